What follows belongs to an exercise in optimizing a design on an open flow for small area, a short achievable clock period and few clock cycles per item; a production flow would make more cautious choices.
RTL that was checked went through simulation tests only; none was proved equivalent to the original.
Runs are listed by start time; runs that overlapped did not see each other's results, and the first one shown may already differ from the original design.
Some runs may be left out. An edit can pass the tests and still lose a function that they never use.
Function not checked in runs 2 to 4, 7 and 8: the RTL went through the layout flow alone.
Power figures rest on the tool's default switching activity, not on a simulated workload.

==> flow/design.v <==
module m64p_unit (
    input  wire        clk,
    input  wire        rst,
    input  wire        in_valid,
    output wire        in_ready,
    input  wire [2:0]  in_kind,
    input  wire [3:0]  in_reg,
    input  wire [63:0] in_data,
    output reg         out_valid,
    output reg  [63:0] out_data
);
    localparam [63:0] PRNG_RESET_S0 = 64'h9E3779B97F4A7C15;
    localparam [63:0] PRNG_RESET_S1 = 64'hBF58476D1CE4E5B9;
    localparam [2:0] K_WRITE_REG  = 3'd0;
    localparam [2:0] K_READ_REG   = 3'd1;
    localparam [2:0] K_COMMAND    = 3'd2;
    localparam [2:0] K_READ_STAT  = 3'd3;
    localparam [2:0] K_READ_FAULT = 3'd4;
    localparam [7:0] OP_ADD     = 8'h01;
    localparam [7:0] OP_XOR     = 8'h02;
    localparam [7:0] OP_SHIFT   = 8'h03;
    localparam [7:0] OP_SHIFTI  = 8'h04;
    localparam [7:0] OP_MUL32   = 8'h05;
    localparam [7:0] OP_IMUL32  = 8'h06;
    localparam [7:0] OP_MUL     = 8'h07;
    localparam [7:0] OP_IMUL    = 8'h08;
    localparam [7:0] OP_DIVMOD  = 8'h09;
    localparam [7:0] OP_LDSTATE = 8'h10;
    localparam [7:0] OP_RDSTATE = 8'h11;
    localparam [7:0] OP_NEXT    = 8'h12;
    localparam [7:0] OP_DRAW32  = 8'h13;
    localparam [7:0] OP_PICK    = 8'h14;
    localparam [3:0] CAUSE_ILLEGAL = 4'd1;
    localparam [3:0] CAUSE_DIVZERO = 4'd2;
    localparam [3:0] CAUSE_EMPTY   = 4'd3;
    localparam [1:0] ST_IDLE = 2'd0;
    localparam [1:0] ST_EXEC = 2'd1;
    localparam [1:0] ST_MUL  = 2'd2;
    localparam [1:0] ST_DIV  = 2'd3;
    reg  [1:0]  state;
    reg  [2:0]  kind_q;
    reg  [3:0]  reg_q;
    reg  [63:0] data_q;
    reg  [63:0] W [0:15];
    reg  [63:0] s0, s1;
    reg         faulted;
    reg  [3:0]  cause;
    reg  [31:0] faultword;
    reg  [1:0]   mcnt;
    reg  [127:0] acc;
    reg  [4:0]   dcnt;
    reg  [31:0]  quo;
    reg  [31:0]  rem;
    reg  [31:0]  divisor;
    assign in_ready = (state == ST_IDLE);
    wire [31:0] cw   = data_q[31:0];
    wire [7:0]  op   = cw[31:24];
    wire [3:0]  rd   = cw[23:20];
    wire [3:0]  ra   = cw[19:16];
    wire [3:0]  rb   = cw[15:12];
    wire [3:0]  re   = cw[11:8];
    wire [7:0]  imm8 = cw[7:0];
    wire [3:0]  raddr_a = (kind_q == K_READ_REG) ? reg_q : ra;
    wire [63:0] opa = W[raddr_a];
    wire [63:0] opb = W[rb];
    reg        known;
    reg [31:0] mask;
    always @(*) begin
        known = 1'b1;
        mask  = 32'hFF000FFF;
        case (op)
            OP_ADD, OP_XOR, OP_SHIFT, OP_MUL32, OP_IMUL32, OP_IMUL, OP_DIVMOD:
                mask = 32'hFF000FFF;
            OP_SHIFTI:          mask = 32'hFF00FF00;
            OP_MUL:             mask = 32'hFF0000FF;
            OP_LDSTATE:         mask = 32'hFFF00FFF;
            OP_RDSTATE:         mask = 32'hFF0FF0FF;
            OP_NEXT, OP_DRAW32: mask = 32'hFF0FFFFF;
            OP_PICK:            mask = 32'hFF00FFFF;
            default: known = 1'b0;
        endcase
    end
    wire illegal = !known
                || ((cw & mask) != {op, 24'h000000})
                || (((op == OP_MUL) || (op == OP_RDSTATE)) && (rd == re));
    wire divzero = (op == OP_DIVMOD) && (opb[31:0] == 32'd0);
    wire empty   = (op == OP_PICK)   && (opa[31:0] == 32'd0);
    wire [31:0] sh_n   = (op == OP_SHIFT) ? opb[31:0] : {{24{imm8[7]}}, imm8};
    wire [31:0] sh_neg = 32'd0 - sh_n;
    reg  [63:0] sh_out;
    always @(*) begin
        if (sh_n == 32'd0)
            sh_out = opa;
        else if (!sh_n[31])
            sh_out = (sh_n > 32'd63) ? 64'd0 : (opa >> sh_n[5:0]);
        else
            sh_out = (sh_neg > 32'd63) ? 64'd0 : (opa << sh_neg[5:0]);
    end
    wire [63:0] px       = s0 ^ (s0 >> 23);
    wire [63:0] s1_next  = px ^ s1 ^ (px << 17) ^ (s1 << 26);
    wire [63:0] prng_out = s1_next + s1;
    reg  [31:0] mul_a, mul_b;
    always @(*) begin
        if (state == ST_MUL) begin
            mul_a = mcnt[1] ? opa[63:32] : opa[31:0];
            mul_b = mcnt[0] ? opb[63:32] : opb[31:0];
        end else begin
            mul_a = opa[31:0];
            mul_b = opb[31:0];
        end
    end
    wire [63:0] mul_p = mul_a * mul_b;
    reg [127:0] mul_term;
    always @(*) begin
        case (mcnt)
            2'd0:    mul_term = {64'd0, mul_p};
            2'd1:    mul_term = {32'd0, mul_p, 32'd0};
            2'd2:    mul_term = {32'd0, mul_p, 32'd0};
            default: mul_term = {mul_p, 64'd0};
        endcase
    end
    wire [127:0] acc_next = acc + mul_term;
    wire [32:0] div_trial = {rem[31:0], quo[31]} - {1'b0, divisor};
    wire        div_ge    = !div_trial[32];
    wire [31:0] rem_next  = div_ge ? div_trial[31:0] : {rem[30:0], quo[31]};
    wire [31:0] quo_next  = {quo[30:0], div_ge};
    reg        we0, we1;
    reg [3:0]  wa0, wa1;
    reg [63:0] wd0, wd1;
    always @(*) begin
        we0 = 1'b0; wa0 = rd; wd0 = 64'd0;
        we1 = 1'b0; wa1 = re; wd1 = 64'd0;
        case (state)
            ST_EXEC: begin
                if (kind_q == K_WRITE_REG) begin
                    we0 = 1'b1; wa0 = reg_q; wd0 = data_q;
                end else if (kind_q == K_COMMAND && !faulted && !illegal) begin
                    case (op)
                        OP_ADD:    begin we0 = 1'b1; wd0 = opa + opb; end
                        OP_XOR:    begin we0 = 1'b1; wd0 = opa ^ opb; end
                        OP_SHIFT,
                        OP_SHIFTI: begin we0 = 1'b1; wd0 = sh_out; end
                        OP_MUL32:  begin we0 = 1'b1; wd0 = mul_p; end
                        OP_IMUL32: begin we0 = 1'b1; wd0 = {32'd0, mul_p[31:0]}; end
                        OP_RDSTATE: begin
                            we0 = 1'b1; wd0 = s0;
                            we1 = 1'b1; wd1 = s1;
                        end
                        OP_NEXT:   begin we0 = 1'b1; wd0 = prng_out; end
                        OP_DRAW32: begin we0 = 1'b1; wd0 = {32'd0, prng_out[31:0]}; end
                        default: ;
                    endcase
                end
            end
            ST_MUL: begin
                if (mcnt == 2'd3) begin
                    if (op == OP_MUL) begin
                        we0 = 1'b1; wd0 = acc_next[127:64];
                        we1 = 1'b1; wd1 = acc_next[63:0];
                    end else begin
                        we0 = 1'b1; wd0 = acc_next[63:0];
                    end
                end
            end
            ST_DIV: begin
                if (dcnt == 5'd31) begin
                    we0 = 1'b1;
                    if (op == OP_DIVMOD)
                        wd0 = {quo_next, rem_next[31:0]};
                    else
                        wd0 = {32'd0, rem_next[31:0]};
                end
            end
            default: ;
        endcase
    end
    integer i;
    always @(posedge clk) begin
        if (rst) begin
            for (i = 0; i < 16; i = i + 1)
                W[i] <= 64'd0;
        end else begin
            for (i = 0; i < 16; i = i + 1) begin
                if (we0 && wa0 == i[3:0])
                    W[i] <= wd0;
                else if (we1 && wa1 == i[3:0])
                    W[i] <= wd1;
            end
        end
    end
    always @(posedge clk) begin
        if (rst) begin
            state     <= ST_IDLE;
            kind_q    <= 3'd0;
            reg_q     <= 4'd0;
            data_q    <= 64'd0;
            s0        <= PRNG_RESET_S0;
            s1        <= PRNG_RESET_S1;
            faulted   <= 1'b0;
            cause     <= 4'd0;
            faultword <= 32'd0;
            mcnt      <= 2'd0;
            acc       <= 128'd0;
            dcnt      <= 5'd0;
            quo       <= 32'd0;
            rem       <= 32'd0;
            divisor   <= 32'd0;
            out_valid <= 1'b0;
            out_data  <= 64'd0;
        end else begin
            out_valid <= 1'b0;
            case (state)
                ST_IDLE: begin
                    if (in_valid) begin
                        kind_q <= in_kind;
                        reg_q  <= in_reg;
                        data_q <= in_data;
                        state  <= ST_EXEC;
                    end
                end
                ST_EXEC: begin
                    state <= ST_IDLE;
                    case (kind_q)
                        K_READ_REG:   begin out_valid <= 1'b1; out_data <= opa; end
                        K_READ_STAT:  begin out_valid <= 1'b1; out_data <= {56'd0, cause, 3'd0, faulted}; end
                        K_READ_FAULT: begin out_valid <= 1'b1; out_data <= {32'd0, faultword}; end
                        K_COMMAND: begin
                            if (faulted) begin
                                out_valid <= 1'b1; out_data <= 64'd0;
                            end else if (illegal) begin
                                faulted   <= 1'b1;
                                cause     <= CAUSE_ILLEGAL;
                                faultword <= cw;
                                out_valid <= 1'b1; out_data <= 64'd0;
                            end else if (divzero || empty) begin
                                faulted   <= 1'b1;
                                cause     <= divzero ? CAUSE_DIVZERO : CAUSE_EMPTY;
                                faultword <= cw;
                                out_valid <= 1'b1; out_data <= 64'd0;
                            end else begin
                                case (op)
                                    OP_MUL, OP_IMUL: begin
                                        mcnt  <= 2'd0;
                                        acc   <= 128'd0;
                                        state <= ST_MUL;
                                    end
                                    OP_DIVMOD: begin
                                        quo     <= opa[31:0];
                                        rem     <= 32'd0;
                                        divisor <= opb[31:0];
                                        dcnt    <= 5'd0;
                                        state   <= ST_DIV;
                                    end
                                    OP_PICK: begin
                                        s0      <= s1;
                                        s1      <= s1_next;
                                        quo     <= prng_out[31:0];
                                        rem     <= 32'd0;
                                        divisor <= opa[31:0];
                                        dcnt    <= 5'd0;
                                        state   <= ST_DIV;
                                    end
                                    OP_LDSTATE: begin
                                        s0 <= opa;
                                        s1 <= opb;
                                        out_valid <= 1'b1; out_data <= 64'd0;
                                    end
                                    OP_NEXT, OP_DRAW32: begin
                                        s0 <= s1;
                                        s1 <= s1_next;
                                        out_valid <= 1'b1; out_data <= 64'd0;
                                    end
                                    default: begin
                                        out_valid <= 1'b1; out_data <= 64'd0;
                                    end
                                endcase
                            end
                        end
                        default: begin out_valid <= 1'b1; out_data <= 64'd0; end
                    endcase
                end
                ST_MUL: begin
                    acc  <= acc_next;
                    mcnt <= mcnt + 2'd1;
                    if (mcnt == 2'd3) begin
                        state     <= ST_IDLE;
                        out_valid <= 1'b1;
                        out_data  <= 64'd0;
                    end
                end
                ST_DIV: begin
                    quo  <= quo_next;
                    rem  <= rem_next;
                    dcnt <= dcnt + 5'd1;
                    if (dcnt == 5'd31) begin
                        state     <= ST_IDLE;
                        out_valid <= 1'b1;
                        out_data  <= 64'd0;
                    end
                end
            endcase
        end
    end
endmodule
==> flow/run.sh <==
#!/bin/bash
# synth_recipe.tcl (not shown) runs the flow's synth.tcl, then flattens the netlist and writes it again
# the make line also repeats each setting of config.mk as NAME=value (left out here)
make -C /OpenROAD-flow-scripts/flow DESIGN_CONFIG=/design/flow/config.mk WORK_HOME=/design/flow/orfs CLKGATE_MAP_FILE= SYNTH_SCRIPT=/design/flow/synth_recipe.tcl finish
==> flow/config.mk <==
export PLATFORM = sky130hd
export DESIGN_NAME = m64p_unit
export DESIGN_NICKNAME = m64p_unit
export VERILOG_FILES = /design/flow/design.v
export SDC_FILE = /design/flow/constraint.sdc
export NUM_CORES = 8
export LEC_CHECK = 0
export CAP_MARGIN = 30
export CORE_MARGIN = 2
export CORE_UTILIZATION = 22
export GPL_ROUTABILITY_DRIVEN = 1
export PLACE_DENSITY = 0.32
export SLEW_MARGIN = 20
==> flow/constraint.sdc <==
create_clock -name core_clock -period 18.0 [get_ports {clk}]
set_input_delay 3.6000 -clock core_clock [delete_from_list [all_inputs] [get_ports {clk}]]
set_output_delay 3.6000 -clock core_clock [all_outputs]
set_load 0.01 [all_outputs]
==> results of run 1 <==
==> layout make-up <==
type                    count  share of cell area (%)
diodes                    152                   0.200
clock inverters            85                   0.636
flip-flops and latches   1562                    16.5
multi-input cells       15700                    60.3
inverters                1181                    2.34
repair buffers           2199                    10.4
clock buffers             326                    3.46
well taps                9300                    6.13
==> synth_stat cells (92+ instances only) <==
cell	number	area (µm²)
and2_1	133	832
nor2_1	2719	10200
nand2b_1	124	776
xnor2_1	358	3140
a21oi_1	1316	6590
nand3_1	416	2080
a31oi_1	135	845
a22oi_1	407	3060
xor2_1	136	1190
a22o_1	248	2170
and3_1	95	594
inv_1	1165	4370
clkbuf_1	1423	5340
nand2_1	1838	6900
fa_1	899	18000
buf_2	266	1330
a221oi_1	163	1430
o22ai_1	170	1060
o211ai_1	227	1700
nor3_1	430	2150
dfxtp_1	1562	31300
mux2i_1	384	3840
a211oi_1	1590	11900
o31ai_1	92	691
buf_1	110	413
nand4_1	184	1150
ha_1	557	6970
a21o_1	307	2300
o21ai_0	778	3890
a222oi_1	102	1020
==> worst paths after layout <==
check | startpoint | endpoint | slack (ns) | depth (start not counted)
min | acc[80] | acc[80] | 0.46 | 2
max reg2reg | reg_q[3] | W[1][32] | 0.37 | 65
max | reg_q[3] | W[1][32] | 0.37 | 65
min reg2reg | acc[80] | acc[80] | 0.46 | 2
==> logic make-up (layout without fill, tap and decap cells) <==
family | after synthesis | in the layout | share of synthesized area, %
and+or+nand+nor | 6523 | 6524 | 18.8
muxes | 509 | 509 | 3.62
DFF | 1562 | 1562 | 20.1
other | 0 | 152 | 0
xor gates and xnor gates | 494 | 494 | 2.78
AOI/OAI and AO/OA | 6691 | 6691 | 30.6
buffers and inverters | 3074 | 3791 | 7.99
adders and majority gates | 1456 | 1456 | 16.1
==> layout by cell type (no fill, tap or decap), types with 69 or more instances in the layout <==
cell type,n
clkbuf_16,224
nor2_1,2672
o31ai_1,85
nand3b_1,78
nand2_1,1812
xor2_1,133
o211ai_1,227
a222oi_1,102
nor3_1,411
diode_2,152
xnor2_1,345
o22ai_1,165
a221oi_1,159
nand3_1,412
inv_1,1161
o21ai_0,752
mux2_2,73
o221ai_1,78
and3_1,91
a22o_1,248
nor2b_1,73
nand2b_1,124
o21bai_1,69
mux2i_1,339
a21oi_1,1284
a22oi_1,406
a31oi_1,118
buf_4,1795
and2_1,132
a21o_1,302
buf_12,193
nand4_1,184
dfxtp_1,1548
a311oi_1,89
a211oi_1,1579
clkdlybuf4s50_1,138
o21ai_1,74
ha_1,552
fa_1,898
==> routing by layer <==
metal	part of all wire, %	up-vias	global-route usage (%)
met5	0.065	-	0.180
met4	7.3	94	22.7
met3	11	2682	12.1
met2	38	13200	50.9
met1	43	96400	52.5
li1	-	74600	-
==> worst max-delay path: cells and delay by family (launching register included) <==
family | cells | cell delay [ns]
compound gates | 22 | 5.53
xor+xnor | 2 | 0.43
fa+ha+maj | 10 | 4.48
buf+inv | 22 | 3.64
flops | 1 | 0.74
mux | 1 | 0.90
simple gates | 8 | 1.67
==> through the flow <==
stage	util, %	TNS (ns)
finish	27.0	0
detailed placement	25.8	-1.74
global placement	25.6	-58.39
CTS	26.9	0
global route	26.9	0
floorplan	-	0
==> repair_timing <==
item / 4_1_cts / 5_1_grt
endpoints found under the setup margin: 93 / 587
pin swaps: 0 / 3
hold buffers: 0 / 0
setup buffers: 0 / 9
gates resized for setup: 2 / 15
gates cloned: 0 / 1
==> impl_metrics.csv, run 1 <==
group,metric,value,unit
yosys,synth_seq_cells,1562,
clock_network,root_buffer,"clkbuf_16",
flow_run,maxCapViolCount,0,
placement,placed_area,181000,µm²
route,wl_per_cell,46.7,µm
clock_network,cts_sinks,1562,
critical_path,cpMostUsedCell,"buf_4",
global_routing,grt_pass1_vias,169000,
final_layout,multi_input_area,115000,µm²
final_layout,largest_reg_flops,1024,
yosys,ys_seq_area_share,20.1,%
yosys,synthCells,20300,
placement,place_ws,-0.123,ns
final_layout,syn_to_final_growth,22.2,%
clock_network,clkTransAtPathRegs,0.06,ns
final_layout,drive_gt1_share,15.5,%
critical_path,crit_path_start_kind,"flip-flop",
critical_path,cp-end-kind,"flip-flop",
placement,hpwl,1110000,µm
yosys,ys_types,144,
yosys,synth_edf_count,0,
die,placementRows,308,
global_routing,grtUsageTotal,38.0,%
critical_path,path_class,"flip-flop to flip-flop",
route,antenna_left,0,
route,drt_iter0_drc,31800,
global_routing,grt_max_degree,141,
die,io_pins,140,
critical_path,slowest_delay,0.90,ns
clock_network,cts_buffer_depth,4,
global_routing,grt.overflow.total,0,
clock_network,numCtsBuffers,223,
clock_network,cts_tree,"done",
placement,dpl.cell_count,29900,
critical_path,path_max_fanout,26,
die,initial_core_util,22.1,%
timing,hold_viol,0,
route,drc_errors,0,
timing,skew,0.207,ns
critical_path,cp_data_arrival_time,18.63,ns
yosys,synth_area,155000,µm²
route,routed-via-count,187000,
global_routing,antenna_found_initial,279,
die,core,704000,µm²
critical_path,required,19.00,ns
final_layout,fin_cells,30500,
clock_network,insertion_delay,1.21,ns
route,drt-pass1-iter-count,10,
run_status,status,"complete, no violations",
timing,setup_viol,0,
timing,worst_slew_pin_slew,1.31,ns
final_layout,stdcell_area,190000,µm²
placement,routabilityCongestion,1.04,
timing,maxSlewHeadroom,12.9,%
die,dieArea,713000,µm²
final_layout,ff_latch_area,31300,µm²
die,die_h,844,µm
clock_network,htreeDepth,4,
timing,worst_hold_slack,0.456,ns
min_path,min_path_type,"flip-flop to flip-flop",
timing,slew_violations,0,
yosys,avgSynthCellArea,7.65,µm²
die,die_w,844,µm
final_layout,nNetsFinal,22400,
timing,rsz0062_at_grt,"no",
timing,fin_crit_sh,98.0,%
final_layout,reg.largest.list,"W x1024, acc x128",
yosys,mappedNetlistNets,21800,
timing,fmaxAchievable,56.7,MHz
timing,post-route-min-period,17.63,ns
final_layout,top_register,"W",
route,vias_per_cell,6.13,
route,wl,1420000,µm
placement,port-buffer-count,139,
yosys,ys_async_sr_fraction,0,%
timing,fin_ws,0.367,ns
global_routing,grt_first_pass_wirelength,1810000,µm
yosys,yosysWarningCount,2,
final_layout,nFillCells,77100,
yosys,ys.flop_type,"dfxtp_1",
critical_path,cpMaxStageDelayCell,"mux2_2",
Testbench counts, summed over its fixed seeds: cycles 106,736, txns 16,168.
Power of run 1 is left out: the tool's default activity adds up to more than one toggle a clock period on the data nets, which glitch-free logic cannot reach.
==> inputs of run 2 (changes only) <==
==> flow/design.v (replaced) <==
module m64p_unit (
    input  wire        clk,
    input  wire        rst,
    input  wire        in_valid,
    output wire        in_ready,
    input  wire [2:0]  in_kind,
    input  wire [3:0]  in_reg,
    input  wire [63:0] in_data,
    output reg         out_valid,
    output reg  [63:0] out_data
);
    localparam [63:0] PRNG_RESET_S0 = 64'h9E3779B97F4A7C15;
    localparam [63:0] PRNG_RESET_S1 = 64'hBF58476D1CE4E5B9;
    localparam [2:0] K_WRITE_REG  = 3'd0;
    localparam [2:0] K_READ_REG   = 3'd1;
    localparam [2:0] K_COMMAND    = 3'd2;
    localparam [2:0] K_READ_STAT  = 3'd3;
    localparam [2:0] K_READ_FAULT = 3'd4;
    localparam [7:0] OP_ADD     = 8'h01;
    localparam [7:0] OP_XOR     = 8'h02;
    localparam [7:0] OP_SHIFT   = 8'h03;
    localparam [7:0] OP_SHIFTI  = 8'h04;
    localparam [7:0] OP_MUL32   = 8'h05;
    localparam [7:0] OP_IMUL32  = 8'h06;
    localparam [7:0] OP_MUL     = 8'h07;
    localparam [7:0] OP_IMUL    = 8'h08;
    localparam [7:0] OP_DIVMOD  = 8'h09;
    localparam [7:0] OP_LDSTATE = 8'h10;
    localparam [7:0] OP_RDSTATE = 8'h11;
    localparam [7:0] OP_NEXT    = 8'h12;
    localparam [7:0] OP_DRAW32  = 8'h13;
    localparam [7:0] OP_PICK    = 8'h14;
    localparam [3:0] CAUSE_ILLEGAL = 4'd1;
    localparam [3:0] CAUSE_DIVZERO = 4'd2;
    localparam [3:0] CAUSE_EMPTY   = 4'd3;
    reg         sk_v;
    reg  [2:0]  sk_kind;
    reg  [3:0]  sk_reg;
    reg  [63:0] sk_data;
    reg         ir_v;
    reg  [2:0]  ir_kind;
    reg  [3:0]  ir_reg;
    reg  [63:0] ir_data;
    reg  [3:0]  ir_ra;       
    reg         ir_ph;       
    wire        issue;
    wire        ir_free = !ir_v || issue;
    assign in_ready = !sk_v;
    wire   acc      = in_valid && !sk_v;
    always @(posedge clk) begin
        if (rst) begin
            sk_v <= 1'b0;
            ir_v <= 1'b0;
        end else begin
            if (ir_free) begin
                ir_v <= sk_v || acc;
                sk_v <= 1'b0;
            end else if (acc) begin
                sk_v <= 1'b1;
            end
        end
        if (!sk_v) begin
            sk_kind <= in_kind;
            sk_reg  <= in_reg;
            sk_data <= in_data;
        end
        if (ir_free) begin
            if (sk_v) begin
                ir_kind <= sk_kind;
                ir_reg  <= sk_reg;
                ir_data <= sk_data;
                ir_ra   <= (sk_kind == K_READ_REG) ? sk_reg : sk_data[19:16];
            end else begin
                ir_kind <= in_kind;
                ir_reg  <= in_reg;
                ir_data <= in_data;
                ir_ra   <= (in_kind == K_READ_REG) ? in_reg : in_data[19:16];
            end
        end
    end
    reg  [63:0] W [0:15];
    reg  [63:0] s0, s1;
    reg         faulted;
    reg  [3:0]  cause;
    reg  [31:0] faultword;
    reg  [15:0] pend;        
    wire [31:0] cw   = ir_data[31:0];
    wire [7:0]  op   = cw[31:24];
    wire [3:0]  rd   = cw[23:20];
    wire [3:0]  ra   = cw[19:16];
    wire [3:0]  rb   = cw[15:12];
    wire [3:0]  re   = cw[11:8];
    wire [7:0]  imm8 = cw[7:0];
    wire k_wr  = (ir_kind == K_WRITE_REG);
    wire k_rd  = (ir_kind == K_READ_REG);
    wire k_cmd = (ir_kind == K_COMMAND);
    wire k_st  = (ir_kind == K_READ_STAT);
    wire k_fw  = (ir_kind == K_READ_FAULT);
    reg        known;
    reg [31:0] mask;
    always @(*) begin
        known = 1'b1;
        mask  = 32'hFF000FFF;
        case (op)
            OP_ADD, OP_XOR, OP_SHIFT, OP_MUL32, OP_IMUL32, OP_IMUL, OP_DIVMOD:
                mask = 32'hFF000FFF;
            OP_SHIFTI:          mask = 32'hFF00FF00;
            OP_MUL:             mask = 32'hFF0000FF;
            OP_LDSTATE:         mask = 32'hFFF00FFF;
            OP_RDSTATE:         mask = 32'hFF0FF0FF;
            OP_NEXT, OP_DRAW32: mask = 32'hFF0FFFFF;
            OP_PICK:            mask = 32'hFF00FFFF;
            default: known = 1'b0;
        endcase
    end
    wire illegal = !known
                || ((cw & mask) != {op, 24'h000000})
                || (((op == OP_MUL) || (op == OP_RDSTATE)) && (rd == re));
    wire o_add   = (op == OP_ADD);
    wire o_xor   = (op == OP_XOR);
    wire o_sh    = (op == OP_SHIFT);
    wire o_shi   = (op == OP_SHIFTI);
    wire o_mul32 = (op == OP_MUL32);
    wire o_imul32= (op == OP_IMUL32);
    wire o_mul   = (op == OP_MUL);
    wire o_imul  = (op == OP_IMUL);
    wire o_div   = (op == OP_DIVMOD);
    wire o_ld    = (op == OP_LDSTATE);
    wire o_rds   = (op == OP_RDSTATE);
    wire o_next  = (op == OP_NEXT);
    wire o_draw  = (op == OP_DRAW32);
    wire o_pick  = (op == OP_PICK);
    wire o_mulc  = o_mul32 | o_imul32 | o_mul | o_imul;
    wire use_ra  = o_add | o_xor | o_sh | o_shi | o_mulc | o_div | o_ld | o_pick;
    wire use_rb  = o_add | o_xor | o_sh | o_mulc | o_div | o_ld;
    wire def_rd  = !o_ld;
    wire def_re  = o_mul | o_rds;
    wire cmd_ok  = k_cmd && !faulted && !illegal;
    wire [63:0] opa = W[ir_ra];
    wire [63:0] opb = W[rb];
    wire divzero = o_div  && (opb[31:0] == 32'd0);
    wire empty   = o_pick && (opa[31:0] == 32'd0);
    reg         m_busy;
    reg         d_busy;
    wire haz_cmd = cmd_ok && ((use_ra && pend[ra]) || (use_rb && pend[rb]) ||
                              (def_rd && pend[rd]) || (def_re && pend[re]) ||
                              (o_mulc && m_busy) || ((o_div || o_pick) && d_busy));
    wire haz_reg = (k_wr || k_rd) && pend[ir_reg];
    wire go      = ir_v && !haz_cmd && !haz_reg;      
    wire rds_one = cmd_ok && o_rds && !ir_ph;         
    assign issue = go && !rds_one;
    always @(posedge clk) begin
        if (rst)
            ir_ph <= 1'b0;
        else if (issue)
            ir_ph <= 1'b0;
        else if (go && rds_one)
            ir_ph <= 1'b1;
    end
    wire [31:0] sh_n   = o_sh ? opb[31:0] : {{24{imm8[7]}}, imm8};
    wire        sh_rgt = (sh_n[31:6] == 26'd0);
    wire        sh_lft = (sh_n[31:6] == 26'h3FFFFFF) && (sh_n[5:0] != 6'd0);
    wire [5:0]  sh_lam = 6'd0 - sh_n[5:0];
    wire [63:0] sh_out = sh_rgt ? (opa >> sh_n[5:0]) :
                         sh_lft ? (opa << sh_lam) : 64'd0;
    wire [63:0] px       = s0 ^ (s0 >> 23);
    wire [63:0] s1_next  = px ^ s1 ^ (px << 17) ^ (s1 << 26);
    wire [63:0] prng_out = s1_next + s1;
    wire iw_en = go && (k_wr || (cmd_ok && (o_add || o_xor || o_sh || o_shi ||
                                            o_next || o_draw || o_rds)));
    wire [3:0] iw_addr = k_wr ? ir_reg : (o_rds && ir_ph) ? re : rd;
    reg  [63:0] iw_data;
    always @(*) begin
        if (k_wr)                  iw_data = ir_data;
        else if (o_add)            iw_data = opa + opb;
        else if (o_xor)            iw_data = opa ^ opb;
        else if (o_sh || o_shi)    iw_data = sh_out;
        else if (o_next)           iw_data = prng_out;
        else if (o_draw)           iw_data = {32'd0, prng_out[31:0]};
        else if (ir_ph)            iw_data = s1;
        else                       iw_data = s0;
    end
    localparam [1:0] M_IDLE = 2'd0, M_RUN = 2'd1, M_WB1 = 2'd2, M_WB2 = 2'd3;
    reg  [1:0]  m_st;
    reg  [1:0]  m_step;
    reg  [1:0]  m_op;        
    reg  [3:0]  m_rd, m_re;
    reg  [63:0] m_a, m_b;
    reg  [65:0] m_w;
    reg  [63:0] m_l;
    wire [31:0] m_x = m_step[1] ? m_a[63:32] : m_a[31:0];
    wire [31:0] m_y = m_step[0] ? m_b[63:32] : m_b[31:0];
    wire [63:0] m_p = m_x * m_y;
    wire [65:0] m_base = (m_step == 2'd0) ? 66'd0 :
                         (m_step == 2'd2) ? m_w : {32'd0, m_w[65:32]};
    wire [65:0] m_sum  = m_base + {2'd0, m_p};
    wire        m_last = (m_op[1] == 1'b0) ? 1'b1 :
                         (m_op[0] ? (m_step == 2'd2) : (m_step == 2'd3));
    wire m_start = issue && cmd_ok && o_mulc;
    reg  [63:0] m_res;
    always @(*) begin
        case (m_op)
            2'd0: m_res = m_w[63:0];
            2'd1: m_res = {32'd0, m_w[31:0]};
            2'd2: m_res = (m_st == M_WB2) ? m_l : m_w[63:0];
            default: m_res = {m_w[31:0], m_l[31:0]};
        endcase
    end
    wire [3:0] m_wa = (m_st == M_WB2) ? m_re : m_rd;
    wire       m_req = m_st[1];
    localparam [1:0] D_IDLE = 2'd0, D_NORM = 2'd1, D_RUN = 2'd2, D_WB = 2'd3;
    reg  [1:0]  d_st;
    reg         d_pick;
    reg  [3:0]  d_rd;
    reg  [31:0] d_rem;
    reg  [31:0] d_div;
    reg  [31:0] d_q;
    reg  [4:0]  d_cnt;
    function [5:0] bitlen32;
        input [31:0] v;
        integer k;
        begin
            bitlen32 = 6'd0;
            for (k = 0; k < 32; k = k + 1)
                if (v[k]) bitlen32 = k + 1;
        end
    endfunction
    wire [5:0]  d_bx   = bitlen32(d_rem);
    wire [5:0]  d_bn   = bitlen32(d_div);
    wire        d_none = (d_bx < d_bn);
    wire [4:0]  d_k    = d_bx[4:0] - d_bn[4:0];
    wire [32:0] d_tr   = {1'b0, d_rem} - {1'b0, d_div};
    wire        d_ge   = !d_tr[32];
    wire d_start = issue && cmd_ok && ((o_div && !divzero) || (o_pick && !empty));
    wire [63:0] d_res = d_pick ? {32'd0, d_rem} : {d_q, d_rem};
    wire        d_req = (d_st == D_WB);
    wire m_go = !iw_en && m_req;
    wire d_go = !iw_en && !m_req && d_req;
    wire        wr_en   = iw_en || m_go || d_go;
    wire [3:0]  wr_addr = iw_en ? iw_addr : m_go ? m_wa : d_rd;
    wire [63:0] wr_data = iw_en ? iw_data : m_go ? m_res : d_res;
    wire [63:0] wr_val  = rst ? 64'd0 : wr_data;
    genvar gi;
    generate
        for (gi = 0; gi < 16; gi = gi + 1) begin : g_w
            wire wen = rst || (wr_en && (wr_addr == gi));
            always @(posedge clk)
                if (wen) W[gi] <= wr_val;
        end
    endgenerate
    wire do_step = issue && cmd_ok && (o_next || o_draw || (o_pick && !empty));
    wire do_ld   = issue && cmd_ok && o_ld;
    wire do_flt  = issue && k_cmd && !faulted && (illegal || divzero || empty);
    always @(posedge clk) begin
        if (rst) begin
            s0        <= PRNG_RESET_S0;
            s1        <= PRNG_RESET_S1;
            faulted   <= 1'b0;
            cause     <= 4'd0;
            faultword <= 32'd0;
            pend      <= 16'd0;
            m_st      <= M_IDLE;
            m_busy    <= 1'b0;
            d_st      <= D_IDLE;
            d_busy    <= 1'b0;
            out_valid <= 1'b0;
            out_data  <= 64'd0;
        end else begin
            out_valid <= issue;
            if (issue)
                out_data <= k_rd ? opa :
                            k_st ? {56'd0, cause, 3'd0, faulted} :
                            k_fw ? {32'd0, faultword} : 64'd0;
            if (do_step) begin
                s0 <= s1;
                s1 <= s1_next;
            end else if (do_ld) begin
                s0 <= opa;
                s1 <= opb;
            end
            if (do_flt) begin
                faulted   <= 1'b1;
                cause     <= illegal ? CAUSE_ILLEGAL :
                             divzero ? CAUSE_DIVZERO : CAUSE_EMPTY;
                faultword <= cw;
            end
            begin : pend_upd
                reg [15:0] p;
                p = pend;
                if (m_go) p[m_wa] = 1'b0;
                if (d_go) p[d_rd] = 1'b0;
                if (m_start) begin
                    p[rd] = 1'b1;
                    if (o_mul) p[re] = 1'b1;
                end
                if (d_start) p[rd] = 1'b1;
                pend <= p;
            end
            case (m_st)
                M_IDLE: if (m_start) begin
                    m_st   <= M_RUN;
                    m_busy <= 1'b1;
                end
                M_RUN: if (m_last) m_st <= M_WB1;
                M_WB1: if (m_go) begin
                    if (m_op == 2'd2) m_st <= M_WB2;
                    else begin m_st <= M_IDLE; m_busy <= 1'b0; end
                end
                default: if (m_go) begin m_st <= M_IDLE; m_busy <= 1'b0; end
            endcase
            case (d_st)
                D_IDLE: if (d_start) begin
                    d_st   <= D_NORM;
                    d_busy <= 1'b1;
                end
                D_NORM: d_st <= d_none ? D_WB : D_RUN;
                D_RUN:  if (d_cnt == 5'd0) d_st <= D_WB;
                default: if (d_go) begin d_st <= D_IDLE; d_busy <= 1'b0; end
            endcase
        end
        if (m_start) begin
            m_a    <= opa;
            m_b    <= opb;
            m_rd   <= rd;
            m_re   <= re;
            m_op   <= o_mul32 ? 2'd0 : o_imul32 ? 2'd1 : o_mul ? 2'd2 : 2'd3;
            m_step <= 2'd0;
        end else if (m_st == M_RUN) begin
            m_step <= m_step + 2'd1;
            m_w    <= m_sum;
            if (m_step == 2'd1 || m_step == 2'd3)
                m_l[32*m_step[1] +: 32] <= m_w[31:0];
        end
        if (d_start) begin
            d_pick <= o_pick;
            d_rd   <= rd;
            d_rem  <= o_pick ? prng_out[31:0] : opa[31:0];
            d_div  <= o_pick ? opa[31:0] : opb[31:0];
            d_q    <= 32'd0;
        end else if (d_st == D_NORM) begin
            d_div  <= d_div << d_k;
            d_cnt  <= d_k;
        end else if (d_st == D_RUN) begin
            if (d_ge) d_rem <= d_tr[31:0];
            d_q    <= {d_q[30:0], d_ge};
            d_div  <= d_div >> 1;
            d_cnt  <= d_cnt - 5'd1;
        end
    end
endmodule
==> run 2 against run 1 <==
  * Still clean
  * Sequential cell count up 243
  * Worst setup slack better by 6.7 ns
  * Clock-buffer cell count down 40
  * Non-clock buffer count down 1386
==> impl_metrics.csv, run 2 <==
group,metric,value,unit
critical_path,worstRegToRegCells,28,
critical_path,required,18.68,ns
yosys,synth_most_common_cell,"nand2_1",
yosys,ys_types,121,
yosys,synthTopCellsByArea,"edfxtp_1 31%, fa_1 14%, dfxtp_1 5.2%",
placement,routabilityCongestion,0.988,
global_routing,grt_max_degree,104,
clock_network,cts_resized,0,
yosys,synth_edf_count,1441,
final_layout,layout_common_cells,"1688 x nand2_1, 1441 x edfxtp_1, 1164 x inv_1",
critical_path,r2r_setup_slack,7.11,ns
placement,hpwl,660000,µm
die,io_pins,140,
yosys,synth_seq_cells,1805,
critical_path,r2r_start,"m_step[1]",
critical_path,path_max_fanout,36,
route,wl,906000,µm
clock_network,clkTransAtPathRegs,0.07,ns
yosys,yosysWarningCount,2,
critical_path,slowest_delay,0.87,ns
min_path,hold_depth,2,
timing,post-route-min-period,10.89,ns
yosys,ys.flop_type,"edfxtp_1",
die,initial_core_util,22.1,%
placement,placed_area,156000,µm²
yosys,ys_async_sr_fraction,0,%
yosys,synth_area,141000,µm²
clock_network,post_cts_buffers,0,
critical_path,cpMostUsedCell,"fa_1",
route,drt_iter0_drc,16700,
placement,port-buffer-count,139,
critical_path,path_class,"flip-flop to flip-flop",
route,vias_per_cell,5.44,
placement,dpl.cell_count,22400,
yosys,yosys.area_share.simple,12.7,%
yosys,synth_mux_area_share,8.86,%
die,die_h,806,µm
clock_network,htreeDepth,4,
yosys,synth_top_area_share,30.6,%
critical_path,r2r_end,"m_w[64]",
die,dieArea,649000,µm²
final_layout,drive_gt1_share,12.9,%
yosys,synthCells,14100,
timing,slew_violations,0,
final_layout,final_common_cell,"nand2_1",
global_routing,grt_pass1_vias,122000,
final_layout,top_register,"W",
final_layout,multi_input_area,83400,µm²
flow_run,maxCapViolCount,0,
timing,rsz0062_at_grt,"no",
clock_network,cts_sinks,1805,
critical_path,cp-end-kind,"flip-flop",
die,die_w,806,µm
clock_network,cts_tree,"done",
die,placementRows,294,
run_status,status,"complete, no violations",
route,wl_per_cell,39.5,µm
yosys,synth_compound_area_share,16.3,%
die,core,641000,µm²
timing,fmaxAchievable,91.8,MHz
min_path,min_path_type,"flip-flop to flip-flop",
route,drc_errors,0,
final_layout,reg.largest.list,"W x1024, m_w x66",
yosys,synth_xor_area_share,2.36,%
final_layout,nFillCells,68700,
timing,maxSlewHeadroom,15.6,%
timing,setup_viol,0,
route,antenna_left,0,
clock_network,insertion_delay,1.07,ns
timing,hold_viol,0,
clock_network,cts_buffer_depth,4,
yosys,ys_seq_area_share,35.8,%
yosys,synth_comb_area_leader,"adder cells",
timing,worst_slew_pin_slew,1.23,ns
critical_path,cp_data_arrival_time,11.57,ns
final_layout,largest_reg_flops,1024,
timing,skew,0.176,ns
global_routing,antenna_found_initial,168,
critical_path,crit_path_start_kind,"flip-flop",
clock_network,numCtsBuffers,235,
yosys,synth_top_cells_by_count,"1699 x nand2_1, 1441 x edfxtp_1, 1166 x inv_1",
final_layout,syn_to_final_growth,16.3,%
yosys,synth.largest_area_cell,"edfxtp_1",
critical_path,cpMaxStageDelayCell,"mux2_2",
timing,fin_crit_sh,60.5,%
yosys,mappedNetlistNets,15600,
final_layout,nNetsFinal,15600,
min_path,hp-start,"s1[62]",
global_routing,grtUsageTotal,27.0,%
clock_network,cts_hold_buf,0,
global_routing,grt_first_pass_wirelength,1190000,µm
final_layout,ff_latch_area,50600,µm²
min_path,hold_path_end,"s0[62]",
final_layout,stdcell_area,164000,µm²
final_layout,fin_cells,23000,
route,drt-pass1-iter-count,6,
route,routed-via-count,125000,
timing,final.setup.tns,0,ns
yosys,synthAdderAreaFrac,17.6,%
global_routing,grt.overflow.total,0,
clock_network,root_buffer,"clkbuf_16",
yosys,avgSynthCellArea,10.0,µm²
-- run 2: worst max-delay path by stage --
stage                            to  slack (ns)        start
after detailed placement    m_w[64]        7.09    m_step[1]
after global routing        m_w[64]        6.58    m_step[1]
final                       m_w[64]        7.11    m_step[1]
after CTS                   m_w[64]        7.02    m_step[1]
after floorplan           flip-flop        4.32  ir_data[12]
after global placement      m_w[64]        6.25    m_step[1]
-- run 2: cells by family (layout without fill, tap and decap cells) --
logic type / Yosys count / in the layout
AO/OA/AOI/OAI: 3295 / 3295
AND/OR/NAND/NOR: 3897 / 3897
flip-flops: 1805 / 1805
buffers and inverters: 2236 / 2436
other: 0 / 90
XOR/XNOR: 381 / 381
multiplexers: 1074 / 1074
adder cells (fa/ha/maj): 1406 / 1406
-- run 2: cell type report --
class / count / area share [%]
flip-flops and latches: 1805 / 30.8
inverters: 1181 / 2.70
repair buffers: 813 / 4.14
clock buffers: 286 / 3.79
clock inverters: 156 / 1.21
diodes: 90 / 0.137
multi-input cells: 10100 / 50.7
well taps: 8584 / 6.53
-- run 2: worst max-delay path: cells and delay by family (launching register included) --
| kind | cells | cell delay, ns |
|---|---|---|
| buffers and inverters | 6 | 0.92 |
| flip-flops | 1 | 0.71 |
| AND/OR/NAND/NOR | 1 | 0.19 |
| adder cells (fa/ha/maj) | 9 | 4.47 |
| AO/OA/AOI/OAI | 10 | 3.29 |
| multiplexers | 1 | 0.87 |
| XOR/XNOR | 1 | 0.07 |
-- run 2: per-layer routing --
layer | wire [µm] | share of wire [%] | GRT usage (%)
met5 | 158 | 0.017 | 0
met4 | 55000 | 6.1 | 14.1
met3 | 65700 | 7.2 | 4.28
met1 | 391000 | 43 | 36.8
met2 | 395000 | 44 | 41.2
-- run 2: per-stage QoR --
| stage | setup slack (ns) | util (%) | hold slack, ns |
|---|---|---|---|
| 6_report | 7.11 | 25.7 | 0.472 |
| 5_1_grt | 6.58 | 25.6 | 0.485 |
| 4_1_cts | 7.02 | 25.6 | 0.466 |
| 3_5_place_dp | 7.09 | 24.3 | 0.462 |
| 3_3_place_gp | 6.25 | 24.2 | 0.459 |
| 2_1_floorplan | 4.32 | - | 0.424 |
Power of run 2 is left out for the same reason.
==> run 3: too many edits to list; what changed since run 2 <==
flow/design.v: 350 -> 3764 lines; modules unchanged: 0
  m64p_unit: edited, 350 -> 483 lines
  m64p_mac32: new, 3281 lines, shown in part
==> module m64p_unit as of run 3 <==
module m64p_unit (
    input  wire        clk,
    input  wire        rst,
    input  wire        in_valid,
    output wire        in_ready,
    input  wire [2:0]  in_kind,
    input  wire [3:0]  in_reg,
    input  wire [63:0] in_data,
    output reg         out_valid,
    output reg  [63:0] out_data
);
    localparam [63:0] PRNG_RESET_S0 = 64'h9E3779B97F4A7C15;
    localparam [63:0] PRNG_RESET_S1 = 64'hBF58476D1CE4E5B9;
    localparam [2:0] K_WRITE_REG  = 3'd0;
    localparam [2:0] K_READ_REG   = 3'd1;
    localparam [2:0] K_COMMAND    = 3'd2;
    localparam [2:0] K_READ_STAT  = 3'd3;
    localparam [2:0] K_READ_FAULT = 3'd4;
    localparam [7:0] OP_ADD     = 8'h01;
    localparam [7:0] OP_XOR     = 8'h02;
    localparam [7:0] OP_SHIFT   = 8'h03;
    localparam [7:0] OP_SHIFTI  = 8'h04;
    localparam [7:0] OP_MUL32   = 8'h05;
    localparam [7:0] OP_IMUL32  = 8'h06;
    localparam [7:0] OP_MUL     = 8'h07;
    localparam [7:0] OP_IMUL    = 8'h08;
    localparam [7:0] OP_DIVMOD  = 8'h09;
    localparam [7:0] OP_LDSTATE = 8'h10;
    localparam [7:0] OP_RDSTATE = 8'h11;
    localparam [7:0] OP_NEXT    = 8'h12;
    localparam [7:0] OP_DRAW32  = 8'h13;
    localparam [7:0] OP_PICK    = 8'h14;
    localparam [3:0] CAUSE_ILLEGAL = 4'd1;
    localparam [3:0] CAUSE_DIVZERO = 4'd2;
    localparam [3:0] CAUSE_EMPTY   = 4'd3;
    reg         sk_v;
    reg  [2:0]  sk_kind;
    reg  [3:0]  sk_reg;
    reg  [63:0] sk_data;
    reg         ir_v;
    reg  [2:0]  ir_kind;
    reg  [3:0]  ir_reg;
    reg  [63:0] ir_data;
    reg  [3:0]  ir_ra;       
    reg         ir_ph;       
    wire        adv;         
    wire        ir_free = !ir_v || adv;
    assign in_ready = !sk_v;
    wire   acc      = in_valid && !sk_v;
    always @(posedge clk) begin
        if (rst) begin
            sk_v <= 1'b0;
            ir_v <= 1'b0;
        end else begin
            if (ir_free) begin
                ir_v <= sk_v || acc;
                sk_v <= 1'b0;
            end else if (acc) begin
                sk_v <= 1'b1;
            end
        end
        if (!sk_v) begin
            sk_kind <= in_kind;
            sk_reg  <= in_reg;
            sk_data <= in_data;
        end
        if (ir_free) begin
            if (sk_v) begin
                ir_kind <= sk_kind;
                ir_reg  <= sk_reg;
                ir_data <= sk_data;
                ir_ra   <= (sk_kind == K_READ_REG) ? sk_reg : sk_data[19:16];
            end else begin
                ir_kind <= in_kind;
                ir_reg  <= in_reg;
                ir_data <= in_data;
                ir_ra   <= (in_kind == K_READ_REG) ? in_reg : in_data[19:16];
            end
        end
    end
    reg  [63:0] W [0:15];
    reg  [63:0] s0, s1;
    reg         faulted;
    reg  [3:0]  cause;
    reg  [31:0] faultword;
    reg  [15:0] pend;        
    wire [31:0] cw   = ir_data[31:0];
    wire [7:0]  op   = cw[31:24];
    wire [3:0]  rd   = cw[23:20];
    wire [3:0]  ra   = cw[19:16];
    wire [3:0]  rb   = cw[15:12];
    wire [3:0]  re   = cw[11:8];
    wire [7:0]  imm8 = cw[7:0];
    wire k_wr  = (ir_kind == K_WRITE_REG);
    wire k_rd  = (ir_kind == K_READ_REG);
    wire k_cmd = (ir_kind == K_COMMAND);
    wire k_st  = (ir_kind == K_READ_STAT);
    wire k_fw  = (ir_kind == K_READ_FAULT);
    reg        known;
    reg [31:0] mask;
    always @(*) begin
        known = 1'b1;
        mask  = 32'hFF000FFF;
        case (op)
            OP_ADD, OP_XOR, OP_SHIFT, OP_MUL32, OP_IMUL32, OP_IMUL, OP_DIVMOD:
                mask = 32'hFF000FFF;
            OP_SHIFTI:          mask = 32'hFF00FF00;
            OP_MUL:             mask = 32'hFF0000FF;
            OP_LDSTATE:         mask = 32'hFFF00FFF;
            OP_RDSTATE:         mask = 32'hFF0FF0FF;
            OP_NEXT, OP_DRAW32: mask = 32'hFF0FFFFF;
            OP_PICK:            mask = 32'hFF00FFFF;
            default: known = 1'b0;
        endcase
    end
    wire illegal = !known
                || ((cw & mask) != {op, 24'h000000})
                || (((op == OP_MUL) || (op == OP_RDSTATE)) && (rd == re));
    wire o_add   = (op == OP_ADD);
    wire o_xor   = (op == OP_XOR);
    wire o_sh    = (op == OP_SHIFT);
    wire o_shi   = (op == OP_SHIFTI);
    wire o_mul32 = (op == OP_MUL32);
    wire o_imul32= (op == OP_IMUL32);
    wire o_mul   = (op == OP_MUL);
    wire o_imul  = (op == OP_IMUL);
    wire o_div   = (op == OP_DIVMOD);
    wire o_ld    = (op == OP_LDSTATE);
    wire o_rds   = (op == OP_RDSTATE);
    wire o_next  = (op == OP_NEXT);
    wire o_draw  = (op == OP_DRAW32);
    wire o_pick  = (op == OP_PICK);
    wire o_mulc  = o_mul32 | o_imul32 | o_mul | o_imul;
    wire o_divc  = o_div | o_pick;
    wire use_ra  = o_add | o_xor | o_sh | o_shi | o_mulc | o_div | o_ld | o_pick;
    wire use_rb  = o_add | o_xor | o_sh | o_mulc | o_div | o_ld;
    wire def_rd  = !o_ld;
    wire def_re  = o_mul | o_rds;
    wire c_ok    = k_cmd && !illegal;        
    wire        m_go, d_go;
    wire [3:0]  m_wa;
    reg  [3:0]  d_rd;
    wire [63:0] m_res_w, d_res_w;
    reg         x_v;
    reg         xk_wr, xk_rd, xk_cmd, xk_st, xk_fw;
    reg         x_ill;
    reg         x_add, x_xor, x_sh, x_mul32, x_imul32, x_mul, x_imul, x_div;
    reg         x_ld, x_rds, x_next, x_draw, x_pick;
    reg         x_ph;
    reg  [3:0]  x_wa;        
    reg  [3:0]  x_d, x_e;    
    reg  [63:0] x_a, x_b;
    reg  [31:0] x_cw;
    reg         m_busy;
    reg         d_busy;
    wire x_mop = x_v && xk_cmd && !x_ill && (x_mul32 || x_imul32 || x_mul || x_imul);
    wire x_dop = x_v && xk_cmd && !x_ill && (x_div || x_pick);
    function bsy;
        input [3:0] r;
        begin
            bsy = (pend[r] && !(m_go && (m_wa == r)) && !(d_go && (d_rd == r))) || (x_mop && ((x_d == r) || (x_mul && (x_e == r))))
                          || (x_dop && (x_d == r));
        end
    endfunction
    wire haz_cmd = c_ok && ((use_ra && bsy(ra)) || (use_rb && bsy(rb)) ||
                            (def_rd && bsy(rd)) || (def_re && bsy(re)) ||
                            (o_mulc && (m_busy || x_mop)) ||
                            (o_divc && (d_busy || x_dop)));
    wire haz_reg = (k_wr || k_rd) && bsy(ir_reg);
    wire go      = ir_v && !haz_cmd && !haz_reg;      
    wire rds_one = c_ok && o_rds && !ir_ph;           
    assign adv   = go && !rds_one;
    always @(posedge clk) begin
        if (rst)
            ir_ph <= 1'b0;
        else if (adv)
            ir_ph <= 1'b0;
        else if (go)
            ir_ph <= 1'b1;
    end
    wire        x_we;
    wire [63:0] x_wd;
    wire [63:0] ra_val = (x_we && (x_wa == ir_ra)) ? x_wd :
                         (m_go && (m_wa == ir_ra)) ? m_res_w :
                         (d_go && (d_rd == ir_ra)) ? d_res_w : W[ir_ra];
    wire [63:0] rb_val = (x_we && (x_wa == rb))    ? x_wd :
                         (m_go && (m_wa == rb))    ? m_res_w :
                         (d_go && (d_rd == rb))    ? d_res_w : W[rb];
    always @(posedge clk) begin
        if (rst)
            x_v <= 1'b0;
        else
            x_v <= go;
        if (go) begin
            xk_wr   <= k_wr;
            xk_rd   <= k_rd;
            xk_cmd  <= k_cmd;
            xk_st   <= k_st;
            xk_fw   <= k_fw;
            x_ill   <= illegal;
            x_add   <= o_add;
            x_xor   <= o_xor;
            x_sh    <= o_sh || o_shi;
            x_mul32 <= o_mul32;
            x_imul32<= o_imul32;
            x_mul   <= o_mul;
            x_imul  <= o_imul;
            x_div   <= o_div;
            x_ld    <= o_ld;
            x_rds   <= o_rds;
            x_next  <= o_next;
            x_draw  <= o_draw;
            x_pick  <= o_pick;
            x_ph    <= ir_ph;
            x_wa    <= k_wr ? ir_reg : (o_rds && ir_ph) ? re : rd;
            x_d     <= rd;
            x_e     <= re;
            x_a     <= k_wr ? ir_data : ra_val;
            x_b     <= o_shi ? {{56{imm8[7]}}, imm8} : rb_val;
            x_cw    <= cw;
        end
    end
    wire x_cok   = xk_cmd && !faulted && !x_ill;
    wire divzero = x_div  && (x_b[31:0] == 32'd0);
    wire empty   = x_pick && (x_a[31:0] == 32'd0);
    wire x_flt   = x_v && xk_cmd && !faulted && (x_ill || divzero || empty);
    wire x_exec  = x_v && x_cok && !divzero && !empty;      
    wire [31:0] sh_n   = x_b[31:0];
    wire        sh_rgt = (sh_n[31:6] == 26'd0);
    wire        sh_lft = (sh_n[31:6] == 26'h3FFFFFF) && (sh_n[5:0] != 6'd0);
    wire [5:0]  sh_lam = 6'd0 - sh_n[5:0];
    wire [63:0] sh_out = sh_rgt ? (x_a >> sh_n[5:0]) :
                         sh_lft ? (x_a << sh_lam) : 64'd0;
    function [63:0] mix;
        input [63:0] a, b;
        reg   [63:0] x;
        begin
            x   = a ^ (a >> 23);
            mix = x ^ b ^ (x << 17) ^ (b << 26);
        end
    endfunction
    reg  [63:0] t;
    wire [63:0] prng_out = t + s1;
    wire [31:0] dv_x  = x_div ? x_a[31:0] : prng_out[31:0];    
    wire [31:0] dv_n  = x_pick ? x_a[31:0] : x_b[31:0];        
    wire        dv_lt = (dv_x < dv_n);                          
    assign x_we = x_v && (xk_wr || (x_cok && (x_add || x_xor || x_sh || x_next ||
                                              x_draw || x_rds ||
                                              (x_div && !divzero) ||
                                              (x_pick && !empty))));
    reg  [63:0] x_res;
    always @(*) begin
        if (xk_wr)                  x_res = x_a;
        else if (x_add)             x_res = x_a + x_b;
        else if (x_xor)             x_res = x_a ^ x_b;
        else if (x_sh)              x_res = sh_out;
        else if (x_next)            x_res = prng_out;
        else if (x_draw || x_div || x_pick)
                                    x_res = {32'd0, dv_x};
        else if (x_ph)              x_res = s1;
        else                        x_res = s0;
    end
    assign x_wd = x_res;
    localparam [1:0] M_IDLE = 2'd0, M_RUN = 2'd1, M_FIN = 2'd2, M_FIN2 = 2'd3;
    reg  [1:0]  m_st;
    reg  [1:0]  m_step;
    reg  [1:0]  m_op;        
    reg  [3:0]  m_rd, m_re;
    reg  [31:0] m_x, m_y, m_ah, m_bo;
    reg  [65:0] m_s, m_c;
    reg  [63:0] m_l;
    reg         m_cy;
    wire        m_run = (m_st == M_RUN);
    wire        m_sh  = m_step[0];                  
    wire [65:0] m_si  = !m_run ? 66'd0 : m_sh ? {32'd0, m_s[65:32]} : m_s;
    wire [65:0] m_ci  = !m_run ? 66'd0 : m_sh ? {32'd0, m_c[65:32]} : m_c;
    wire [65:0] m_so, m_co;
    m64p_mac32 u_mac (.x(m_x), .y(m_y), .si(m_si), .ci(m_ci), .so(m_so), .co(m_co));
    wire [63:0] m_f   = m_s[63:0] + m_c[63:0] + {63'd0, m_cy};
    wire        m_f32 = m_f[32] ^ m_s[32] ^ m_c[32];    
    wire        m_last  = m_op[0] ? (m_step == 2'd2) : (m_step == 2'd3);
    wire        m_start = x_exec && (x_mul32 || x_imul32 || x_mul || x_imul);
    reg  [63:0] m_res;
    always @(*) begin
        case (m_op)
            2'd0: m_res = m_f;
            2'd1: m_res = {32'd0, m_f[31:0]};
            2'd2: m_res = (m_st == M_FIN2) ? m_l : m_f;
            default: m_res = {m_f[31:0], m_l[31:0]};
        endcase
    end
    assign     m_wa  = (m_st == M_FIN2) ? m_re : m_rd;
    assign     m_res_w = m_res;
    wire       m_req = m_st[1];
    localparam [1:0] D_IDLE = 2'd0, D_NORM = 2'd1, D_RUN = 2'd2, D_WB = 2'd3;
    reg  [1:0]  d_st;
    reg         d_pick;
    reg  [31:0] d_rem;
    reg  [31:0] d_div;       
    reg  [33:0] d_d3;        
    reg  [31:0] d_q;
    reg  [4:0]  d_cnt;
    function [5:0] bitlen32;
        input [31:0] v;
        integer k;
        begin
            bitlen32 = 6'd0;
            for (k = 0; k < 32; k = k + 1)
                if (v[k]) bitlen32 = k + 1;
        end
    endfunction
    wire [5:0]  d_bx   = bitlen32(d_rem);
    wire [5:0]  d_bn   = bitlen32(d_div);
    wire [4:0]  d_k    = d_bx[4:0] - d_bn[4:0];
    wire [33:0] d_n3   = {2'b0, d_div} + {1'b0, d_div, 1'b0};
    wire [64:0] d_n3s  = {31'd0, d_n3} << d_k;
    wire [34:0] d_t1   = {3'b0, d_rem} - {3'b0, d_div};
    wire [34:0] d_t2   = {3'b0, d_rem} - {4'b0, d_div[31:1]};
    wire [34:0] d_t3   = {3'b0, d_rem} - {1'b0, d_d3};
    wire        d_g1   = !d_t1[34];
    wire        d_g2   = !d_t2[34];
    wire        d_g3   = !d_t3[34];
    wire        d_one  = (d_cnt == 5'd0);
    wire        d_end  = (d_cnt[4:1] == 4'd0);
    wire [31:0] d_rn   = d_one ? (d_g1 ? d_t1[31:0] : d_rem) :
                         d_g1  ? (d_g3 ? d_t3[31:0] : d_t1[31:0]) :
                                 (d_g2 ? d_t2[31:0] : d_rem);
    wire [31:0] d_qn   = d_one ? {d_q[30:0], d_g1} :
                                 {d_q[29:0], d_g1, d_g1 ? d_g3 : d_g2};
    wire d_start = x_exec && (x_div || x_pick) && !dv_lt;
    wire        d_fin = (d_st == D_RUN) && d_end;
    wire [63:0] d_res = d_fin ? (d_pick ? {32'd0, d_rn} : {d_qn, d_rn})
                              : (d_pick ? {32'd0, d_rem} : {d_q, d_rem});
    wire        d_req = (d_st == D_WB) || d_fin;
    assign      d_res_w = d_res;
    reg rst_q;
    always @(posedge clk) rst_q <= rst;
    wire [1:0] xb = x_wa[1:0];
    wire [1:0] mb = m_wa[1:0];
    wire [1:0] db = d_rd[1:0];
    assign m_go = m_req && !(x_we && (xb == mb));
    assign d_go = d_req && !(x_we && (xb == db)) && !(m_go && (mb == db));
    genvar gi, gb;
    generate
        for (gb = 0; gb < 4; gb = gb + 1) begin : g_bank
            wire        bx = x_we && (xb == gb);
            wire        bm = m_go && (mb == gb);
            wire [63:0] bd = bx ? x_wd : bm ? m_res : d_res;
            wire [63:0] bv = rst_q ? 64'd0 : bd;
            for (gi = gb; gi < 16; gi = gi + 4) begin : g_w
                wire wen = rst_q || (x_we && (x_wa == gi)) ||
                           (m_go && (m_wa == gi)) || (d_go && (d_rd == gi));
                always @(posedge clk)
                    if (wen) W[gi] <= bv;
            end
        end
    endgenerate
    wire do_step = x_exec && (x_next || x_draw || x_pick);
    wire do_ld   = x_exec && x_ld;
    always @(posedge clk) begin
        if (rst_q) begin
            s0        <= PRNG_RESET_S0;
            s1        <= PRNG_RESET_S1;
            t         <= mix(PRNG_RESET_S0, PRNG_RESET_S1);
            faulted   <= 1'b0;
            cause     <= 4'd0;
            faultword <= 32'd0;
        end else begin
            if (do_step) begin
                s0 <= s1;
                s1 <= t;
                t  <= mix(s1, t);
            end else if (do_ld) begin
                s0 <= x_a;
                s1 <= x_b;
                t  <= mix(x_a, x_b);
            end
            if (x_flt) begin
                faulted   <= 1'b1;
                cause     <= x_ill ? CAUSE_ILLEGAL :
                             divzero ? CAUSE_DIVZERO : CAUSE_EMPTY;
                faultword <= x_cw;
            end
        end
    end
    always @(posedge clk) begin
        if (x_v)
            out_data <= xk_rd ? x_a :
                        xk_st ? {56'd0, cause, 3'd0, faulted} :
                        xk_fw ? {32'd0, faultword} : 64'd0;
        if (rst) begin
            pend      <= 16'd0;
            m_st      <= M_IDLE;
            m_busy    <= 1'b0;
            d_st      <= D_IDLE;
            d_busy    <= 1'b0;
            out_valid <= 1'b0;
        end else begin
            out_valid <= x_v && !(xk_cmd && !x_ill && x_rds && !x_ph);
            begin : pend_upd
                reg [15:0] p;
                p = pend;
                if (m_go) p[m_wa] = 1'b0;
                if (d_go) p[d_rd] = 1'b0;
                if (m_start) begin
                    p[x_d] = 1'b1;
                    if (x_mul) p[x_e] = 1'b1;
                end
                if (d_start) p[x_d] = 1'b1;
                pend <= p;
            end
            case (m_st)
                M_IDLE: if (m_start) begin
                    m_st   <= (x_mul32 || x_imul32) ? M_FIN : M_RUN;
                    m_busy <= 1'b1;
                end
                M_RUN: if (m_last) m_st <= M_FIN;
                M_FIN: if (m_go) begin
                    if (m_op == 2'd2) m_st <= M_FIN2;
                    else begin m_st <= M_IDLE; m_busy <= 1'b0; end
                end
                default: if (m_go) begin m_st <= M_IDLE; m_busy <= 1'b0; end
            endcase
            case (d_st)
                D_IDLE: if (d_start) begin
                    d_st   <= D_NORM;
                    d_busy <= 1'b1;
                end
                D_NORM: d_st <= D_RUN;
                D_RUN:  if (d_end) begin
                    if (d_go) begin d_st <= D_IDLE; d_busy <= 1'b0; end
                    else d_st <= D_WB;
                end
                default: if (d_go) begin d_st <= D_IDLE; d_busy <= 1'b0; end
            endcase
        end
        if (go && c_ok && o_mulc && !m_busy) begin
            m_x  <= ra_val[31:0];
            m_ah <= ra_val[63:32];
            m_y  <= rb_val[31:0];
            m_bo <= rb_val[63:32];
        end else if (m_start || m_run) begin
            m_y  <= m_bo;
            m_bo <= m_y;
            if (m_run && m_step == 2'd1)
                m_x <= m_ah;
        end
        if (m_start) begin
            m_rd   <= x_d;
            m_re   <= x_e;
            m_op   <= x_mul32 ? 2'd0 : x_imul32 ? 2'd1 : x_mul ? 2'd2 : 2'd3;
            m_step <= 2'd1;
            m_cy   <= 1'b0;
            m_s    <= m_so;
            m_c    <= m_co;
        end else if (m_run) begin
            m_step <= m_step + 2'd1;
            m_s    <= m_so;
            m_c    <= m_co;
            if (m_sh) begin
                m_l[32*m_step[1] +: 32] <= m_f[31:0];
                m_cy <= m_f32;
            end
        end
        if (d_start) begin
            d_pick <= x_pick;
            d_rd   <= x_d;
            d_rem  <= dv_x;
            d_div  <= dv_n;
            d_q    <= 32'd0;
        end else if (d_st == D_NORM) begin
            d_div  <= d_div << d_k;
            d_d3   <= d_n3s[34:1];
            d_cnt  <= d_k;
        end else if (d_st == D_RUN) begin
            d_rem  <= d_rn;
            d_q    <= d_qn;
            d_div  <= d_div >> 2;
            d_d3   <= d_d3 >> 2;
            d_cnt  <= d_cnt - 5'd2;
        end
    end
endmodule
==> module m64p_mac32 as of run 3, first 64 of 3281 lines <==
module m64p_mac32 (
    input  wire [31:0] x,
    input  wire [31:0] y,
    input  wire [65:0] si,
    input  wire [65:0] ci,
    output wire [65:0] so,
    output wire [65:0] co
);
    wire p1 = x[0] & y[0];
    wire p2 = x[1] & y[0];
    wire p3 = x[2] & y[0];
    wire p4 = x[3] & y[0];
    wire p5 = x[4] & y[0];
    wire p6 = x[5] & y[0];
    wire p7 = x[6] & y[0];
    wire p8 = x[7] & y[0];
    wire p9 = x[8] & y[0];
    wire p10 = x[9] & y[0];
    wire p11 = x[10] & y[0];
    wire p12 = x[11] & y[0];
    wire p13 = x[12] & y[0];
    wire p14 = x[13] & y[0];
    wire p15 = x[14] & y[0];
    wire p16 = x[15] & y[0];
    wire p17 = x[16] & y[0];
    wire p18 = x[17] & y[0];
    wire p19 = x[18] & y[0];
    wire p20 = x[19] & y[0];
    wire p21 = x[20] & y[0];
    wire p22 = x[21] & y[0];
    wire p23 = x[22] & y[0];
    wire p24 = x[23] & y[0];
    wire p25 = x[24] & y[0];
    wire p26 = x[25] & y[0];
    wire p27 = x[26] & y[0];
    wire p28 = x[27] & y[0];
    wire p29 = x[28] & y[0];
    wire p30 = x[29] & y[0];
    wire p31 = x[30] & y[0];
    wire p32 = x[31] & y[0];
    wire p33 = x[0] & y[1];
    wire p34 = x[1] & y[1];
    wire p35 = x[2] & y[1];
    wire p36 = x[3] & y[1];
    wire p37 = x[4] & y[1];
    wire p38 = x[5] & y[1];
    wire p39 = x[6] & y[1];
    wire p40 = x[7] & y[1];
    wire p41 = x[8] & y[1];
    wire p42 = x[9] & y[1];
    wire p43 = x[10] & y[1];
    wire p44 = x[11] & y[1];
    wire p45 = x[12] & y[1];
    wire p46 = x[13] & y[1];
    wire p47 = x[14] & y[1];
    wire p48 = x[15] & y[1];
    wire p49 = x[16] & y[1];
    wire p50 = x[17] & y[1];
    wire p51 = x[18] & y[1];
    wire p52 = x[19] & y[1];
    wire p53 = x[20] & y[1];
    wire p54 = x[21] & y[1];
    wire p55 = x[22] & y[1];
    wire p56 = x[23] & y[1];
removed: flow/run.sh
==> flow/flow/run.sh (new file) <==
#!/bin/bash
set -euo pipefail
cd "$(dirname "$0")/.."
# synthesis .. CTS: the CTS-stage repair aims at about 5.4 ns
bash standard.sh SETUP_SLACK_MARGIN=12.6 cts > flow_to_cts.log 2>&1
# global route .. finish: a lighter repair after global routing
bash standard.sh SETUP_SLACK_MARGIN=12.3 TNS_END_PERCENT=10 finish > flow_to_finish.log 2>&1
==> flow/standard.sh (new file) <==
#!/bin/bash
# synth_recipe.tcl (not shown) runs the flow's synth.tcl, then flattens the netlist and writes it again
# the make line also repeats each setting of config.mk as NAME=value (left out here)
make -C /OpenROAD-flow-scripts/flow DESIGN_CONFIG=/design/flow/config.mk WORK_HOME=/design/flow/orfs CLKGATE_MAP_FILE= SYNTH_SCRIPT=/design/flow/synth_recipe.tcl "${@:-finish}"
--- a/flow/config.mk
+++ b/flow/config.mk
@@ -8,6 +8,6 @@
 export CAP_MARGIN = 30
 export CORE_MARGIN = 2
-export CORE_UTILIZATION = 22
+export CORE_UTILIZATION = 40
 export GPL_ROUTABILITY_DRIVEN = 1
-export PLACE_DENSITY = 0.32
+export PLACE_DENSITY = 0.55
 export SLEW_MARGIN = 20
==> run 3 against run 2 <==
  * Still clean on timing, DRC and antenna
  * Clock-buffer cell count increased by 47
  * Final area increased by 18%
  * Global-route usage increased by 16 points
  * Critical path type unchanged
  * Highest routed layer unchanged
==> impl_metrics.csv, run 3 <==
group,metric,value,unit
timing,rsz0062_at_grt,"yes",
die,die_w,661,µm
pwr,clockPowerShare,18.6,%
clock_network,insertion_delay,1.03,ns
final_layout,drive_gt1_share,11.9,%
placement,port-buffer-count,139,
global_routing,grt_first_pass_wirelength,1310000,µm
pwr,finalPower,29.7,mW
die,io_pins,140,
clock_network,root_buffer,"clkbuf_16",
yosys,synth_top_cells_by_count,"1789 x edfxtp_1, 1477 x nand2_1, 1305 x inv_1",
placement,hpwl,660000,µm
pwr,pwr-share-seq,25.7,%
pwr,share_comb_of_total_power,55.7,%
timing,fmaxAchievable,171,MHz
clock_network,clkTransAtPathRegs,0.06,ns
die,initial_core_util,40.1,%
flow_run,maxCapViolCount,0,
final_layout,largest_reg_flops,1024,
clock_network,cts_tree,"done",
final_layout,nFillCells,41100,
global_routing,antenna_found_initial,108,
placement,routabilityCongestion,1.05,
critical_path,path_max_fanout,64,
route,vias_per_cell,6.94,
die,core,430000,µm²
clock_network,htreeDepth,5,
yosys,ys_seq_area_share,35.4,%
die,die_h,661,µm
global_routing,grt.overflow.total,0,
yosys,synth_area,173000,µm²
yosys,yosysWarningCount,2,
timing,slew_violations,0,
route,antenna_left,0,
route,wl,973000,µm
pwr,vdd_drop_max,0.152,mV
clock_network,numCtsBuffers,265,
yosys,synth_seq_cells,2156,
die,dieArea,437000,µm²
pwr,cell_internal_pwr,15.8,mW
global_routing,grt_max_degree,144,
final_layout,top_register,"W",
timing,post-route-min-period,5.84,ns
critical_path,cp-end-kind,"flip-flop",
timing,skew,0.124,ns
placement,place_ws,10.66,ns
timing,fin_crit_sh,32.4,%
timing,worst_slew_pin_slew,1.20,ns
yosys,ys_async_sr_fraction,0,%
final_layout,layout_common_cells,"1789 x edfxtp_1, 1454 x nand2_1, 1298 x inv_1",
yosys,avgSynthCellArea,9.66,µm²
yosys,synth_top_area_share,31.1,%
die,placementRows,241,
final_layout,final_common_cell,"edfxtp_1",
yosys,ys_types,118,
final_layout,syn_to_final_growth,12.5,%
run_status,status,"complete, no violations",
placement,placed_area,182000,µm²
final_layout,stdcell_area,194000,µm²
timing,final.setup.tns,0,ns
timing,hold_viol,0,
critical_path,cp_data_arrival_time,6.53,ns
critical_path,crit_path_start_kind,"flip-flop",
clock_network,cts_sinks,2156,
critical_path,path_class,"flip-flop to flip-flop",
min_path,min_path_type,"flip-flop to flip-flop",
yosys,synthCells,17900,
global_routing,grt_pass1_vias,154000,
timing,worst_hold_slack,0.455,ns
yosys,synth.largest_area_cell,"edfxtp_1",
pwr,leakagePower,73.3,nW
pwr,power_density,153,nW/µm²
route,wl_per_cell,41.1,µm
global_routing,grtUsageTotal,43.3,%
final_layout,reg.largest.list,"W x1024, m_c x66, m_s x66",
pwr,switching_share,46.7,%
final_layout,nNetsFinal,19200,
timing,fin_ws,12.16,ns
pwr,power_switching,13.9,mW
timing,setup_viol,0,
yosys,synth_most_common_cell,"edfxtp_1",
route,drt-pass1-iter-count,10,
clock_network,cts_buffer_depth,4,
critical_path,required,18.69,ns
route,drc_errors,0,
yosys,synthTopCellsByArea,"edfxtp_1 31%, fa_1 12%, dfxtp_1 4.3%",
route,drt_iter0_drc,27900,
yosys,mappedNetlistNets,19400,
yosys,ys.flop_type,"edfxtp_1",
route,routed-via-count,164000,
yosys,synth_edf_count,1789,
timing,maxSlewHeadroom,17.9,%
[run 3: changes by cell type after synthesis, moves of 139 or more]
cell | before | now
mux2i_1 | 649 | 408
clkbuf_1 | 685 | 1154
edfxtp_1 | 1441 | 1789
a21oi_1 | 660 | 1242
inv_1 | 1166 | 1305
nand2_1 | 1699 | 1477
nor2_1 | 937 | 1096
a22oi_1 | 326 | 759
and2_1 | 117 | 1007
xnor2_1 | 283 | 511
nand4_1 | 77 | 233
o21ai_0 | 490 | 716
[run 3: repair_timing]
action	CTS	global route
setup buffers	100	1
pin swaps	33	1
hold buffers	0	0
gates resized for setup	459	8
cloned	15	0
endpoints found under the setup margin	3051	143
endpoints found under the hold margin	0	0
[run 3: area by class of cell]
cell class / count / area, µm² / share of cell area (%)
multi-input combinational: 13000 / 104000 / 53.4
sequential: 2156 / 61100 / 31.4
timing repair buffer: 947 / 8710 / 4.48
tap: 5710 / 7140 / 3.68
clock buffer: 333 / 7140 / 3.67
inverter: 1317 / 4960 / 2.55
clock inverter: 140 / 1410 / 0.727
antenna: 73 / 183 / 0.0940
[run 3: power by group through the flow]
stage,logic (mW),registers (mW),clock network (mW)
after floorplan,9.69,7.34,0
after global placement,15.4,7.73,0
after detailed placement,15.6,7.72,0
after CTS,16.0,7.58,5.50
after global routing,17.9,7.64,5.67
final,16.5,7.62,5.52
[run 3: worst max-delay path, cell delays in order, from the launching register on]
cell,delay (ns)
edfxtp_1,0.67
inv_1,0.25
ha_1,0.44
and3_1,0.25
nand2_1,0.08
o31ai_2,0.44
o21a_1,0.28
o21ai_2,0.16
o21ai_4,0.17
buf_6,0.46
o21ai_4,0.17
buf_4,0.25
nand3_1,0.09
o21ai_0,0.14
a21oi_1,0.65
o221ai_2,0.49
mux2_2,0.48
[run 3: cells by family (layout without fill, tap and decap cells)]
| family | Yosys count | count (layout) | synth area share (%) |
|---|---|---|---|
| adders and majority gates | 1450 | 1450 | 15.0 |
| and+or+nand+nor | 4899 | 4903 | 13.8 |
| buffers and inverters | 2729 | 2737 | 6.05 |
| other | 0 | 73 | 0 |
| muxes | 836 | 836 | 6.34 |
| AOI/OAI and AO/OA | 5123 | 5125 | 20.0 |
| DFF | 2156 | 2156 | 35.4 |
| xor gates and xnor gates | 685 | 685 | 3.47 |
[run 3: worst paths after layout]
check / start / endpoint / slack (ns) / cells past startpoint
worst max-delay path: d_div[9] / x_b[3] / 12.16 / 16
worst min-delay path: faultword[6] / faultword[6] / 0.46 / 2
worst max register to register: d_div[9] / x_b[3] / 12.16 / 16
worst min register to register: faultword[6] / faultword[6] / 0.46 / 2
[run 3: stage by stage]
stage	util [%]	cells
after global routing	45.1	23600
after floorplan	-	17900
final	45.2	23700
after detailed placement	42.4	23000
after CTS	45.1	23600
after global placement	42.2	23000
[run 3: layer usage]
| metal | global-route usage [%] | routed length, µm | up-vias |
|---|---|---|---|
| li1 | - | - | 64600 |
| met1 | 53.1 | 344000 | 81300 |
| met2 | 61.1 | 392000 | 14400 |
| met3 | 16.0 | 139000 | 4017 |
| met4 | 34.1 | 97100 | 60 |
| met5 | 0.377 | 766 | - |
==> inputs of run 4 (changes only) <==
--- a/flow/design.v
+++ b/flow/design.v
@@ -138,5 +138,6 @@
     wire def_re  = o_mul | o_rds;
     wire c_ok    = k_cmd && !illegal;        
-    wire        m_go, d_go;
+    wire        m_go, d_go, m_free;
+    wire        m_wr, d_wr;          
     wire [3:0]  m_wa;
     reg  [3:0]  d_rd;
@@ -151,5 +152,5 @@
     reg  [3:0]  x_d, x_e;    
     reg  [63:0] x_a, x_b;
-    reg  [31:0] x_cw;
+    reg  [3:0]  x_ra, x_rb;  
     reg         m_busy;
     reg         d_busy;
@@ -159,13 +160,14 @@
         input [3:0] r;
         begin
-            bsy = (pend[r] && !(m_go && (m_wa == r)) && !(d_go && (d_rd == r))) || (x_mop && ((x_d == r) || (x_mul && (x_e == r))))
-                          || (x_dop && (x_d == r));
+            bsy = (pend[r] && !(x_we && (x_wa == r)) && !(m_wr && (m_wa == r)) &&
+                   !(d_wr && (d_rd == r))) ||
+                  (x_mop && ((x_d == r) || (x_mul && (x_e == r)))) ||
+                  (x_dop && (x_d == r));
         end
     endfunction
     wire haz_cmd = c_ok && ((use_ra && bsy(ra)) || (use_rb && bsy(rb)) ||
-                            (def_rd && bsy(rd)) || (def_re && bsy(re)) ||
-                            (o_mulc && (m_busy || x_mop)) ||
-                            (o_divc && (d_busy || x_dop)));
-    wire haz_reg = (k_wr || k_rd) && bsy(ir_reg);
+                            (o_mulc && ((m_busy && !m_free) || x_mop)) ||
+                            (o_divc && ((d_busy && !d_go) || x_dop)));
+    wire haz_reg = k_rd && bsy(ir_reg);
     wire go      = ir_v && !haz_cmd && !haz_reg;      
     wire rds_one = c_ok && o_rds && !ir_ph;           
@@ -182,9 +184,9 @@
     wire [63:0] x_wd;
     wire [63:0] ra_val = (x_we && (x_wa == ir_ra)) ? x_wd :
-                         (m_go && (m_wa == ir_ra)) ? m_res_w :
-                         (d_go && (d_rd == ir_ra)) ? d_res_w : W[ir_ra];
+                         (m_wr && (m_wa == ir_ra)) ? m_res_w :
+                         (d_wr && (d_rd == ir_ra)) ? d_res_w : W[ir_ra];
     wire [63:0] rb_val = (x_we && (x_wa == rb))    ? x_wd :
-                         (m_go && (m_wa == rb))    ? m_res_w :
-                         (d_go && (d_rd == rb))    ? d_res_w : W[rb];
+                         (m_wr && (m_wa == rb))    ? m_res_w :
+                         (d_wr && (d_rd == rb))    ? d_res_w : W[rb];
     always @(posedge clk) begin
         if (rst)
@@ -217,6 +219,8 @@
             x_e     <= re;
             x_a     <= k_wr ? ir_data : ra_val;
-            x_b     <= o_shi ? {{56{imm8[7]}}, imm8} : rb_val;
-            x_cw    <= cw;
+            x_b     <= illegal ? {32'd0, cw} :
+                       o_shi ? {{56{imm8[7]}}, imm8} : rb_val;
+            x_ra    <= ra;
+            x_rb    <= rb;
         end
     end
@@ -264,4 +268,5 @@
     localparam [1:0] M_IDLE = 2'd0, M_RUN = 2'd1, M_FIN = 2'd2, M_FIN2 = 2'd3;
     reg  [1:0]  m_st;
+    reg         m_lv_d, m_lv_e;      
     reg  [1:0]  m_step;
     reg  [1:0]  m_op;        
@@ -269,5 +274,4 @@
     reg  [31:0] m_x, m_y, m_ah, m_bo;
     reg  [65:0] m_s, m_c;
-    reg  [63:0] m_l;
     reg         m_cy;
     wire        m_run = (m_st == M_RUN);
@@ -286,6 +290,6 @@
             2'd0: m_res = m_f;
             2'd1: m_res = {32'd0, m_f[31:0]};
-            2'd2: m_res = (m_st == M_FIN2) ? m_l : m_f;
-            default: m_res = {m_f[31:0], m_l[31:0]};
+            2'd2: m_res = (m_st == M_FIN2) ? {m_x, m_ah} : m_f;
+            default: m_res = {m_f[31:0], m_ah};
         endcase
     end
@@ -293,6 +297,8 @@
     assign     m_res_w = m_res;
     wire       m_req = m_st[1];
-    localparam [1:0] D_IDLE = 2'd0, D_NORM = 2'd1, D_RUN = 2'd2, D_WB = 2'd3;
+    assign     m_free = m_go && !((m_st == M_FIN) && (m_op == 2'd2));
+    localparam [1:0] D_IDLE = 2'd0, D_RUN = 2'd2, D_WB = 2'd3;
     reg  [1:0]  d_st;
+    reg         d_lv;                
     reg         d_pick;
     reg  [31:0] d_rem;
@@ -310,9 +316,9 @@
         end
     endfunction
-    wire [5:0]  d_bx   = bitlen32(d_rem);
-    wire [5:0]  d_bn   = bitlen32(d_div);
-    wire [4:0]  d_k    = d_bx[4:0] - d_bn[4:0];
-    wire [33:0] d_n3   = {2'b0, d_div} + {1'b0, d_div, 1'b0};
-    wire [64:0] d_n3s  = {31'd0, d_n3} << d_k;
+    wire [5:0]  dv_bx  = bitlen32(dv_x);
+    wire [5:0]  dv_bn  = bitlen32(dv_n);
+    wire [4:0]  dv_k   = dv_bx[4:0] - dv_bn[4:0];
+    wire [33:0] dv_n3  = {2'b0, dv_n} + {1'b0, dv_n, 1'b0};
+    wire [64:0] dv_n3s = {31'd0, dv_n3} << dv_k;
     wire [34:0] d_t1   = {3'b0, d_rem} - {3'b0, d_div};
     wire [34:0] d_t2   = {3'b0, d_rem} - {4'b0, d_div[31:1]};
@@ -339,16 +345,19 @@
     wire [1:0] mb = m_wa[1:0];
     wire [1:0] db = d_rd[1:0];
-    assign m_go = m_req && !(x_we && (xb == mb));
-    assign d_go = d_req && !(x_we && (xb == db)) && !(m_go && (mb == db));
+    wire   m_need = (m_st == M_FIN2) ? m_lv_e : m_lv_d;
+    assign m_go = m_req && (!m_need || !(x_we && (xb == mb)));
+    assign m_wr = m_go && m_need;
+    assign d_go = d_req && (!d_lv || (!(x_we && (xb == db)) && !(m_wr && (mb == db))));
+    assign d_wr = d_go && d_lv;
     genvar gi, gb;
     generate
         for (gb = 0; gb < 4; gb = gb + 1) begin : g_bank
             wire        bx = x_we && (xb == gb);
-            wire        bm = m_go && (mb == gb);
+            wire        bm = m_wr && (mb == gb);
             wire [63:0] bd = bx ? x_wd : bm ? m_res : d_res;
             wire [63:0] bv = rst_q ? 64'd0 : bd;
             for (gi = gb; gi < 16; gi = gi + 4) begin : g_w
                 wire wen = rst_q || (x_we && (x_wa == gi)) ||
-                           (m_go && (m_wa == gi)) || (d_go && (d_rd == gi));
+                           (m_wr && (m_wa == gi)) || (d_wr && (d_rd == gi));
                 always @(posedge clk)
                     if (wen) W[gi] <= bv;
@@ -380,5 +389,7 @@
                 cause     <= x_ill ? CAUSE_ILLEGAL :
                              divzero ? CAUSE_DIVZERO : CAUSE_EMPTY;
-                faultword <= x_cw;
+                faultword <= x_ill ? x_b[31:0] :
+                             {x_div ? OP_DIVMOD : OP_PICK, x_d, x_ra,
+                              x_div ? x_rb : 4'd0, 12'd0};
             end
         end
@@ -401,6 +412,7 @@
                 reg [15:0] p;
                 p = pend;
-                if (m_go) p[m_wa] = 1'b0;
-                if (d_go) p[d_rd] = 1'b0;
+                if (m_wr) p[m_wa] = 1'b0;
+                if (d_wr) p[d_rd] = 1'b0;
+                if (x_we) p[x_wa] = 1'b0;
                 if (m_start) begin
                     p[x_d] = 1'b1;
@@ -424,8 +436,7 @@
             case (d_st)
                 D_IDLE: if (d_start) begin
-                    d_st   <= D_NORM;
+                    d_st   <= D_RUN;
                     d_busy <= 1'b1;
                 end
-                D_NORM: d_st <= D_RUN;
                 D_RUN:  if (d_end) begin
                     if (d_go) begin d_st <= D_IDLE; d_busy <= 1'b0; end
@@ -435,5 +446,19 @@
             endcase
         end
-        if (go && c_ok && o_mulc && !m_busy) begin
+        if (m_start) begin
+            m_lv_d <= 1'b1;
+            m_lv_e <= x_mul;
+        end else begin
+            if ((x_we && (x_wa == m_rd)) || (d_start && (x_d == m_rd)))
+                m_lv_d <= 1'b0;
+            if ((x_we && (x_wa == m_re)) || (d_start && (x_d == m_re)))
+                m_lv_e <= 1'b0;
+        end
+        if (d_start)
+            d_lv <= 1'b1;
+        else if ((x_we && (x_wa == d_rd)) ||
+                 (m_start && ((x_d == d_rd) || (x_mul && (x_e == d_rd)))))
+            d_lv <= 1'b0;
+        if (go && c_ok && o_mulc) begin
             m_x  <= ra_val[31:0];
             m_ah <= ra_val[63:32];
@@ -443,6 +468,10 @@
             m_y  <= m_bo;
             m_bo <= m_y;
-            if (m_run && m_step == 2'd1)
-                m_x <= m_ah;
+            if (m_run && m_step == 2'd1) begin
+                m_x  <= m_ah;
+                m_ah <= m_f[31:0];
+            end
+            if (m_run && m_step == 2'd3)
+                m_x  <= m_f[31:0];
         end
         if (m_start) begin
@@ -458,8 +487,6 @@
             m_s    <= m_so;
             m_c    <= m_co;
-            if (m_sh) begin
-                m_l[32*m_step[1] +: 32] <= m_f[31:0];
+            if (m_sh)
                 m_cy <= m_f32;
-            end
         end
         if (d_start) begin
@@ -467,10 +494,8 @@
             d_rd   <= x_d;
             d_rem  <= dv_x;
-            d_div  <= dv_n;
+            d_div  <= dv_n << dv_k;
+            d_d3   <= dv_n3s[34:1];
+            d_cnt  <= dv_k;
             d_q    <= 32'd0;
-        end else if (d_st == D_NORM) begin
-            d_div  <= d_div << d_k;
-            d_d3   <= d_n3s[34:1];
-            d_cnt  <= d_k;
         end else if (d_st == D_RUN) begin
             d_rem  <= d_rn;
--- a/flow/config.mk
+++ b/flow/config.mk
@@ -8,6 +8,6 @@
 export CAP_MARGIN = 30
 export CORE_MARGIN = 2
-export CORE_UTILIZATION = 40
+export CORE_UTILIZATION = 30
 export GPL_ROUTABILITY_DRIVEN = 1
-export PLACE_DENSITY = 0.55
+export PLACE_DENSITY = 0.45
 export SLEW_MARGIN = 20
==> run 4 against run 3 <==
  * Still clean on timing, DRC and antenna
  * Die area up 30%
  * Clock power up 4.5%
  * Cell count up 8.5%
  * Clock-buffer cell count up 25
  * Power down 41%
  * Critical path type unchanged
  * Sequential share of layout area down 2.0 points
  * Global-route usage down 7.6 points
  * Final area up 2.7%
  * Critical endpoint is now d_div[19]
  * Combinational power down 63%
  * Routed wire length up 8.8%
  * Worst setup slack worse by 0.32 ns
  * Critical path depth up 12
==> impl_metrics.csv, run 4 <==
group,metric,value,unit
yosys,synth_area,169000,µm²
die,core,562000,µm²
pwr,share_comb_of_total_power,34.6,%
global_routing,grtUsageTotal,35.7,%
final_layout,layout_common_cells,"1710 x edfxtp_1, 1511 x nand2_1, 1304 x inv_1",
yosys,avgSynthCellArea,9.49,µm²
timing,post-route-min-period,6.16,ns
clock_network,numCtsBuffers,277,
run_status,status,"complete, no violations",
yosys,synthTopCellsByArea,"edfxtp_1 30%, fa_1 12%, dfxtp_1 4.4%",
final_layout,largest_reg_flops,1024,
route,wl_per_cell,41.2,µm
pwr,switching_share,38.7,%
timing,fin_crit_sh,34.2,%
critical_path,required,18.73,ns
yosys,synth_seq_cells,2079,
die,placementRows,275,
timing,rsz0062_at_grt,"yes",
yosys,yosysWarningCount,2,
critical_path,cp-end-kind,"flip-flop",
yosys,synthCells,17800,
final_layout,fin_cells,25700,
pwr,power_density,87.7,nW/µm²
pwr,clockPowerShare,33.0,%
critical_path,r2r_setup_slack,11.84,ns
critical_path,cpMaxStageDelayCell,"fa_2",
yosys,synth.largest_area_cell,"edfxtp_1",
yosys,synth_top_cells_by_count,"1710 x edfxtp_1, 1575 x nand2_1, 1322 x inv_1",
timing,slew_violations,0,
final_layout,top_register,"W",
final_layout,final_common_cell,"edfxtp_1",
placement,hpwl,729000,µm
yosys,ys_seq_area_share,34.7,%
clock_network,root_buffer,"clkbuf_16",
timing,maxSlewHeadroom,18.3,%
placement,port-buffer-count,139,
critical_path,cp_data_arrival_time,6.90,ns
yosys,synth_edf_count,1710,
placement,routabilityCongestion,1.03,
global_routing,grt_max_degree,185,
timing,setup_viol,0,
timing,fmaxAchievable,162,MHz
route,wl,1060000,µm
placement,dpl.cell_count,24800,
yosys,synth_most_common_cell,"edfxtp_1",
timing,skew,0.146,ns
final_layout,ff_latch_area,58800,µm²
min_path,min_path_type,"flip-flop to flip-flop",
route,routed-via-count,165000,
die,io_pins,140,
route,drc_errors,0,
pwr,pwr-share-seq,32.5,%
yosys,mappedNetlistNets,19400,
pwr,vdd_drop_max,0.0957,mV
pwr,finalPower,17.5,mW
critical_path,path_max_fanout,8,
clock_network,cts_buffer_depth,4,
die,die_w,755,µm
final_layout,nNetsFinal,19400,
yosys,ys_types,120,
yosys,ys_async_sr_fraction,0,%
timing,hold_viol,0,
yosys,ys.flop_type,"edfxtp_1",
final_layout,nFillCells,56900,
die,dieArea,570000,µm²
clock_network,insertion_delay,1.09,ns
clock_network,clkTransAtPathRegs,0.06,ns
critical_path,path_delay_family,"compound AO/OA/AOI/OAI gates",
timing,final.setup.tns,0,ns
final_layout,syn_to_final_growth,17.8,%
critical_path,cpMostUsedCell,"nor2_1",
critical_path,crit_path_start_kind,"flip-flop",
critical_path,path_class,"flip-flop to flip-flop",
global_routing,antenna_found_initial,131,
global_routing,grt_pass1_vias,155000,
clock_network,cts_tree,"done",
flow_run,maxCapViolCount,0,
final_layout,multi_input_area,104000,µm²
final_layout,reg.largest.list,"W x1024, m_c x66, m_s x66",
pwr,power_switching,6.77,mW
clock_network,htreeDepth,5,
route,antenna_left,0,
global_routing,grt_first_pass_wirelength,1400000,µm
route,drt-pass1-iter-count,9,
yosys,synth_top_area_share,30.3,%
timing,worst_slew_pin_slew,1.21,ns
pwr,cell_internal_pwr,10.7,mW
pwr,leakagePower,76.4,nW
clock_network,cts_sinks,2079,
route,vias_per_cell,6.41,
critical_path,worst-path-buf-inv,4,
die,initial_core_util,30.2,%
global_routing,grt.overflow.total,0,
die,die_h,755,µm
final_layout,drive_gt1_share,14.8,%
route,drt_iter0_drc,25900,
critical_path,slowest_delay,0.46,ns
run 4: what timing repair did:
item                       in CTS  in global routing
pin swaps                     212                 61
setup buffers                 246                 13
gates resized for setup      1146                 63
gates cloned                   75                  0
setup endpoints to repair    2831                210
hold buffers                    0                  0
run 4: power by group through the flow:
stage	logic, mW	registers (mW)	clock network (mW)
5_1_grt	6.07	5.69	5.97
2_1_floorplan	2.54	5.68	0
3_5_place_dp	4.68	5.78	0
3_3_place_gp	4.69	5.78	0
4_1_cts	5.59	5.67	5.80
6_report	6.05	5.68	5.77
run 4: final timing paths:
| check | depth (start not counted) | start | end |
|---|---|---|---|
| worst max-delay path | 28 | s1[0] | d_div[19] |
| worst max register to register | 28 | s1[0] | d_div[19] |
| worst min-delay path | 2 | s0[2] | s0[2] |
| worst min register to register | 2 | s0[2] | s0[2] |
run 4: final cells by class:
class / instances / share of cell area [%]
Antenna cell: 73 / 0.0916
Clock buffer: 358 / 3.74
Clock inverter: 142 / 0.810
Inverter: 1335 / 2.55
Multi-Input combinational cell: 13000 / 52.3
Sequential cell: 2079 / 29.5
Tap cell: 7479 / 4.69
Timing Repair Buffer: 1192 / 6.29
Timing Repair inverter: 11 / 0.105
run 4: kinds of logic (layout without fill, tap and decap cells):
logic type / count (synthesis) / count (layout) / synth area share [%]
adder cells (fa/ha/maj): 1449 / 1449 / 15.3
flip-flops: 2079 / 2079 / 34.7
other: 0 / 73 / 0
XOR/XNOR: 686 / 686 / 3.56
AO/OA/AOI/OAI: 5128 / 5129 / 20.5
multiplexers: 751 / 751 / 5.71
buffers and inverters: 2765 / 3038 / 6.29
AND/OR/NAND/NOR: 4987 / 4997 / 13.9
run 4: metrics by stage:
stage          hold WS, ns  utilization, %  cell area (µm²)  setup WS (ns)
6_report             0.435            35.5           200000          11.84
4_1_cts              0.433            35.4           199000          12.04
2_1_floorplan        0.408               -           170000          11.75
5_1_grt              0.452            35.5           199000          11.67
3_5_place_dp         0.424            32.4           182000          10.31
3_3_place_gp         0.416            32.2           181000          10.23
run 4: layer usage:
| metal | track usage (%) | up-vias | wire length, µm |
|---|---|---|---|
| met5 | 0.690 | - | 1050 |
| met4 | 26.3 | 76 | 98700 |
| met3 | 12.0 | 3519 | 131000 |
| met2 | 52.0 | 12800 | 437000 |
| met1 | 43.9 | 83400 | 391000 |
| li1 | - | 64800 | - |
run 4: worst reg2reg max path: cells and delay by family, from the launching register on:
kind	cells	cell delay [ns]
and+or+nand+nor	3	0.30
DFF	1	0.35
xor gates and xnor gates	1	0.14
adders and majority gates	3	1.03
buffers and inverters	4	0.57
muxes	2	0.36
AOI/OAI and AO/OA	15	3.14
## Run 5: large edit since run 4, in outline
flow/design.v: 3789 -> 3821 lines; modules unchanged: 0
  m64p_unit: edited, 508 -> 540 lines
  m64p_mac32: edited, 3281 -> 3281 lines, shown in part
==> module m64p_unit, changes in run 5 <==
@@ -7,6 +7,6 @@
     input  wire [3:0]  in_reg,
     input  wire [63:0] in_data,
-    output reg         out_valid,
-    output reg  [63:0] out_data
+    output wire        out_valid,
+    output wire [63:0] out_data
 );
     localparam [63:0] PRNG_RESET_S0 = 64'h9E3779B97F4A7C15;
@@ -140,4 +140,5 @@
     wire        m_go, d_go, m_free;
     wire        m_wr, d_wr;          
+    wire        d_fin;               
     wire [3:0]  m_wa;
     reg  [3:0]  d_rd;
@@ -161,5 +162,5 @@
         begin
             bsy = (pend[r] && !(x_we && (x_wa == r)) && !(m_wr && (m_wa == r)) &&
-                   !(d_wr && (d_rd == r))) ||
+                   !(d_wr && !d_fin && (d_rd == r))) ||
                   (x_mop && ((x_d == r) || (x_mul && (x_e == r)))) ||
                   (x_dop && (x_d == r));
@@ -167,5 +168,6 @@
     endfunction
     wire haz_cmd = c_ok && ((use_ra && bsy(ra)) || (use_rb && bsy(rb)) ||
-                            (o_mulc && ((m_busy && !m_free) || x_mop)) ||
+                            (o_mulc && ((m_busy && !m_free) ||
+                                        (x_mop && !(x_mul32 || x_imul32)))) ||
                             (o_divc && ((d_busy && !d_go) || x_dop)));
     wire haz_reg = k_rd && bsy(ir_reg);
@@ -183,15 +185,34 @@
     wire        x_we;
     wire [63:0] x_wd;
-    wire [63:0] ra_val = (x_we && (x_wa == ir_ra)) ? x_wd :
-                         (m_wr && (m_wa == ir_ra)) ? m_res_w :
-                         (d_wr && (d_rd == ir_ra)) ? d_res_w : W[ir_ra];
-    wire [63:0] rb_val = (x_we && (x_wa == rb))    ? x_wd :
-                         (m_wr && (m_wa == rb))    ? m_res_w :
-                         (d_wr && (d_rd == rb))    ? d_res_w : W[rb];
+    wire        x_flt;
+    wire [3:0]  flt_cause;
+    wire [31:0] flt_word;
+    wire [3:0]  st_cause = x_flt ? flt_cause : cause;
+    wire        st_flt   = x_flt || faulted;
+    wire [31:0] st_word  = x_flt ? flt_word : faultword;
+    reg x_resp;
+    assign out_valid = x_resp;
+    assign out_data  = x_a;
+    wire        a_reg  = !(k_wr || k_st || k_fw);
+    wire        b_reg  = !(illegal || o_shi);
+    wire [63:0] a_base = k_wr ? ir_data :
+                         k_st ? {56'd0, st_cause, 3'd0, st_flt} :
+                         k_fw ? {32'd0, st_word} : W[ir_ra];
+    wire [63:0] b_base = illegal ? {32'd0, cw} :
+                         o_shi ? {{56{imm8[7]}}, imm8} : W[rb];
+    wire [63:0] xa_n   = (a_reg && x_we && (x_wa == ir_ra)) ? x_wd :
+                         (a_reg && m_wr && (m_wa == ir_ra)) ? m_res_w :
+                         (a_reg && d_wr && !d_fin && (d_rd == ir_ra)) ? d_res_w : a_base;
+    wire [63:0] xb_n   = (b_reg && x_we && (x_wa == rb)) ? x_wd :
+                         (b_reg && m_wr && (m_wa == rb)) ? m_res_w :
+                         (b_reg && d_wr && !d_fin && (d_rd == rb)) ? d_res_w : b_base;
     always @(posedge clk) begin
-        if (rst)
-            x_v <= 1'b0;
-        else
-            x_v <= go;
+        if (rst) begin
+            x_v    <= 1'b0;
+            x_resp <= 1'b0;
+        end else begin
+            x_v    <= go;
+            x_resp <= adv;
+        end
         if (go) begin
             xk_wr   <= k_wr;
@@ -218,7 +239,6 @@
             x_d     <= rd;
             x_e     <= re;
-            x_a     <= k_wr ? ir_data : ra_val;
-            x_b     <= illegal ? {32'd0, cw} :
-                       o_shi ? {{56{imm8[7]}}, imm8} : rb_val;
+            x_a     <= xa_n;
+            x_b     <= xb_n;
             x_ra    <= ra;
             x_rb    <= rb;
@@ -228,12 +248,25 @@
     wire divzero = x_div  && (x_b[31:0] == 32'd0);
     wire empty   = x_pick && (x_a[31:0] == 32'd0);
-    wire x_flt   = x_v && xk_cmd && !faulted && (x_ill || divzero || empty);
+    assign x_flt = x_v && xk_cmd && !faulted && (x_ill || divzero || empty);
+    assign flt_cause = x_ill ? CAUSE_ILLEGAL : divzero ? CAUSE_DIVZERO : CAUSE_EMPTY;
+    assign flt_word  = x_ill ? x_b[31:0] :
+                       {x_div ? OP_DIVMOD : OP_PICK, x_d, x_ra,
+                        x_div ? x_rb : 4'd0, 12'd0};
     wire x_exec  = x_v && x_cok && !divzero && !empty;      
+    function [63:0] rev64;
+        input [63:0] v;
+        integer k;
+        begin
+            for (k = 0; k < 64; k = k + 1)
+                rev64[k] = v[63 - k];
+        end
+    endfunction
     wire [31:0] sh_n   = x_b[31:0];
     wire        sh_rgt = (sh_n[31:6] == 26'd0);
     wire        sh_lft = (sh_n[31:6] == 26'h3FFFFFF) && (sh_n[5:0] != 6'd0);
-    wire [5:0]  sh_lam = 6'd0 - sh_n[5:0];
-    wire [63:0] sh_out = sh_rgt ? (x_a >> sh_n[5:0]) :
-                         sh_lft ? (x_a << sh_lam) : 64'd0;
+    wire [5:0]  sh_amt = sh_lft ? (6'd0 - sh_n[5:0]) : sh_n[5:0];
+    wire [63:0] sh_in  = sh_lft ? rev64(x_a) : x_a;
+    wire [63:0] sh_r   = sh_in >> sh_amt;
+    wire [63:0] sh_out = sh_lft ? rev64(sh_r) : sh_rgt ? sh_r : 64'd0;
     function [63:0] mix;
         input [63:0] a, b;
@@ -281,5 +314,6 @@
     wire [65:0] m_so, m_co;
     m64p_mac32 u_mac (.x(m_x), .y(m_y), .si(m_si), .ci(m_ci), .so(m_so), .co(m_co));
-    wire [63:0] m_f   = m_s[63:0] + m_c[63:0] + {63'd0, m_cy};
+    wire [64:0] m_fc  = {m_s[63:0], 1'b1} + {m_c[63:0], m_cy};    
+    wire [63:0] m_f   = m_fc[64:1];
     wire        m_f32 = m_f[32] ^ m_s[32] ^ m_c[32];    
     wire        m_last  = m_op[0] ? (m_step == 2'd2) : (m_step == 2'd3);
@@ -305,4 +339,5 @@
     reg  [31:0] d_div;       
     reg  [33:0] d_d3;        
+    reg         d_first;
     reg  [31:0] d_q;
     reg  [4:0]  d_cnt;
@@ -320,8 +355,10 @@
     wire [4:0]  dv_k   = dv_bx[4:0] - dv_bn[4:0];
     wire [33:0] dv_n3  = {2'b0, dv_n} + {1'b0, dv_n, 1'b0};
-    wire [64:0] dv_n3s = {31'd0, dv_n3} << dv_k;
-    wire [34:0] d_t1   = {3'b0, d_rem} - {3'b0, d_div};
-    wire [34:0] d_t2   = {3'b0, d_rem} - {4'b0, d_div[31:1]};
-    wire [34:0] d_t3   = {3'b0, d_rem} - {1'b0, d_d3};
+    wire [31:0] d_dv   = d_first ? (d_div << d_cnt) : d_div;
+    wire [64:0] d_d3s  = {31'd0, d_d3} << d_cnt;
+    wire [33:0] d_dv3  = d_first ? d_d3s[34:1] : d_d3;
+    wire [34:0] d_t1   = {3'b0, d_rem} - {3'b0, d_dv};
+    wire [34:0] d_t2   = {3'b0, d_rem} - {4'b0, d_dv[31:1]};
+    wire [34:0] d_t3   = {3'b0, d_rem} - {1'b0, d_dv3};
     wire        d_g1   = !d_t1[34];
     wire        d_g2   = !d_t2[34];
@@ -335,5 +372,5 @@
                                  {d_q[29:0], d_g1, d_g1 ? d_g3 : d_g2};
     wire d_start = x_exec && (x_div || x_pick) && !dv_lt;
-    wire        d_fin = (d_st == D_RUN) && d_end;
+    assign      d_fin = (d_st == D_RUN) && d_end;
     wire [63:0] d_res = d_fin ? (d_pick ? {32'd0, d_rn} : {d_qn, d_rn})
                               : (d_pick ? {32'd0, d_rem} : {d_q, d_rem});
@@ -387,17 +424,10 @@
             if (x_flt) begin
                 faulted   <= 1'b1;
-                cause     <= x_ill ? CAUSE_ILLEGAL :
-                             divzero ? CAUSE_DIVZERO : CAUSE_EMPTY;
-                faultword <= x_ill ? x_b[31:0] :
-                             {x_div ? OP_DIVMOD : OP_PICK, x_d, x_ra,
-                              x_div ? x_rb : 4'd0, 12'd0};
+                cause     <= flt_cause;
+                faultword <= flt_word;
             end
         end
     end
     always @(posedge clk) begin
-        if (x_v)
-            out_data <= xk_rd ? x_a :
-                        xk_st ? {56'd0, cause, 3'd0, faulted} :
-                        xk_fw ? {32'd0, faultword} : 64'd0;
         if (rst) begin
             pend      <= 16'd0;
@@ -406,7 +436,5 @@
             d_st      <= D_IDLE;
             d_busy    <= 1'b0;
-            out_valid <= 1'b0;
         end else begin
-            out_valid <= x_v && !(xk_cmd && !x_ill && x_rds && !x_ph);
             begin : pend_upd
                 reg [15:0] p;
@@ -428,5 +456,7 @@
                 end
                 M_RUN: if (m_last) m_st <= M_FIN;
-                M_FIN: if (m_go) begin
+                M_FIN: if (m_start)
+                    m_st <= (x_mul32 || x_imul32) ? M_FIN : M_RUN;
+                else if (m_go) begin
                     if (m_op == 2'd2) m_st <= M_FIN2;
                     else begin m_st <= M_IDLE; m_busy <= 1'b0; end
@@ -461,8 +491,8 @@
             d_lv <= 1'b0;
         if (go && c_ok && o_mulc) begin
-            m_x  <= ra_val[31:0];
-            m_ah <= ra_val[63:32];
-            m_y  <= rb_val[31:0];
-            m_bo <= rb_val[63:32];
+            m_x  <= xa_n[31:0];
+            m_ah <= xa_n[63:32];
+            m_y  <= xb_n[31:0];
+            m_bo <= xb_n[63:32];
         end else if (m_start || m_run) begin
             m_y  <= m_bo;
@@ -494,13 +524,15 @@
             d_rd   <= x_d;
             d_rem  <= dv_x;
-            d_div  <= dv_n << dv_k;
-            d_d3   <= dv_n3s[34:1];
+            d_div  <= dv_n;
+            d_d3   <= dv_n3;
             d_cnt  <= dv_k;
+            d_first <= 1'b1;
             d_q    <= 32'd0;
         end else if (d_st == D_RUN) begin
             d_rem  <= d_rn;
             d_q    <= d_qn;
-            d_div  <= d_div >> 2;
-            d_d3   <= d_d3 >> 2;
+            d_div  <= d_dv >> 2;
+            d_d3   <= d_dv3 >> 2;
+            d_first <= 1'b0;
             d_cnt  <= d_cnt - 5'd2;
         end
==> module m64p_mac32 as of run 5, first 64 of 3281 lines <==
module m64p_mac32 (
    input  wire [31:0] x,
    input  wire [31:0] y,
    input  wire [65:0] si,
    input  wire [65:0] ci,
    output wire [65:0] so,
    output wire [65:0] co
);
    wire p1 = x[0] & y[0];
    wire p2 = x[1] & y[0];
    wire p3 = x[2] & y[0];
    wire p4 = x[3] & y[0];
    wire p5 = x[4] & y[0];
    wire p6 = x[5] & y[0];
    wire p7 = x[6] & y[0];
    wire p8 = x[7] & y[0];
    wire p9 = x[8] & y[0];
    wire p10 = x[9] & y[0];
    wire p11 = x[10] & y[0];
    wire p12 = x[11] & y[0];
    wire p13 = x[12] & y[0];
    wire p14 = x[13] & y[0];
    wire p15 = x[14] & y[0];
    wire p16 = x[15] & y[0];
    wire p17 = x[16] & y[0];
    wire p18 = x[17] & y[0];
    wire p19 = x[18] & y[0];
    wire p20 = x[19] & y[0];
    wire p21 = x[20] & y[0];
    wire p22 = x[21] & y[0];
    wire p23 = x[22] & y[0];
    wire p24 = x[23] & y[0];
    wire p25 = x[24] & y[0];
    wire p26 = x[25] & y[0];
    wire p27 = x[26] & y[0];
    wire p28 = x[27] & y[0];
    wire p29 = x[28] & y[0];
    wire p30 = x[29] & y[0];
    wire p31 = x[30] & y[0];
    wire p32 = x[31] & y[0];
    wire p33 = x[0] & y[1];
    wire p34 = x[1] & y[1];
    wire p35 = x[2] & y[1];
    wire p36 = x[3] & y[1];
    wire p37 = x[4] & y[1];
    wire p38 = x[5] & y[1];
    wire p39 = x[6] & y[1];
    wire p40 = x[7] & y[1];
    wire p41 = x[8] & y[1];
    wire p42 = x[9] & y[1];
    wire p43 = x[10] & y[1];
    wire p44 = x[11] & y[1];
    wire p45 = x[12] & y[1];
    wire p46 = x[13] & y[1];
    wire p47 = x[14] & y[1];
    wire p48 = x[15] & y[1];
    wire p49 = x[16] & y[1];
    wire p50 = x[17] & y[1];
    wire p51 = x[18] & y[1];
    wire p52 = x[19] & y[1];
    wire p53 = x[20] & y[1];
    wire p54 = x[21] & y[1];
    wire p55 = x[22] & y[1];
    wire p56 = x[23] & y[1];
==> flow/flow/run.sh (replaced) <==
#!/bin/bash
set -euo pipefail
cd "$(dirname "$0")/.."
# synthesis .. CTS: the CTS-stage repair aims at about 5.2 ns
bash standard.sh SETUP_SLACK_MARGIN=12.8 cts > flow_to_cts.log 2>&1
# global route .. finish: repair again after global routing
bash standard.sh SETUP_SLACK_MARGIN=12.8 TNS_END_PERCENT=30 finish > flow_to_finish.log 2>&1
==> run 5 against run 4 <==
  * Global-route usage rose by 1.0 points
  * Via count rose by 0.11%
  * Maximum frequency rose by 2.4%
  * Largest power group is now registers
  * Utilization rose by 1.4 points
  * Register-to-register slack improved by 0.14 ns
  * Largest cell class unchanged
==> impl_metrics.csv, run 5 <==
group,metric,value,unit
run_status,status,"complete, no violations",
route,drt_iter0_drc,27600,
yosys,synth.largest_area_cell,"edfxtp_1",
timing,hold_viol,0,
timing,fin_crit_sh,33.4,%
pwr,leakagePower,74.8,nW
final_layout,drive_gt1_share,19.9,%
final_layout,multi_input_area,109000,µm²
yosys,synth_most_common_cell,"edfxtp_1",
yosys,synth_top_cells_by_count,"1643 x edfxtp_1, 1180 x clkbuf_1, 1165 x a21oi_1",
yosys,ys_async_sr_fraction,0,%
clock_network,insertion_delay,1.05,ns
yosys,ys.flop_type,"edfxtp_1",
die,dieArea,560000,µm²
min_path,hold_depth,2,
clock_network,numCtsBuffers,264,
die,core,552000,µm²
route,wl_per_cell,42.5,µm
final_layout,top_register,"W",
die,placementRows,273,
final_layout,reg.largest.list,"W x1024, m_c x66, m_s x66",
timing,rsz0062_at_grt,"yes",
yosys,synth_edf_count,1643,
global_routing,grt_first_pass_wirelength,1410000,µm
yosys,ys_seq_area_share,34.2,%
route,drc_errors,0,
critical_path,slowest_delay,0.75,ns
yosys,mappedNetlistNets,18800,
timing,fmaxAchievable,166,MHz
final_layout,final_common_cell,"edfxtp_1",
critical_path,cp-end-kind,"flip-flop",
placement,hpwl,725000,µm
final_layout,final_util,37.0,%
yosys,synthTopCellsByArea,"edfxtp_1 30%, fa_1 12%, dfxtp_1 4.5%",
placement,routabilityCongestion,1.05,
die,die_w,748,µm
pwr,vdd_drop_max,0.0713,mV
final_layout,fin_cells,25200,
placement,dpl.cell_count,24000,
global_routing,grtUsageTotal,36.8,%
final_layout,ff_latch_area,56900,µm²
final_layout,nNetsFinal,19100,
critical_path,path_cells,"buf_4 -> and4_4 -> buf_4 -> buf_4 -> a22oi_1 -> nand4_1 -> o221ai_1 -> nand2_1 -> o21ai_0 -> o211ai_1 -> o21ai_0 -> o21ai_1 -> mux2_2",
die,initial_core_util,30.1,%
die,io_pins,140,
yosys,synthCells,17200,
clock_network,cts_hold_buf,0,
route,vias_per_cell,6.53,
yosys,synth_area,166000,µm²
min_path,min_path_type,"flip-flop to flip-flop",
timing,fin_ws,11.98,ns
final_layout,layout_common_cells,"1643 x edfxtp_1, 1041 x nand2_1, 1035 x and2_1",
critical_path,required,18.86,ns
critical_path,cp_data_arrival_time,6.88,ns
placement,port-buffer-count,139,
yosys,synth_top_area_share,29.7,%
global_routing,grt_pass1_vias,154000,
final_layout,nFillCells,55100,
global_routing,grt_max_degree,192,
timing,setup_viol,0,
global_routing,antenna_found_initial,105,
die,die_h,748,µm
yosys,synth_seq_cells,2015,
route,wl,1070000,µm
timing,skew,0.132,ns
timing,slew_violations,0,
critical_path,cpMostUsedCell,"buf_4",
yosys,avgSynthCellArea,9.64,µm²
global_routing,grt.overflow.total,0,
clock_network,cts_buffer_depth,4,
route,drt-pass1-iter-count,10,
timing,final.setup.tns,0,ns
route,antenna_left,0,
timing,maxSlewHeadroom,16.2,%
clock_network,htreeDepth,5,
pwr,power_density,70.9,nW/µm²
yosys,ys_types,115,
flow_run,maxCapViolCount,0,
timing,worst_slew_pin_slew,1.26,ns
placement,place_ws,9.99,ns
clock_network,cts_sinks,2015,
critical_path,cpMaxStageDelayCell,"o21ai_1",
timing,post-route-min-period,6.02,ns
critical_path,worstRegToRegCells,13,
yosys,yosysWarningCount,2,
route,routed-via-count,165000,
critical_path,crit_path_start_kind,"flip-flop",
critical_path,path_max_fanout,32,
clock_network,clkTransAtPathRegs,0.06,ns
clock_network,root_buffer,"clkbuf_16",
clock_network,cts_tree,"done",
final_layout,largest_reg_flops,1024,
final_layout,syn_to_final_growth,22.9,%
critical_path,path_class,"flip-flop to flip-flop",
[run 5: cell types whose count changed after synthesis, sizes merged, moves of 63 or more]
cell	delta
a221oi	-121
a22o	-71
a22oi	+69
and2	+96
edfxtp	-67
inv	-291
mux2i	+180
nand2	-441
nand3	+79
nand3b	+63
nor2	-178
o221ai	+76
o22ai	-99
[run 5: path summary, 6_finish.rpt]
check,to,from,slack [ns]
setup / recovery,m_y[22],ir_data[12],11.98
hold / removal,s0[11],s0[11],0.47
setup reg to reg,m_y[22],ir_data[12],11.98
hold reg to reg,s0[11],s0[11],0.47
[run 5: logic make-up (layout without fill, tap and decap cells)]
logic type | after synthesis | after routing | share of synthesized area, %
flops | 2015 | 2015 | 34.2
buf+inv | 2445 | 3018 | 5.67
xor+xnor | 696 | 696 | 3.67
simple gates | 4694 | 4716 | 14.1
other cells | 0 | 116 | 0
mux | 917 | 917 | 6.43
fa+ha+maj | 1450 | 1450 | 15.6
compound gates | 5013 | 5013 | 20.3
[run 5: stage by stage]
step	instance area, µm²	total power [mW]	hold slack, ns
2_1_floorplan	167000	6.99	0.424
3_3_place_gp	178000	8.47	0.446
3_5_place_dp	179000	8.48	0.453
4_1_cts	201000	14.2	0.468
5_1_grt	204000	14.7	0.480
6_report	204000	14.5	0.467
[run 5: metal layers]
layer | wire length (µm) | global-route usage, % | vias to the layer above
met4 | 104000 | 27.8 | 42
met5 | 1240 | 1.61 | -
met1 | 389000 | 44.2 | 83400
li1 | - | - | 64000
met3 | 148000 | 15.3 | 3730
met2 | 430000 | 52.0 | 13600
[run 5: what timing repair did]
| action | CTS | global route |
|---|---|---|
| endpoints found under the setup margin | 3282 | 1888 |
| gates resized for setup | 2216 | 387 |
| pin swaps | 330 | 197 |
| gates cloned | 75 | 5 |
| setup buffers | 442 | 119 |
[run 5: worst max-delay path: cells and delay by family (launching register included)]
| kind | cells | cell delay, ns |
|---|---|---|
| buffers and inverters | 3 | 1.98 |
| AOI/OAI and AO/OA | 6 | 1.86 |
| and+or+nand+nor | 3 | 1.22 |
| DFF | 1 | 0.38 |
| muxes | 1 | 0.30 |
[run 5: power by group]
part           internal, mW  switching [mW]  leakage (nW)
logic                  1.17            2.43          51.3
clock network          3.08            2.35          4.13
registers              5.27           0.164          19.3
total                  9.52            4.94          74.8
[run 5: area by class of cell]
class / count / area share, %
antenna: 116 / 0.142
clock buffer: 352 / 3.55
clock inverter: 123 / 0.616
inverter: 1043 / 1.95
multi-input combinational: 12800 / 53.2
sequential: 2015 / 27.9
tap: 7287 / 4.47
timing repair buffer: 1497 / 8.25
timing repair inverter: 3 / 0.0110
Testbench counts for the RTL of run 5, summed over its fixed seeds: cycles 20,648, txns 16,168.
==> inputs of run 6 (changes only) <==
--- a/flow/design.v
+++ b/flow/design.v
@@ -215,5 +215,5 @@
             x_resp <= adv;
         end
-        if (go) begin
+        begin
             xk_wr   <= k_wr;
             xk_rd   <= k_rd;
==> flow/flow/run.sh (replaced) <==
#!/bin/bash
set -euo pipefail
cd "$(dirname "$0")/.."
# synthesis .. CTS: the CTS-stage repair aims at about 5.5 ns
bash standard.sh SETUP_SLACK_MARGIN=12.5 cts > flow_to_cts.log 2>&1
# global route .. finish: repair again after global routing
bash standard.sh SETUP_SLACK_MARGIN=12.5 TNS_END_PERCENT=30 finish > flow_to_finish.log 2>&1
==> run 6 against run 5 <==
  * Still clean on timing, DRC and antenna
  * Die area is 1.2% lower
  * Power is 7.6% lower
  * Synthesized cell count is 0.32% lower
  * Combinational power is 23% lower
  * Routed wire length hardly changed
  * Clock power is 0.9% lower
  * Global-route usage is 0.78 points higher
  * Cell count is 0.64% lower
  * Clock skew is 0.022 ns higher
  * Largest power group is now the clock network
==> impl_metrics.csv, run 6 <==
group,metric,value,unit
run_status,status,"complete, no violations",
yosys,ys.flop_type,"edfxtp_1",
yosys,synth_most_common_cell,"edfxtp_1",
final_layout,reg.largest.list,"W x1024, m_c x66, m_s x66",
timing,slew_violations,0,
die,placementRows,271,
yosys,avgSynthCellArea,9.55,µm²
yosys,ys_async_sr_fraction,0,%
yosys,synth.largest_area_cell,"edfxtp_1",
timing,hold_viol,0,
yosys,synthCells,17200,
pwr,vdd_drop_max,0.113,mV
global_routing,antenna_found_initial,170,
final_layout,top_register,"W",
final_layout,final_common_cell,"edfxtp_1",
final_layout,syn_to_final_growth,20.7,%
pwr,finalPower,13.4,mW
route,wl,1070000,µm
timing,post-route-min-period,6.00,ns
route,vias_per_cell,6.49,
global_routing,grt_max_degree,128,
die,initial_core_util,30.1,%
route,drt_iter0_drc,26800,
yosys,yosys.area_share.simple,14.2,%
critical_path,required,18.85,ns
yosys,synth_comb_area_leader,"compound AO/OA/AOI/OAI gates",
clock_network,cts_buffer_depth,4,
critical_path,cp_data_arrival_time,6.85,ns
timing,setup_viol,0,
global_routing,grtUsageTotal,37.5,%
route,drc_errors,0,
final_layout,layout_common_cells,"1478 x edfxtp_1, 1194 x nand2_1, 1072 x nor2_1",
final_layout,fin_cells,25100,
timing,worst_hold_slack,0.444,ns
critical_path,path_class,"flip-flop to flip-flop",
yosys,synthTopCellsByArea,"edfxtp_1 27%, fa_1 13%, dfxtp_1 6.6%",
final_layout,nFillCells,54800,
yosys,synth_xor_area_share,3.67,%
clock_network,root_buffer,"clkbuf_16",
clock_network,cts_sinks,2015,
yosys,synth_seq_cells,2015,
yosys,synthAdderAreaFrac,15.8,%
timing,fmaxAchievable,167,MHz
yosys,synth_top_area_share,27.0,%
min_path,min_path_type,"flip-flop to flip-flop",
yosys,mappedNetlistNets,18700,
pwr,leakagePower,73.6,nW
route,routed-via-count,163000,
die,die_w,744,µm
pwr,power_density,67.6,nW/µm²
final_layout,drive_gt1_share,17.9,%
placement,routabilityCongestion,1.04,
yosys,synth_edf_count,1478,
clock_network,htreeDepth,4,
global_routing,grt_pass1_vias,152000,
placement,hpwl,719000,µm
clock_network,cts_hold_buf,0,
clock_network,clkTransAtPathRegs,0.07,ns
timing,maxSlewHeadroom,16.1,%
final_layout,ff_latch_area,55300,µm²
placement,place_ws,9.69,ns
timing,rsz0062_at_grt,"yes",
placement,dpl.cell_count,23900,
yosys,synth_compound_area_share,20.1,%
critical_path,crit_path_start_kind,"flip-flop",
clock_network,insertion_delay,1.12,ns
yosys,synth_top_cells_by_count,"1478 x edfxtp_1, 1245 x nand2_1, 1196 x clkbuf_1",
die,die_h,744,µm
die,core,545000,µm²
timing,fin_crit_sh,33.3,%
timing,skew,0.154,ns
placement,port-buffer-count,139,
yosys,synth_mux_area_share,6.99,%
die,dieArea,553000,µm²
final_layout,multi_input_area,106000,µm²
route,antenna_left,0,
yosys,yosysWarningCount,2,
die,io_pins,140,
timing,fin_ws,12.00,ns
flow_run,maxCapViolCount,0,
final_layout,largest_reg_flops,1024,
route,drt-pass1-iter-count,8,
timing,final.setup.tns,0,ns
global_routing,grt_first_pass_wirelength,1410000,µm
clock_network,cts_tree,"done",
critical_path,path_max_fanout,18,
clock_network,numCtsBuffers,244,
global_routing,grt.overflow.total,0,
critical_path,cp-end-kind,"flip-flop",
final_layout,nNetsFinal,19000,
route,wl_per_cell,42.9,µm
yosys,ys_seq_area_share,33.6,%
yosys,ys_types,116,
timing,worst_slew_pin_slew,1.26,ns
yosys,synth_area,164000,µm²
-- run 6: changes by cell type after synthesis, moves of 31 or more --
cell and delta:
edfxtp_1 -165, xor2_1 -35, nor2_1 +39, o221ai_1 -38, a21oi_1 -36, dfxtp_1 +165, nand4_1 -34, mux4_2 +39
o2111ai_1 +32, nand2_1 +108, nor3_1 +31
-- run 6: timing repair --
item                                     CTS  global route
gates resized for setup                 1385           291
endpoints found under the setup margin  2872          1431
setup buffers                            338            96
cloned                                    52             8
pin swaps                                203           164
-- run 6: power breakdown --
group | internal, mW | switching [mW]
Clock | 2.99 | 2.39
Combinational | 0.811 | 1.95
Sequential | 5.12 | 0.123
Total | 8.91 | 4.46
-- run 6: logic make-up (layout without fill, tap and decap cells) --
kind of cell,count (synthesis),after routing
multiplexers,947,947
other,0,177
XOR/XNOR,685,685
buffers and inverters,2434,2903
AND/OR/NAND/NOR,4751,4762
flip-flops,2015,2015
AO/OA/AOI/OAI,4893,4894
adder cells (fa/ha/maj),1450,1450
-- run 6: layout make-up --
cell class              instances  share of cell area, %
multi-input cells           12700                   53.6
inverters                    1043                   2.02
flip-flops and latches       2015                   27.9
repair inverters                4                 0.0209
diodes                        177                  0.224
clock inverters               156                  0.924
well taps                    7234                   4.57
repair buffers               1396                   7.41
clock buffers                 304                   3.30
-- run 6: per-stage QoR --
step | cell area, µm² | utilization [%]
finish | 198000 | 36.3
global route | 198000 | 36.3
CTS | 195000 | 35.7
detailed placement | 177000 | 32.4
global placement | 176000 | 32.3
floorplan | 164000 | -
-- run 6: metal layers --
metal	part of all wire [%]	vias to the layer above	GRT usage, %
met5	0.17	-	1.52
met2	40	13400	52.5
li1	-	63300	-
met1	36	82200	44.9
met3	14	3837	15.4
met4	10	78	30.4
-- run 6: final timing paths --
kind / start / endpoint / slack (ns) / cells past startpoint
worst max-delay path: x_b[22] / m_x[17] / 12.00 / 19
worst min-delay path: m_bo[1] / m_y[1] / 0.44 / 1
worst max register to register: x_b[22] / m_x[17] / 12.00 / 19
worst min register to register: m_bo[1] / m_y[1] / 0.44 / 1
-- run 6: worst max-delay path: stages (launching register included) --
cell and delay [ns]:
dfxtp_1 0.35, buf_6 0.33, nand4_1 0.17, buf_4 0.19
buf_4 0.14, nor3_4 0.37, nand3_4 0.30, bufbuf_16 0.41
mux2i_2 0.40, mux4_2 0.36, mux2i_1 0.20, nor2_1 0.38
o2bb2ai_1 0.22, a31oi_1 0.14, o2bb2ai_1 0.17, o21ai_0 0.18
buf_4 0.21, nor2_1 0.05, a31oi_1 0.83, mux2_2 0.31
Testbench counts for the RTL of run 6, summed over its fixed seeds: cycles 20,648, txns 16,168.
==> inputs of run 7 (changes only) <==
--- a/flow/design.v
+++ b/flow/design.v
@@ -167,7 +167,7 @@
         end
     endfunction
+    wire m_ld_ok = !((m_busy && !m_free) || (x_mop && !(x_mul32 || x_imul32)));
     wire haz_cmd = c_ok && ((use_ra && bsy(ra)) || (use_rb && bsy(rb)) ||
-                            (o_mulc && ((m_busy && !m_free) ||
-                                        (x_mop && !(x_mul32 || x_imul32)))) ||
+                            (o_mulc && !m_ld_ok) ||
                             (o_divc && ((d_busy && !d_go) || x_dop)));
     wire haz_reg = k_rd && bsy(ir_reg);
@@ -490,5 +490,5 @@
                  (m_start && ((x_d == d_rd) || (x_mul && (x_e == d_rd)))))
             d_lv <= 1'b0;
-        if (go && c_ok && o_mulc) begin
+        if (c_ok && o_mulc && m_ld_ok) begin
             m_x  <= xa_n[31:0];
             m_ah <= xa_n[63:32];
@@ -520,5 +520,5 @@
                 m_cy <= m_f32;
         end
-        if (d_start) begin
+        if (d_st == D_IDLE) begin
             d_pick <= x_pick;
             d_rd   <= x_d;
--- a/flow/config.mk
+++ b/flow/config.mk
@@ -11,3 +11,3 @@
 export GPL_ROUTABILITY_DRIVEN = 1
 export PLACE_DENSITY = 0.45
-export SLEW_MARGIN = 20
+export SLEW_MARGIN = 50
==> run 7 against run 6 <==
  * Largest power group unchanged
  * Worst setup slack better by 0.059 ns
  * Utilization is 0.053 points lower
  * Sequential cell count is the same
  * Synthesized cell count increased by 2.9%
  * Critical endpoint is now x_b[52]
  * Clock skew is 0.060 ns lower
==> impl_metrics.csv, run 7 <==
group,metric,value,unit
min_path,min_path_type,"flip-flop to flip-flop",
global_routing,grtUsageTotal,38.0,%
die,placementRows,273,
yosys,ys_types,116,
route,drt-pass1-iter-count,13,
route,drt_iter0_drc,27300,
yosys,avgSynthCellArea,9.41,µm²
final_layout,layout_common_cells,"1478 x edfxtp_1, 1221 x nand2_1, 1144 x a21oi_1",
clock_network,root_buffer,"clkbuf_16",
clock_network,clkTransAtPathRegs,0.06,ns
critical_path,path_cells,"buf_4 -> nor4_2 -> nand3_1 -> o31ai_4 -> buf_8 -> a41o_1 -> a21boi_0 -> a21oi_4 -> and4_4 -> buf_4 -> buf_4 -> a211oi_1 -> a211oi_1 -> buf_4 -> or3_1 -> o21ai_0",
clock_network,cts_tree,"done",
final_layout,drive_gt1_share,17.6,%
die,initial_core_util,30.1,%
min_path,hold_depth,2,
clock_network,cts_buffer_depth,4,
critical_path,cpMaxStageDelayCell,"or3_1",
timing,fin_crit_sh,33.0,%
yosys,synth_top_area_share,26.7,%
timing,fmaxAchievable,168,MHz
timing,rsz0062_at_grt,"yes",
critical_path,cpMostUsedCell,"buf_4",
critical_path,r2r_end,"x_b[52]",
placement,routabilityCongestion,1.04,
final_layout,nFillCells,55900,
yosys,ys_seq_area_share,33.2,%
pwr,vdd_drop_max,0.0833,mV
final_layout,multi_input_area,109000,µm²
run_status,status,"complete, no violations",
critical_path,r2r_start,"x_b[22]",
final_layout,fin_cells,25500,
yosys,ys.flop_type,"edfxtp_1",
route,wl_per_cell,43.5,µm
die,dieArea,560000,µm²
route,vias_per_cell,6.59,
route,drc_errors,0,
clock_network,htreeDepth,5,
pwr,leakagePower,74.4,nW
final_layout,nNetsFinal,19400,
die,die_h,748,µm
timing,final.setup.tns,0,ns
critical_path,path_class,"flip-flop to flip-flop",
die,die_w,748,µm
final_layout,top_register,"W",
final_layout,final_common_cell,"edfxtp_1",
final_layout,reg.largest.list,"W x1024, m_c x66, m_s x66",
timing,skew,0.0942,ns
yosys,synth.largest_area_cell,"edfxtp_1",
final_layout,stdcell_area,200000,µm²
global_routing,grt_first_pass_wirelength,1460000,µm
placement,placed_area,181000,µm²
yosys,synth_edf_count,1478,
yosys,synth_area,166000,µm²
final_layout,syn_to_final_growth,20.6,%
die,io_pins,140,
placement,hpwl,771000,µm
yosys,yosysWarningCount,2,
global_routing,grt.overflow.total,0,
critical_path,required,18.77,ns
route,antenna_left,0,
critical_path,crit_path_start_kind,"flip-flop",
final_layout,largest_reg_flops,1024,
global_routing,antenna_found_initial,184,
route,wl,1110000,µm
yosys,ys_async_sr_fraction,0,%
placement,port-buffer-count,139,
yosys,synth_seq_cells,2015,
global_routing,grt_max_degree,120,
timing,hold_viol,0,
timing,post-route-min-period,5.94,ns
pwr,power_density,77.5,nW/µm²
timing,worst_slew_pin_slew,0.951,ns
yosys,mappedNetlistNets,19200,
critical_path,slowest_delay,0.68,ns
yosys,synth_most_common_cell,"edfxtp_1",
min_path,hold_path_end,"s0[45]",
timing,maxSlewHeadroom,36.6,%
placement,dpl.cell_count,24500,
critical_path,cp_data_arrival_time,6.72,ns
min_path,hp-start,"s0[45]",
route,routed-via-count,168000,
timing,setup_viol,0,
critical_path,r2r_setup_slack,12.06,ns
final_layout,ff_latch_area,55300,µm²
yosys,synthTopCellsByArea,"edfxtp_1 27%, fa_1 12%, dfxtp_1 6.5%",
timing,slew_violations,0,
flow_run,maxCapViolCount,0,
die,core,552000,µm²
clock_network,numCtsBuffers,265,
critical_path,worstRegToRegCells,16,
critical_path,path_max_fanout,8,
clock_network,cts_sinks,2015,
yosys,synthCells,17700,
clock_network,cts_hold_buf,0,
critical_path,cp-end-kind,"flip-flop",
global_routing,grt_pass1_vias,157000,
yosys,synth_top_cells_by_count,"1478 x edfxtp_1, 1273 x nand2_1, 1251 x a21oi_1",
clock_network,insertion_delay,1.04,ns
run 7: changes by cell type in the layout (fill, tap and decap cells not counted), moves of 37 or more:
| cell | change |
|---|---|
| a211oi_2 | +44 |
| nand4_1 | +38 |
| nor2_1 | -63 |
| xnor2_1 | -69 |
| inv_1 | +48 |
| nand2b_1 | -37 |
| a21oi_1 | +173 |
| mux2i_1 | -84 |
| a21oi_2 | -54 |
| a31oi_1 | +51 |
| o21ai_0 | +93 |
| nor3_1 | +41 |
| diode_2 | -65 |
run 7: routing by layer:
layer	vias to the layer above	track usage (%)	wire (µm)
li1	65400	-	-
met1	84800	46.3	404000
met5	-	0.994	1850
met4	106	30.6	113000
met2	14100	52.6	438000
met3	3846	15.3	152000
run 7: critical path: cells and delay by family, from the launching register on:
kind	cells	cell delay, ns
AO/OA/AOI/OAI	7	2.03
AND/OR/NAND/NOR	4	1.90
buffers and inverters	5	1.39
flip-flops	1	0.37
run 7: metrics by stage:
stage / setup WS [ns] / util (%) / hold slack, ns / power, mW
after floorplan: 10.99 / - / 0.346 / 7.22
after global placement: 9.77 / 32.4 / 0.442 / 9.02
after detailed placement: 10.31 / 32.8 / 0.454 / 9.04
after CTS: 12.43 / 35.6 / 0.468 / 15.1
after global routing: 12.22 / 36.2 / 0.481 / 15.7
final: 12.06 / 36.3 / 0.468 / 15.5
run 7: power by group:
group	internal, mW	switching (mW)	total, mW
clock	3.25	2.40	5.65
combinational	1.47	3.09	4.55
sequential	5.15	0.182	5.33
total	9.86	5.67	15.5
run 7: kinds of logic after synthesis:
| family | share of synthesized area, % |
|---|---|
| DFF | 33.2 |
| buffers and inverters | 5.77 |
| AOI/OAI and AO/OA | 22.0 |
| adders and majority gates | 15.6 |
| xor gates and xnor gates | 3.57 |
| muxes | 5.70 |
| and+or+nand+nor | 14.2 |
run 7: timing repair:
item                                    in CTS  in global routing
endpoints found under the hold margin        0                  0
endpoints found under the setup margin    2380               1365
resized for setup                         1056                368
setup buffers                              250                 98
gates cloned                                27                 11
pin swaps                                  146                140
run 7: worst max-delay path by stage:
stage / slack, ns / from / depth (start not counted) / end
CTS: 12.43 / d_cnt[1] / 24 / W[10][31]
global placement: 9.77 / d_cnt[1] / 23 / W[2][7]
detailed placement: 10.31 / d_cnt[1] / 22 / W[0][32]
floorplan: 10.99 / x_b[0] / 19 / W[0][0]
finish: 12.06 / x_b[22] / 16 / x_b[52]
global route: 12.22 / d_cnt[1] / 27 / W[15][31]
run 7: area by class of cell:
| type | count | share of cell area (%) |
|---|---|---|
| Multi-Input combinational cell | 13200 | 54.2 |
| Tap cell | 7287 | 4.55 |
| Clock inverter | 141 | 0.854 |
| Antenna cell | 112 | 0.140 |
| Inverter | 1088 | 2.06 |
| Sequential cell | 2015 | 27.6 |
| Timing Repair Buffer | 1374 | 7.04 |
| Clock buffer | 335 | 3.58 |
==> inputs of run 8 (changes only) <==
--- a/flow/design.v
+++ b/flow/design.v
@@ -43,4 +43,5 @@
     reg  [63:0] ir_data;
     reg  [3:0]  ir_ra;       
+    reg  [15:0] ir_sa, ir_sb;    
     reg         ir_ph;       
     wire        adv;         
@@ -71,4 +72,6 @@
                 ir_data <= sk_data;
                 ir_ra   <= (sk_kind == K_READ_REG) ? sk_reg : sk_data[19:16];
+                ir_sa   <= 16'd1 << ((sk_kind == K_READ_REG) ? sk_reg : sk_data[19:16]);
+                ir_sb   <= 16'd1 << sk_data[15:12];
             end else begin
                 ir_kind <= in_kind;
@@ -76,4 +79,6 @@
                 ir_data <= in_data;
                 ir_ra   <= (in_kind == K_READ_REG) ? in_reg : in_data[19:16];
+                ir_sa   <= 16'd1 << ((in_kind == K_READ_REG) ? in_reg : in_data[19:16]);
+                ir_sb   <= 16'd1 << in_data[15:12];
             end
         end
@@ -194,11 +199,21 @@
     assign out_valid = x_resp;
     assign out_data  = x_a;
+    reg  [63:0] rd_a, rd_b;
+    integer ri;
+    always @(*) begin
+        rd_a = 64'd0;
+        rd_b = 64'd0;
+        for (ri = 0; ri < 16; ri = ri + 1) begin
+            rd_a = rd_a | (W[ri] & {64{ir_sa[ri]}});
+            rd_b = rd_b | (W[ri] & {64{ir_sb[ri]}});
+        end
+    end
     wire        a_reg  = !(k_wr || k_st || k_fw);
     wire        b_reg  = !(illegal || o_shi);
     wire [63:0] a_base = k_wr ? ir_data :
                          k_st ? {56'd0, st_cause, 3'd0, st_flt} :
-                         k_fw ? {32'd0, st_word} : W[ir_ra];
+                         k_fw ? {32'd0, st_word} : rd_a;
     wire [63:0] b_base = illegal ? {32'd0, cw} :
-                         o_shi ? {{56{imm8[7]}}, imm8} : W[rb];
+                         o_shi ? {{56{imm8[7]}}, imm8} : rd_b;
     wire [63:0] xa_n   = (a_reg && x_we && (x_wa == ir_ra)) ? x_wd :
                          (a_reg && m_wr && (m_wa == ir_ra)) ? m_res_w :
==> run 8 against run 7 <==
  * Still clean
  * First-iteration DRC count decreased by 3.1%
  * Final area decreased by 0.35%
  * Cell count decreased by 2.0%
  * Critical path type unchanged
==> impl_metrics.csv, run 8 <==
group,metric,value,unit
final_layout,final_common_cell,"edfxtp_1",
die,core,552000,µm²
yosys,ys.flop_type,"edfxtp_1",
global_routing,grt.overflow.total,0,
pwr,finalPower,15.4,mW
placement,port-buffer-count,139,
critical_path,cp_data_arrival_time,6.72,ns
final_layout,final_util,36.2,%
route,antenna_left,0,
timing,setup_viol,0,
yosys,synthTopCellsByArea,"edfxtp_1 27%, fa_1 12%, dfxtp_1 6.5%",
timing,skew,0.128,ns
final_layout,largest_reg_flops,1024,
yosys,synth_comb_area_leader,"compound AO/OA/AOI/OAI gates",
clock_network,insertion_delay,1.08,ns
yosys,synth_top_cells_by_count,"1510 x edfxtp_1, 1218 x nand2_1, 1166 x clkbuf_1",
die,placementRows,273,
yosys,synth_area,166000,µm²
min_path,hold_depth,2,
yosys,avgSynthCellArea,9.60,µm²
global_routing,grtUsageTotal,35.4,%
timing,final.setup.tns,0,ns
yosys,yosysWarningCount,2,
yosys,synth_most_common_cell,"edfxtp_1",
route,drt_iter0_drc,26400,
yosys,synth_compound_area_share,21.2,%
yosys,synth_top_area_share,27.3,%
final_layout,nFillCells,55400,
route,routed-via-count,161000,
clock_network,cts_tree,"done",
clock_network,cts_buffer_depth,4,
die,die_w,747,µm
final_layout,drive_gt1_share,18.0,%
final_layout,top_register,"W",
yosys,synth_mux_area_share,6.07,%
route,wl,1030000,µm
global_routing,grt_first_pass_wirelength,1370000,µm
critical_path,required,18.73,ns
critical_path,r2r_end,"m_bo[20]",
timing,post-route-min-period,6.00,ns
critical_path,r2r_start,"s1[24]",
timing,slew_violations,0,
timing,hold_viol,0,
global_routing,grt_pass1_vias,152000,
final_layout,syn_to_final_growth,20.5,%
die,dieArea,559000,µm²
die,die_h,747,µm
yosys,ys_async_sr_fraction,0,%
pwr,power_density,77.0,nW/µm²
global_routing,antenna_found_initial,178,
critical_path,worstRegToRegCells,13,
clock_network,clkTransAtPathRegs,0.06,ns
min_path,hp-start,"d_q[31]",
yosys,synth_seq_cells,2047,
die,io_pins,140,
die,initial_core_util,30.1,%
critical_path,cp-end-kind,"flip-flop",
route,drc_errors,0,
min_path,min_path_type,"flip-flop to flip-flop",
timing,fin_crit_sh,33.3,%
clock_network,root_buffer,"clkbuf_16",
yosys,synthAdderAreaFrac,15.6,%
clock_network,cts_sinks,2047,
min_path,hold_path_end,"d_q[31]",
placement,routabilityCongestion,1.02,
clock_network,htreeDepth,5,
yosys,ys_types,124,
clock_network,numCtsBuffers,273,
route,wl_per_cell,41.1,µm
route,vias_per_cell,6.43,
yosys,mappedNetlistNets,18800,
yosys,synth.largest_area_cell,"edfxtp_1",
final_layout,layout_common_cells,"1510 x edfxtp_1, 1166 x nand2_1, 1067 x nor2_1",
timing,fmaxAchievable,167,MHz
yosys,yosys.area_share.simple,14.1,%
yosys,synthCells,17300,
placement,hpwl,693000,µm
global_routing,grt_max_degree,104,
timing,rsz0062_at_grt,"yes",
yosys,ys_seq_area_share,33.8,%
final_layout,reg.largest.list,"W x1024, m_c x66, m_s x66",
critical_path,crit_path_start_kind,"flip-flop",
pwr,leakagePower,73.0,nW
critical_path,path_max_fanout,6,
timing,worst_slew_pin_slew,0.914,ns
yosys,synth_edf_count,1510,
route,drt-pass1-iter-count,9,
flow_run,maxCapViolCount,0,
yosys,synth_xor_area_share,3.56,%
run_status,status,"complete, no violations",
pwr,vdd_drop_max,0.0809,mV
critical_path,r2r_setup_slack,12.00,ns
critical_path,path_class,"flip-flop to flip-flop",
final_layout,nNetsFinal,18900,
timing,maxSlewHeadroom,38.8,%
-- run 8: cell types whose count changed after synthesis, moves of 82 or more --
| cell | delta |
|---|---|
| a21oi_1 | -198 |
| o21ai_0 | -82 |
| a221oi_1 | +178 |
| nand3_1 | -96 |
| a22oi_1 | -295 |
| a22o_1 | +173 |
-- run 8: cell families (layout without fill, tap and decap cells) --
family	Yosys count	after routing
other	0	65
and+or+nand+nor	4734	4739
muxes	831	831
DFF	2047	2047
xor gates and xnor gates	672	672
adders and majority gates	1449	1449
buffers and inverters	2451	2817
AOI/OAI and AO/OA	5086	5086
-- run 8: worst max-delay path by stage --
stage                   from  slack [ns]  depth (start not counted)         to
floorplan           d_cnt[0]       12.45                         23  W[11][25]
global placement    d_cnt[1]        9.84                         21  W[11][22]
detailed placement  d_cnt[1]       10.09                         22  W[12][27]
CTS                 d_cnt[0]       12.34                         26   W[7][22]
global route        d_cnt[0]       12.05                         24   W[1][18]
finish                s1[24]       12.00                         13   m_bo[20]
-- run 8: timing repair --
action,in CTS,in global routing
pin swaps,181,170
setup buffers,272,94
resized for setup,1059,412
setup endpoints to repair,2463,1457
cloned,26,7
hold buffers,0,0
-- run 8: worst max-delay path, cell delays in order (launching register included) --
cell	delay, ns
dfxtp_1	0.70
ha_1	0.41
nand2_1	0.24
nor3_1	0.46
nand3_1	0.25
o211ai_1	0.61
a31oi_4	0.28
o21ai_0	0.57
a21boi_1	0.28
xnor2_1	0.25
a2111oi_1	0.67
a211o_2	0.44
a21oi_1	0.20
mux2_2	0.32
-- run 8: final cells by class --
| class | instances | area [µm²] | area share (%) |
|---|---|---|---|
| clock inverter | 146 | 1460 | 0.730 |
| inverter | 1031 | 3910 | 1.96 |
| tap | 7287 | 9120 | 4.57 |
| antenna | 65 | 163 | 0.0814 |
| sequential | 2047 | 56200 | 28.2 |
| clock buffer | 346 | 7570 | 3.79 |
| multi-input combinational | 12800 | 108000 | 53.9 |
| timing repair buffer | 1294 | 13600 | 6.81 |
-- run 8: power by group --
part	total [mW]	switching [mW]	internal, mW	leakage [nW]
Sequential	5.40	0.173	5.23	19.6
Clock	5.73	2.45	3.28	4.37
Combinational	4.25	2.81	1.44	49.0
Total	15.4	5.43	9.95	73.0
-- run 8: layer usage --
layer  routed length (µm)  vias up  part of all wire [%]  global-route usage [%]
met4               104000       66                    10                    27.4
met1               380000    81200                    37                    44.5
li1                     -    63600                     -                       -
met2               412000    12600                    40                    50.1
met3               132000     3216                    13                    11.3
met5                  424        -                 0.041                       0
-- run 8: metrics by stage --
stage	setup slack [ns]	cell area (µm²)	cells	hold slack, ns
after floorplan	12.45	166000	17300	0.346
after global placement	9.84	177000	23900	0.439
final	12.00	200000	25000	0.464
after global routing	12.05	200000	24900	0.483
after CTS	12.34	196000	24800	0.466
after detailed placement	10.09	180000	24000	0.451
==> inputs of run 9 (changes only) <==
==> flow/design.v: back to that of run 6 <==
--- a/flow/config.mk
+++ b/flow/config.mk
@@ -8,6 +8,6 @@
 export CAP_MARGIN = 30
 export CORE_MARGIN = 2
-export CORE_UTILIZATION = 30
+export CORE_UTILIZATION = 40
 export GPL_ROUTABILITY_DRIVEN = 1
-export PLACE_DENSITY = 0.45
+export PLACE_DENSITY = 0.55
 export SLEW_MARGIN = 50
==> run 9 against run 8 <==
  * Utilization increased by 12 points
  * Sequential cell count decreased by 32
  * Still clean
  * Largest power group unchanged
  * Highest routed layer unchanged
  * Final area decreased by 1.9%
  * Via count increased by 1.7%
==> impl_metrics.csv, run 9 <==
group,metric,value,unit
run_status,status,"complete, no violations",
yosys,mappedNetlistNets,18700,
timing,worst_slew_pin_slew,0.996,ns
placement,port-buffer-count,139,
yosys,synthTopCellsByArea,"edfxtp_1 27%, fa_1 13%, dfxtp_1 6.6%",
die,initial_core_util,40.1,%
global_routing,grt_max_degree,131,
die,dieArea,415000,µm²
timing,rsz0062_at_grt,"yes",
clock_network,numCtsBuffers,240,
yosys,synth.largest_area_cell,"edfxtp_1",
global_routing,grt_first_pass_wirelength,1310000,µm
critical_path,path_class,"flip-flop to flip-flop",
yosys,synth_top_cells_by_count,"1478 x edfxtp_1, 1245 x nand2_1, 1196 x clkbuf_1",
yosys,synthCells,17200,
route,vias_per_cell,7.08,
route,drt_iter0_drc,30000,
route,antenna_left,0,
min_path,min_path_type,"flip-flop to flip-flop",
critical_path,path_max_fanout,34,
route,drt-pass1-iter-count,13,
yosys,ys.flop_type,"edfxtp_1",
yosys,ys_async_sr_fraction,0,%
final_layout,final_common_cell,"edfxtp_1",
final_layout,top_register,"W",
final_layout,reg.largest.list,"W x1024, m_c x66, m_s x66",
timing,fmaxAchievable,167,MHz
die,die_w,644,µm
min_path,hp-start,"s0[19]",
critical_path,r2r_start,"x_b[0]",
yosys,yosysWarningCount,2,
timing,fin_crit_sh,33.3,%
clock_network,cts_tree,"done",
route,routed-via-count,163000,
placement,routabilityCongestion,1.09,
timing,maxSlewHeadroom,33.5,%
final_layout,layout_common_cells,"1478 x edfxtp_1, 1178 x nand2_1, 1071 x nor2_1",
final_layout,nFillCells,38100,
yosys,avgSynthCellArea,9.55,µm²
placement,placed_area,175000,µm²
critical_path,cp-end-kind,"flip-flop",
die,io_pins,140,
timing,skew,0.0819,ns
route,drc_errors,0,
die,placementRows,235,
route,wl,981000,µm
timing,final.setup.tns,0,ns
critical_path,required,18.87,ns
critical_path,r2r_setup_slack,12.00,ns
critical_path,r2r_end,"m_y[17]",
clock_network,root_buffer,"clkbuf_16",
timing,slew_violations,0,
timing,setup_viol,0,
pwr,power_density,68.0,nW/µm²
min_path,hold_depth,2,
clock_network,cts_hold_buf,0,
pwr,vdd_drop_max,0.0905,mV
timing,hold_viol,0,
clock_network,cts_buffer_depth,4,
die,die_h,644,µm
yosys,synth_seq_cells,2015,
final_layout,stdcell_area,196000,µm²
yosys,ys_types,116,
yosys,synth_area,164000,µm²
global_routing,antenna_found_initial,147,
final_layout,nNetsFinal,18800,
yosys,synth_top_area_share,27.0,%
global_routing,grt_pass1_vias,151000,
flow_run,maxCapViolCount,0,
final_layout,drive_gt1_share,17.8,%
yosys,synth_edf_count,1478,
clock_network,cts_sinks,2015,
pwr,leakagePower,73.2,nW
final_layout,largest_reg_flops,1024,
global_routing,grtUsageTotal,45.6,%
critical_path,crit_path_start_kind,"flip-flop",
clock_network,insertion_delay,1.03,ns
critical_path,cp_data_arrival_time,6.87,ns
clock_network,clkTransAtPathRegs,0.09,ns
yosys,synth_most_common_cell,"edfxtp_1",
final_layout,syn_to_final_growth,19.4,%
global_routing,grt.overflow.total,0,
critical_path,worstRegToRegCells,19,
route,wl_per_cell,42.5,µm
clock_network,htreeDepth,4,
placement,hpwl,666000,µm
timing,post-route-min-period,6.00,ns
min_path,hold_path_end,"s0[19]",
die,core,409000,µm²
yosys,ys_seq_area_share,33.6,%
[run 9: cell count changes after synthesis, sizes merged, moves of 35 or more]
cell	previous run	this run
a221oi	424	216
o21ai	901	849
a22o	337	132
a211oi	433	364
mux2i	450	543
or3	74	39
nor3	280	212
a21oi	1058	1132
a31oi	127	92
a22oi	500	770
nand3	282	343
o221ai	61	125
buf	253	195
[run 9: cell families after synthesis]
family / Yosys count / synth area share (%)
AO/OA/AOI/OAI: 4893 / 20.1
flip-flops: 2015 / 33.6
multiplexers: 947 / 6.99
AND/OR/NAND/NOR: 4751 / 14.2
buffers and inverters: 2434 / 5.69
adder cells (fa/ha/maj): 1450 / 15.8
XOR/XNOR: 685 / 3.67
[run 9: how the worst max path moves through the flow]
stage	from	end	slack [ns]	depth (start not counted)
after CTS	d_cnt[0]	W[14][3]	12.32	28
after global placement	d_cnt[1]	W[14][2]	9.92	24
after detailed placement	d_cnt[1]	W[14][2]	10.21	24
after global routing	d_cnt[0]	W[1][32]	11.91	26
after floorplan	d_cnt[1]	W[11][23]	12.50	24
final	x_b[0]	m_y[17]	12.00	19
[run 9: power by group]
group          total, mW  switching, mW  leakage, nW  internal, mW
clock               5.44           2.31         4.10          3.14
sequential          5.23          0.115         19.4          5.12
combinational       2.64           1.85         49.7         0.793
[run 9: critical path, stage by stage, from the launching register on]
cell and delay, ns:
dfxtp_2 0.48, clkinv_16 0.19, ha_4 0.18, or3b_4 0.40
or3_4 0.40, o31ai_2 0.35, a31oi_2 0.14, buf_4 0.24
o211ai_1 0.25, buf_4 0.21, a311oi_4 0.11, nand3_1 0.11
buf_4 0.37, nand2b_4 0.39, buf_6 0.37, o22ai_1 0.15
a211oi_1 0.65, a21oi_1 0.07, o21ai_0 0.45, mux2_2 0.25
[run 9: per-stage QoR]
step           cells  setup WS, ns  utilization, %  total power [mW]  hold WS [ns]
6_report       23100         12.00            47.9              13.3         0.465
5_1_grt        23000         11.91            47.8              13.4         0.485
4_1_cts        22800         12.32            46.9              13.0         0.467
3_5_place_dp   22100         10.21            42.8              7.53         0.452
3_3_place_gp   22000          9.92            42.3              7.51         0.450
2_1_floorplan  17200         12.50               -              6.40         0.346
[run 9: cell type report]
type,count,area (µm²),share of cell area [%]
Clock buffer,296,6550,3.34
Sequential cell,2015,55300,28.2
Multi-Input combinational cell,12700,107000,54.7
Timing Repair Buffer,1256,13800,7.03
Inverter,1043,3970,2.03
Timing Repair inverter,1,16.3,0.00830
Clock inverter,148,1930,0.984
Antenna cell,139,348,0.178
Tap cell,5451,6820,3.48
[run 9: per-layer routing]
metal	track usage (%)	routed length, µm	up-vias	part of all wire [%]
met4	39.7	108000	107	11
li1	-	-	62800	-
met2	61.1	380000	15600	39
met3	21.3	156000	4432	16
met1	54.1	334000	80500	34
met5	3.09	3110	-	0.32
[run 9: what timing repair did]
action                                   CTS  global route
endpoints found under the setup margin  2542          1898
gates resized for setup                 1201           459
gates cloned                              42            21
setup buffers                            276            65
pin swaps                                197           183
endpoints found under the hold margin      0             0
Testbench counts for the RTL of run 9, summed over its fixed seeds: cycles 20,648, txns 16,168.
==> inputs of run 10 (changes only) <==
--- a/flow/config.mk
+++ b/flow/config.mk
@@ -8,6 +8,6 @@
 export CAP_MARGIN = 30
 export CORE_MARGIN = 2
-export CORE_UTILIZATION = 40
+export CORE_UTILIZATION = 30
 export GPL_ROUTABILITY_DRIVEN = 1
-export PLACE_DENSITY = 0.55
+export PLACE_DENSITY = 0.45
 export SLEW_MARGIN = 50
==> run 10 against run 9 <==
  * Still clean on timing, DRC and antenna
  * Register-to-register slack better by 0.10 ns
  * Clock skew is 0.055 ns higher
  * Clock power is 1% lower
  * Non-clock buffer count is 128 higher
  * Critical path type unchanged
==> impl_metrics.csv, run 10 <==
group,metric,value,unit
route,antenna_left,0,
yosys,synthTopCellsByArea,"edfxtp_1 27%, fa_1 13%, dfxtp_1 6.6%",
critical_path,critPathLaunch,"t[12]",
yosys,synth_top_area_share,27.0,%
critical_path,path_max_fanout,8,
critical_path,cp_data_arrival_time,6.72,ns
yosys,synth_top_cells_by_count,"1478 x edfxtp_1, 1245 x nand2_1, 1196 x clkbuf_1",
run_status,status,"complete, no violations",
yosys,synth_edf_count,1478,
clock_network,clkTransAtPathRegs,0.06,ns
final_layout,reg.largest.list,"W x1024, m_c x66, m_s x66",
global_routing,grt_max_degree,111,
min_path,hp-start,"m_bo[1]",
yosys,ys.flop_type,"edfxtp_1",
placement,dpl.cell_count,23900,
pwr,clockPowerShare,40.2,%
timing,fmaxAchievable,170,MHz
timing,skew,0.137,ns
global_routing,grt_pass1_vias,151000,
die,die_w,744,µm
pwr,share_comb_of_total_power,20.7,%
final_layout,syn_to_final_growth,21.6,%
yosys,synth_area,164000,µm²
yosys,mappedNetlistNets,18700,
timing,post-route-min-period,5.90,ns
final_layout,largest_reg_flops,1024,
critical_path,r2r_start,"t[12]",
final_layout,fin_cells,25000,
clock_network,cts_buffer_depth,4,
critical_path,cpMaxStageDelayCell,"o31ai_4",
clock_network,insertion_delay,1.11,ns
yosys,ys_types,116,
placement,routabilityCongestion,1.04,
timing,slew_violations,0,
timing,final.setup.tns,0,ns
die,dieArea,553000,µm²
placement,hpwl,722000,µm
flow_run,maxCapViolCount,0,
timing,maxSlewHeadroom,31.9,%
min_path,min_path_type,"flip-flop to flip-flop",
route,routed-via-count,162000,
final_layout,final_common_cell,"edfxtp_1",
yosys,ys_seq_area_share,33.6,%
placement,placed_area,178000,µm²
critical_path,r2r_setup_slack,12.10,ns
clock_network,numCtsBuffers,243,
yosys,synth_most_common_cell,"edfxtp_1",
final_layout,nNetsFinal,18900,
pwr,power_switching,4.40,mW
die,core,545000,µm²
critical_path,slowest_delay,0.43,ns
route,drt-pass1-iter-count,9,
global_routing,grt_first_pass_wirelength,1400000,µm
critical_path,r2r_end,"d_rem[16]",
yosys,synthCells,17200,
critical_path,worstRegToRegCells,29,
critical_path,required,18.82,ns
yosys,avgSynthCellArea,9.55,µm²
timing,worst_slew_pin_slew,1.02,ns
final_layout,drive_gt1_share,18.6,%
die,initial_core_util,30.1,%
critical_path,path_class,"flip-flop to flip-flop",
final_layout,stdcell_area,200000,µm²
die,die_h,744,µm
global_routing,grt.overflow.total,0,
clock_network,root_buffer,"clkbuf_16",
route,wl_per_cell,42.8,µm
timing,hold_viol,0,
die,io_pins,140,
route,wl,1070000,µm
final_layout,layout_common_cells,"1478 x edfxtp_1, 1187 x nand2_1, 1062 x nor2_1",
route,drt_iter0_drc,25600,
placement,port-buffer-count,139,
pwr,power_density,67.0,nW/µm²
clock_network,htreeDepth,4,
pwr,leakagePower,73.8,nW
yosys,yosysWarningCount,2,
critical_path,endpoint,"d_rem[16]",
critical_path,cp-end-kind,"flip-flop",
global_routing,antenna_found_initial,165,
critical_path,cpMostUsedCell,"buf_4",
clock_network,cts_tree,"done",
yosys,synth.largest_area_cell,"edfxtp_1",
final_layout,top_register,"W",
clock_network,cts_sinks,2015,
final_layout,nFillCells,54600,
global_routing,grtUsageTotal,37.3,%
timing,rsz0062_at_grt,"yes",
die,placementRows,271,
pwr,switching_share,32.9,%
pwr,pwr-share-seq,39.2,%
pwr,cell_internal_pwr,8.97,mW
timing,fin_crit_sh,32.8,%
yosys,synth_seq_cells,2015,
pwr,finalPower,13.4,mW
pwr,vdd_drop_max,0.104,mV
route,drc_errors,0,
critical_path,crit_path_start_kind,"flip-flop",
timing,setup_viol,0,
timing,worst_hold_slack,0.459,ns
yosys,ys_async_sr_fraction,0,%
route,vias_per_cell,6.49,
run 10: worst min-delay path by stage:
stage	end	slack [ns]	depth (start not counted)
floorplan	x_ra[2]	0.35	0
global placement	s0[58]	0.45	2
detailed placement	s0[52]	0.45	2
CTS	m_y[1]	0.44	1
global route	sk_data[13]	0.49	1
finish	m_y[1]	0.46	1
run 10: critical path, delay by kind of cell, from the launching register on:
kind,cells,cell delay (ns)
adder cells (fa/ha/maj),2,0.61
AND/OR/NAND/NOR,6,0.96
buffers and inverters,7,0.95
AO/OA/AOI/OAI,14,2.81
flip-flops,1,0.37
run 10: cell type report:
class                           instances  area [µm²]  share of cell area (%)
Tap cell                             7234        9050                    4.54
Timing Repair Buffer                 1384       15100                    7.58
Multi-Input combinational cell      12700      107000                    53.8
Inverter                             1043        4000                    2.00
Timing Repair inverter                  5        60.1                  0.0301
Clock buffer                          321        6640                    3.33
Clock inverter                        134        1690                   0.846
Antenna cell                          121         303                   0.152
Sequential cell                      2015       55300                    27.7
run 10: cell families (layout without fill, tap and decap cells):
group	count (synthesis)	count (layout)	synth area share, %
xor+xnor	685	685	3.67
fa+ha+maj	1450	1450	15.8
simple gates	4751	4757	14.2
buf+inv	2434	2887	5.69
flops	2015	2015	33.6
mux	947	947	6.99
compound gates	4893	4893	20.1
other cells	0	121	0
run 10: power by group through the flow:
stage	Combinational, mW	Clock, mW	Sequential [mW]
4_1_cts	2.53	5.36	5.23
5_1_grt	2.71	5.51	5.24
3_5_place_dp	2.31	0	5.35
6_report	2.76	5.37	5.24
2_1_floorplan	1.11	0	5.29
3_3_place_gp	2.29	0	5.36
run 10: what timing repair did:
action	in CTS	in global routing
pin swaps	185	247
hold buffers	0	0
gates resized for setup	1190	472
setup buffers	308	102
endpoints found under the setup margin	2719	1543
cloned	49	17
run 10: layer usage:
layer  wire length [µm]  part of all wire (%)  global-route usage, %
met5               2500                  0.23                   2.03
met4             110000                    10                   30.7
met3             143000                    13                   15.1
met2             426000                    40                   52.1
met1             389000                    36                   44.6
run 10: through the flow:
step           util [%]  setup WS (ns)
3_3_place_gp       32.3           9.82
3_5_place_dp       32.7           9.92
6_report           36.6          12.10
5_1_grt            36.6          12.10
4_1_cts            35.8          12.35
2_1_floorplan         -          12.50
==> inputs of run 11 (changes only) <==
--- a/flow/config.mk
+++ b/flow/config.mk
@@ -11,3 +11,3 @@
 export GPL_ROUTABILITY_DRIVEN = 1
 export PLACE_DENSITY = 0.45
-export SLEW_MARGIN = 50
+export SLEW_MARGIN = 70
==> run 11 against run 10 <==
  * Critical path depth is 12 lower
  * Sequential cell count unchanged
  * Final area increased by 5.2%
  * Sequential share of layout area shrank 1.3 points
  * First-iteration DRC count is 4.2% lower
  * Non-clock buffer count increased by 467
  * Worst setup slack worse by 0.076 ns
  * Critical path type unchanged
  * Largest cell class unchanged
==> impl_metrics.csv, run 11 <==
group,metric,value,unit
run_status,status,"complete, no violations",
die,core,545000,µm²
final_layout,fin_cells,25400,
timing,maxSlewHeadroom,56.5,%
timing,slew_violations,0,
die,die_h,744,µm
min_path,min_path_type,"flip-flop to flip-flop",
timing,post-route-min-period,5.97,ns
clock_network,numCtsBuffers,243,
timing,worst_slew_pin_slew,0.638,ns
yosys,synth_seq_cells,2015,
final_layout,syn_to_final_growth,27.9,%
critical_path,path_cells,"buf_8 -> nor4_1 -> nand3_1 -> o31ai_4 -> a31oi_4 -> buf_6 -> buf_6 -> or2_4 -> and2_4 -> buf_8 -> buf_12 -> a221oi_1 -> clkdlybuf4s50_1 -> nand2_4 -> buf_8 -> buf_12 -> buf_8",
timing,fmaxAchievable,167,MHz
timing,skew,0.187,ns
die,initial_core_util,30.1,%
placement,routabilityCongestion,1.04,
route,routed-via-count,163000,
die,placementRows,271,
timing,final.setup.tns,0,ns
yosys,synth_top_area_share,27.0,%
final_layout,nFillCells,53600,
yosys,synth.largest_area_cell,"edfxtp_1",
global_routing,grt_max_degree,62,
critical_path,crit_path_start_kind,"flip-flop",
timing,setup_viol,0,
final_layout,nNetsFinal,19400,
yosys,synthCells,17200,
route,drt-pass1-iter-count,10,
pwr,power_density,64.8,nW/µm²
die,dieArea,553000,µm²
yosys,mappedNetlistNets,18700,
clock_network,cts_tree,"done",
yosys,synth_edf_count,1478,
yosys,synth_area,164000,µm²
route,wl,1070000,µm
pwr,vdd_drop_max,0.103,mV
global_routing,grt_pass1_vias,153000,
final_layout,reg.largest.list,"W x1024, m_c x66, m_s x66",
die,die_w,744,µm
critical_path,path_max_fanout,24,
final_layout,largest_reg_flops,1024,
route,drc_errors,0,
critical_path,cp_data_arrival_time,6.57,ns
critical_path,cp-end-kind,"flip-flop",
route,drt_iter0_drc,24500,
final_layout,layout_common_cells,"1478 x edfxtp_1, 1166 x nand2_1, 1038 x nor2_1",
flow_run,maxCapViolCount,0,
critical_path,worst-path-buf-inv,9,
critical_path,required,18.59,ns
global_routing,grt_first_pass_wirelength,1410000,µm
pwr,finalPower,13.6,mW
yosys,synth_top_cells_by_count,"1478 x edfxtp_1, 1245 x nand2_1, 1196 x clkbuf_1",
placement,hpwl,757000,µm
yosys,avgSynthCellArea,9.55,µm²
clock_network,cts_sinks,2015,
placement,dpl.cell_count,24300,
critical_path,cpMostUsedCell,"buf_8",
clock_network,insertion_delay,1.11,ns
die,io_pins,140,
timing,rsz0062_at_grt,"yes",
yosys,synthTopCellsByArea,"edfxtp_1 27%, fa_1 13%, dfxtp_1 6.6%",
global_routing,antenna_found_initial,140,
global_routing,grtUsageTotal,37.3,%
final_layout,top_register,"W",
critical_path,cpMaxStageDelayCell,"dfxtp_1",
clock_network,htreeDepth,4,
placement,port-buffer-count,139,
critical_path,path_delay_family,"buffers and inverters",
clock_network,root_buffer,"clkbuf_16",
yosys,yosysWarningCount,2,
yosys,ys_seq_area_share,33.6,%
route,antenna_left,0,
yosys,synth_most_common_cell,"edfxtp_1",
critical_path,path_class,"flip-flop to flip-flop",
global_routing,grt.overflow.total,0,
yosys,ys_types,116,
timing,hold_viol,0,
final_layout,drive_gt1_share,23.4,%
pwr,leakagePower,78.1,nW
yosys,ys.flop_type,"edfxtp_1",
route,wl_per_cell,42.0,µm
yosys,ys_async_sr_fraction,0,%
route,vias_per_cell,6.41,
final_layout,final_common_cell,"edfxtp_1",
critical_path,slowest_delay,0.61,ns
clock_network,cts_buffer_depth,4,
timing,fin_crit_sh,33.2,%
clock_network,clkTransAtPathRegs,0.06,ns
-- run 11: cell count changes in the layout (fill, tap and decap cells not counted), moves of 39 or more --
cell | previous run | this run
buf_2 | 9 | 127
dfxtp_1 | 463 | 415
buf_8 | 39 | 151
xnor2_1 | 497 | 439
buf_12 | 154 | 274
xnor2_2 | 25 | 80
buf_6 | 163 | 208
buf_16 | 35 | 120
buf_4 | 800 | 751
o21ai_2 | 53 | 92
o21ai_0 | 670 | 605
-- run 11: path summary, 6_finish.rpt --
| path | slack [ns] | start | endpoint | cells after the start |
|---|---|---|---|---|
| worst min register to register | 0.42 | sk_data[56] | ir_data[56] | 1 |
| worst max register to register | 12.03 | x_b[23] | W[9][26] | 17 |
| worst min-delay path | 0.42 | sk_data[56] | ir_data[56] | 1 |
| worst max-delay path | 12.03 | x_b[23] | W[9][26] | 17 |
-- run 11: power breakdown --
part           switching (mW)  internal, mW
Sequential              0.111          5.11
Combinational            2.01         0.941
Clock                    2.38          3.04
-- run 11: logic make-up (layout without fill, tap and decap cells) --
logic type	Yosys count	after routing	synth area share [%]
AO/OA/AOI/OAI	4893	4893	20.1
other	0	103	0
flip-flops	2015	2015	33.6
XOR/XNOR	685	685	3.67
adder cells (fa/ha/maj)	1450	1450	15.8
multiplexers	947	947	6.99
buffers and inverters	2434	3359	5.69
AND/OR/NAND/NOR	4751	4751	14.2
-- run 11: cell type report --
class                           count  area, µm²  area share [%]
Multi-Input combinational cell  12700     110000            52.6
Sequential cell                  2015      55400            26.4
Timing Repair Buffer             1851      22300            10.6
Tap cell                         7234       9050            4.31
Clock buffer                      284       6390            3.04
Inverter                         1043       4020            1.91
Clock inverter                    175       2040           0.973
Antenna cell                      103        258           0.123
Timing Repair inverter              6        106          0.0507
-- run 11: metrics by stage --
step	utilization [%]	cell area, µm²	hold WS [ns]	setup WS, ns
final	38.5	210000	0.420	12.03
after global routing	38.5	210000	0.465	11.93
after CTS	37.7	205000	0.429	12.33
after detailed placement	34.7	189000	0.455	10.84
after global placement	32.3	176000	0.448	9.82
after floorplan	-	164000	0.346	12.50
-- run 11: timing repair --
item	4_1_cts	5_1_grt
gates cloned	54	14
resized for setup	1015	358
hold buffers	0	0
setup endpoints to repair	1802	1298
hold endpoints to repair	0	0
pin swaps	204	165
setup buffers	279	113
-- run 11: per-layer routing --
layer  up-vias  wire (µm)  share of wire (%)  GRT usage [%]
li1      64000          -                  -              -
met1     82500     388000                 36           45.0
met2     12800     430000                 40           52.8
met3      3676     141000                 13           14.5
met4        86     107000                 10           29.3
met5         -       1470               0.14          0.690
==> inputs of run 12 (changes only) <==
--- a/flow/design.v
+++ b/flow/design.v
@@ -254,19 +254,12 @@
                         x_div ? x_rb : 4'd0, 12'd0};
     wire x_exec  = x_v && x_cok && !divzero && !empty;      
-    function [63:0] rev64;
-        input [63:0] v;
-        integer k;
-        begin
-            for (k = 0; k < 64; k = k + 1)
-                rev64[k] = v[63 - k];
-        end
-    endfunction
-    wire [31:0] sh_n   = x_b[31:0];
-    wire        sh_rgt = (sh_n[31:6] == 26'd0);
-    wire        sh_lft = (sh_n[31:6] == 26'h3FFFFFF) && (sh_n[5:0] != 6'd0);
-    wire [5:0]  sh_amt = sh_lft ? (6'd0 - sh_n[5:0]) : sh_n[5:0];
-    wire [63:0] sh_in  = sh_lft ? rev64(x_a) : x_a;
-    wire [63:0] sh_r   = sh_in >> sh_amt;
-    wire [63:0] sh_out = sh_lft ? rev64(sh_r) : sh_rgt ? sh_r : 64'd0;
+    wire [31:0]  sh_n   = x_b[31:0];
+    wire         sh_rgt = (sh_n[31:6] == 26'd0);
+    wire         sh_lft = (sh_n[31:6] == 26'h3FFFFFF) && (sh_n[5:0] != 6'd0);
+    wire [5:0]   sh_k   = sh_n[5:0];
+    wire [127:0] sh_dbl = {x_a, x_a} >> sh_k;
+    wire [63:0]  sh_rot = sh_dbl[63:0];
+    wire [63:0]  sh_t   = {64{1'b1}} >> sh_k;
+    wire [63:0]  sh_out = sh_rot & (sh_rgt ? sh_t : sh_lft ? ~sh_t : 64'd0);
     function [63:0] mix;
         input [63:0] a, b;
--- a/flow/config.mk
+++ b/flow/config.mk
@@ -11,3 +11,3 @@
 export GPL_ROUTABILITY_DRIVEN = 1
 export PLACE_DENSITY = 0.45
-export SLEW_MARGIN = 70
+export SLEW_MARGIN = 50
==> run 12 against run 11 <==
  * Worst setup slack better by 0.074 ns
  * First-iteration DRC count rose by 1.2%
  * Die area is 1.2% lower
  * Routed wire length decreased by 5.6%
  * Power is 10% higher
  * Hold slack gained 0.048 ns
==> impl_metrics.csv, run 12 <==
group,metric,value,unit
route,routed-via-count,158000,
die,core,537000,µm²
route,antenna_left,0,
timing,worst_slew_pin_slew,0.945,ns
final_layout,layout_common_cells,"1478 x edfxtp_1, 1180 x nand2_1, 1061 x nor2_1",
flow_run,maxCapViolCount,0,
yosys,mappedNetlistNets,18400,
pwr,power_density,76.2,nW/µm²
pwr,pwr-share-seq,36.7,%
pwr,vdd_drop_max,0.0754,mV
timing,slew_violations,0,
pwr,share_comb_of_total_power,26.4,%
die,io_pins,140,
timing,fmaxAchievable,170,MHz
final_layout,ff_latch_area,55300,µm²
critical_path,worstRegToRegCells,14,
pwr,clockPowerShare,36.9,%
placement,port-buffer-count,139,
yosys,avgSynthCellArea,9.59,µm²
timing,post-route-min-period,5.90,ns
die,dieArea,546000,µm²
critical_path,r2r_end,"m_ah[6]",
final_layout,nNetsFinal,18700,
die,die_h,739,µm
timing,final.setup.tns,0,ns
route,drt-pass1-iter-count,9,
global_routing,grtUsageTotal,35.3,%
critical_path,path_class,"flip-flop to flip-flop",
route,drc_errors,0,
critical_path,r2r_start,"x_b[16]",
clock_network,cts_hold_buf,0,
global_routing,antenna_found_initial,182,
critical_path,path_max_fanout,45,
final_layout,fin_cells,24600,
critical_path,cpMaxStageDelayCell,"nor4_1",
yosys,yosysWarningCount,2,
critical_path,slowest_delay,0.75,ns
global_routing,grt_first_pass_wirelength,1330000,µm
final_layout,stdcell_area,196000,µm²
critical_path,cpMostUsedCell,"buf_4",
clock_network,cts_sinks,2015,
yosys,ys_seq_area_share,34.0,%
critical_path,cp-end-kind,"flip-flop",
final_layout,final_util,36.6,%
final_layout,nFillCells,54000,
die,placementRows,269,
clock_network,cts_tree,"done",
min_path,hold_path_end,"s0[26]",
clock_network,htreeDepth,5,
timing,fin_ws,12.10,ns
yosys,synth_edf_count,1478,
die,initial_core_util,30.2,%
critical_path,crit_path_start_kind,"flip-flop",
placement,dpl.cell_count,23600,
critical_path,required,18.88,ns
pwr,cell_internal_pwr,9.78,mW
yosys,synthCells,16900,
yosys,synth_top_cells_by_count,"1478 x edfxtp_1, 1217 x nand2_1, 1212 x clkbuf_1",
yosys,synth_seq_cells,2015,
yosys,ys.flop_type,"edfxtp_1",
route,drt_iter0_drc,24800,
global_routing,grt_pass1_vias,148000,
placement,placed_area,176000,µm²
clock_network,clkTransAtPathRegs,0.06,ns
final_layout,multi_input_area,105000,µm²
yosys,synth_top_area_share,27.4,%
critical_path,cp_data_arrival_time,6.78,ns
timing,rsz0062_at_grt,"yes",
timing,skew,0.0590,ns
final_layout,top_register,"W",
pwr,leakagePower,72.6,nW
yosys,synth_most_common_cell,"edfxtp_1",
final_layout,largest_reg_flops,1024,
placement,place_ws,10.11,ns
pwr,power_switching,5.19,mW
yosys,synthTopCellsByArea,"edfxtp_1 27%, fa_1 13%, dfxtp_1 6.6%",
placement,hpwl,688000,µm
timing,setup_viol,0,
global_routing,grt_max_degree,83,
global_routing,grt.overflow.total,0,
yosys,synth.largest_area_cell,"edfxtp_1",
final_layout,drive_gt1_share,18.0,%
clock_network,numCtsBuffers,265,
die,die_w,739,µm
yosys,ys_types,102,
route,vias_per_cell,6.40,
timing,hold_viol,0,
clock_network,cts_buffer_depth,4,
final_layout,final_common_cell,"edfxtp_1",
critical_path,path_cells,"buf_4 -> nand2_1 -> nor4_1 -> nand3_1 -> buf_4 -> nor2_1 -> nand2_1 -> o311ai_1 -> o311ai_0 -> buf_4 -> a221oi_1 -> a21o_1 -> o21a_1 -> mux2_2",
final_layout,reg.largest.list,"W x1024, m_c x66, m_s x66",
critical_path,critPathLaunch,"x_b[16]",
run_status,status,"complete, no violations",
timing,maxSlewHeadroom,36.9,%
route,wl_per_cell,40.9,µm
min_path,hp-start,"s0[26]",
min_path,hold_depth,2,
clock_network,insertion_delay,1.04,ns
clock_network,root_buffer,"clkbuf_16",
placement,routabilityCongestion,1.02,
timing,fin_crit_sh,32.8,%
yosys,synth_area,162000,µm²
route,wl,1010000,µm
min_path,min_path_type,"flip-flop to flip-flop",
pwr,switching_share,34.7,%
critical_path,r2r_setup_slack,12.10,ns
yosys,ys_async_sr_fraction,0,%
final_layout,syn_to_final_growth,21.2,%
-- run 12: changes by cell type in the layout (fill, tap and decap cells not counted), sizes merged, moves of 27 or more --
| cell | previous run | this run |
|---|---|---|
| a31oi | 92 | 124 |
| mux2i | 543 | 449 |
| o21ai | 849 | 778 |
| mux2 | 273 | 301 |
| a21oi | 1132 | 1076 |
| clkinv | 111 | 84 |
| clkbuf | 319 | 373 |
| o21a | 92 | 123 |
| buf | 1651 | 1167 |
-- run 12: cell families (layout without fill, tap and decap cells) --
group / Yosys count / after routing / share of synthesized area (%)
buf+inv: 2414 / 2857 / 5.66
simple gates: 4616 / 4620 / 14.0
other cells: 0 / 113 / 0
flops: 2015 / 2015 / 34.0
fa+ha+maj: 1449 / 1449 / 16.0
mux: 860 / 860 / 6.41
compound gates: 4853 / 4854 / 20.2
xor+xnor: 693 / 693 / 3.75
-- run 12: cell type report --
type / instances / area share (%)
multi-input cells: 12500 / 53.5
flip-flops and latches: 2015 / 28.2
repair buffers: 1336 / 7.15
well taps: 7181 / 4.57
clock buffers: 358 / 3.78
inverters: 1038 / 2.01
clock inverters: 123 / 0.645
diodes: 113 / 0.144
repair inverters: 2 / 0.00892
-- run 12: worst max-delay path by stage --
| stage | to | slack (ns) | depth (start not counted) |
|---|---|---|---|
| after floorplan | W[12][0] | 11.50 | 13 |
| after global placement | W[13][18] | 9.59 | 22 |
| after detailed placement | W[1][24] | 10.11 | 23 |
| after CTS | W[1][24] | 12.28 | 28 |
| after global routing | W[6][19] | 12.06 | 27 |
| final | m_ah[6] | 12.10 | 14 |
-- run 12: per-stage QoR --
step	total power, mW	hold WS (ns)
global placement	8.71	0.443
CTS	14.6	0.467
global route	15.2	0.482
finish	15.0	0.468
detailed placement	8.75	0.451
floorplan	7.19	0.346
-- run 12: power by group through the flow --
stage                     Sequential (mW)  Combinational [mW]  Clock, mW
after detailed placement             5.58                3.17          0
after global placement               5.62                3.09          0
final                                5.50                3.95       5.52
after floorplan                      5.50                1.69          0
after CTS                            5.49                3.62       5.53
after global routing                 5.51                3.97       5.70
-- run 12: timing repair --
action | in CTS | in global routing
gates resized for setup | 1137 | 327
endpoints found under the setup margin | 2123 | 1330
gates cloned | 41 | 15
pin swaps | 189 | 158
setup buffers | 274 | 95
-- run 12: per-layer routing --
metal	vias to the layer above	GRT usage (%)	routed length, µm
met5	-	0.437	1010
met4	70	24.8	87100
met3	3205	13.8	141000
met2	12700	49.0	403000
met1	79500	44.4	377000
li1	62200	-	-
-- run 12: critical path: cells and delay by family, from the launching register on --
family,cells,cell delay (ns)
flops,1,0.45
buf+inv,3,1.05
simple gates,5,1.73
compound gates,5,2.16
mux,1,0.28
Testbench counts for the RTL of run 12, summed over its fixed seeds: cycles 20,648, txns 16,168.
==> inputs of run 13 (changes only) <==
==> flow/flow/run.sh (replaced) <==
#!/bin/bash
set -euo pipefail
cd "$(dirname "$0")/.."
# synthesis .. CTS: the CTS-stage repair aims at about 5.4 ns
bash standard.sh SETUP_SLACK_MARGIN=12.6 cts > flow_to_cts.log 2>&1
# global route .. finish: repair again after global routing
bash standard.sh SETUP_SLACK_MARGIN=12.6 TNS_END_PERCENT=50 finish > flow_to_finish.log 2>&1
==> run 13 against run 12 <==
  * Area after synthesis is the same
  * Clock power grew 2%
  * Non-clock buffer count shrank 19
  * Worst setup slack lost 0.022 ns
  * Sequential share of layout area is essentially flat
  * Critical endpoint is now m_bo[18]
==> impl_metrics.csv, run 13 <==
group,metric,value,unit
run_status,status,"complete, no violations",
clock_network,cts_hold_buf,0,
die,dieArea,546000,µm²
die,die_w,739,µm
final_layout,final_common_cell,"edfxtp_1",
yosys,synth_edf_count,1478,
timing,setup_viol,0,
timing,hold_viol,0,
final_layout,nFillCells,54200,
yosys,synth_compound_area_share,20.2,%
clock_network,cts_tree,"done",
yosys,ys_types,102,
final_layout,nNetsFinal,18600,
yosys,ys.flop_type,"edfxtp_1",
placement,hpwl,690000,µm
critical_path,cpMostUsedCell,"o211ai_1",
yosys,synth_mux_area_share,6.41,%
yosys,yosys.area_share.simple,14.0,%
yosys,synth_seq_cells,2015,
critical_path,crit_path_start_kind,"flip-flop",
yosys,synth_area,162000,µm²
placement,port-buffer-count,139,
min_path,min_path_type,"flip-flop to flip-flop",
route,drt_iter0_drc,26900,
clock_network,clkTransAtPathRegs,0.06,ns
yosys,synthAdderAreaFrac,16.0,%
yosys,synthTopCellsByArea,"edfxtp_1 27%, fa_1 13%, dfxtp_1 6.6%",
route,drc_errors,0,
critical_path,path_class,"flip-flop to flip-flop",
global_routing,grt.overflow.total,0,
yosys,synth_xor_area_share,3.75,%
final_layout,syn_to_final_growth,21.1,%
critical_path,path_max_fanout,8,
yosys,synth_top_area_share,27.4,%
pwr,power_density,76.5,nW/µm²
clock_network,numCtsBuffers,265,
yosys,synthCells,16900,
final_layout,largest_reg_flops,1024,
global_routing,grtUsageTotal,35.4,%
final_layout,reg.largest.list,"W x1024, m_c x66, m_s x66",
clock_network,root_buffer,"clkbuf_16",
pwr,leakagePower,72.3,nW
final_layout,drive_gt1_share,18.1,%
critical_path,required,18.78,ns
timing,fin_ws,12.08,ns
die,initial_core_util,30.2,%
timing,skew,0.101,ns
timing,slew_violations,0,
yosys,avgSynthCellArea,9.59,µm²
route,vias_per_cell,6.43,
timing,final.setup.tns,0,ns
route,routed-via-count,158000,
critical_path,path_delay_family,"simple AND/OR/NAND/NOR gates",
timing,rsz0062_at_grt,"yes",
route,wl,1010000,µm
die,placementRows,269,
route,drt-pass1-iter-count,10,
timing,post-route-min-period,5.92,ns
critical_path,worst-path-buf-inv,1,
clock_network,insertion_delay,1.04,ns
yosys,synth_top_cells_by_count,"1478 x edfxtp_1, 1217 x nand2_1, 1212 x clkbuf_1",
critical_path,cpMaxStageDelayCell,"dfxtp_1",
global_routing,grt_pass1_vias,148000,
placement,routabilityCongestion,1.03,
global_routing,antenna_found_initial,173,
final_layout,top_register,"W",
yosys,yosysWarningCount,2,
route,antenna_left,0,
critical_path,path_cells,"ha_1 -> and3_1 -> nand2_1 -> nor3_2 -> and4_1 -> nand3_1 -> o211ai_1 -> buf_2 -> o21ai_0 -> xnor2_1 -> o221ai_1 -> o211ai_1 -> nand2_2 -> a21o_1 -> mux2_2",
timing,fmaxAchievable,169,MHz
yosys,ys_async_sr_fraction,0,%
yosys,synth.largest_area_cell,"edfxtp_1",
critical_path,cp_data_arrival_time,6.70,ns
clock_network,htreeDepth,5,
pwr,finalPower,15.0,mW
global_routing,grt_first_pass_wirelength,1330000,µm
flow_run,maxCapViolCount,0,
timing,worst_slew_pin_slew,0.986,ns
placement,place_ws,10.27,ns
yosys,mappedNetlistNets,18400,
pwr,vdd_drop_max,0.0816,mV
clock_network,cts_sinks,2015,
critical_path,slowest_delay,0.65,ns
die,core,537000,µm²
yosys,ys_seq_area_share,34.0,%
yosys,synth_most_common_cell,"edfxtp_1",
yosys,synth_comb_area_leader,"compound AO/OA/AOI/OAI gates",
timing,maxSlewHeadroom,33.8,%
clock_network,cts_buffer_depth,4,
die,io_pins,140,
global_routing,grt_max_degree,94,
route,wl_per_cell,41.1,µm
final_layout,layout_common_cells,"1478 x edfxtp_1, 1179 x nand2_1, 1061 x nor2_1",
critical_path,cp-end-kind,"flip-flop",
timing,fin_crit_sh,32.9,%
die,die_h,739,µm
final_layout,final_util,36.5,%
[run 13: routing by layer]
layer	up-vias	routed length (µm)	part of all wire (%)	track usage, %
met5	-	841	0.083	0
met2	13100	402000	40	49.5
li1	62100	-	-	-
met1	79900	376000	37	45.0
met4	68	92600	9.1	25.3
met3	3260	141000	14	12.7
[run 13: kinds of logic after synthesis]
logic type / count (synthesis)
mux: 860
xor+xnor: 693
compound gates: 4853
buf+inv: 2414
flops: 2015
fa+ha+maj: 1449
simple gates: 4616
[run 13: timing repair]
action | 4_1_cts | 5_1_grt
cloned | 33 | 8
pin swaps | 186 | 152
endpoints found under the setup margin | 2445 | 1402
setup buffers | 287 | 98
gates resized for setup | 1284 | 345
endpoints found under the hold margin | 0 | 0
[run 13: worst paths after layout]
kind	from	slack, ns	end	cells past startpoint
worst max register to register	s1[44]	12.08	m_bo[18]	15
worst min-delay path	s0[4]	0.46	s0[4]	2
worst min register to register	s0[4]	0.46	s0[4]	2
worst max-delay path	s1[44]	12.08	m_bo[18]	15
[run 13: worst min-delay path, cell delays in order, from the launching register on]
cell and delay (ns):
dfxtp_1 0.32, a22oi_1 0.07, nand2_1 0.05
[run 13: area by class of cell]
type | count | area, µm² | area share (%)
tap | 7181 | 8980 | 4.58
antenna | 114 | 285 | 0.145
clock inverter | 134 | 1440 | 0.732
sequential | 2015 | 55300 | 28.2
timing repair inverter | 3 | 38.8 | 0.0198
timing repair buffer | 1317 | 13800 | 7.04
multi-input combinational | 12500 | 105000 | 53.5
inverter | 1038 | 3980 | 2.03
clock buffer | 349 | 7330 | 3.73
[run 13: power by group]
group	internal [mW]	leakage, nW	total [mW]	switching, mW
logic	1.35	48.9	3.91	2.56
registers	5.26	19.1	5.49	0.231
clock network	3.19	4.27	5.61	2.42
total	9.80	72.3	15.0	5.21
[run 13: through the flow]
stage,instance area [µm²],cells,hold WS [ns]
floorplan,162000,16900,0.346
global placement,174000,23500,0.447
detailed placement,176000,23600,0.450
CTS,193000,24400,0.464
global route,196000,24500,0.479
finish,196000,24600,0.463
==> inputs of run 14 (changes only) <==
==> flow/flow/run.sh (replaced) <==
#!/bin/bash
set -euo pipefail
cd "$(dirname "$0")/.."
# synthesis .. CTS: the CTS-stage repair aims at about 5.3 ns
bash standard.sh SETUP_SLACK_MARGIN=12.7 cts > flow_to_cts.log 2>&1
# global route .. finish: repair again after global routing
bash standard.sh SETUP_SLACK_MARGIN=12.7 TNS_END_PERCENT=50 finish > flow_to_finish.log 2>&1
==> run 14 against run 13 <==
  * Still clean on timing, DRC and antenna
  * Synthesized cell count stayed put
  * Sequential power barely moved
  * Cell count is 0.23% higher
  * Combinational power increased by 1%
  * Power shrank 0.92%
  * Worst setup slack better by 0.27 ns
  * Global-route usage hardly changed
  * Sequential cell count did not move
  * Final area rose by 0.79%
  * First-iteration DRC count decreased by 4.0%
  * Critical endpoint is now W[8][31]
  * Largest cell class unchanged
==> impl_metrics.csv, run 14 <==
group,metric,value,unit
timing,maxSlewHeadroom,36.6,%
critical_path,path_delay_family,"compound AO/OA/AOI/OAI gates",
global_routing,antenna_found_initial,179,
yosys,ys_types,102,
clock_network,cts_tree,"done",
pwr,finalPower,14.9,mW
critical_path,path_class,"flip-flop to flip-flop",
yosys,avgSynthCellArea,9.59,µm²
min_path,min_path_type,"flip-flop to flip-flop",
critical_path,required,18.74,ns
route,antenna_left,0,
pwr,vdd_drop_max,0.0909,mV
timing,post-route-min-period,5.65,ns
yosys,ys_async_sr_fraction,0,%
timing,final.setup.tns,0,ns
placement,hpwl,687000,µm
clock_network,root_buffer,"clkbuf_16",
route,wl_per_cell,41.0,µm
timing,worst_slew_pin_slew,0.952,ns
clock_network,insertion_delay,1.08,ns
global_routing,grt_max_degree,75,
global_routing,grt_pass1_vias,149000,
timing,fin_crit_sh,31.4,%
timing,slew_violations,0,
final_layout,final_util,36.8,%
yosys,synth_top_area_share,27.4,%
final_layout,top_register,"W",
final_layout,reg.largest.list,"W x1024, m_c x66, m_s x66",
final_layout,drive_gt1_share,19.0,%
route,drt_iter0_drc,25800,
critical_path,cp-end-kind,"flip-flop",
clock_network,cts_hold_buf,0,
global_routing,grt_first_pass_wirelength,1340000,µm
yosys,synth_edf_count,1478,
critical_path,r2r_setup_slack,12.35,ns
timing,fin_ws,12.35,ns
global_routing,grt.overflow.total,0,
final_layout,nNetsFinal,18700,
clock_network,cts_buffer_depth,4,
placement,placed_area,177000,µm²
yosys,ys.flop_type,"edfxtp_1",
final_layout,fin_cells,24700,
critical_path,cp_data_arrival_time,6.39,ns
critical_path,crit_path_start_kind,"flip-flop",
critical_path,path_cells,"buf_6 -> buf_12 -> buf_4 -> mux4_2 -> mux4_2 -> a221o_1 -> o21ai_2 -> ha_4 -> o21a_1 -> o21a_1 -> o21ai_2 -> nand2_1 -> o21ai_2 -> a311o_1 -> a31oi_4 -> a211o_1 -> a21oi_2 -> xor2_2 -> nor2_1 -> o31ai_1 -> buf_4 -> o221ai_4",
global_routing,grtUsageTotal,35.4,%
yosys,synth_most_common_cell,"edfxtp_1",
run_status,status,"complete, no violations",
clock_network,clkTransAtPathRegs,0.06,ns
yosys,synth.largest_area_cell,"edfxtp_1",
yosys,synthCells,16900,
flow_run,maxCapViolCount,0,
die,io_pins,140,
clock_network,cts_sinks,2015,
final_layout,largest_reg_flops,1024,
yosys,ys_seq_area_share,34.0,%
die,core,537000,µm²
final_layout,layout_common_cells,"1478 x edfxtp_1, 1168 x nand2_1, 1046 x nor2_1",
placement,dpl.cell_count,23600,
route,routed-via-count,159000,
yosys,yosysWarningCount,2,
final_layout,syn_to_final_growth,22.1,%
pwr,leakagePower,72.9,nW
clock_network,htreeDepth,4,
die,die_h,739,µm
die,placementRows,269,
route,drt-pass1-iter-count,10,
timing,worst_hold_slack,0.466,ns
placement,routabilityCongestion,1.03,
critical_path,slowest_delay,0.50,ns
critical_path,cpMostUsedCell,"o21ai_2",
yosys,mappedNetlistNets,18400,
route,wl,1010000,µm
timing,fmaxAchievable,177,MHz
placement,place_ws,10.35,ns
die,initial_core_util,30.2,%
yosys,synthTopCellsByArea,"edfxtp_1 27%, fa_1 13%, dfxtp_1 6.6%",
timing,rsz0062_at_grt,"yes",
die,die_w,739,µm
pwr,power_density,75.2,nW/µm²
clock_network,numCtsBuffers,244,
timing,hold_viol,0,
final_layout,stdcell_area,198000,µm²
critical_path,worst-path-buf-inv,4,
timing,setup_viol,0,
placement,port-buffer-count,139,
route,vias_per_cell,6.44,
timing,skew,0.180,ns
final_layout,nFillCells,54100,
route,drc_errors,0,
die,dieArea,546000,µm²
yosys,synth_area,162000,µm²
final_layout,final_common_cell,"edfxtp_1",
critical_path,cpMaxStageDelayCell,"mux4_2",
critical_path,path_max_fanout,6,
yosys,synth_top_cells_by_count,"1478 x edfxtp_1, 1217 x nand2_1, 1212 x clkbuf_1",
yosys,synth_seq_cells,2015,
==> run 14: cell types whose count changed in the layout (fill, tap and decap cells not counted), sizes merged, moves of 6 or more <==
cell,change
diode,+14
bufinv,+12
clkinv,-11
inv,-6
bufbuf,+9
clkinvlp,+8
clkbuf,-27
clkdlybuf4s15,-16
dlygate4sd2,-13
buf,+88
==> run 14: kinds of logic after synthesis <==
kind of cell / after synthesis / synth area share (%)
AOI/OAI and AO/OA: 4853 / 20.2
xor gates and xnor gates: 693 / 3.75
adders and majority gates: 1449 / 16.0
buffers and inverters: 2414 / 5.66
DFF: 2015 / 34.0
muxes: 860 / 6.41
and+or+nand+nor: 4616 / 14.0
==> run 14: report_power, final <==
group | switching (mW) | total, mW | internal, mW
Sequential | 0.248 | 5.50 | 5.26
Clock | 2.30 | 5.40 | 3.11
Combinational | 2.59 | 3.96 | 1.37
==> run 14: layer usage <==
layer	track usage, %	share of wire [%]	up-vias
li1	-	-	62200
met5	0.585	0.12	-
met1	44.1	37	80300
met2	49.7	40	13000
met4	25.5	9.0	70
met3	13.6	14	3489
==> run 14: cell type report <==
cell class	count	area (µm²)	share of cell area, %
Antenna cell	128	320	0.162
Clock buffer	324	6750	3.41
Clock inverter	138	1710	0.863
Inverter	1038	3970	2.01
Multi-Input combinational cell	12500	106000	53.4
Sequential cell	2015	55400	28.0
Tap cell	7181	8980	4.54
Timing Repair Buffer	1383	15100	7.64
Timing Repair inverter	2	25.0	0.0126
==> run 14: final timing paths <==
kind	from	end	cells past startpoint
worst max-delay path	d_cnt[0]	W[8][31]	22
worst min-delay path	s0[10]	s0[10]	2
worst max register to register	d_cnt[0]	W[8][31]	22
worst min register to register	s0[10]	s0[10]	2
==> run 14: repair_timing <==
action / 4_1_cts / 5_1_grt
cloned: 44 / 8
endpoints found under the setup margin: 2590 / 1304
endpoints found under the hold margin: 0 / 0
setup buffers: 328 / 99
pin swaps: 214 / 220
gates resized for setup: 1406 / 454
==> run 14: worst register-to-register path, stage by stage, from the launching register on <==
cell	delay, ns
edfxtp_1	0.41
buf_6	0.19
buf_12	0.15
buf_4	0.13
mux4_2	0.50
mux4_2	0.50
a221o_1	0.41
o21ai_2	0.13
ha_4	0.25
o21a_1	0.16
o21a_1	0.17
o21ai_2	0.16
nand2_1	0.08
o21ai_2	0.07
a311o_1	0.21
a31oi_4	0.11
a211o_1	0.34
a21oi_2	0.19
xor2_2	0.37
nor2_1	0.15
o31ai_1	0.22
buf_4	0.28
o221ai_4	0.18
==> inputs of run 15 (changes only) <==
==> flow/flow/run.sh (replaced) <==
#!/bin/bash
set -euo pipefail
cd "$(dirname "$0")/.."
# synthesis .. CTS: the CTS-stage repair aims at about 5.2 ns
bash standard.sh SETUP_SLACK_MARGIN=12.8 cts > flow_to_cts.log 2>&1
# global route .. finish: repair again after global routing
bash standard.sh SETUP_SLACK_MARGIN=12.8 TNS_END_PERCENT=50 finish > flow_to_finish.log 2>&1
==> run 15 against run 14 <==
  * The layout now fails its checks (capacitance limit, slew limit)
  * Via count is 2.1% higher
  * First-iteration DRC count is 4.5% higher
  * Critical path depth increased by 3
  * Power rose by 2.5%
  * Sequential power about the same
  * Routed wire length rose by 2.8%
  * Sequential cell count unchanged
  * Largest power group is now the clock network
  * Highest routed layer unchanged
==> impl_metrics.csv, run 15 <==
group,metric,value,unit
placement,dpl.cell_count,23600,
yosys,synth_area,162000,µm²
placement,place_ws,10.24,ns
die,die_w,739,µm
clock_network,root_buffer,"clkbuf_16",
die,core,537000,µm²
final_layout,largest_reg_flops,1024,
critical_path,crit_path_start_kind,"flip-flop",
run_status,so_faults,"capacitance limit, slew limit",
yosys,ys_types,102,
timing,skew,0.0958,ns
global_routing,antenna_found_initial,182,
final_layout,drive_gt1_share,20.8,%
die,dieArea,546000,µm²
route,wl_per_cell,41.8,µm
die,die_h,739,µm
route,wl,1040000,µm
clock_network,cts_hold_buf,0,
yosys,synth_edf_count,1478,
clock_network,htreeDepth,5,
flow_run,maxCapViolCount,1,
clock_network,insertion_delay,1.06,ns
yosys,synth.largest_area_cell,"edfxtp_1",
yosys,synth_top_area_share,27.4,%
yosys,avgSynthCellArea,9.59,µm²
critical_path,worstRegToRegCells,25,
die,placementRows,269,
placement,port-buffer-count,139,
timing,post-route-min-period,5.66,ns
route,drc_errors,0,
critical_path,path_class,"flip-flop to flip-flop",
route,routed-via-count,162000,
final_layout,final_common_cell,"edfxtp_1",
global_routing,grt.overflow.total,0,
yosys,ys.flop_type,"edfxtp_1",
final_layout,layout_common_cells,"1478 x edfxtp_1, 1173 x nand2_1, 1053 x nor2_1",
yosys,ys_seq_area_share,34.0,%
yosys,synthTopCellsByArea,"edfxtp_1 27%, fa_1 13%, dfxtp_1 6.6%",
clock_network,cts_buffer_depth,4,
final_layout,stdcell_area,201000,µm²
timing,rsz0062_at_grt,"yes",
critical_path,critPathLaunch,"d_cnt[1]",
final_layout,nNetsFinal,18900,
route,vias_per_cell,6.53,
final_layout,reg.largest.list,"W x1024, m_c x66, m_s x66",
min_path,hold_depth,1,
timing,slew_violations,4,
run_status,status,"finished with violations",
global_routing,grtUsageTotal,36.0,%
yosys,yosysWarningCount,2,
min_path,min_path_type,"flip-flop to flip-flop",
yosys,mappedNetlistNets,18400,
yosys,synth_top_cells_by_count,"1478 x edfxtp_1, 1217 x nand2_1, 1212 x clkbuf_1",
final_layout,top_register,"W",
global_routing,grt_max_degree,80,
pwr,leakagePower,74.6,nW
route,antenna_left,0,
clock_network,cts_sinks,2015,
yosys,ys_async_sr_fraction,0,%
timing,fmaxAchievable,177,MHz
timing,worst_hold_slack,0.468,ns
placement,hpwl,697000,µm
clock_network,numCtsBuffers,265,
global_routing,grt_pass1_vias,151000,
placement,routabilityCongestion,1.03,
placement,placed_area,177000,µm²
critical_path,r2r_start,"d_cnt[1]",
yosys,synthCells,16900,
timing,hold_viol,0,
timing,fin_ws,12.34,ns
timing,worst_slew_pin_slew,2.20,ns
critical_path,cp_data_arrival_time,6.53,ns
final_layout,fin_cells,24900,
route,drt-pass1-iter-count,11,
die,initial_core_util,30.2,%
final_layout,syn_to_final_growth,24.2,%
critical_path,required,18.87,ns
clock_network,clkTransAtPathRegs,0.06,ns
clock_network,cts_tree,"done",
timing,maxSlewHeadroom,-48.0,%
timing,fin_crit_sh,31.4,%
critical_path,path_max_fanout,6,
yosys,synth_most_common_cell,"edfxtp_1",
route,drt_iter0_drc,26900,
min_path,hp-start,"sk_data[9]",
global_routing,grt_first_pass_wirelength,1360000,µm
critical_path,cp-end-kind,"flip-flop",
pwr,power_density,75.7,nW/µm²
pwr,vdd_drop_max,0.0758,mV
yosys,synth_seq_cells,2015,
timing,setup_viol,0,
die,io_pins,140,
timing,final.setup.tns,0,ns
## run 15: critical path, cell delays in order (launching register included)
cell,delay (ns)
edfxtp_1,0.44
buf_12,0.17
buf_16,0.15
nor2_4,0.17
nand2_4,0.08
or4_4,0.50
o21ai_4,0.09
ha_2,0.20
inv_1,0.05
fa_2,0.33
a211o_1,0.28
a21o_1,0.20
a211o_1,0.36
a21oi_2,0.19
o21ai_2,0.14
o21ai_4,0.21
a31oi_4,0.14
buf_12,0.17
o21a_4,0.28
buf_6,0.16
mux2i_2,0.16
a31oi_2,0.25
o21ai_4,0.12
buf_8,0.18
o211ai_1,0.19
o211a_1,0.27
## run 15: cell families (layout without fill, tap and decap cells)
logic type | Yosys count | in the layout | share of synthesized area, %
buf+inv | 2414 | 3074 | 5.66
compound gates | 4853 | 4854 | 20.2
fa+ha+maj | 1449 | 1449 | 16.0
simple gates | 4616 | 4621 | 14.0
xor+xnor | 693 | 693 | 3.75
other cells | 0 | 129 | 0
mux | 860 | 860 | 6.41
flops | 2015 | 2015 | 34.0
## run 15: report_power, final
group          leakage, nW  switching, mW  total (mW)  internal (mW)
logic                 51.1           2.66        4.09           1.43
registers             19.2          0.251        5.51           5.26
clock network         4.30           2.45        5.64           3.19
## run 15: layout make-up
class	instances	area, µm²
timing repair buffer	1543	17300
fill	53700	336000
inverter	1038	3980
timing repair inverter	9	149
antenna	129	323
sequential	2015	55400
clock inverter	145	1570
multi-input combinational	12500	106000
clock buffer	339	7190
tap	7181	8980
## run 15: per-layer routing
layer,share of wire (%),GRT usage [%],up-vias
met3,14,14.0,3998
met2,40,50.5,14000
li1,-,-,62700
met1,36,44.4,81600
met4,9.5,26.8,100
met5,0.15,1.07,-
## run 15: worst paths after layout
kind / endpoint / slack [ns]
setup / recovery: W[3][15] / 12.34
hold / removal: sk_data[9] / 0.47
setup reg to reg: W[3][15] / 12.34
hold reg to reg: sk_data[9] / 0.47
## run 15: timing repair
item                       in CTS  in global routing
gates cloned                   43                 41
setup endpoints to repair    2720               1637
resized for setup            1536                683
setup buffers                 364                198
pin swaps                     238                250
## run 15: through the flow
| stage | utilization, % | power, mW |
|---|---|---|
| after global routing | 37.4 | 15.4 |
| after CTS | 36.2 | 14.7 |
| after detailed placement | 32.9 | 8.76 |
| final | 37.5 | 15.2 |
| after floorplan | - | 7.20 |
| after global placement | 32.4 | 8.71 |
==> inputs of run 16 (changes only) <==
==> flow/flow/run.sh (replaced) <==
#!/bin/bash
set -euo pipefail
cd "$(dirname "$0")/.."
# synthesis .. CTS: the CTS-stage repair aims at about 5.3 ns
bash standard.sh SETUP_SLACK_MARGIN=12.7 cts > flow_to_cts.log 2>&1
# global route .. finish: repair again after global routing
bash standard.sh SETUP_SLACK_MARGIN=12.7 TNS_END_PERCENT=50 finish > flow_to_finish.log 2>&1
--- a/flow/config.mk
+++ b/flow/config.mk
@@ -10,4 +10,4 @@
 export CORE_UTILIZATION = 30
 export GPL_ROUTABILITY_DRIVEN = 1
-export PLACE_DENSITY = 0.45
+export PLACE_DENSITY = 0.5
 export SLEW_MARGIN = 50
==> run 16 against run 15 <==
  * The run now finishes clean
  * Synthesized cell count stayed put
  * First-iteration DRC count rose by 1.5%
  * Routed wire length is 6.2% lower
  * Utilization fell by 0.69 points
  * Cell count down 0.77%
  * Register-to-register slack worse by 0.15 ns
  * Via count down 1.4%
  * Clock skew increased by 0.010 ns
  * Global-route usage is 2.2 points lower
  * Clock-buffer cell count shrank 34
  * Die area unchanged
  * Critical endpoint is now W[4][28]
  * Largest power group is now registers
==> impl_metrics.csv, run 16 <==
group,metric,value,unit
global_routing,grt_max_degree,135,
final_layout,syn_to_final_growth,22.0,%
route,wl,976000,µm
die,die_w,739,µm
yosys,synth_compound_area_share,20.2,%
route,vias_per_cell,6.49,
yosys,yosysWarningCount,2,
final_layout,nFillCells,53700,
yosys,synth_xor_area_share,3.75,%
critical_path,cp_data_arrival_time,6.66,ns
critical_path,r2r_setup_slack,12.20,ns
run_status,status,"complete, no violations",
timing,fin_crit_sh,32.2,%
final_layout,stdcell_area,198000,µm²
final_layout,top_register,"W",
yosys,synth_mux_area_share,6.41,%
final_layout,final_common_cell,"edfxtp_1",
final_layout,drive_gt1_share,19.3,%
placement,placed_area,176000,µm²
min_path,hp-start,"s0[63]",
critical_path,required,18.85,ns
yosys,synth_area,162000,µm²
die,core,537000,µm²
timing,skew,0.106,ns
placement,hpwl,641000,µm
yosys,synth_top_cells_by_count,"1478 x edfxtp_1, 1217 x nand2_1, 1212 x clkbuf_1",
route,drt-pass1-iter-count,12,
yosys,synth_edf_count,1478,
timing,hold_viol,0,
yosys,synthAdderAreaFrac,16.0,%
route,drc_errors,0,
placement,port-buffer-count,139,
yosys,synth_comb_area_leader,"compound AO/OA/AOI/OAI gates",
final_layout,layout_common_cells,"1478 x edfxtp_1, 1158 x nand2_1, 1059 x nor2_1",
min_path,hold_path_end,"s0[63]",
clock_network,cts_hold_buf,0,
clock_network,htreeDepth,4,
yosys,mappedNetlistNets,18400,
timing,maxSlewHeadroom,26.9,%
clock_network,cts_sinks,2015,
die,placementRows,269,
flow_run,maxCapViolCount,0,
yosys,ys_seq_area_share,34.0,%
pwr,power_density,75.2,nW/µm²
yosys,synthCells,16900,
critical_path,r2r_start,"d_cnt[0]",
timing,rsz0062_at_grt,"yes",
yosys,synth_most_common_cell,"edfxtp_1",
die,io_pins,140,
route,routed-via-count,160000,
clock_network,cts_tree,"done",
yosys,yosys.area_share.simple,14.0,%
yosys,avgSynthCellArea,9.59,µm²
critical_path,cp-end-kind,"flip-flop",
route,antenna_left,0,
yosys,synth.largest_area_cell,"edfxtp_1",
timing,worst_slew_pin_slew,1.10,ns
yosys,ys.flop_type,"edfxtp_1",
critical_path,crit_path_start_kind,"flip-flop",
die,die_h,739,µm
final_layout,largest_reg_flops,1024,
final_layout,fin_cells,24700,
die,dieArea,546000,µm²
final_layout,final_util,36.8,%
global_routing,grt_pass1_vias,148000,
timing,worst_hold_slack,0.468,ns
placement,routabilityCongestion,1.04,
global_routing,grt.overflow.total,0,
yosys,ys_async_sr_fraction,0,%
critical_path,path_class,"flip-flop to flip-flop",
clock_network,clkTransAtPathRegs,0.06,ns
global_routing,grt_first_pass_wirelength,1290000,µm
placement,place_ws,10.07,ns
clock_network,numCtsBuffers,237,
route,wl_per_cell,39.5,µm
clock_network,insertion_delay,1.10,ns
timing,post-route-min-period,5.80,ns
timing,fmaxAchievable,172,MHz
yosys,ys_types,102,
pwr,leakagePower,73.0,nW
pwr,vdd_drop_max,0.103,mV
yosys,synthTopCellsByArea,"edfxtp_1 27%, fa_1 13%, dfxtp_1 6.6%",
final_layout,reg.largest.list,"W x1024, m_c x66, m_s x66",
global_routing,grtUsageTotal,33.8,%
final_layout,nNetsFinal,18700,
critical_path,worstRegToRegCells,26,
clock_network,root_buffer,"clkbuf_16",
min_path,min_path_type,"flip-flop to flip-flop",
die,initial_core_util,30.2,%
critical_path,r2r_end,"W[4][28]",
clock_network,cts_buffer_depth,4,
placement,dpl.cell_count,23500,
timing,slew_violations,0,
timing,final.setup.tns,0,ns
yosys,synth_top_area_share,27.4,%
min_path,hold_depth,2,
pwr,finalPower,14.9,mW
timing,fin_ws,12.20,ns
timing,setup_viol,0,
route,drt_iter0_drc,27300,
yosys,synth_seq_cells,2015,
global_routing,antenna_found_initial,139,
critical_path,path_max_fanout,9,
[run 16: cell counts after synthesis]
No cell type changed its count.
[run 16: kinds of logic (layout without fill, tap and decap cells)]
kind of cell             after synthesis  in the layout
other                                  0            120
multiplexers                         860            860
buffers and inverters               2414           2893
XOR/XNOR                             693            693
AO/OA/AOI/OAI                       4853           4854
AND/OR/NAND/NOR                     4616           4620
flip-flops                          2015           2015
adder cells (fa/ha/maj)             1449           1449
[run 16: what timing repair did]
| action | in CTS | in global routing |
|---|---|---|
| setup buffers | 330 | 145 |
| gates cloned | 43 | 40 |
| pin swaps | 161 | 232 |
| gates resized for setup | 1324 | 605 |
| endpoints found under the setup margin | 2502 | 1661 |
[run 16: layout make-up]
type,instances,area (µm²),share of cell area [%]
sequential,2015,55300,28.0
tap,7181,8980,4.55
antenna,120,300,0.152
clock inverter,139,1540,0.781
timing repair buffer,1408,15100,7.64
multi-input combinational,12500,106000,53.5
clock buffer,305,6500,3.29
timing repair inverter,3,41.3,0.0209
inverter,1038,4010,2.03
[run 16: worst max-delay path by stage]
stage	startpoint	end	slack [ns]	cells past startpoint
after floorplan	d_cnt[2]	m_bo[0]	12.63	17
after global placement	d_cnt[0]	W[4][23]	9.86	23
after detailed placement	d_cnt[0]	W[1][3]	10.07	23
after CTS	d_cnt[0]	W[15][17]	12.41	23
after global routing	d_cnt[1]	W[5][3]	12.18	27
final	d_cnt[0]	W[4][28]	12.20	26
[run 16: per-layer routing]
| metal | track usage [%] | part of all wire, % | vias to the layer above |
|---|---|---|---|
| li1 | - | - | 62200 |
| met5 | 1.34 | 0.28 | - |
| met4 | 26.1 | 9.8 | 81 |
| met2 | 46.7 | 39 | 14100 |
| met3 | 13.5 | 15 | 3693 |
| met1 | 41.8 | 36 | 80100 |
[run 16: report_power, final]
| part | internal, mW | switching (mW) |
|---|---|---|
| registers | 5.26 | 0.237 |
| clock network | 2.94 | 2.27 |
| logic | 1.39 | 2.77 |
| total | 9.59 | 5.28 |
[run 16: critical path, cell delays in order (launching register included)]
cell and delay, ns:
edfxtp_1 0.41, buf_12 0.18, buf_16 0.15, mux2i_1 0.37, nand2_1 0.10, o21ai_1 0.17, o21a_1 0.20, a21oi_2 0.10
a22oi_2 0.24, ha_1 0.34, a21o_1 0.19, nor3_1 0.21, nand3_2 0.16, a31oi_2 0.31, a21oi_2 0.13, o311ai_4 0.36
a21oi_2 0.13, nor3_2 0.27, or2_4 0.28, buf_12 0.18, nor2_4 0.04, buf_12 0.17, buf_4 0.14, buf_6 0.11
buf_8 0.13, a211oi_4 0.28, a32o_2 0.28
==> inputs of run 17 (changes only) <==
--- a/flow/config.mk
+++ b/flow/config.mk
@@ -10,4 +10,4 @@
 export CORE_UTILIZATION = 30
 export GPL_ROUTABILITY_DRIVEN = 1
-export PLACE_DENSITY = 0.5
-export SLEW_MARGIN = 50
+export PLACE_DENSITY = 0.45
+export SLEW_MARGIN = 40
==> run 17 against run 16 <==
  * Clock skew up 0.037 ns
  * Final area shrank 0.28%
  * Critical path type unchanged
  * Largest power group unchanged
  * Clock power up 2%
  * Power is 0.21% lower
  * Critical endpoint is now W[14][19]
  * Non-clock buffer count is 56 lower
  * Die area unchanged
  * Routed wire length grew 3.9%
  * Critical path depth is 1 higher
  * First-iteration DRC count fell by 3.7%
  * Sequential power barely moved
==> impl_metrics.csv, run 17 <==
group,metric,value,unit
yosys,synthAdderAreaFrac,16.0,%
die,dieArea,546000,µm²
clock_network,numCtsBuffers,245,
yosys,ys_async_sr_fraction,0,%
route,vias_per_cell,6.45,
timing,worst_slew_pin_slew,1.10,ns
timing,hold_viol,0,
yosys,synth_most_common_cell,"edfxtp_1",
final_layout,final_util,36.7,%
die,core,537000,µm²
final_layout,reg.largest.list,"W x1024, m_c x66, m_s x66",
route,wl,1010000,µm
die,die_w,739,µm
die,die_h,739,µm
final_layout,fin_cells,24600,
critical_path,cpMaxStageDelayCell,"edfxtp_1",
critical_path,worstRegToRegCells,27,
placement,port-buffer-count,139,
flow_run,maxCapViolCount,0,
yosys,mappedNetlistNets,18400,
min_path,hold_depth,2,
critical_path,worst-path-buf-inv,5,
global_routing,antenna_found_initial,184,
placement,hpwl,682000,µm
timing,fin_ws,12.28,ns
critical_path,cp-end-kind,"flip-flop",
critical_path,r2r_start,"d_cnt[0]",
route,wl_per_cell,41.2,µm
timing,skew,0.143,ns
clock_network,cts_hold_buf,0,
critical_path,r2r_end,"W[14][19]",
run_status,status,"complete, no violations",
route,antenna_left,0,
timing,fmaxAchievable,175,MHz
yosys,avgSynthCellArea,9.59,µm²
pwr,share_comb_of_total_power,26.9,%
min_path,hp-start,"s0[13]",
global_routing,grt_max_degree,75,
critical_path,r2r_setup_slack,12.28,ns
yosys,yosys.area_share.simple,14.0,%
critical_path,required,18.79,ns
yosys,synth_mux_area_share,6.41,%
min_path,hold_path_end,"s0[13]",
critical_path,path_delay_family,"compound AO/OA/AOI/OAI gates",
clock_network,cts_sinks,2015,
pwr,power_density,75.3,nW/µm²
yosys,synth_top_cells_by_count,"1478 x edfxtp_1, 1217 x nand2_1, 1212 x clkbuf_1",
route,drc_errors,0,
min_path,min_path_type,"flip-flop to flip-flop",
pwr,finalPower,14.8,mW
clock_network,root_buffer,"clkbuf_16",
timing,slew_violations,0,
global_routing,grt_pass1_vias,149000,
die,io_pins,140,
critical_path,cp_data_arrival_time,6.51,ns
yosys,ys.flop_type,"edfxtp_1",
pwr,pwr-share-seq,37.2,%
yosys,synth_edf_count,1478,
final_layout,stdcell_area,197000,µm²
critical_path,path_class,"flip-flop to flip-flop",
pwr,vdd_drop_max,0.102,mV
placement,routabilityCongestion,1.03,
timing,worst_hold_slack,0.468,ns
yosys,synthCells,16900,
pwr,cell_internal_pwr,9.67,mW
placement,dpl.cell_count,23500,
clock_network,htreeDepth,4,
critical_path,crit_path_start_kind,"flip-flop",
final_layout,syn_to_final_growth,21.6,%
final_layout,top_register,"W",
die,initial_core_util,30.2,%
yosys,synth_comb_area_leader,"compound AO/OA/AOI/OAI gates",
yosys,ys_types,102,
clock_network,clkTransAtPathRegs,0.06,ns
timing,final.setup.tns,0,ns
placement,placed_area,175000,µm²
final_layout,largest_reg_flops,1024,
critical_path,slowest_delay,0.43,ns
final_layout,drive_gt1_share,18.6,%
yosys,synth_area,162000,µm²
timing,fin_crit_sh,31.8,%
timing,setup_viol,0,
final_layout,final_common_cell,"edfxtp_1",
yosys,synth.largest_area_cell,"edfxtp_1",
clock_network,cts_buffer_depth,4,
global_routing,grt.overflow.total,0,
final_layout,nNetsFinal,18700,
die,placementRows,269,
timing,maxSlewHeadroom,25.9,%
final_layout,layout_common_cells,"1478 x edfxtp_1, 1176 x nand2_1, 1053 x nor2_1",
timing,rsz0062_at_grt,"yes",
yosys,synthTopCellsByArea,"edfxtp_1 27%, fa_1 13%, dfxtp_1 6.6%",
timing,post-route-min-period,5.72,ns
route,routed-via-count,159000,
route,drt-pass1-iter-count,8,
pwr,clockPowerShare,36.0,%
yosys,yosysWarningCount,2,
yosys,synth_compound_area_share,20.2,%
yosys,synth_seq_cells,2015,
global_routing,grtUsageTotal,35.5,%
yosys,ys_seq_area_share,34.0,%
clock_network,cts_tree,"done",
global_routing,grt_first_pass_wirelength,1340000,µm
pwr,switching_share,34.8,%
placement,place_ws,10.34,ns
pwr,leakagePower,72.6,nW
yosys,synth_top_area_share,27.4,%
pwr,power_switching,5.17,mW
route,drt_iter0_drc,26300,
clock_network,insertion_delay,1.09,ns
yosys,synth_xor_area_share,3.75,%
critical_path,path_max_fanout,8,
==> run 17: cell counts after synthesis <==
Identical to the previous run, type by type.
==> run 17: layer usage <==
layer / GRT usage [%] / part of all wire (%) / vias up
li1: - / - / 62100
met3: 14.1 / 14 / 3434
met4: 25.0 / 8.9 / 66
met2: 49.9 / 40 / 13100
met1: 44.2 / 37 / 80100
met5: 0.437 / 0.11 / -
==> run 17: worst max path at each step <==
| stage | from | end | slack [ns] | cells after the start |
|---|---|---|---|---|
| floorplan | d_cnt[2] | m_bo[0] | 12.63 | 17 |
| global placement | d_cnt[1] | W[10][9] | 9.96 | 21 |
| detailed placement | d_cnt[1] | W[6][3] | 10.34 | 24 |
| CTS | d_cnt[0] | W[13][3] | 12.44 | 28 |
| global route | d_cnt[3] | W[11][16] | 12.13 | 19 |
| finish | d_cnt[0] | W[14][19] | 12.28 | 27 |
==> run 17: logic make-up (layout without fill, tap and decap cells) <==
logic type / after synthesis / in the layout
simple gates: 4616 / 4620
buf+inv: 2414 / 2854
fa+ha+maj: 1449 / 1449
xor+xnor: 693 / 693
flops: 2015 / 2015
compound gates: 4853 / 4855
mux: 860 / 860
other cells: 0 / 99
==> run 17: layout make-up <==
type	count	area (µm²)
inverter	1038	3980
multi-input combinational	12500	105000
fill	54200	340000
timing repair inverter	4	42.5
clock buffer	338	6960
timing repair buffer	1352	14800
clock inverter	122	1420
antenna	99	248
tap	7181	8980
sequential	2015	55400
==> run 17: timing repair <==
| item | CTS | global route |
|---|---|---|
| setup endpoints to repair | 2784 | 1652 |
| setup buffers | 339 | 119 |
| endpoints found under the hold margin | 0 | 0 |
| pin swaps | 222 | 190 |
| resized for setup | 1506 | 446 |
| cloned | 56 | 15 |
==> run 17: worst min-delay path: cells and delay by family, from the launching register on <==
family / cells / cell delay, ns
flops: 1 / 0.32
simple gates: 1 / 0.05
compound gates: 1 / 0.06
==> run 17: power by group through the flow <==
stage	Sequential [mW]	Clock [mW]	Combinational [mW]
2_1_floorplan	5.50	0	1.70
3_3_place_gp	5.63	0	3.09
3_5_place_dp	5.62	0	3.10
4_1_cts	5.50	5.33	3.58
5_1_grt	5.53	5.50	4.00
6_report	5.52	5.33	3.99

-- what the ideal ports hide --
The flow's constraints put no driver on any port. The routed layouts listed below were extracted and timed again, unchanged, in two steps. Step 1 assumes that a clkbuf_16 drives the clock port and a buf_2 every other input. Step 2 adds t to the input delays and takes it off the output delays; t is the mean of the earliest and latest rising clock arrival at the registers after step 1. Input paths then give back, and output paths get back, about the clock's delay inside the block. Slacks: ideal ports / drivers / drivers and shift; pairs: ideal ports / drivers.
| run | t (ns) | setup WS [ns] | hold WS [ns] | worst setup path at the end | pins driven straight from the clock port |
|---|---|---|---|---|---|
| run 1 | 1.215 | 0.367 / 0.367 / 0.367 | 0.456 / 0.456 / 0.456 | register to register | 1 |
| run 2 | 1.128 | 7.110 / 7.110 / 7.110 | 0.472 / 0.472 / 0.472 | register to register | 1 |
| run 3 | 1.102 | 12.161 / 12.161 / 12.161 | 0.455 / 0.455 / 0.455 | register to register | 1 |
| run 4 | 1.160 | 11.837 / 11.837 / 11.837 | 0.435 / 0.435 / 0.435 | register to register | 1 |
| run 5 | 1.100 | 11.981 / 11.981 / 11.981 | 0.467 / 0.467 / 0.467 | register to register | 1 |
| run 6 | 1.163 | 11.998 / 11.998 / 11.998 | 0.444 / 0.444 / 0.444 | register to register | 1 |
| run 7 | 1.131 | 12.057 / 12.057 / 12.057 | 0.468 / 0.468 / 0.468 | register to register | 1 |
| run 8 | 1.144 | 12.004 / 12.004 / 11.983 | 0.464 / 0.464 / 0.464 | input to register | 1 |
| run 9 | 1.118 | 12.001 / 12.001 / 12.001 | 0.465 / 0.465 / 0.465 | register to register | 1 |
| run 10 | 1.187 | 12.103 / 12.103 / 12.103 | 0.459 / 0.459 / 0.459 | register to register | 1 |
| run 11 | 1.161 | 12.027 / 12.027 / 12.027 | 0.420 / 0.420 / 0.420 | register to register | 1 |
| run 12 | 1.117 | 12.101 / 12.101 / 12.101 | 0.468 / 0.468 / 0.468 | register to register | 1 |
| run 13 | 1.123 | 12.079 / 12.079 / 12.079 | 0.463 / 0.463 / 0.463 | register to register | 1 |
| run 14 | 1.121 | 12.353 / 12.353 / 12.353 | 0.466 / 0.466 / 0.466 | register to register | 1 |
| run 15 | 1.152 | 12.343 / 12.343 / 12.343 | 0.468 / 0.468 / 0.468 | register to register | 1 |
| run 16 | 1.154 | 12.198 / 12.198 / 12.143 | 0.468 / 0.468 / 0.468 | input to register | 1 |
| run 17 | 1.158 | 12.275 / 12.275 / 12.275 | 0.468 / 0.468 / 0.468 | register to register | 1 |
For run 16, which loses most, drivers alone change the setup slack by 0.000 ns; drivers and shift together by -0.055 ns.
